What follows belongs to an exercise in optimizing a design on an open flow for small area; a production flow would make more cautious choices. In this exercise RTL edits were held to simulation tests only and were not proved equivalent to the original. The runs stand in the order in which they began. Some may have run side by side, so a run need not build on the results above it, and the first need not be the original design. The series may have gaps, and a smaller design here may also do less where the tests do not look. Power and IR drop assume default switching activity.

===== flow/config.mk =====
export PLATFORM = sky130hd
export DESIGN_NAME = pfse_frdec
export DESIGN_NICKNAME = pfse_frdec
export VERILOG_FILES = /design/flow/design.v
export SDC_FILE = /design/flow/constraint.sdc
export NUM_CORES = 4
export LEC_CHECK = 0
export CAP_MARGIN = 20
export CORE_MARGIN = 2
export CORE_UTILIZATION = 40
export SLEW_MARGIN = 20

===== flow/constraint.sdc =====
create_clock -name core_clock -period 20.0 [get_ports {clk}]
set_input_delay 4.0000 -clock core_clock [delete_from_list [all_inputs] [get_ports {clk}]]
set_output_delay 4.0000 -clock core_clock [all_outputs]
set_load 0.01 [all_outputs]

===== flow/design.v =====
module pfse_frdec (
    input  wire        clk,
    input  wire        rst,
    input  wire        in_valid,
    input  wire [7:0]  in_data,
    input  wire        in_last,
    output wire        out_valid,
    output wire [1:0]  out_demux,       
    output wire [11:0] out_status,      
    output wire [6:0]  out_rel_id,
    output wire        out_agg,
    output wire [31:0] out_entry_id,
    output wire [31:0] out_attr2,
    output wire [31:0] out_attr3,
    output wire [31:0] out_udp_ports,   
    output wire [31:0] out_udp_lencs,   
    output wire [15:0] out_pay_off,
    output wire [15:0] out_pay_len,
    output wire [47:0] out_dmac,
    output wire [47:0] out_smac,
    output wire [31:0] out_src_ip,
    output wire [31:0] out_dst_ip,
    output wire [3:0]  out_ihl,
    output wire [7:0]  out_proto,
    output wire [15:0] out_totlen
);
    localparam [7:0] PROTO_REL = 8'd250;
    localparam [7:0] PROTO_UDP = 8'd17;
    reg        fresh;      
    reg        fin;        
    reg [16:0] pos;        
    wire [16:0] p = fresh ? 17'd0 : pos;    
    reg [47:0] dmac, smac;
    reg [15:0] ethtype;
    reg [7:0]  verihl;
    reg [15:0] tot;
    reg [15:0] frag;
    reg [7:0]  proto;
    reg [31:0] src_ip, dst_ip;
    reg [7:0]  rh;
    reg [95:0] er;         
    reg [63:0] hdr1;       
    reg [63:0] hdr2;       
    reg [31:0] ip_acc;     
    reg [31:0] sum1;       
    reg [31:0] sum2;       
    wire [3:0]  ihl  = verihl[3:0];
    wire [16:0] hl   = {11'd0, ihl, 2'b00};
    wire [16:0] off  = 17'd14 + hl;
    wire [16:0] endp = 17'd14 + {1'b0, tot};
    wire [16:0] s1   = (proto == PROTO_REL) ? off + 17'd1 : off;
    wire [16:0] s2   = off + 17'd13;
    wire in_iphdr = (p == 17'd14) || (p > 17'd14 && p < off);
    wire in_seg1  = (p >= s1) && (p < endp);
    wire in_seg2  = (p >= s2) && (p < endp);
    wire [16:0] d1 = p - s1;
    wire [16:0] d2 = p - s2;
    wire [15:0] hw_hi = {in_data, 8'h00};
    wire [15:0] hw_lo = {8'h00, in_data};
    always @(posedge clk) begin
        if (rst) begin
            fresh <= 1'b1;
            fin   <= 1'b0;
            pos   <= 17'd0;
        end else begin
            fin <= in_valid & in_last;
            if (in_valid) begin
                pos   <= p + 17'd1;
                fresh <= in_last;
            end
        end
    end
    always @(posedge clk) begin
        if (in_valid) begin
            if (p < 17'd6)
                dmac <= {dmac[39:0], in_data};
            if (p >= 17'd6 && p < 17'd12)
                smac <= {smac[39:0], in_data};
            if (p == 17'd12) ethtype[15:8] <= in_data;
            if (p == 17'd13) ethtype[7:0]  <= in_data;
            if (p == 17'd14) verihl       <= in_data;
            if (p == 17'd16) tot[15:8]    <= in_data;
            if (p == 17'd17) tot[7:0]     <= in_data;
            if (p == 17'd20) frag[15:8]   <= in_data;
            if (p == 17'd21) frag[7:0]    <= in_data;
            if (p == 17'd23) proto        <= in_data;
            if (p >= 17'd26 && p < 17'd30)
                src_ip <= {src_ip[23:0], in_data};
            if (p >= 17'd30 && p < 17'd34)
                dst_ip <= {dst_ip[23:0], in_data};
            if (p >= 17'd34) begin
                if (p == off)
                    rh <= in_data;
                if (p > off && p < off + 17'd13)
                    er <= {er[87:0], in_data};
                if (p >= s1 && p < s1 + 17'd8)
                    hdr1 <= {hdr1[55:0], in_data};
                if (p >= s2 && p < s2 + 17'd8)
                    hdr2 <= {hdr2[55:0], in_data};
            end
            if (fresh)
                ip_acc <= 32'd0;
            else if (in_iphdr)
                ip_acc <= ip_acc + {16'd0, p[0] ? hw_lo : hw_hi};
            if (fresh)
                sum1 <= 32'd0;
            else if (p >= 17'd34 && in_seg1)
                sum1 <= sum1 + {16'd0, d1[0] ? hw_lo : hw_hi};
            if (fresh)
                sum2 <= 32'd0;
            else if (p >= 17'd34 && in_seg2)
                sum2 <= sum2 + {16'd0, d2[0] ? hw_lo : hw_hi};
        end
    end
    function [15:0] fold;
        input [31:0] t;
        reg   [16:0] a;
        reg   [16:0] b;
        begin
            a    = {1'b0, t[15:0]} + {1'b0, t[31:16]};
            b    = {1'b0, a[15:0]} + {16'd0, a[16]};
            fold = b[15:0];
        end
    endfunction
    wire [16:0] n = pos;
    wire is_ipv4  = (n >= 17'd24) && (ethtype == 16'h0800);
    wire cls_rel  = is_ipv4 && (proto == PROTO_REL);
    wire cls_udp  = is_ipv4 && (proto == PROTO_UDP);
    wire [1:0] demux = cls_rel ? 2'd1 : cls_udp ? 2'd2 : 2'd3;
    wire [16:0] L      = {1'b0, tot} - hl;           
    wire ip_bad = (verihl[7:4] != 4'd4) || (ihl < 4'd5) ||
                  ({1'b0, tot} < hl) || (n < endp) ||
                  frag[13] || (frag[12:0] != 13'd0);
    wire [16:0] rem    = L - 17'd1;
    wire [15:0] lenA   = hdr1[31:16];
    wire [15:0] lenB   = hdr2[31:16];
    wire valid_a = (L >= 17'd1) && (rem >= 17'd8)  && ({1'b0, lenA} == rem);
    wire valid_b = (L >= 17'd1) && (rem >= 17'd20) && ({1'b0, lenB} == rem - 17'd12);
    wire rel_bad = (L < 17'd1) || (!valid_a && !valid_b);
    wire udp_bad = (L < 17'd8);
    wire malformed = ip_bad || (cls_rel && rel_bad) || (cls_udp && udp_bad);
    wire good      = (cls_rel || cls_udp) && !malformed;
    wire entry = cls_rel && valid_b;
    wire ambig = cls_rel && valid_b && valid_a;
    wire [63:0] uh    = entry ? hdr2 : hdr1;
    wire [16:0] u     = entry ? s2 : s1;
    wire [16:0] ulen  = endp - u;
    wire [31:0] usum  = entry ? sum2 : sum1;
    wire        lenok = ({1'b0, uh[31:16]} == ulen);
    wire        ipok  = (fold(ip_acc) == 16'hFFFF);
    wire [31:0] ph    = {16'd0, src_ip[31:16]} + {16'd0, src_ip[15:0]} +
                        {16'd0, dst_ip[31:16]} + {16'd0, dst_ip[15:0]} +
                        32'd17 + {15'd0, ulen};
    wire        udpok = !lenok ? 1'b0 :
                        (uh[15:0] == 16'd0) ? 1'b1 :
                        (fold(ph + usum) == 16'hFFFF);
    wire [11:0] status = !good ? (cls_rel || cls_udp ? 12'h083 : 12'h0B0) :
                         {lenok, udpok, ipok, ambig, 1'b1, entry,
                          (cls_rel ? 2'd1 : 2'd2), 4'd0};
    reg        r_valid;
    reg [1:0]  r_demux;
    reg [11:0] r_status;
    reg [6:0]  r_rel_id;
    reg        r_agg;
    reg [31:0] r_entry_id, r_attr2, r_attr3;
    reg [31:0] r_udp_ports, r_udp_lencs;
    reg [15:0] r_pay_off, r_pay_len;
    reg [47:0] r_dmac, r_smac;
    reg [31:0] r_src_ip, r_dst_ip;
    reg [3:0]  r_ihl;
    reg [7:0]  r_proto;
    reg [15:0] r_totlen;
    always @(posedge clk) begin
        if (rst)
            r_valid <= 1'b0;
        else
            r_valid <= fin;
        if (fin) begin
            r_demux     <= demux;
            r_status    <= status;
            r_rel_id    <= (good && cls_rel) ? rh[7:1] : 7'd0;
            r_agg       <= (good && cls_rel) ? rh[0]   : 1'b0;
            r_entry_id  <= (good && entry) ? er[95:64] : 32'd0;
            r_attr2     <= (good && entry) ? er[63:32] : 32'd0;
            r_attr3     <= (good && entry) ? er[31:0]  : 32'd0;
            r_udp_ports <= good ? uh[63:32] : 32'd0;
            r_udp_lencs <= good ? uh[31:0]  : 32'd0;
            r_pay_off   <= good ? u[15:0] + 16'd8 : 16'd0;
            r_pay_len   <= good ? ulen[15:0] - 16'd8 : 16'd0;
            r_dmac      <= good ? dmac   : 48'd0;
            r_smac      <= good ? smac   : 48'd0;
            r_src_ip    <= good ? src_ip : 32'd0;
            r_dst_ip    <= good ? dst_ip : 32'd0;
            r_ihl       <= good ? ihl    : 4'd0;
            r_proto     <= good ? proto  : 8'd0;
            r_totlen    <= good ? tot    : 16'd0;
        end
    end
    assign out_valid     = r_valid;
    assign out_demux     = r_demux;
    assign out_status    = r_status;
    assign out_rel_id    = r_rel_id;
    assign out_agg       = r_agg;
    assign out_entry_id  = r_entry_id;
    assign out_attr2     = r_attr2;
    assign out_attr3     = r_attr3;
    assign out_udp_ports = r_udp_ports;
    assign out_udp_lencs = r_udp_lencs;
    assign out_pay_off   = r_pay_off;
    assign out_pay_len   = r_pay_len;
    assign out_dmac      = r_dmac;
    assign out_smac      = r_smac;
    assign out_src_ip    = r_src_ip;
    assign out_dst_ip    = r_dst_ip;
    assign out_ihl       = r_ihl;
    assign out_proto     = r_proto;
    assign out_totlen    = r_totlen;
endmodule

===== flow/run.sh =====
#!/bin/bash
# synth_recipe.tcl (not shown) runs the flow's synth.tcl, then flattens the netlist and writes it again
# the make line also repeats each setting of config.mk as NAME=value (left out here)
make -C /OpenROAD-flow-scripts/flow DESIGN_CONFIG=/design/flow/config.mk WORK_HOME=/design/flow/orfs CLKGATE_MAP_FILE= SYNTH_SCRIPT=/design/flow/synth_recipe.tcl finish

==> implementation parameters, run 1 <==
Parameter                              Value

Outcome
  Run status ... timing/DRC/antenna clean

Power
  Leakage power figure ... 19.90 nW
  Power, Total ... about 4.5 mW
  Maximum VDD drop ... 0.00006436 V
  Power density normalized to cell area ... 80.53 nW/um^2

Finish
  Area Overhead vs Synth ... 19.49%
  Share of post-route cells with drive strength above 1 ... 0.06452
  Count of non-filler cells in the finished layout ... 5746
  Most frequent cells in the layout ... sky130_fd_sc_hd__edfxtp_1 (941), sky130_fd_sc_hd__clkdlybuf4s50_1 (404), sky130_fd_sc_hd__and2_1 (299)
  Most common library cell in the layout ignoring fill and taps ... sky130_fd_sc_hd__edfxtp_1
  Final design utilization ... 0.4829
  Nets@finish ... roughly 4400

Global route
  Global-route wire length before repair ... around 190 mm
  Met3 global-route usage ... 0.03472
  Number of antenna violations at the first check in global routing ... 8
  GRT met2 Usage ... 0.3220
  Most crowded layer after global routing ... met2
  Global Route met1 Usage ... 0.3017
  Largest net degree at the start of global routing ... 103
  Global-route usage over all layers ... 0.2069
  Via count of the first global-routing pass ... 28710
  Remaining global-route overflow ... 0

Worst hold path
  Worst min-delay path endpoint ... er[17]$_DFFE_PP_
  Classification of the worst-slack hold path ... reg2reg
  Worst Min Path Start ... er[9]$_DFFE_PP_
  Cell depth of the worst hold path ... 0

Clock tree
  CTS hold repair buffers ... 0
  Post-CTS setup buffer count ... 0
  Sink count of the clock tree ... a little under 1000
  H-tree level count ... 3
  Count of instances resized after the clock tree is built ... 0
  Cell at the root of the clock tree ... sky130_fd_sc_hd__clkbuf_16
  CTS tree ... done
  Insertion delay to the later sink of the worst-skew pair ... 0.70 ns
  Buffer levels on the longest clock path ... 3
  Clock-pin slew on the worst setup and hold paths ... about 0.06 ns
  Number of buffers created by CTS ... 102

Logic synthesis
  Synth Flop Type ... sky130_fd_sc_hd__edfxtp_1
  Cell area after synthesis ... 47030 sq um
  Post-synthesis instance total ... 3687
  Top cell type's share of synthesized area ... 0.6008
  Post-synthesis area per instance ... 12.76 sq um
  Cell type with the highest aggregate area in the netlist ... sky130_fd_sc_hd__edfxtp_1
  Number of synthesized flops with an enable pin ... around 940
  Part of the Yosys area used for sequential elements ... 0.6094
  Post-synthesis sequential element count ... about 960
  Largest cells by area after synthesis ... sky130_fd_sc_hd__edfxtp_1 (60%), sky130_fd_sc_hd__ha_1 (5.7%), sky130_fd_sc_hd__and2_1 (4.0%)
  Count of synthesis-stage warnings from yosys ... 1
  Count of distinct cell types in the synthesized netlist ... 108
  Post-synthesis async set-or-reset flop share ... 0

Placement
  Placed cell count ... 5554
  I/O Buffers ... 404
  Pre-CTS setup slack ... 4.404 ns
  DP HPWL ... 90.80 mm
  Routability-driven placement congestion ratio ... 0.8980

Routing
  DRC violation count after routing ... 0
  Antenna-violating nets left ... 0
  Post-DR wirelength/cell ... roughly 22 um
  DRC marker count from the first detailed-route iteration ... 2677
  DR vias/cell ... 5.213
  Pre-Repair DR Iteration Count ... 5
  Vias ... 29950
  Total wirelength of the detailed-routed design ... 126.3 mm

Worst setup path
  Worst setup slack for register-to-register paths ... 4.31 ns
  Crit path kind ... reg2reg
  Crit-path slowest cell ... sky130_fd_sc_hd__mux2i_1
  Critical Path Fanout Max ... 11
  Crit. End Element ... flop
  Cell mode on critical path ... sky130_fd_sc_hd__a21oi_1
  Kind of cell with the highest combined delay on the critical path ... simple AND/OR/NAND/NOR gates
  Crit path buf inv count ... 4
  Data arrival at the endpoint of the critical path ... 16.20 ns
  Kind of start point of the critical path ... flop
  Depth of the worst register-to-register path ... 63
  Endpoint of the lowest-slack register-to-register path ... r_status[10]$_SDFFCE_PN0P_
  Required arrival time at the worst endpoint ... roughly 21 ns
  Slowest cell delay on critical path ... 0.86 ns
  Worst flop-to-flop path startpoint ... verihl[0]$_DFFE_PP_

Floorplanning
  Placeable core region ... 116400 sq um
  Chip Height ... 346.9 um
  Die outline area ... approximately 120000 sq um
  Ports placed on the boundary ... 415
  Floorplan row count ... 125
  Starting density of the core ... 0.4042
  X dimension of the die ... ~350 um

Timing
  Slew Limit Headroom ... 0.2590
  Final setup margin ... 4.315 ns
  Highest Clock Rate ... roughly 64 MHz
  RSZ-0062 raised after global routing ... no
  Crit path time final ... between 15 and 20 ns
  Final Hold Viols ... 0
  Share of the cycle needed by the critical path after routing ... 0.7843
  Summed negative setup slack over all endpoints ... 0 ns
  Number of max-slew violations in the final report ... 0
  Slew at the pin closest to its max-slew limit ... 1.081 ns
  Final setup viols ... 0
  Worst Clk Skew ... 0.03459 ns

Flow run
  Max-capacitance violation count ... 0
==> cells in the mapped netlist (7+ instances only) <==
master                      instances
sky130_fd_sc_hd__o21ai_0           91
sky130_fd_sc_hd__a211oi_1          26
sky130_fd_sc_hd__edfxtp_1         941
sky130_fd_sc_hd__ha_1             215
sky130_fd_sc_hd__o21bai_1          22
sky130_fd_sc_hd__nand3_1           67
sky130_fd_sc_hd__mux2_2             8
sky130_fd_sc_hd__nor3_1            76
sky130_fd_sc_hd__buf_2              9
sky130_fd_sc_hd__a211o_1            8
sky130_fd_sc_hd__nor2b_1           58
sky130_fd_sc_hd__o2111ai_1          7
sky130_fd_sc_hd__xnor2_1          187
sky130_fd_sc_hd__dfxtp_1           20
sky130_fd_sc_hd__xor2_1            58
sky130_fd_sc_hd__nor4_1            43
sky130_fd_sc_hd__nand4_1           32
sky130_fd_sc_hd__mux2i_1           30
sky130_fd_sc_hd__a31o_2             8
sky130_fd_sc_hd__buf_4             11
sky130_fd_sc_hd__or3_1             18
sky130_fd_sc_hd__or2_2             10
sky130_fd_sc_hd__a31oi_1           12
sky130_fd_sc_hd__nor2_1           263
sky130_fd_sc_hd__a2111oi_0          7
sky130_fd_sc_hd__fa_1              68
sky130_fd_sc_hd__a21boi_0           9
sky130_fd_sc_hd__nand2_1          269
sky130_fd_sc_hd__o211ai_1          11
sky130_fd_sc_hd__clkbuf_1          91
sky130_fd_sc_hd__buf_1              7
sky130_fd_sc_hd__a21o_1            25
sky130_fd_sc_hd__xnor3_1            9
sky130_fd_sc_hd__o21a_1            28
sky130_fd_sc_hd__and2_1           300
sky130_fd_sc_hd__inv_1            250
sky130_fd_sc_hd__and3_1            44
sky130_fd_sc_hd__nand2b_1          17
sky130_fd_sc_hd__a21oi_1          191
==> power by group <==
| part | total [mW] | internal, mW | leakage (nW) | switching, mW |
|---|---|---|---|---|
| Clock | 1.80 | 1.01 | 1.52 | 0.787 |
| Combinational | 0.447 | 0.196 | 10.2 | 0.251 |
| Sequential | 2.28 | 2.25 | 8.20 | 0.0307 |
==> flip-flops by register name (all words and copies together), names as in the netlist, 16 cells and up <==
name / cells
ethtype: 16
pos: 17
tot: 16
er: 96
r_dst_ip: 32
src_ip: 32
r_udp_lencs: 32
ip_acc: 32
r_smac: 48
sum2: 32
hdr1: 64
dst_ip: 32
r_pay_len: 16
r_dmac: 48
r_udp_ports: 32
r_totlen: 16
sum1: 32
hdr2: 64
dmac: 48
r_attr3: 32
smac: 48
r_entry_id: 32
r_src_ip: 32
r_attr2: 32
==> layer usage <==
metal / vias up / wire (um)
li1: 14110 / -
met1: 14740 / 58870
met2: 944 / 57190
met5: - / 0
met3: 158 / 7730
met4: 0 / 2552
==> cell type report <==
class,count,area [sq um]
Multi-Input combinational cell,2365,17080
Clock buffer,134,2673
Tap cell,1524,1907
Fill cell,10360,60170
Inverter,254,955.9
Antenna cell,6,15.01
Sequential cell,961,28670
Timing Repair Buffer,451,4409
Clock inverter,51,489.2
==> kinds of logic after synthesis <==
kind of cell,share of synthesized area
buffers and inverters,0.03081
XOR/XNOR,0.05435
multiplexers,0.008301
other,0.0001597
AO/OA/AOI/OAI,0.07183
AND/OR/NAND/NOR,0.1390
adder cells (fa/ha/maj),0.08615
flip-flops,0.6094
==> through the flow <==
step,area [sq um],hold slack [ns]
6_report,56190,0.4228
5_1_grt,56180,0.4309
4_1_cts,56150,0.4213
3_5_place_dp,52990,0.4232
3_3_place_gp,52980,0.4184
2_1_floorplan,47070,0.4174
==> worst max-delay path by stage <==
stage                            endpoint  slack [ns]  cells after the start                start
2_1_floorplan           hdr1[0]$_DFFE_PP_        4.72                      4             in_valid
3_3_place_gp   r_status[10]$_SDFFCE_PN0P_        4.70                     62  verihl[0]$_DFFE_PP_
3_5_place_dp   r_status[10]$_SDFFCE_PN0P_        4.40                     63  verihl[0]$_DFFE_PP_
4_1_cts        r_status[10]$_SDFFCE_PN0P_        4.32                     63  verihl[0]$_DFFE_PP_
5_1_grt        r_status[10]$_SDFFCE_PN0P_        3.06                     65  verihl[0]$_DFFE_PP_
6_report       r_status[10]$_SDFFCE_PN0P_        4.31                     63  verihl[0]$_DFFE_PP_
==> run 2, diff against run 1 <==
==> flow/design.v (replaced) <==
module pfse_frdec (
    input  wire        clk,
    input  wire        rst,
    input  wire        in_valid,
    input  wire [7:0]  in_data,
    input  wire        in_last,
    output wire        out_valid,
    output wire [1:0]  out_demux,       
    output wire [11:0] out_status,      
    output wire [6:0]  out_rel_id,
    output wire        out_agg,
    output wire [31:0] out_entry_id,
    output wire [31:0] out_attr2,
    output wire [31:0] out_attr3,
    output wire [31:0] out_udp_ports,   
    output wire [31:0] out_udp_lencs,   
    output wire [15:0] out_pay_off,
    output wire [15:0] out_pay_len,
    output wire [47:0] out_dmac,
    output wire [47:0] out_smac,
    output wire [31:0] out_src_ip,
    output wire [31:0] out_dst_ip,
    output wire [3:0]  out_ihl,
    output wire [7:0]  out_proto,
    output wire [15:0] out_totlen
);
    reg        fin;        
    reg [6:0]  cnt;        
    reg [3:0]  ihl;
    reg        eo;         
    reg        ipk;        
    reg        cls_rel, cls_udp;
    wire [6:0] off = 7'd14 + {1'b0, ihl, 2'b00};
    wire [7:0] rd  = {1'b0, cnt} - {1'b0, off};
    wire       inr = ~rd[7];           
    wire [6:0] r   = rd[6:0];          
    wire [6:0] rs  = r - {6'd0, cls_rel};   
    integer k;
    always @(posedge clk) begin
        if (rst) begin
            fin <= 1'b0;
            cnt <= 7'd0;
        end else begin
            fin <= in_valid & in_last;
            if (in_valid)
                cnt <= in_last ? 7'd0 : (cnt + {6'd0, ~&cnt});
        end
    end
    reg [95:0] nmac;       
    reg [63:0] nip;        
    reg [15:0] ntot;       
    reg [7:0]  nrh;        
    reg [95:0] ner;        
    reg [47:0] nu;         
    reg        f1eq, f1ge, fb, hm, ipok;
    reg [15:0] K;
    wire       act = (|K[15:3]) | (K[2] & K[1]);    
    wire       ge8 = |K[15:3];
    wire [15:0] Kn = (cnt == 7'd17) ? {~ntot[15:8], in_data} :
                     (act && cnt != 7'd18) ? K - 16'd1 : K;
    wire       eqlo = hm && (in_data == K[7:0]);
    reg [15:0] a1;  reg c1;
    reg [15:0] a2;  reg c2;
    wire ext_a = cls_rel;
    wire [7:0] ycon = ~({1'b0, ihl, 2'b00} + {7'd0, ext_a} - 8'd17);
    wire seg1 = inr && (r >= {6'd0, cls_rel}) && act;
    wire hdr1 = (cnt == 7'd14) || (cnt > 7'd14 && !inr);
    wire [7:0] b1 = (seg1 || hdr1) ? in_data : 8'd0;
    wire cp1  = (cnt == 7'd14) || (inr && r == {6'd0, cls_rel});
    wire [15:0] a1s = cp1 ? a2 : a1;
    wire        c1s = cp1 ? c2 : c1;
    wire [8:0]  s1 = {1'b0, a1s[15:8]} + {1'b0, b1} + {8'd0, c1s};
    wire [7:0] b2 = (cnt == 7'd16 || cnt == 7'd17 ||
                     (cnt >= 7'd26 && cnt < 7'd34) ||
                     (inr && r >= 7'd13 && act)) ? in_data :
                    (cnt == 7'd24 || (inr && r == 7'd1)) ? 8'hFF :
                    (cnt == 7'd25) ? ycon :
                    (inr && r == 7'd2) ? 8'hF3 : 8'h00;
    wire        skip2 = cls_rel && inr && r == 7'd0;
    wire [15:0] a2s = (cnt == 7'd0) ? 16'd0 : a2;
    wire        c2s = (cnt == 7'd0) ? 1'b0  : c2;
    wire [8:0]  s2 = {1'b0, a2s[15:8]} + {1'b0, b2} + {8'd0, c2s};
    function chk;
        input [15:0] a;
        input        c;
        begin
            chk = (a[7:0] == 8'hFF) && (a[15:9] == 7'h7F) && (a[8] ^ c);
        end
    endfunction
    always @(posedge clk) begin
        if (in_valid) begin
            if (cnt < 7'd12) nmac <= {nmac[87:0], ~in_data};
            if (cnt >= 7'd26 && cnt < 7'd34) nip <= {nip[55:0], ~in_data};
            if (cnt == 7'd16) ntot[15:8] <= ~in_data;
            if (cnt == 7'd17) ntot[7:0]  <= ~in_data;
            if (cnt == 7'd14) ihl <= in_data[3:0];
            if (cnt == 7'd12) eo <= (in_data == 8'h08);
            if (cnt == 7'd13) eo <= eo & (in_data == 8'h00);
            if (cnt == 7'd14) ipk <= (in_data[7:4] == 4'd4) && (in_data[3:0] >= 4'd5);
            if (cnt == 7'd20) ipk <= ipk & (in_data[5:0] == 6'd0);
            if (cnt == 7'd21) ipk <= ipk & (in_data == 8'd0);
            if (cnt == 7'd0) begin
                cls_rel <= 1'b0;
                cls_udp <= 1'b0;
            end else if (cnt == 7'd23) begin
                cls_rel <= eo & (in_data == 8'd250);
                cls_udp <= eo & (in_data == 8'd17);
            end
            K  <= Kn;
            hm <= (in_data == Kn[15:8]);
            if (cnt == 7'd0) begin
                f1eq <= 1'b0;
                f1ge <= 1'b0;
                fb   <= 1'b0;
            end else if (inr) begin
                if (r == (cls_rel ? 7'd6 : 7'd5)) begin
                    f1eq <= eqlo;
                    f1ge <= ge8;
                end
                if (r == 7'd18)
                    fb <= eqlo & ge8;
            end
            if (inr && r == 7'd0) begin
                nrh  <= ~in_data;
                ipok <= chk(a1, c1);
            end
            for (k = 0; k < 12; k = k + 1)
                if (inr && rs == k)
                    ner[95-8*k -: 8] <= ~in_data;
            if (inr && ((r >= 7'd13 && r < 7'd17) || r == 7'd19 || r == 7'd20))
                nu <= {nu[39:0], ~in_data};
            a1 <= {a1s[7:0], s1[7:0]};
            c1 <= s1[8];
            if (!skip2) begin
                a2 <= {a2s[7:0], s2[7:0]};
                c2 <= s2[8];
            end
        end
    end
    wire cls_any = cls_rel | cls_udp;
    wire va      = f1eq & f1ge;
    wire good    = cls_any & ipk & ~act & (cls_rel ? (va | fb) : f1ge);
    wire entry   = cls_rel & fb;
    wire ambig   = entry & va;
    wire lenok   = cls_rel | f1eq;
    wire [15:0] ck    = entry ? ~nu[15:0] : ~ner[47:32];
    wire        sumok = entry ? chk(a2, c2) : chk(a1, c1);
    wire        udpok = lenok & ((ck == 16'd0) | sumok);
    wire [6:0]  ext   = entry ? 7'd13 : {6'd0, cls_rel};
    wire [15:0] ulen  = ~ntot - {9'd0, {1'b0, ihl, 2'b00} + ext};
    wire [15:0] plen  = ulen - 16'd8;
    wire [6:0]  poff  = 7'd22 + {1'b0, ihl, 2'b00} + ext;
    wire ge  = good & entry;
    wire [31:0] ports = entry ? ~nu[47:16] : ~ner[95:64];
    wire [15:0] ulf   = entry ? ulen : ~ner[63:48];
    assign out_valid     = fin & ~rst;
    assign out_demux     = {~cls_rel, ~cls_udp};
    assign out_status    = good ? {lenok, udpok, ipok, ambig, 1'b1, entry,
                                   ~cls_rel, cls_rel, 4'd0} :
                           (cls_any ? 12'h083 : 12'h0B0);
    assign out_rel_id    = {7{good & cls_rel}} & ~nrh[7:1];
    assign out_agg       = good & cls_rel & ~nrh[0];
    assign out_entry_id  = {32{ge}} & ~ner[95:64];
    assign out_attr2     = {32{ge}} & ~ner[63:32];
    assign out_attr3     = {32{ge}} & ~ner[31:0];
    assign out_udp_ports = {32{good}} & ports;
    assign out_udp_lencs = {32{good}} & {ulf, ck};
    assign out_pay_off   = {9'd0, {7{good}} & poff};
    assign out_pay_len   = {16{good}} & plen;
    assign out_dmac      = {48{good}} & ~nmac[95:48];
    assign out_smac      = {48{good}} & ~nmac[47:0];
    assign out_src_ip    = {32{good}} & ~nip[63:32];
    assign out_dst_ip    = {32{good}} & ~nip[31:0];
    assign out_ihl       = {4{good}} & ihl;
    assign out_proto     = good ? (cls_rel ? 8'd250 : 8'd17) : 8'd0;
    assign out_totlen    = {16{good}} & ~ntot;
endmodule
==> run 2 against run 1 <==
  * Global-route usage is 2.8 points higher
  * Total power fell by 59%
  * Clock skew decreased by 0.012 ns
  * Largest power group unchanged
  * Critical endpoint is now out_pay_len[12]
  * Cell count fell by 54%
  * Fmax rose by 63%
  * Non-clock buffer count decreased by 29
  * Die area fell by 59%
  * Final area decreased by 55%
==> implementation parameters, run 2 <==
Parameter                              Value

Finish
  Filler Cell Count ... 4144 (-60%)
  Largest registers ... ner (96), nmac (96), nip (64)
  Share of post-route cells with drive strength above 1 ... 0.06641 (+0.001890)
  Area Overhead vs Synth ... 31.44%
  Nets@finish ... 2082 (-53%)
  Most frequent cells in the layout ... sky130_fd_sc_hd__clkdlybuf4s50_1 (401), sky130_fd_sc_hd__edfxtp_1 (391), sky130_fd_sc_hd__nor2_1 (381)
  Most common library cell in the layout ignoring fill and taps ... sky130_fd_sc_hd__clkdlybuf4s50_1

Global route
  Number of antenna violations at the first check in global routing ... 2 (-6)
  Global-route usage over all layers ... 0.2349 (+0.02802)
  Largest net degree at the start of global routing ... 208 (+100%)
  Remaining global-route overflow ... 0 (unchanged)
  Global-route wire length before repair ... 88.09 mm (-53%)
  Via count of the first global-routing pass ... 13660 (-52%)

Floorplanning
  Placeable core region ... 47450 sq um (-59%)
  Starting density of the core ... 0.4031 (-0.001102)
  Die outline area ... 49570 sq um (-59%)
  Floorplan row count ... 80 (-36%)
  X dimension of the die ... 222.7 um (-36%)
  Ports placed on the boundary ... 415 (unchanged)
  Chip Height ... 222.7 um (-36%)

Routing
  Antenna-violating nets left ... 0 (unchanged)
  DRC violation count after routing ... 0 (unchanged)
  Total wirelength of the detailed-routed design ... 60.37 mm (-52%)
  Vias ... 14380 (-52%)
  Pre-Repair DR Iteration Count ... 6 (+1)
  Post-DR wirelength/cell ... 22.66 um (+3.1%)
  DR vias/cell ... 5.396 (+3.5%)
  DRC marker count from the first detailed-route iteration ... 1290 (-52%)

Timing
  Highest Clock Rate ... 104.1 MHz (+63%)
  Slew Limit Headroom ... 0.3002 (+0.04123)
  RSZ-0062 raised after global routing ... no
  Slew at the pin closest to its max-slew limit ... 1.050 ns (-0.03092 ns)
  Final setup viols ... 0 (unchanged)
  Final setup margin ... 10.39 ns (+6.075 ns)
  Number of max-slew violations in the final report ... 0 (unchanged)
  Share of the cycle needed by the critical path after routing ... 0.4805 (-0.3038)
  Summed negative setup slack over all endpoints ... 0 ns (unchanged)
  Crit path time final ... 9.610 ns (-6.075 ns)
  Worst Clk Skew ... 0.02269 ns (-0.01189 ns)
  Final Hold Viols ... 0 (unchanged)

Power
  Power density normalized to cell area ... 73.55 nW/um^2 (-8.7%)
  Leakage power figure ... 8.811 nW (-56%)
  Maximum VDD drop ... 0.00006931 V (+7.7%)

Worst setup path
  Required arrival time at the worst endpoint ... 16.00 ns (-4.51 ns)
  Endpoint of the lowest-slack register-to-register path ... c1$_DFFE_PP_
  Worst flop-to-flop path startpoint ... ihl[1]$_DFFE_PP_
  Crit path kind ... reg2out
  Kind of start point of the critical path ... flop
  Data arrival at the endpoint of the critical path ... 5.61 ns (-10.59 ns)
  Worst setup slack for register-to-register paths ... 14.09 ns (+9.78 ns)
  Depth of the worst register-to-register path ... 20 (-68%)
  Critical Path Fanout Max ... 15 (+4)
  Crit. End Element ... primary output

Clock tree
  Cell at the root of the clock tree ... sky130_fd_sc_hd__clkbuf_16
  Post-CTS setup buffer count ... 0 (unchanged)
  Clock-pin slew on the worst setup and hold paths ... 0.06 ns (about the same)
  Sink count of the clock tree ... 399 (-58%)
  Count of instances resized after the clock tree is built ... 0 (unchanged)
  Buffer levels on the longest clock path ... 3 (unchanged)
  Insertion delay to the later sink of the worst-skew pair ... 0.58 ns (-0.12 ns)
  CTS tree ... done
  CTS hold repair buffers ... 0 (unchanged)
  H-tree level count ... 2 (-1)
  Number of buffers created by CTS ... 45 (-56%)

Placement
  Pre-CTS setup slack ... 10.88 ns (+6.472 ns)
  Routability-driven placement congestion ratio ... 0.8837 (-1.6%)
  I/O Buffers ... 401 (-0.74%)
  DP HPWL ... 42.24 mm (-53%)

Logic synthesis
  Count of synthesis-stage warnings from yosys ... 1 (unchanged)
  Commonest cells post-synth ... sky130_fd_sc_hd__edfxtp_1 (391), sky130_fd_sc_hd__nor2_1 (382), sky130_fd_sc_hd__clkbuf_1 (82)
  Cell area after synthesis ... 19120 sq um (-59%)
  Number of synthesized flops with an enable pin ... 391 (-58%)
  Synth Flop Type ... sky130_fd_sc_hd__edfxtp_1
  Post-synthesis instance total ... 1642 (-55%)
  Cell type with the highest aggregate area in the netlist ... sky130_fd_sc_hd__edfxtp_1
  Largest cells by area after synthesis ... sky130_fd_sc_hd__edfxtp_1 (61%), sky130_fd_sc_hd__nor2_1 (7.5%), sky130_fd_sc_hd__ha_1 (3.3%)
  Top cell type's share of synthesized area ... 0.6140 (+0.01313)
  Count of distinct cell types in the synthesized netlist ... 78 (-28%)
  Part of the Yosys area used for sequential elements ... 0.6224 (+0.01299)
  Post-synthesis area per instance ... 11.65 sq um (-8.7%)
  Post-synthesis sequential element count ... 399 (-58%)
  Post-synthesis async set-or-reset flop share ... 0 (unchanged)
  Cell with the most instances after synthesis ... sky130_fd_sc_hd__edfxtp_1

Flow run
  Max-capacitance violation count ... 0 (unchanged)

Worst hold path
  Worst Min Path Start ... nmac[19]$_DFFE_PP_
  Worst min-delay path endpoint ... nmac[27]$_DFFE_PP_
  Classification of the worst-slack hold path ... reg2reg
  Cell depth of the worst hold path ... 0 (unchanged)

Outcome
  Run status ... timing/DRC/antenna clean
run 2: power by group:
part           total [mW]  leakage (nW)  internal, mW  switching [mW]
clock network       0.812         0.705         0.463           0.349
registers           0.956          3.71         0.939          0.0165
logic              0.0811          4.39        0.0268          0.0543
run 2: worst max-delay path by stage:
stage / from / to / depth (start not counted)
2_1_floorplan: in_valid / nip[0]$_DFFE_PP_ / 4
3_3_place_gp: rst / out_valid / 3
3_5_place_dp: rst / out_valid / 3
4_1_cts: cls_rel$_SDFFCE_PP0P_ / out_pay_len[12] / 11
5_1_grt: cls_rel$_SDFFCE_PP0P_ / out_pay_len[12] / 11
6_report: cls_rel$_SDFFCE_PP0P_ / out_pay_len[12] / 11
run 2: cell type report:
class                   count  area (sq um)  share of cell area
multi-input cells        1080          6591              0.2622
inverters                  64         240.2            0.009557
repair buffers            422          4188              0.1666
clock inverters            24         212.7            0.008462
diodes                      1         2.502          0.00009956
clock buffers              59          1230             0.04893
well taps                 615         769.5             0.03061
flip-flops and latches    399         11900              0.4735
run 2: stage by stage:
step | area [sq um] | total power [mW] | hold WS, ns | util | instances
final | 25140 | 1.849 | 0.4361 | 0.5298 | 2664
after global routing | 25130 | 1.903 | 0.4542 | 0.5297 | 2663
after CTS | 25120 | 1.863 | 0.4403 | 0.5294 | 2663
after detailed placement | 23670 | 1.053 | 0.4327 | 0.4989 | 2580
after global placement | 23660 | 1.051 | 0.4295 | 0.4988 | 2580
after floorplan | 19160 | 1.019 | 0.4272 | - | 1653
run 2: routing by layer:
layer,up-vias,GRT usage,part of all wire
li1,6604,-,-
met5,-,0,0
met1,7077,0.3340,0.45
met3,87,0.04734,0.071
met4,0,0.06408,0.023
met2,607,0.3671,0.46
run 2: critical path, cell delays in order (launching register included):
cell and delay, ns:
sky130_fd_sc_hd__edfxtp_1 0.76, sky130_fd_sc_hd__nand2_2 0.18, sky130_fd_sc_hd__fa_1 0.57, sky130_fd_sc_hd__nor4b_2 0.41
sky130_fd_sc_hd__and4bb_1 0.26, sky130_fd_sc_hd__or4_1 0.69, sky130_fd_sc_hd__xnor2_4 0.23, sky130_fd_sc_hd__nor4_4 0.36
sky130_fd_sc_hd__o31ai_2 0.17, sky130_fd_sc_hd__or4_1 0.54, sky130_fd_sc_hd__a21oi_1 0.16, sky130_fd_sc_hd__clkdlybuf4s50_1 0.68
run 2: cell families after synthesis:
kind of cell	Yosys count	synth area share
other cells	2	0.0003927
flops	399	0.6223
mux	22	0.01263
compound gates	228	0.08054
buf+inv	174	0.03873
xor+xnor	78	0.03710
simple gates	681	0.1676
fa+ha+maj	58	0.04070
==> run 3, diff against run 2 <==
==> flow/flow/run.sh (new file) <==
#!/bin/bash
# Standard layout, with the port buffers made from the smallest buffer cell.
set -euo pipefail
export BUFFER_PORTS_ARGS="-buffer_cell sky130_fd_sc_hd__buf_1"
bash standard.sh > standard.log 2>&1
==> flow/standard.sh (new file) <==
#!/bin/bash
# synth_recipe.tcl (not shown) runs the flow's synth.tcl, then flattens the netlist and writes it again
# the make line also repeats each setting of config.mk as NAME=value (left out here)
make -C /OpenROAD-flow-scripts/flow DESIGN_CONFIG=/design/flow/config.mk WORK_HOME=/design/flow/orfs CLKGATE_MAP_FILE= SYNTH_SCRIPT=/design/flow/synth_recipe.tcl "${@:-finish}"
--- a/flow/config.mk
+++ b/flow/config.mk
@@ -9,3 +9,5 @@
 export CORE_MARGIN = 2
-export CORE_UTILIZATION = 40
+export CORE_UTILIZATION = 60
+export CTS_BUF_LIST = sky130_fd_sc_hd__clkbuf_8
+export CTS_CLUSTER_SIZE = 30
 export SLEW_MARGIN = 20
removed: flow/run.sh
==> run 3 against run 2 <==
  * Fmax is 3.0% lower
  * Clock power is 16% lower
  * Utilization is 17 points higher
  * Critical path depth is 1 higher
  * Combinational power is 5.4% lower
  * Sequential power hardly changed
  * Largest cell class unchanged
  * Cell count is 6.8% lower
  * Flip-flop and latch count stayed put
  * Highest routed layer unchanged
  * First-iteration DRC count is 14% lower
  * Count of clock-buffer cells in the layout is 9 higher
  * Via count is 0.70% higher
  * Still clean on timing, DRC and antenna
==> implementation parameters, run 3 <==
Parameter                              Value

Logic synthesis
  Commonest cells post-synth ... sky130_fd_sc_hd__edfxtp_1 (391), sky130_fd_sc_hd__nor2_1 (382), sky130_fd_sc_hd__clkbuf_1 (82)
  Top cell type's share of synthesized area ... 0.6140 (unchanged)
  Part of the Yosys area used for sequential elements ... 0.6224 (unchanged)
  Post-synthesis sequential element count ... 399 (unchanged)
  Post-synthesis instance total ... 1642 (unchanged)
  Post-synthesis area per instance ... 11.65 sq um (unchanged)
  Count of distinct cell types in the synthesized netlist ... 78 (unchanged)
  Post-synthesis async set-or-reset flop share ... 0 (unchanged)
  Largest cells by area after synthesis ... sky130_fd_sc_hd__edfxtp_1 (61%), sky130_fd_sc_hd__nor2_1 (7.5%), sky130_fd_sc_hd__ha_1 (3.3%)
  Count of synthesis-stage warnings from yosys ... 1 (unchanged)
  Cell area after synthesis ... 19120 sq um (unchanged)
  Number of synthesized flops with an enable pin ... 391 (unchanged)
  Synth Flop Type ... sky130_fd_sc_hd__edfxtp_1
  Cell with the most instances after synthesis ... sky130_fd_sc_hd__edfxtp_1
  Cell type with the highest aggregate area in the netlist ... sky130_fd_sc_hd__edfxtp_1

Worst setup path
  Crit path buf inv count ... 2 (+1)
  Crit. End Element ... primary output
  Crit-path slowest cell ... sky130_fd_sc_hd__or4_1
  Endpoint of the lowest-slack register-to-register path ... c1$_DFFE_PP_
  Kind of start point of the critical path ... flop
  Critical Path Fanout Max ... 57 (+42)
  Critical Path End ... out_pay_len[12]
  Worst setup slack for register-to-register paths ... 14.24 ns (+0.15 ns)
  Kind of cell with the highest combined delay on the critical path ... simple AND/OR/NAND/NOR gates
  Stages on worst setup path ... 12 (+1)
  Cell mode on critical path ... sky130_fd_sc_hd__or4_1
  Required arrival time at the worst endpoint ... 16.00 ns (about the same)
  Worst flop-to-flop path startpoint ... ihl[1]$_DFFE_PP_
  Depth of the worst register-to-register path ... 20 (unchanged)
  Crit path kind ... reg2out
  Data arrival at the endpoint of the critical path ... 5.91 ns (+0.30 ns)
  Slowest cell delay on critical path ... 0.71 ns (-0.05 ns)
  Cells along the critical path ... nand2_2 > buf_4 > fa_1 > nor4b_2 > and4bb_1 > or4_1 > xnor2_4 > nor4_4 > o31ai_2 > or4_1 > a21oi_1 > buf_1
  Beginning of the critical path ... cls_rel$_SDFFCE_PP0P_

Timing
  Final setup viols ... 0 (unchanged)
  Number of max-slew violations in the final report ... 0 (unchanged)
  Worst Hold Slack ... 0.4442 ns (+0.008133 ns)
  RSZ-0062 raised after global routing ... no
  Share of the cycle needed by the critical path after routing ... 0.4954 (+0.01492)
  Slew at the pin closest to its max-slew limit ... 1.368 ns (+0.3181 ns)
  Final Hold Viols ... 0 (unchanged)
  Worst Clk Skew ... 0.02565 ns (+0.002957 ns)
  Summed negative setup slack over all endpoints ... 0 ns (unchanged)
  Highest Clock Rate ... 100.9 MHz (-3.0%)
  Crit path time final ... 9.909 ns (+0.2984 ns)
  Slew Limit Headroom ... 0.08813 (-0.2121)

Clock tree
  Insertion delay to the later sink of the worst-skew pair ... 0.61 ns (+0.03 ns)
  Count of instances resized after the clock tree is built ... 0 (unchanged)
  Clock-pin slew on the worst setup and hold paths ... 0.06 ns (about the same)
  Post-CTS setup buffer count ... 0 (unchanged)
  Cell at the root of the clock tree ... sky130_fd_sc_hd__clkbuf_8
  Buffer levels on the longest clock path ... 3 (unchanged)
  CTS tree ... done
  Sink count of the clock tree ... 399 (unchanged)
  Number of buffers created by CTS ... 66 (+47%)
  H-tree level count ... 3 (+1)
  CTS hold repair buffers ... 0 (unchanged)

Floorplanning
  Chip Height ... 182.5 um (-18%)
  Die outline area ... 33320 sq um (-33%)
  X dimension of the die ... 182.5 um (-18%)
  Placeable core region ... 31470 sq um (-34%)
  Floorplan row count ... 65 (-19%)
  Starting density of the core ... 0.6076 (+0.2045)
  Ports placed on the boundary ... 415 (unchanged)

Finish
  Count of non-filler cells in the finished layout ... 2482 (-6.8%)
  Largest registers ... ner (96), nmac (96), nip (64)
  Share of post-route cells with drive strength above 1 ... 0.07260 (+0.006190)
  Antenna cells ... 0 (-1)
  Most common library cell in the layout ignoring fill and taps ... sky130_fd_sc_hd__buf_1
  Most frequent cells in the layout ... sky130_fd_sc_hd__buf_1 (400), sky130_fd_sc_hd__edfxtp_1 (391), sky130_fd_sc_hd__nor2_1 (381)
  Footprint of the flip-flops and latches ... 11900 sq um (unchanged)
  Area Overhead vs Synth ... 15.73%
  Filler Cell Count ... 2405 (-42%)
  Nets@finish ... 2103 (+1.0%)
  Footprint of the multi-input gates ... 6578 sq um (-0.21%)

Global route
  Global-route wire length before repair ... 79.32 mm (-9.9%)
  Most crowded layer after global routing ... met2
  Number of antenna violations at the first check in global routing ... 0 (-2)
  Remaining global-route overflow ... 0 (unchanged)
  Via count of the first global-routing pass ... 13720 (+0.46%)
  GRT met2 Usage ... 0.5081 (+0.1410)
  Global-route usage over all layers ... 0.3139 (+0.07903)
  Largest net degree at the start of global routing ... 225 (+8.2%)
  Met3 global-route usage ... 0.06127 (+0.01392)
  Global Route met1 Usage ... 0.4200 (+0.08602)

Routing
  Total wirelength of the detailed-routed design ... 53.56 mm (-11%)
  Antenna-violating nets left ... 0 (unchanged)
  DR vias/cell ... 5.832 (+8.1%)
  DRC violation count after routing ... 0 (unchanged)
  DRC marker count from the first detailed-route iteration ... 1115 (-14%)
  Pre-Repair DR Iteration Count ... 5 (-1)
  Post-DR wirelength/cell ... 21.58 um (-4.8%)
  Vias ... 14480 (+0.70%)

Placement
  Routability-driven placement congestion ratio ... 0.9614 (+8.8%)
  DP HPWL ... 36.37 mm (-14%)
  I/O Buffers ... 401 (unchanged)
  Placed cell count ... 2367 (-8.3%)

Worst hold path
  Classification of the worst-slack hold path ... reg2reg

Power
  Leakage power figure ... 7.924 nW (-10%)
  Power density normalized to cell area ... 77.45 nW/um^2 (+5.3%)
  Maximum VDD drop ... 0.00005666 V (-18%)

Outcome
  Run status ... timing/DRC/antenna clean

Flow run
  Max-capacitance violation count ... 0 (unchanged)
-- run 3: cell types whose count changed in the layout (fill, tap and decap cells not counted), moves of 2 or more --
cell / delta
sky130_fd_sc_hd__clkinv_1: +6
sky130_fd_sc_hd__buf_1: +400
sky130_fd_sc_hd__inv_12: +2
sky130_fd_sc_hd__clkbuf_16: -46
sky130_fd_sc_hd__inv_1: +21
sky130_fd_sc_hd__clkdlybuf4s50_1: -401
sky130_fd_sc_hd__clkinv_2: -4
sky130_fd_sc_hd__clkbuf_1: -10
sky130_fd_sc_hd__clkbuf_8: +65
-- run 3: how the worst min path moves through the flow --
stage | startpoint | endpoint | slack (ns) | depth (start not counted)
detailed placement | nmac[2]$_DFFE_PP_ | nmac[10]$_DFFE_PP_ | 0.43 | 0
global placement | nip[41]$_DFFE_PP_ | nip[49]$_DFFE_PP_ | 0.43 | 0
global route | nmac[74]$_DFFE_PP_ | nmac[82]$_DFFE_PP_ | 0.45 | 0
CTS | nmac[77]$_DFFE_PP_ | nmac[85]$_DFFE_PP_ | 0.44 | 0
floorplan | nip[2]$_DFFE_PP_ | nip[10]$_DFFE_PP_ | 0.43 | 0
finish | nu[24]$_DFFE_PP_ | nu[32]$_DFFE_PP_ | 0.44 | 0
-- run 3: logic make-up (layout without fill, tap and decap cells) --
family | after synthesis | in the layout | share of synthesized area
adders and majority gates | 58 | 58 | 0.04070
xor gates and xnor gates | 78 | 78 | 0.03710
and+or+nand+nor | 681 | 681 | 0.1676
buffers and inverters | 174 | 601 | 0.03873
other | 2 | 13 | 0.0003927
AOI/OAI and AO/OA | 228 | 228 | 0.08054
muxes | 22 | 22 | 0.01263
DFF | 399 | 399 | 0.6223
-- run 3: layout make-up --
type,count,share of cell area
sequential,399,0.5378
multi-input combinational,1080,0.2972
clock buffer,68,0.04229
inverter,64,0.01085
clock inverter,47,0.01340
timing repair buffer,422,0.07576
tap,402,0.02273
-- run 3: power by group --
part,leakage [nW],switching (mW),total [mW],internal [mW]
sequential,3.71,0.0163,0.955,0.939
combinational,3.50,0.0525,0.0767,0.0242
clock,0.709,0.334,0.682,0.348
total,7.92,0.403,1.71,1.31
-- run 3: through the flow --
stage	util	instance area, sq um	total power, mW	setup WS, ns
after floorplan	-	19160	1.019	10.45
after global placement	0.6637	20890	1.045	10.89
after detailed placement	0.6637	20890	1.047	10.79
after CTS	0.7029	22120	1.724	10.13
after global routing	0.7032	22130	1.769	9.845
final	0.7032	22130	1.714	10.09
-- run 3: worst register-to-register path: stages (launching register included) --
cell and delay (ns):
sky130_fd_sc_hd__edfxtp_1 0.46, sky130_fd_sc_hd__inv_1 0.27, sky130_fd_sc_hd__ha_1 0.30, sky130_fd_sc_hd__ha_1 0.35, sky130_fd_sc_hd__nor2b_1 0.17, sky130_fd_sc_hd__o21a_1 0.20
sky130_fd_sc_hd__or4_1 0.54, sky130_fd_sc_hd__a31oi_1 0.33, sky130_fd_sc_hd__nand2_1 0.12, sky130_fd_sc_hd__o21ai_2 0.74, sky130_fd_sc_hd__mux2_2 0.44, sky130_fd_sc_hd__fa_1 0.41
sky130_fd_sc_hd__inv_1 0.09, sky130_fd_sc_hd__fa_1 0.21, sky130_fd_sc_hd__inv_1 0.05, sky130_fd_sc_hd__a21oi_1 0.11, sky130_fd_sc_hd__o21bai_1 0.11, sky130_fd_sc_hd__a21oi_1 0.16
sky130_fd_sc_hd__o21bai_1 0.10, sky130_fd_sc_hd__a21o_1 0.19, sky130_fd_sc_hd__a21o_1 0.17
-- run 3: layer usage --
| metal | wire [um] | share of wire |
|---|---|---|
| met4 | 1869 | 0.035 |
| met1 | 21630 | 0.40 |
| met3 | 4646 | 0.087 |
| met2 | 25420 | 0.47 |
| met5 | 0 | 0 |
==> run 4, diff against run 3 <==
--- a/flow/config.mk
+++ b/flow/config.mk
@@ -9,5 +9,5 @@
 export CORE_MARGIN = 2
-export CORE_UTILIZATION = 60
-export CTS_BUF_LIST = sky130_fd_sc_hd__clkbuf_8
-export CTS_CLUSTER_SIZE = 30
+export CORE_UTILIZATION = 40
+export CTS_BUF_LIST = sky130_fd_sc_hd__clkbuf_4
+export CTS_CLUSTER_SIZE = 20
 export SLEW_MARGIN = 20
==> run 4 against run 3 <==
  * Total power up 4.9%
  * Hold slack worse by 0.027 ns
  * Critical path depth unchanged
  * Worst setup slack better by 0.44 ns
  * Clock power up 12%
  * Die area up 49%
  * Combinational power up 1%
  * Critical path type unchanged
  * Still clean on timing, DRC and antenna
  * Cell count up 12%
  * Utilization down 23 points
==> implementation parameters, run 4 <==
Parameter                              Value

Outcome
  Run status ... timing/DRC/antenna clean

Logic synthesis
  Post-synthesis instance total ... 1642 (unchanged)
  Top cell type's share of synthesized area ... 0.6140 (unchanged)
  Count of distinct cell types in the synthesized netlist ... 78 (unchanged)
  Cell type with the highest aggregate area in the netlist ... sky130_fd_sc_hd__edfxtp_1
  Post-synthesis sequential element count ... 399 (unchanged)
  Post-synthesis async set-or-reset flop share ... 0 (unchanged)
  Number of synthesized flops with an enable pin ... 391 (unchanged)
  Commonest cells post-synth ... sky130_fd_sc_hd__edfxtp_1 (391), sky130_fd_sc_hd__nor2_1 (382), sky130_fd_sc_hd__clkbuf_1 (82)
  Synth Flop Type ... sky130_fd_sc_hd__edfxtp_1
  Cell area after synthesis ... 19120 sq um (unchanged)
  Part of the Yosys area used for sequential elements ... 0.6224 (unchanged)
  Count of synthesis-stage warnings from yosys ... 1 (unchanged)
  Cell with the most instances after synthesis ... sky130_fd_sc_hd__edfxtp_1
  Largest cells by area after synthesis ... sky130_fd_sc_hd__edfxtp_1 (61%), sky130_fd_sc_hd__nor2_1 (7.5%), sky130_fd_sc_hd__ha_1 (3.3%)
  Post-synthesis area per instance ... 11.65 sq um (unchanged)

Finish
  Count of non-filler cells in the finished layout ... 2778 (+12%)
  Area Overhead vs Synth ... 18.31%
  Post-route standard cell area excluding fillers ... 22620 sq um (+2.2%)
  Largest registers ... ner (96), nmac (96), nip (64)
  Most common library cell in the layout ignoring fill and taps ... sky130_fd_sc_hd__buf_1
  Most frequent cells in the layout ... sky130_fd_sc_hd__buf_1 (400), sky130_fd_sc_hd__edfxtp_1 (391), sky130_fd_sc_hd__nor2_1 (381)
  Share of post-route cells with drive strength above 1 ... 0.1153 (+0.04274)
  Final design utilization ... 0.4768 (-0.2263)
  Nets@finish ... 2149 (+2.2%)

Global route
  Global-route usage over all layers ... 0.2292 (-0.08469)
  Number of antenna violations at the first check in global routing ... 3 (+3)
  Largest net degree at the start of global routing ... 107 (-52%)
  Via count of the first global-routing pass ... 14110 (+2.9%)
  Remaining global-route overflow ... 0 (unchanged)
  Global-route wire length before repair ... 86.04 mm (+8.5%)

Timing
  Highest Clock Rate ... 105.6 MHz (+4.6%)
  Worst Clk Skew ... 0.07710 ns (+0.05145 ns)
  Slew at the pin closest to its max-slew limit ... 1.103 ns (-0.2652 ns)
  Share of the cycle needed by the critical path after routing ... 0.4735 (-0.02191)
  Final Hold Viols ... 0 (unchanged)
  Number of max-slew violations in the final report ... 0 (unchanged)
  Final setup margin ... 10.53 ns (+0.4381 ns)
  Summed negative setup slack over all endpoints ... 0 ns (unchanged)
  Final setup viols ... 0 (unchanged)
  Worst Hold Slack ... 0.4172 ns (-0.02709 ns)
  Crit path time final ... 9.470 ns (-0.4381 ns)
  RSZ-0062 raised after global routing ... no
  Slew Limit Headroom ... 0.2600 (+0.1718)

Placement
  Cell area after placement ... 21140 sq um (+1.2%)
  Routability-driven placement congestion ratio ... 0.8907 (-7.4%)
  Placed cell count ... 2580 (+9.0%)
  Pre-CTS setup slack ... 11.48 ns (+0.6854 ns)
  DP HPWL ... 40.15 mm (+10%)
  I/O Buffers ... 401 (unchanged)

Clock tree
  Count of instances resized after the clock tree is built ... 0 (unchanged)
  H-tree level count ... 3 (unchanged)
  Cell at the root of the clock tree ... sky130_fd_sc_hd__clkbuf_4
  Clock-pin slew on the worst setup and hold paths ... 0.08 ns (+0.02 ns)
  Sink count of the clock tree ... 399 (unchanged)
  Buffer levels on the longest clock path ... 3 (unchanged)
  Number of buffers created by CTS ... 112 (+70%)
  Insertion delay to the later sink of the worst-skew pair ... 0.88 ns (+0.27 ns)
  CTS hold repair buffers ... 0 (unchanged)
  CTS tree ... done
  Post-CTS setup buffer count ... 0 (unchanged)

Routing
  Total wirelength of the detailed-routed design ... 58.49 mm (+9.2%)
  Antenna-violating nets left ... 0 (unchanged)
  DR vias/cell ... 5.329 (-8.6%)
  DRC violation count after routing ... 0 (unchanged)
  Vias ... 14800 (+2.3%)
  Pre-Repair DR Iteration Count ... 5 (unchanged)
  DRC marker count from the first detailed-route iteration ... 1239 (+11%)
  Post-DR wirelength/cell ... 21.06 um (-2.4%)

Floorplanning
  Placeable core region ... 47450 sq um (+51%)
  Chip Height ... 222.7 um (+22%)
  Ports placed on the boundary ... 415 (unchanged)
  Floorplan row count ... 80 (+23%)
  Starting density of the core ... 0.4031 (-0.2045)
  X dimension of the die ... 222.7 um (+22%)
  Die outline area ... 49570 sq um (+49%)

Power
  Net switching power of the design ... 0.4167 mW (+3.4%)
  Internal power ... 1.382 mW (+5.4%)
  Leakage power figure ... 8.072 nW (+1.9%)
  Power density normalized to cell area ... 79.50 nW/um^2 (+2.6%)
  Portion of total power attributed to sequential cells ... 0.532 (-0.025)
  Maximum VDD drop ... 0.00005094 V (-10%)
  Power, Total ... 1.799 mW (+4.9%)
  Switching Share ... 0.2317 (-0.003486)
  Power share of the combinational group ... 0.043 (-0.002)
  Clock share of power ... 0.425 (+0.027)

Worst setup path
  Crit. End Element ... primary output
  Crit path kind ... reg2out
  Worst setup slack for register-to-register paths ... 14.08 ns (-0.16 ns)
  Worst flop-to-flop path startpoint ... cnt[1]$_SDFFE_PP0P_
  Critical Path Fanout Max ... 15 (-74%)
  Cells along the critical path ... nand2_2 > fa_1 > ha_1 > nand2_2 > and4bb_1 > or4_1 > xnor2_4 > nor4_4 > o31ai_2 > or4_1 > a21oi_1 > buf_1
  Required arrival time at the worst endpoint ... 16.00 ns (about the same)
  Depth of the worst register-to-register path ... 21 (+5.0%)
  Slowest cell delay on critical path ... 0.76 ns (+0.05 ns)
  Kind of cell with the highest combined delay on the critical path ... simple AND/OR/NAND/NOR gates
  Crit path buf inv count ... 1 (-1)
  Kind of start point of the critical path ... flop
  Endpoint of the lowest-slack register-to-register path ... c2$_DFFE_PP_
  Data arrival at the endpoint of the critical path ... 5.47 ns (-0.44 ns)
  Crit-path slowest cell ... sky130_fd_sc_hd__edfxtp_1

Flow run
  Max-capacitance violation count ... 0 (unchanged)

Worst hold path
  Classification of the worst-slack hold path ... reg2reg
  Cell depth of the worst hold path ... 0 (unchanged)
  Worst min-delay path endpoint ... nu[32]$_DFFE_PP_
  Worst Min Path Start ... nu[24]$_DFFE_PP_
-- run 4: changes by cell type in the layout (fill, tap and decap cells not counted), moves of 4 or more --
cell / previous run / this run
sky130_fd_sc_hd__clkbuf_4: 0 / 168
sky130_fd_sc_hd__clkbuf_8: 68 / 0
sky130_fd_sc_hd__clkinv_1: 17 / 22
sky130_fd_sc_hd__diode_2: 0 / 4
sky130_fd_sc_hd__inv_1: 79 / 57
-- run 4: worst max-delay path by stage --
| stage | startpoint | end | slack (ns) | depth (start not counted) |
|---|---|---|---|---|
| 2_1_floorplan | in_valid | nip[0]$_DFFE_PP_ | 10.45 | 4 |
| 3_3_place_gp | cls_rel$_SDFFCE_PP0P_ | out_pay_len[12] | 11.59 | 12 |
| 3_5_place_dp | cls_rel$_SDFFCE_PP0P_ | out_pay_len[12] | 11.48 | 11 |
| 4_1_cts | cls_rel$_SDFFCE_PP0P_ | out_pay_len[12] | 10.46 | 12 |
| 5_1_grt | cls_rel$_SDFFCE_PP0P_ | out_pay_len[12] | 10.18 | 11 |
| 6_report | cls_rel$_SDFFCE_PP0P_ | out_pay_len[12] | 10.53 | 12 |
-- run 4: cell type report --
cell class / count / area (sq um)
sequential: 399 / 11900
clock inverter: 26 / 195.2
fill: 4473 / 24820
timing repair buffer: 422 / 1668
inverter: 64 / 240.2
multi-input combinational: 1080 / 6579
tap: 615 / 769.5
clock buffer: 168 / 1261
antenna: 4 / 10.01
-- run 4: routing by layer --
layer / vias to the layer above / global-route usage / wire (um)
met1: 7206 / 0.3052 / 24760
met5: - / 0 / 12
met3: 85 / 0.07022 / 5273
li1: 6793 / - / -
met4: 2 / 0.07880 / 1452
met2: 718 / 0.3563 / 26990
-- run 4: cell families after synthesis --
logic type	synth area share
adder cells (fa/ha/maj)	0.04070
other	0.0003927
AO/OA/AOI/OAI	0.08054
buffers and inverters	0.03873
multiplexers	0.01263
AND/OR/NAND/NOR	0.1676
XOR/XNOR	0.03710
flip-flops	0.6223
-- run 4: power groups by stage --
stage          Sequential, mW  Clock [mW]  Combinational [mW]
6_report                0.956       0.764              0.0778
5_1_grt                 0.958       0.830              0.0851
4_1_cts                 0.956       0.788              0.0770
3_5_place_dp            0.974           0              0.0766
3_3_place_gp            0.973           0              0.0753
2_1_floorplan           0.965           0              0.0547
==> run 5, diff against run 4 <==
--- a/flow/design.v
+++ b/flow/design.v
@@ -26,4 +26,116 @@
 );
+    function [8:0] add8;                    
+        input [7:0] a;
+        input [7:0] b;
+        input       c;
+        integer i;
+        reg cc;
+        begin
+            cc = c;
+            for (i = 0; i < 8; i = i + 1) begin
+                add8[i] = a[i] ^ b[i] ^ cc;
+                cc = (a[i] & b[i]) | (cc & (a[i] ^ b[i]));
+            end
+            add8[8] = cc;
+        end
+    endfunction
+    function [15:0] add16;                  
+        input [15:0] a;
+        input [15:0] b;
+        integer i;
+        reg cc;
+        begin
+            cc = 1'b0;
+            for (i = 0; i < 16; i = i + 1) begin
+                add16[i] = a[i] ^ b[i] ^ cc;
+                cc = (a[i] & b[i]) | (cc & (a[i] ^ b[i]));
+            end
+        end
+    endfunction
+    function [15:0] inc16;                  
+        input [15:0] a;
+        integer i;
+        reg cc;
+        begin
+            cc = 1'b1;
+            for (i = 0; i < 16; i = i + 1) begin
+                inc16[i] = a[i] ^ cc;
+                cc = cc & a[i];
+            end
+        end
+    endfunction
+    function [7:0] sub8;                    
+        input [6:0] a;
+        input [6:0] b;
+        integer i;
+        reg bb;
+        begin
+            bb = 1'b0;
+            for (i = 0; i < 7; i = i + 1) begin
+                sub8[i] = a[i] ^ b[i] ^ bb;
+                bb = (~a[i] & b[i]) | (bb & ~(a[i] ^ b[i]));
+            end
+            sub8[7] = bb;
+        end
+    endfunction
+    function [15:0] dec16;                  
+        input [15:0] a;
+        integer i;
+        reg bb;
+        begin
+            bb = 1'b1;
+            for (i = 0; i < 16; i = i + 1) begin
+                dec16[i] = a[i] ^ bb;
+                bb = bb & ~a[i];
+            end
+        end
+    endfunction
+    function [12:0] inc13;                  
+        input [12:0] a;
+        integer i;
+        reg cc;
+        begin
+            cc = 1'b1;
+            for (i = 0; i < 13; i = i + 1) begin
+                inc13[i] = a[i] ^ cc;
+                cc = cc & a[i];
+            end
+        end
+    endfunction
+    function ltc7;                          
+        input [6:0] a;
+        input [6:0] b;
+        integer i;
+        reg lt;
+        begin
+            lt = 1'b0;
+            for (i = 0; i < 7; i = i + 1)
+                lt = b[i] ? (~a[i] | lt) : (~a[i] & lt);
+            ltc7 = lt;
+        end
+    endfunction
+    function [12:0] dec13;                  
+        input [12:0] a;
+        integer i;
+        reg bb;
+        begin
+            bb = 1'b1;
+            for (i = 0; i < 13; i = i + 1) begin
+                dec13[i] = a[i] ^ bb;
+                bb = bb & ~a[i];
+            end
+        end
+    endfunction
     reg        fin;        
     reg [6:0]  cnt;        
+    reg [6:0]  cnt_inc;
+    integer    j;
+    reg        cc;
+    always @(*) begin
+        cc = ~&cnt;
+        for (j = 0; j < 7; j = j + 1) begin
+            cnt_inc[j] = cnt[j] ^ cc;
+            cc = cc & cnt[j];
+        end
+    end
     reg [3:0]  ihl;
@@ -32,7 +144,7 @@
     reg        cls_rel, cls_udp;
-    wire [6:0] off = 7'd14 + {1'b0, ihl, 2'b00};
-    wire [7:0] rd  = {1'b0, cnt} - {1'b0, off};
+    wire [4:0] ihl3 = {1'b0, ihl} + 5'd3;
+    wire [6:0] off = {ihl3, 2'b10};         
+    wire [7:0] rd  = sub8(cnt, off);
     wire       inr = ~rd[7];           
     wire [6:0] r   = rd[6:0];          
-    wire [6:0] rs  = r - {6'd0, cls_rel};   
     integer k;
@@ -45,3 +157,3 @@
             if (in_valid)
-                cnt <= in_last ? 7'd0 : (cnt + {6'd0, ~&cnt});
+                cnt <= in_last ? 7'd0 : cnt_inc;
         end
@@ -55,7 +167,8 @@
     reg        f1eq, f1ge, fb, hm, ipok;
-    reg [15:0] K;
+    reg [15:0] nK;         
+    wire [15:0] K  = ~nK;
     wire       act = (|K[15:3]) | (K[2] & K[1]);    
     wire       ge8 = |K[15:3];
-    wire [15:0] Kn = (cnt == 7'd17) ? {~ntot[15:8], in_data} :
-                     (act && cnt != 7'd18) ? K - 16'd1 : K;
+    wire [15:0] nKn = (cnt == 7'd17) ? {ntot[15:8], ~in_data} :
+                      (act && cnt != 7'd18) ? inc16(nK) : nK;
     wire       eqlo = hm && (in_data == K[7:0]);
@@ -65,4 +178,4 @@
     wire [7:0] ycon = ~({1'b0, ihl, 2'b00} + {7'd0, ext_a} - 8'd17);
-    wire seg1 = inr && (r >= {6'd0, cls_rel}) && act;
-    wire hdr1 = (cnt == 7'd14) || (cnt > 7'd14 && !inr);
+    wire seg1 = inr && (cls_rel ? (r != 7'd0) : 1'b1) && act;
+    wire hdr1 = (cnt == 7'd14) || (!ltc7(cnt, 7'd15) && !inr);
     wire [7:0] b1 = (seg1 || hdr1) ? in_data : 8'd0;
@@ -71,13 +184,14 @@
     wire        c1s = cp1 ? c2 : c1;
-    wire [8:0]  s1 = {1'b0, a1s[15:8]} + {1'b0, b1} + {8'd0, c1s};
+    wire [8:0]  s1 = add8(a1s[15:8], b1, c1s);
     wire [7:0] b2 = (cnt == 7'd16 || cnt == 7'd17 ||
-                     (cnt >= 7'd26 && cnt < 7'd34) ||
-                     (inr && r >= 7'd13 && act)) ? in_data :
+                     (!ltc7(cnt, 7'd26) && ltc7(cnt, 7'd34)) ||
+                     (inr && !ltc7(r, 7'd13) && act)) ? in_data :
                     (cnt == 7'd24 || (inr && r == 7'd1)) ? 8'hFF :
                     (cnt == 7'd25) ? ycon :
-                    (inr && r == 7'd2) ? 8'hF3 : 8'h00;
+                    (inr && r == 7'd2) ? 8'hF3 :
+                    (cnt == 7'd0 || cnt == 7'd1) ? ~a2[15:8] : 8'h00;
     wire        skip2 = cls_rel && inr && r == 7'd0;
-    wire [15:0] a2s = (cnt == 7'd0) ? 16'd0 : a2;
-    wire        c2s = (cnt == 7'd0) ? 1'b0  : c2;
-    wire [8:0]  s2 = {1'b0, a2s[15:8]} + {1'b0, b2} + {8'd0, c2s};
+    wire [15:0] a2s = a2;
+    wire        c2s = (cnt == 7'd0 || cnt == 7'd1) ? 1'b0 : c2;
+    wire [8:0]  s2 = add8(a2s[15:8], b2, c2s);
     function chk;
@@ -91,4 +205,4 @@
         if (in_valid) begin
-            if (cnt < 7'd12) nmac <= {nmac[87:0], ~in_data};
-            if (cnt >= 7'd26 && cnt < 7'd34) nip <= {nip[55:0], ~in_data};
+            if (ltc7(cnt, 7'd12)) nmac <= {nmac[87:0], ~in_data};
+            if (!ltc7(cnt, 7'd26) && ltc7(cnt, 7'd34)) nip <= {nip[55:0], ~in_data};
             if (cnt == 7'd16) ntot[15:8] <= ~in_data;
@@ -98,3 +212,3 @@
             if (cnt == 7'd13) eo <= eo & (in_data == 8'h00);
-            if (cnt == 7'd14) ipk <= (in_data[7:4] == 4'd4) && (in_data[3:0] >= 4'd5);
+            if (cnt == 7'd14) ipk <= (in_data[7:4] == 4'd4) && (in_data[3] | (in_data[2] & (in_data[1] | in_data[0])));
             if (cnt == 7'd20) ipk <= ipk & (in_data[5:0] == 6'd0);
@@ -108,4 +222,4 @@
             end
-            K  <= Kn;
-            hm <= (in_data == Kn[15:8]);
+            nK <= nKn;
+            hm <= (in_data == ~nKn[15:8]);
             if (cnt == 7'd0) begin
@@ -127,5 +241,5 @@
             for (k = 0; k < 12; k = k + 1)
-                if (inr && rs == k)
+                if (inr && r == k + cls_rel)
                     ner[95-8*k -: 8] <= ~in_data;
-            if (inr && ((r >= 7'd13 && r < 7'd17) || r == 7'd19 || r == 7'd20))
+            if (inr && ((!ltc7(r, 7'd13) && ltc7(r, 7'd17)) || r == 7'd19 || r == 7'd20))
                 nu <= {nu[39:0], ~in_data};
@@ -148,9 +262,12 @@
     wire        udpok = lenok & ((ck == 16'd0) | sumok);
-    wire [6:0]  ext   = entry ? 7'd13 : {6'd0, cls_rel};
-    wire [15:0] ulen  = ~ntot - {9'd0, {1'b0, ihl, 2'b00} + ext};
-    wire [15:0] plen  = ulen - 16'd8;
-    wire [6:0]  poff  = 7'd22 + {1'b0, ihl, 2'b00} + ext;
+    wire [4:0]  m     = {1'b0, ihl} + (entry ? 5'd3 : 5'd0);
+    wire [15:0] nul   = add16(ntot, {9'd0, m, 1'b0, cls_rel});
+    wire [15:0] ulen  = ~nul;
+    wire [15:0] plen  = ~{inc13(nul[15:3]), nul[2:0]};
+    wire [6:0]  poff  = {m + 5'd5, 1'b1, cls_rel};
     wire ge  = good & entry;
-    wire [31:0] ports = entry ? ~nu[47:16] : ~ner[95:64];
-    wire [15:0] ulf   = entry ? ulen : ~ner[63:48];
+    wire gn  = good & ~entry;
+    wire [31:0] ports = ~((~{32{ge}} | nu[47:16]) & (~{32{gn}} | ner[95:64]));
+    wire [15:0] ckf   = ~((~{16{ge}} | nu[15:0])  & (~{16{gn}} | ner[47:32]));
+    wire [15:0] ulf   = ({16{ge}} & ulen) | ({16{gn}} & ~ner[63:48]);
     assign out_valid     = fin & ~rst;
@@ -165,4 +282,4 @@
     assign out_attr3     = {32{ge}} & ~ner[31:0];
-    assign out_udp_ports = {32{good}} & ports;
-    assign out_udp_lencs = {32{good}} & {ulf, ck};
+    assign out_udp_ports = ports;
+    assign out_udp_lencs = {ulf, ckf};
     assign out_pay_off   = {9'd0, {7{good}} & poff};
==> flow/flow/run.sh (replaced) <==
#!/bin/bash
# Standard layout (standard.sh), with the port buffers made from the smallest
# buffer cell and a smaller clock tree: clkbuf leaves over clusters of nearby
# flip-flops, no dummy loads.
set -euo pipefail
export BUFFER_PORTS_ARGS="-buffer_cell sky130_fd_sc_hd__buf_1"
export CTS_ARGS="-sink_clustering_enable -repair_clock_nets -dont_use_dummy_load -buf_list sky130_fd_sc_hd__clkbuf_4 -sink_clustering_size 12 -sink_clustering_max_diameter 40"
bash standard.sh > standard.log 2>&1
--- a/flow/config.mk
+++ b/flow/config.mk
@@ -7,7 +7,6 @@
 export LEC_CHECK = 0
+export ABC_AREA = 1
 export CAP_MARGIN = 20
 export CORE_MARGIN = 2
-export CORE_UTILIZATION = 40
-export CTS_BUF_LIST = sky130_fd_sc_hd__clkbuf_4
-export CTS_CLUSTER_SIZE = 20
+export CORE_UTILIZATION = 60
 export SLEW_MARGIN = 20
==> run 5 against run 4 <==
  * Cell count down 17%
  * Sequential share of layout area up 7.3 points
  * Fmax down 18%
  * Die area down 38%
  * Sequential power up 2%
  * Via count down 12%
  * Critical path type unchanged
==> implementation parameters, run 5 <==
Parameter                              Value

Timing
  Highest Clock Rate ... 86.88 MHz (-18%)
  Share of the cycle needed by the critical path after routing ... 0.5755 (+0.1020)
  Slew Limit Headroom ... 0.2836 (+0.02364)
  Summed negative setup slack over all endpoints ... 0 ns (unchanged)
  Number of max-slew violations in the final report ... 0 (unchanged)
  Crit path time final ... 11.51 ns (+2.039 ns)
  Final Hold Viols ... 0 (unchanged)
  RSZ-0062 raised after global routing ... no
  Final setup viols ... 0 (unchanged)
  Slew at the pin closest to its max-slew limit ... 1.075 ns (-0.02806 ns)
  Worst Clk Skew ... 0.08073 ns (+0.003627 ns)

Finish
  Most common library cell in the layout ignoring fill and taps ... sky130_fd_sc_hd__buf_1
  Share of post-route cells with drive strength above 1 ... 0.04616 (-0.06917)
  Post-route standard cell area excluding fillers ... 19850 sq um (-12%)
  Footprint of the multi-input gates ... 4996 sq um (-24%)
  Filler Cell Count ... 2256 (-50%)
  Final design utilization ... 0.6861 (+0.2092)
  Area Overhead vs Synth ... 11.93%
  Footprint of the flip-flops and latches ... 11900 sq um (unchanged)
  Nets@finish ... 2016 (-6.2%)
  Most frequent cells in the layout ... sky130_fd_sc_hd__buf_1 (400), sky130_fd_sc_hd__nor2_1 (394), sky130_fd_sc_hd__edfxtp_1 (391)
  Largest registers ... ner (96), nmac (96), nip (64)

Clock tree
  CTS tree ... done
  Post-CTS setup buffer count ... 0 (unchanged)
  Insertion delay to the later sink of the worst-skew pair ... 0.73 ns (-0.15 ns)
  Count of instances resized after the clock tree is built ... 0 (unchanged)
  Clock-pin slew on the worst setup and hold paths ... 0.11 ns (+0.03 ns)
  Cell at the root of the clock tree ... sky130_fd_sc_hd__clkbuf_4
  Sink count of the clock tree ... 399 (unchanged)
  Buffer levels on the longest clock path ... 3 (unchanged)
  Number of buffers created by CTS ... 49 (-56%)
  H-tree level count ... 2 (-1)
  CTS hold repair buffers ... 0 (unchanged)

Worst setup path
  Crit path kind ... reg2out
  Data arrival at the endpoint of the critical path ... 7.51 ns (+2.04 ns)
  Depth of the worst register-to-register path ... 23 (+9.5%)
  Worst setup slack for register-to-register paths ... 12.06 ns (-2.02 ns)
  Crit. End Element ... primary output
  Kind of start point of the critical path ... flop
  Required arrival time at the worst endpoint ... 16.00 ns (about the same)
  Critical Path Fanout Max ... 21 (+6)

Routing
  Vias ... 13090 (-12%)
  Antenna-violating nets left ... 0 (unchanged)
  DRC marker count from the first detailed-route iteration ... 1391 (+12%)
  Total wirelength of the detailed-routed design ... 51.05 mm (-13%)
  Pre-Repair DR Iteration Count ... 8 (+3)
  DR vias/cell ... 5.658 (+6.2%)
  Post-DR wirelength/cell ... 22.06 um (+4.8%)
  DRC violation count after routing ... 0 (unchanged)

Logic synthesis
  Cell area after synthesis ... 17740 sq um (-7.3%)
  Post-synthesis area per instance ... 11.57 sq um (-0.66%)
  Top cell type's share of synthesized area ... 0.6620 (+0.04804)
  Synth Flop Type ... sky130_fd_sc_hd__edfxtp_1
  Cell with the most instances after synthesis ... sky130_fd_sc_hd__nor2_1
  Post-synthesis async set-or-reset flop share ... 0 (unchanged)
  Part of the Yosys area used for sequential elements ... 0.6710 (+0.04869)
  Post-synthesis sequential element count ... 399 (unchanged)
  Post-synthesis instance total ... 1533 (-6.6%)
  Commonest cells post-synth ... sky130_fd_sc_hd__nor2_1 (395), sky130_fd_sc_hd__edfxtp_1 (391), sky130_fd_sc_hd__nand2_1 (178)
  Count of distinct cell types in the synthesized netlist ... 37 (-53%)
  Number of synthesized flops with an enable pin ... 391 (unchanged)
  Count of synthesis-stage warnings from yosys ... 1 (unchanged)
  Largest cells by area after synthesis ... sky130_fd_sc_hd__edfxtp_1 (66%), sky130_fd_sc_hd__nor2_1 (8.4%), sky130_fd_sc_hd__nand2_1 (3.8%)
  Cell type with the highest aggregate area in the netlist ... sky130_fd_sc_hd__edfxtp_1

Power
  Power, Total ... 1.414 mW (-21%)
  Leakage power figure ... 7.448 nW (-7.7%)
  Power density normalized to cell area ... 71.23 nW/um^2 (-10%)
  Maximum VDD drop ... 0.00005665 V (+11%)

Worst hold path
  Cell depth of the worst hold path ... 0 (unchanged)
  Classification of the worst-slack hold path ... reg2reg

Placement
  I/O Buffers ... 401 (unchanged)
  DP HPWL ... 36.41 mm (-9.3%)
  Cell area after placement ... 19470 sq um (-7.9%)
  Routability-driven placement congestion ratio ... 0.9671 (+8.6%)

Global route
  GRT met2 Usage ... 0.5192 (+0.1629)
  Largest net degree at the start of global routing ... 113 (+5.6%)
  Via count of the first global-routing pass ... 12380 (-12%)
  Global Route met1 Usage ... 0.4295 (+0.1244)
  Global-route wire length before repair ... 74.31 mm (-14%)
  Global-route usage over all layers ... 0.3222 (+0.09292)
  Remaining global-route overflow ... 0 (unchanged)
  Number of antenna violations at the first check in global routing ... 1 (-2)
  Most crowded layer after global routing ... met2
  Met3 global-route usage ... 0.06417 (-0.006051)

Floorplanning
  Floorplan row count ... 62 (-23%)
  Starting density of the core ... 0.6129 (+0.2099)
  X dimension of the die ... 175.9 um (-21%)
  Ports placed on the boundary ... 415 (unchanged)
  Die outline area ... 30950 sq um (-38%)
  Placeable core region ... 28940 sq um (-39%)
  Chip Height ... 175.9 um (-21%)

Flow run
  Max-capacitance violation count ... 0 (unchanged)

Outcome
  Run status ... timing/DRC/antenna clean
==> run 5: changes by cell type in the layout (fill, tap and decap cells not counted), sizes merged, moves of 23 or more <==
cell    delta
a211oi    -67
a21oi     -27
and2      -79
clkbuf   -119
clkinv    -23
inv       +54
nand2    +128
nand3     +46
o22ai     +41
xnor2     -40
xor2      -25
==> run 5: stage by stage <==
step / instances / setup WS (ns) / hold slack, ns
6_report: 2314 / 8.491 / 0.4193
2_1_floorplan: 1544 / 8.389 / 0.4268
5_1_grt: 2313 / 8.175 / 0.4187
3_5_place_dp: 2263 / 9.285 / 0.4320
3_3_place_gp: 2263 / 9.481 / 0.4302
4_1_cts: 2312 / 8.482 / 0.4126
==> run 5: logic make-up (layout without fill, tap and decap cells) <==
family                   Yosys count  in the layout  synth area share
adder cells (fa/ha/maj)           74             74           0.06363
AND/OR/NAND/NOR                  700            700            0.1613
flip-flops                       399            399            0.6710
other                              2             15         0.0004234
XOR/XNOR                          13             13          0.006420
multiplexers                       3              3          0.001834
buffers and inverters            203            587           0.05086
AO/OA/AOI/OAI                    139            139           0.04452
==> run 5: power breakdown <==
part,internal [mW],switching (mW)
logic,0.0253,0.0551
registers,0.951,0.0218
clock network,0.112,0.248
total,1.09,0.325
==> run 5: final timing paths <==
| kind | from | end |
|---|---|---|
| setup / recovery | cls_rel$_SDFFCE_PN0P_ | out_pay_len[15] |
| hold reg to reg | nmac[1]$_DFFE_PP_ | nmac[9]$_DFFE_PP_ |
| setup reg to reg | cnt[1]$_SDFFE_PP0P_ | a1[7]$_DFFE_PP_ |
| hold / removal | nmac[1]$_DFFE_PP_ | nmac[9]$_DFFE_PP_ |
==> run 5: cell type report <==
| cell class | count | area share |
|---|---|---|
| repair buffers | 420 | 0.08326 |
| well taps | 384 | 0.02420 |
| multi-input cells | 942 | 0.2517 |
| inverters | 118 | 0.02256 |
| diodes | 2 | 0.0002521 |
| clock buffers | 49 | 0.01853 |
| flip-flops and latches | 399 | 0.5995 |
==> run 5: worst max-delay path, stage by stage (launching register included) <==
cell and delay (ns):
sky130_fd_sc_hd__edfxtp_1 0.64, sky130_fd_sc_hd__nand2_2 0.39, sky130_fd_sc_hd__clkinv_1 0.58, sky130_fd_sc_hd__ha_1 0.60, sky130_fd_sc_hd__fa_1 0.43, sky130_fd_sc_hd__fa_1 0.44
sky130_fd_sc_hd__fa_1 0.43, sky130_fd_sc_hd__fa_1 0.43, sky130_fd_sc_hd__fa_1 0.41, sky130_fd_sc_hd__ha_1 0.31, sky130_fd_sc_hd__ha_1 0.22, sky130_fd_sc_hd__ha_1 0.20
sky130_fd_sc_hd__ha_1 0.21, sky130_fd_sc_hd__ha_1 0.20, sky130_fd_sc_hd__ha_1 0.25, sky130_fd_sc_hd__ha_1 0.23, sky130_fd_sc_hd__ha_1 0.21, sky130_fd_sc_hd__ha_1 0.21
sky130_fd_sc_hd__xnor2_1 0.14, sky130_fd_sc_hd__nor2_1 0.10, sky130_fd_sc_hd__buf_1 0.17
==> run 5: layer usage <==
layer | vias up | share of wire
li1 | 6006 | -
met1 | 6309 | 0.39
met2 | 653 | 0.47
met3 | 125 | 0.091
met4 | 0 | 0.048
met5 | - | 0
==> run 6, diff against run 5 <==
==> flow/flow/run.sh (replaced) <==
#!/bin/bash
# Standard layout (standard.sh), with the port buffers made from the smallest
# buffer cell and a smaller clock tree: clkbuf leaves over clusters of nearby
# flip-flops, no dummy loads.
set -euo pipefail
export BUFFER_PORTS_ARGS="-buffer_cell sky130_fd_sc_hd__buf_1"
export CTS_ARGS="-sink_clustering_enable -repair_clock_nets -dont_use_dummy_load -buf_list sky130_fd_sc_hd__clkbuf_8 -sink_clustering_size 16 -sink_clustering_max_diameter 50"
bash standard.sh > standard.log 2>&1
--- a/flow/config.mk
+++ b/flow/config.mk
@@ -10,3 +10,3 @@
 export CORE_MARGIN = 2
-export CORE_UTILIZATION = 60
+export CORE_UTILIZATION = 70
 export SLEW_MARGIN = 20
==> run 6 against run 5 <==
  * Still clean
  * Flip-flop and latch count did not move
  * Hold slack better by 0.0038 ns
  * Synthesized area unchanged
  * Via count grew 5.9%
  * Global-route usage increased by 8.0 points
  * Critical path depth stayed put
  * Routed wire length increased by 6.6%
  * Total power up 3.4%
  * Clock power up 12%
  * Sequential share of layout area decreased by 0.11 points
  * Die area decreased by 14%
  * Fmax grew 0.76%
==> implementation parameters, run 6 <==
Parameter                              Value

Floorplanning
  Chip Height ... 163.2 um (-7.3%)
  Placeable core region ... 25040 sq um (-13%)
  Floorplan row count ... 58 (-6.5%)
  Ports placed on the boundary ... 415 (unchanged)
  Starting density of the core ... 0.7084 (+0.09545)
  X dimension of the die ... 163.2 um (-7.3%)
  Die outline area ... 26630 sq um (-14%)

Clock tree
  CTS hold repair buffers ... 0 (unchanged)
  Buffer levels on the longest clock path ... 3 (unchanged)
  CTS tree ... done
  Number of buffers created by CTS ... 34 (-31%)
  Count of instances resized after the clock tree is built ... 0 (unchanged)
  H-tree level count ... 2 (unchanged)
  Sink count of the clock tree ... 399 (unchanged)
  Clock-pin slew on the worst setup and hold paths ... 0.10 ns (about the same)
  Post-CTS setup buffer count ... 0 (unchanged)
  Cell at the root of the clock tree ... sky130_fd_sc_hd__clkbuf_8
  Insertion delay to the later sink of the worst-skew pair ... 0.59 ns (-0.14 ns)

Timing
  Number of max-slew violations in the final report ... 0 (unchanged)
  Crit path time final ... 11.42 ns (-0.08698 ns)
  Highest Clock Rate ... 87.55 MHz (+0.76%)
  Slew at the pin closest to its max-slew limit ... 1.084 ns (+0.009488 ns)
  Share of the cycle needed by the critical path after routing ... 0.5711 (-0.004349)
  Summed negative setup slack over all endpoints ... 0 ns (unchanged)
  Worst Clk Skew ... 0.07596 ns (-0.004768 ns)
  Final Hold Viols ... 0 (unchanged)
  Final setup viols ... 0 (unchanged)
  Slew Limit Headroom ... 0.2773 (-0.006326)
  RSZ-0062 raised after global routing ... no

Routing
  Total wirelength of the detailed-routed design ... 54.40 mm (+6.6%)
  Vias ... 13870 (+5.9%)
  DR vias/cell ... 6.180 (+9.2%)
  Post-DR wirelength/cell ... 24.24 um (+9.9%)
  DRC marker count from the first detailed-route iteration ... 2047 (+47%)
  Pre-Repair DR Iteration Count ... 8 (unchanged)
  DRC violation count after routing ... 0 (unchanged)
  Antenna-violating nets left ... 0 (unchanged)

Worst setup path
  Cell mode on critical path ... sky130_fd_sc_hd__ha_1
  Cells along the critical path ... nand2_2 > clkinv_1 > ha_1 > fa_1 > fa_1 > fa_1 > fa_1 > fa_1 > ha_1 > ha_1 > ha_1 > ha_1 > ha_1 > ha_1 > ha_1 > ha_1 > ha_1 > xnor2_1 > nor2_1 > buf_1
  Crit path kind ... reg2out
  Critical Path Fanout Max ... 21 (unchanged)
  Slowest cell delay on critical path ... 0.65 ns (about the same)
  Crit-path slowest cell ... sky130_fd_sc_hd__edfxtp_1
  Kind of start point of the critical path ... flop
  Required arrival time at the worst endpoint ... 16.00 ns (about the same)
  Data arrival at the endpoint of the critical path ... 7.42 ns (-0.09 ns)
  Depth of the worst register-to-register path ... 25 (+8.7%)
  Crit. End Element ... primary output

Finish
  Footprint of the multi-input gates ... 5001 sq um (+0.10%)
  Filler Cell Count ... 1552 (-31%)
  Most frequent cells in the layout ... sky130_fd_sc_hd__buf_1 (400), sky130_fd_sc_hd__nor2_1 (394), sky130_fd_sc_hd__edfxtp_1 (391)
  Most common library cell in the layout ignoring fill and taps ... sky130_fd_sc_hd__buf_1
  Nets@finish ... 2002 (-0.69%)
  Footprint of the flip-flops and latches ... 11900 sq um (unchanged)
  Largest registers ... ner (96), nmac (96), nip (64)
  Antenna cells ... 0 (-2)
  Share of post-route cells with drive strength above 1 ... 0.03971 (-0.006454)
  Area Overhead vs Synth ... 12.13%

Placement
  DP HPWL ... 38.32 mm (+5.2%)
  Routability-driven placement congestion ratio ... 0.9441 (-2.4%)
  I/O Buffers ... 401 (unchanged)

Logic synthesis
  Post-synthesis async set-or-reset flop share ... 0 (unchanged)
  Count of distinct cell types in the synthesized netlist ... 37 (unchanged)
  Post-synthesis instance total ... 1533 (unchanged)
  Cell type with the highest aggregate area in the netlist ... sky130_fd_sc_hd__edfxtp_1
  Largest cells by area after synthesis ... sky130_fd_sc_hd__edfxtp_1 (66%), sky130_fd_sc_hd__nor2_1 (8.4%), sky130_fd_sc_hd__nand2_1 (3.8%)
  Synth Flop Type ... sky130_fd_sc_hd__edfxtp_1
  Post-synthesis area per instance ... 11.57 sq um (unchanged)
  Cell area after synthesis ... 17740 sq um (unchanged)
  Cell with the most instances after synthesis ... sky130_fd_sc_hd__nor2_1
  Part of the Yosys area used for sequential elements ... 0.6710 (unchanged)
  Number of synthesized flops with an enable pin ... 391 (unchanged)
  Count of synthesis-stage warnings from yosys ... 1 (unchanged)
  Commonest cells post-synth ... sky130_fd_sc_hd__nor2_1 (395), sky130_fd_sc_hd__edfxtp_1 (391), sky130_fd_sc_hd__nand2_1 (178)
  Top cell type's share of synthesized area ... 0.6620 (unchanged)
  Post-synthesis sequential element count ... 399 (unchanged)

Worst hold path
  Cell depth of the worst hold path ... 0 (unchanged)
  Classification of the worst-slack hold path ... reg2reg

Power
  Maximum VDD drop ... 0.00006209 V (+9.6%)
  Power, Total ... 1.462 mW (+3.4%)
  Leakage power figure ... 7.471 nW (+0.30%)
  Power density normalized to cell area ... 73.52 nW/um^2 (+3.2%)

Outcome
  Run status ... timing/DRC/antenna clean

Global route
  Via count of the first global-routing pass ... 12840 (+3.7%)
  Global-route wire length before repair ... 78.02 mm (+5.0%)
  Largest net degree at the start of global routing ... 116 (+2.7%)
  Remaining global-route overflow ... 0 (unchanged)
  Global-route usage over all layers ... 0.4020 (+0.07981)
  Number of antenna violations at the first check in global routing ... 0 (-1)

Flow run
  Max-capacitance violation count ... 0 (unchanged)
-- run 6: cells by family after synthesis --
kind of cell | count (synthesis) | share of synthesized area
multiplexers | 3 | 0.001834
buffers and inverters | 203 | 0.05086
flip-flops | 399 | 0.6710
XOR/XNOR | 13 | 0.006420
AND/OR/NAND/NOR | 700 | 0.1613
adder cells (fa/ha/maj) | 74 | 0.06363
AO/OA/AOI/OAI | 139 | 0.04452
other | 2 | 0.0004234
-- run 6: final cells by class --
type                            count  area share
Tap cell                          330     0.02076
Inverter                          118     0.02252
Sequential cell                   399      0.5984
Multi-Input combinational cell    942      0.2515
Timing Repair Buffer              421     0.08330
Clock buffer                       34     0.02353
-- run 6: report_power, final --
part,switching (mW),internal [mW]
clock,0.249,0.153
combinational,0.0591,0.0265
sequential,0.0228,0.951
-- run 6: stage by stage --
| step | cell area [sq um] | instances | setup slack (ns) | hold slack [ns] | utilization |
|---|---|---|---|---|---|
| 3_5_place_dp | 19410 | 2210 | 9.283 | 0.4325 | 0.7754 |
| 3_3_place_gp | 19410 | 2210 | 9.420 | 0.4284 | 0.7754 |
| 4_1_cts | 19880 | 2244 | 8.652 | 0.4267 | 0.7941 |
| 6_report | 19890 | 2244 | 8.577 | 0.4231 | 0.7944 |
| 2_1_floorplan | 17780 | 1544 | 8.389 | 0.4268 | - |
| 5_1_grt | 19890 | 2244 | 8.264 | 0.4387 | 0.7944 |
-- run 6: worst paths after layout --
kind | startpoint | endpoint | slack [ns]
min | nip[23]$_DFFE_PP_ | nip[31]$_DFFE_PP_ | 0.42
max | cls_rel$_SDFFCE_PN0P_ | out_pay_len[15] | 8.58
max reg2reg | ihl[1]$_DFFE_PP_ | a1[7]$_DFFE_PP_ | 12.22
min reg2reg | nip[23]$_DFFE_PP_ | nip[31]$_DFFE_PP_ | 0.42
-- run 6: worst max-delay path: cells and delay by family (launching register included) --
kind / cells / cell delay (ns)
xor gates and xnor gates: 1 / 0.13
DFF: 1 / 0.65
and+or+nand+nor: 2 / 0.53
adders and majority gates: 15 / 4.79
buffers and inverters: 2 / 0.77
-- run 6: metal layers --
layer	track usage	up-vias	share of wire
li1	-	5966	-
met1	0.5188	6607	0.34
met2	0.6446	1072	0.48
met3	0.08456	223	0.12
met4	0.2228	0	0.065
met5	0	-	0
==> run 7, diff against run 6 <==
--- a/flow/design.v
+++ b/flow/design.v
@@ -160,6 +160,6 @@
     end
-    reg [95:0] nmac;       
-    reg [63:0] nip;        
-    reg [15:0] ntot;       
-    reg [7:0]  nrh;        
+    reg [95:0] mac;        
+    reg [63:0] ip;         
+    reg [15:0] tot;        
+    reg [7:0]  rh;         
     reg [95:0] ner;        
@@ -167,8 +167,8 @@
     reg        f1eq, f1ge, fb, hm, ipok;
-    reg [15:0] nK;         
-    wire [15:0] K  = ~nK;
+    reg [15:0] K;
     wire       act = (|K[15:3]) | (K[2] & K[1]);    
     wire       ge8 = |K[15:3];
-    wire [15:0] nKn = (cnt == 7'd17) ? {ntot[15:8], ~in_data} :
-                      (act && cnt != 7'd18) ? inc16(nK) : nK;
+    wire [15:0] Kn = (cnt == 7'd17) ? {tot[15:8], in_data} :
+                     (act && cnt != 7'd18) ? dec16(K) : K;
+    wire       act_n = (|Kn[15:3]) | (Kn[2] & Kn[1]);
     wire       eqlo = hm && (in_data == K[7:0]);
@@ -203,8 +203,29 @@
     endfunction
+    wire cls_rel_n = (cnt == 7'd0)  ? 1'b0 :
+                     (cnt == 7'd23) ? eo & (in_data == 8'd250) : cls_rel;
+    wire cls_udp_n = (cnt == 7'd0)  ? 1'b0 :
+                     (cnt == 7'd23) ? eo & (in_data == 8'd17) : cls_udp;
+    wire ipk_n = (cnt == 7'd14) ? (in_data[7:4] == 4'd4) &&
+                                  (in_data[3] | (in_data[2] & (in_data[1] | in_data[0]))) :
+                 (cnt == 7'd20) ? ipk & (in_data[5:0] == 6'd0) :
+                 (cnt == 7'd21) ? ipk & (in_data == 8'd0) : ipk;
+    wire f1sel = inr && r == (cls_rel ? 7'd6 : 7'd5);
+    wire f1eq_n = (cnt == 7'd0) ? 1'b0 : f1sel ? eqlo : f1eq;
+    wire f1ge_n = (cnt == 7'd0) ? 1'b0 : f1sel ? ge8  : f1ge;
+    wire fb_n   = (cnt == 7'd0) ? 1'b0 : (inr && r == 7'd18) ? eqlo & ge8 : fb;
+    wire good_n = (cls_rel_n | cls_udp_n) & ipk_n & ~act_n &
+                  (cls_rel_n ? ((f1eq_n & f1ge_n) | fb_n) : f1ge_n);
+    wire       clr  = in_last & ~good_n;
+    wire       clrh = in_last & ~(good_n & cls_rel_n);
+    wire [7:0] dcap = in_data & {8{~clr}};
     always @(posedge clk) begin
         if (in_valid) begin
-            if (ltc7(cnt, 7'd12)) nmac <= {nmac[87:0], ~in_data};
-            if (!ltc7(cnt, 7'd26) && ltc7(cnt, 7'd34)) nip <= {nip[55:0], ~in_data};
-            if (cnt == 7'd16) ntot[15:8] <= ~in_data;
-            if (cnt == 7'd17) ntot[7:0]  <= ~in_data;
+            for (k = 0; k < 12; k = k + 1)
+                if (cnt == k || clr)
+                    mac[95-8*k -: 8] <= dcap;
+            for (k = 0; k < 8; k = k + 1)
+                if (cnt == 26 + k || clr)
+                    ip[63-8*k -: 8] <= dcap;
+            if (cnt == 7'd16 || clr) tot[15:8] <= dcap;
+            if (cnt == 7'd17 || clr) tot[7:0]  <= dcap;
             if (cnt == 7'd14) ihl <= in_data[3:0];
@@ -212,30 +233,14 @@
             if (cnt == 7'd13) eo <= eo & (in_data == 8'h00);
-            if (cnt == 7'd14) ipk <= (in_data[7:4] == 4'd4) && (in_data[3] | (in_data[2] & (in_data[1] | in_data[0])));
-            if (cnt == 7'd20) ipk <= ipk & (in_data[5:0] == 6'd0);
-            if (cnt == 7'd21) ipk <= ipk & (in_data == 8'd0);
-            if (cnt == 7'd0) begin
-                cls_rel <= 1'b0;
-                cls_udp <= 1'b0;
-            end else if (cnt == 7'd23) begin
-                cls_rel <= eo & (in_data == 8'd250);
-                cls_udp <= eo & (in_data == 8'd17);
-            end
-            nK <= nKn;
-            hm <= (in_data == ~nKn[15:8]);
-            if (cnt == 7'd0) begin
-                f1eq <= 1'b0;
-                f1ge <= 1'b0;
-                fb   <= 1'b0;
-            end else if (inr) begin
-                if (r == (cls_rel ? 7'd6 : 7'd5)) begin
-                    f1eq <= eqlo;
-                    f1ge <= ge8;
-                end
-                if (r == 7'd18)
-                    fb <= eqlo & ge8;
-            end
-            if (inr && r == 7'd0) begin
-                nrh  <= ~in_data;
+            ipk     <= ipk_n;
+            cls_rel <= cls_rel_n;
+            cls_udp <= cls_udp_n;
+            K  <= Kn;
+            hm <= (in_data == Kn[15:8]);
+            f1eq <= f1eq_n;
+            f1ge <= f1ge_n;
+            fb   <= fb_n;
+            if ((inr && r == 7'd0) || clrh)
+                rh <= in_data & {8{~clrh}};
+            if (inr && r == 7'd0)
                 ipok <= chk(a1, c1);
-            end
             for (k = 0; k < 12; k = k + 1)
@@ -263,3 +268,3 @@
     wire [4:0]  m     = {1'b0, ihl} + (entry ? 5'd3 : 5'd0);
-    wire [15:0] nul   = add16(ntot, {9'd0, m, 1'b0, cls_rel});
+    wire [15:0] nul   = add16(~tot, {9'd0, m, 1'b0, cls_rel});
     wire [15:0] ulen  = ~nul;
@@ -277,4 +282,4 @@
                            (cls_any ? 12'h083 : 12'h0B0);
-    assign out_rel_id    = {7{good & cls_rel}} & ~nrh[7:1];
-    assign out_agg       = good & cls_rel & ~nrh[0];
+    assign out_rel_id    = rh[7:1];
+    assign out_agg       = rh[0];
     assign out_entry_id  = {32{ge}} & ~ner[95:64];
@@ -286,9 +291,9 @@
     assign out_pay_len   = {16{good}} & plen;
-    assign out_dmac      = {48{good}} & ~nmac[95:48];
-    assign out_smac      = {48{good}} & ~nmac[47:0];
-    assign out_src_ip    = {32{good}} & ~nip[63:32];
-    assign out_dst_ip    = {32{good}} & ~nip[31:0];
+    assign out_dmac      = mac[95:48];
+    assign out_smac      = mac[47:0];
+    assign out_src_ip    = ip[63:32];
+    assign out_dst_ip    = ip[31:0];
     assign out_ihl       = {4{good}} & ihl;
     assign out_proto     = good ? (cls_rel ? 8'd250 : 8'd17) : 8'd0;
-    assign out_totlen    = {16{good}} & ~ntot;
+    assign out_totlen    = tot;
 endmodule
==> flow/flow/run.sh (replaced) <==
#!/bin/bash
# Standard layout (standard.sh), with the port buffers made from the smallest
# buffer cell and a smaller clock tree: clkbuf leaves over clusters of nearby
# flip-flops, no dummy loads.
set -euo pipefail
export BUFFER_PORTS_ARGS="-buffer_cell sky130_fd_sc_hd__buf_1"
export CTS_ARGS="-sink_clustering_enable -repair_clock_nets -dont_use_dummy_load -buf_list sky130_fd_sc_hd__clkbuf_4 -sink_clustering_size 10 -sink_clustering_max_diameter 35"
bash standard.sh > standard.log 2>&1
--- a/flow/config.mk
+++ b/flow/config.mk
@@ -8,5 +8,5 @@
 export ABC_AREA = 1
-export CAP_MARGIN = 20
+export CAP_MARGIN = 0
 export CORE_MARGIN = 2
-export CORE_UTILIZATION = 70
-export SLEW_MARGIN = 20
+export CORE_UTILIZATION = 65
+export SLEW_MARGIN = 0
==> run 7 against run 6 <==
  * Sequential share of layout area grew 0.83 points
  * First-iteration DRC count down 22%
  * Clock power shrank 8.4%
  * Fmax is 3.7% lower
  * Critical endpoint unchanged
==> implementation parameters, run 7 <==
Parameter                              Value

Global route
  Number of antenna violations at the first check in global routing ... 1 (+1)
  Remaining global-route overflow ... 0 (unchanged)
  Largest net degree at the start of global routing ... 85 (-27%)
  Global-route wire length before repair ... 69.85 mm (-10%)
  Via count of the first global-routing pass ... 12060 (-6.1%)
  Global-route usage over all layers ... 0.3299 (-0.07203)

Logic synthesis
  Post-synthesis instance total ... 1431 (-6.7%)
  Post-synthesis area per instance ... 12.22 sq um (+5.7%)
  Number of synthesized flops with an enable pin ... 391 (unchanged)
  Top cell type's share of synthesized area ... 0.6712 (+0.009186)
  Main combinational cell family by area after synthesis ... simple AND/OR/NAND/NOR gates
  Share of cell area taken by muxes after synthesis ... 0.004435 (+0.002600)
  Fraction of the mapped netlist area in simple logic gates ... 0.1374 (-0.02387)
  Synth Flop Type ... sky130_fd_sc_hd__edfxtp_1
  Part of the Yosys area used for sequential elements ... 0.6804 (+0.009311)
  Post-synthesis sequential element count ... 399 (unchanged)
  Largest cells by area after synthesis ... sky130_fd_sc_hd__edfxtp_1 (67%), sky130_fd_sc_hd__nor2_1 (5.0%), sky130_fd_sc_hd__nand2_1 (4.3%)
  Area fraction in compound gates after synthesis ... 0.04821 (+0.003693)
  Count of synthesis-stage warnings from yosys ... 1 (unchanged)
  Adder-cell share of the synthesized area ... 0.06452 (+0.0008830)
  Post-synthesis share of cell area spent on xor and xnor gates ... 0.009513 (+0.003093)
  Post-synthesis async set-or-reset flop share ... 0 (unchanged)
  Commonest cells post-synth ... sky130_fd_sc_hd__edfxtp_1 (391), sky130_fd_sc_hd__nor2_1 (234), sky130_fd_sc_hd__nand2_1 (202)
  Cell type with the highest aggregate area in the netlist ... sky130_fd_sc_hd__edfxtp_1
  Cell area after synthesis ... 17490 sq um (-1.4%)
  Cell with the most instances after synthesis ... sky130_fd_sc_hd__edfxtp_1
  Count of distinct cell types in the synthesized netlist ... 48 (+30%)

Floorplanning
  Floorplan row count ... 60 (+3.4%)
  Ports placed on the boundary ... 415 (unchanged)
  Starting density of the core ... 0.6564 (-0.05201)
  Placeable core region ... 26650 sq um (+6.4%)
  Die outline area ... 28240 sq um (+6.1%)
  X dimension of the die ... 168.1 um (+3.0%)
  Chip Height ... 168.1 um (+3.0%)

Timing
  Highest Clock Rate ... 84.34 MHz (-3.7%)
  Share of the cycle needed by the critical path after routing ... 0.5928 (+0.02168)
  Final setup viols ... 0 (unchanged)
  Final Hold Viols ... 0 (unchanged)
  Worst Clk Skew ... 0.09197 ns (+0.01601 ns)
  Worst Hold Slack ... 0.3754 ns (-0.04771 ns)
  Slew at the pin closest to its max-slew limit ... 1.334 ns (+0.2503 ns)
  Slew Limit Headroom ... 0.1010 (-0.1762)
  Crit path time final ... 11.86 ns (+0.4336 ns)
  Number of max-slew violations in the final report ... 0 (unchanged)
  RSZ-0062 raised after global routing ... no
  Summed negative setup slack over all endpoints ... 0 ns (unchanged)

Finish
  Most common library cell in the layout ignoring fill and taps ... sky130_fd_sc_hd__buf_1
  Area Overhead vs Synth ... 12.13% (about the same)
  Most frequent cells in the layout ... sky130_fd_sc_hd__buf_1 (400), sky130_fd_sc_hd__edfxtp_1 (391), sky130_fd_sc_hd__nor2_1 (234)
  Largest registers ... mac (96), ner (96), ip (64)
  Share of post-route cells with drive strength above 1 ... 0.06026 (+0.02055)
  Nets@finish ... 1930 (-3.6%)

Power
  Internal power ... 1.132 mW (about the same)
  Clock share of power ... 0.246 (-0.029)
  Switching Share ... 0.2436 (+0.01698)
  Power share of the combinational group ... 0.093 (+0.034)
  Leakage power figure ... 7.338 nW (-1.8%)
  Net switching power of the design ... 0.3645 mW (+10%)
  Maximum VDD drop ... 0.00005651 V (-9.0%)
  Power density normalized to cell area ... 76.28 nW/um^2 (+3.8%)
  Portion of total power attributed to sequential cells ... 0.661 (-0.005)

Flow run
  Max-capacitance violation count ... 0 (unchanged)

Routing
  DRC violation count after routing ... 0 (unchanged)
  Pre-Repair DR Iteration Count ... 5 (-3)
  Post-DR wirelength/cell ... 21.75 um (-10%)
  DRC marker count from the first detailed-route iteration ... 1604 (-22%)
  Total wirelength of the detailed-routed design ... 47.51 mm (-13%)
  Vias ... 12600 (-9.1%)
  Antenna-violating nets left ... 0 (unchanged)
  DR vias/cell ... 5.770 (-6.6%)

Worst setup path
  Required arrival time at the worst endpoint ... 16.00 ns (about the same)
  Critical Path Fanout Max ... 21 (unchanged)
  Kind of start point of the critical path ... flop
  Data arrival at the endpoint of the critical path ... 7.86 ns (+0.44 ns)
  Crit. End Element ... primary output
  Crit path kind ... reg2out

Clock tree
  Insertion delay to the later sink of the worst-skew pair ... 0.72 ns (+0.13 ns)
  Buffer levels on the longest clock path ... 3 (unchanged)
  Post-CTS setup buffer count ... 0 (unchanged)
  Clock-pin slew on the worst setup and hold paths ... 0.10 ns (about the same)
  Sink count of the clock tree ... 399 (unchanged)
  Number of buffers created by CTS ... 55 (+62%)
  Count of instances resized after the clock tree is built ... 0 (unchanged)
  CTS hold repair buffers ... 0 (unchanged)
  Cell at the root of the clock tree ... sky130_fd_sc_hd__clkbuf_4
  CTS tree ... done
  H-tree level count ... 2 (unchanged)

Worst hold path
  Classification of the worst-slack hold path ... reg2reg

Outcome
  Run status ... timing/DRC/antenna clean

Placement
  Routability-driven placement congestion ratio ... 0.9354 (-0.92%)
  I/O Buffers ... 401 (unchanged)
  DP HPWL ... 33.77 mm (-12%)
-- run 7: cell types whose count changed after synthesis, moves of 6 or more --
cell                       previous run  this run
sky130_fd_sc_hd__inv_1              113       142
sky130_fd_sc_hd__clkbuf_1            32        26
sky130_fd_sc_hd__nand2_1            178       202
sky130_fd_sc_hd__xor2_1               4        15
sky130_fd_sc_hd__nand3_1             67        56
sky130_fd_sc_hd__o21ai_0             56        32
sky130_fd_sc_hd__nand2_2              2         9
sky130_fd_sc_hd__nor2_1             395       234
sky130_fd_sc_hd__a21oi_1             22        43
sky130_fd_sc_hd__or2_2                8         1
sky130_fd_sc_hd__o22ai_1             49        56
-- run 7: per-layer routing --
metal	global-route usage	vias up	wire length, um	share of wire
li1	-	5719	-	-
met1	0.4458	6089	18310	0.39
met2	0.5550	709	23580	0.50
met3	0.07052	84	4636	0.098
met4	0.08696	0	988	0.021
met5	0	-	0	0
-- run 7: worst paths after layout --
path,from,to,slack [ns],depth (start not counted)
worst max-delay path,cls_rel$_DFFE_PP_,out_pay_len[15],8.14,22
worst min register to register,nu[7]$_DFFE_PP_,nu[15]$_DFFE_PP_,0.38,0
worst min-delay path,nu[7]$_DFFE_PP_,nu[15]$_DFFE_PP_,0.38,0
worst max register to register,ihl[1]$_DFFE_PP_,a1[7]$_DFFE_PP_,12.36,23
-- run 7: cell families (layout without fill, tap and decap cells) --
family,Yosys count,in the layout
XOR/XNOR,19,19
AO/OA/AOI/OAI,147,147
buffers and inverters,221,621
multiplexers,7,7
other,2,14
flip-flops,399,399
AND/OR/NAND/NOR,562,562
adder cells (fa/ha/maj),74,74
-- run 7: final cells by class --
type / instances / area, sq um
clock buffers: 55 / 412.9
inverters: 150 / 565.5
multi-input cells: 822 / 4687
diodes: 1 / 2.502
repair buffers: 416 / 1619
fillers: 1822 / 7036
flip-flops and latches: 399 / 11900
well taps: 341 / 426.7
-- run 7: metrics by stage --
step | cells | setup slack (ns) | total power, mW | instance area, sq um | util
after floorplan | 1442 | 10.14 | 1.084 | 17530 | -
after global placement | 2128 | 9.193 | 1.138 | 19200 | 0.7204
after detailed placement | 2128 | 8.948 | 1.145 | 19200 | 0.7204
after CTS | 2183 | 8.169 | 1.499 | 19610 | 0.7359
after global routing | 2184 | 7.771 | 1.551 | 19620 | 0.7360
final | 2184 | 8.144 | 1.496 | 19620 | 0.7360
-- run 7: critical path, stage by stage (launching register included) --
cell                       delay (ns)
sky130_fd_sc_hd__edfxtp_1        0.62
sky130_fd_sc_hd__nand2_1         0.58
sky130_fd_sc_hd__clkinv_1        0.70
sky130_fd_sc_hd__ha_1            0.46
sky130_fd_sc_hd__fa_1            0.56
sky130_fd_sc_hd__inv_1           0.07
sky130_fd_sc_hd__fa_1            0.40
sky130_fd_sc_hd__fa_1            0.45
sky130_fd_sc_hd__fa_1            0.45
sky130_fd_sc_hd__fa_1            0.51
sky130_fd_sc_hd__inv_1           0.05
sky130_fd_sc_hd__ha_1            0.19
sky130_fd_sc_hd__ha_1            0.18
sky130_fd_sc_hd__ha_1            0.18
sky130_fd_sc_hd__ha_1            0.22
sky130_fd_sc_hd__ha_1            0.21
sky130_fd_sc_hd__ha_1            0.23
sky130_fd_sc_hd__ha_1            0.24
sky130_fd_sc_hd__ha_1            0.21
sky130_fd_sc_hd__ha_1            0.20
sky130_fd_sc_hd__xor2_1          0.16
sky130_fd_sc_hd__nor2_1          0.12
sky130_fd_sc_hd__buf_1           0.16
-- run 7: power groups by stage --
stage | combinational (mW) | clock, mW | sequential [mW]
floorplan | 0.0729 | 0 | 1.01
global placement | 0.133 | 0 | 1.01
detailed placement | 0.138 | 0 | 1.01
CTS | 0.139 | 0.372 | 0.988
global route | 0.155 | 0.403 | 0.993
finish | 0.139 | 0.369 | 0.988
==> run 8, diff against run 7 <==
--- a/flow/design.v
+++ b/flow/design.v
@@ -144,3 +144,4 @@
     reg        cls_rel, cls_udp;
-    wire [4:0] ihl3 = {1'b0, ihl} + 5'd3;
+    wire [8:0] ihl3s = add8({4'd0, ihl}, 8'd3, 1'b0);
+    wire [4:0] ihl3 = ihl3s[4:0];
     wire [6:0] off = {ihl3, 2'b10};         
@@ -177,3 +178,4 @@
     wire ext_a = cls_rel;
-    wire [7:0] ycon = ~({1'b0, ihl, 2'b00} + {7'd0, ext_a} - 8'd17);
+    wire [8:0] ycs  = add8({2'b11, ~ihl, ext_a, ext_a}, {3'b000, 1'b1, 1'b0, ~ext_a, 2'b00}, 1'b0);
+    wire [7:0] ycon = ycs[7:0];
     wire seg1 = inr && (cls_rel ? (r != 7'd0) : 1'b1) && act;
@@ -246,3 +248,3 @@
             for (k = 0; k < 12; k = k + 1)
-                if (inr && r == k + cls_rel)
+                if (inr && (cls_rel ? r == k + 1 : r == k))
                     ner[95-8*k -: 8] <= ~in_data;
@@ -267,3 +269,4 @@
     wire        udpok = lenok & ((ck == 16'd0) | sumok);
-    wire [4:0]  m     = {1'b0, ihl} + (entry ? 5'd3 : 5'd0);
+    wire [8:0]  ms    = add8({4'd0, ihl}, {6'd0, entry, entry}, 1'b0);
+    wire [4:0]  m     = ms[4:0];
     wire [15:0] nul   = add16(~tot, {9'd0, m, 1'b0, cls_rel});
@@ -271,3 +274,4 @@
     wire [15:0] plen  = ~{inc13(nul[15:3]), nul[2:0]};
-    wire [6:0]  poff  = {m + 5'd5, 1'b1, cls_rel};
+    wire [8:0]  m5s   = add8({3'd0, m}, 8'd5, 1'b0);
+    wire [6:0]  poff  = {m5s[4:0], 1'b1, cls_rel};
     wire ge  = good & entry;
--- a/flow/config.mk
+++ b/flow/config.mk
@@ -7,6 +7,6 @@
 export LEC_CHECK = 0
-export ABC_AREA = 1
+export ABC_AREA = 0
 export CAP_MARGIN = 0
 export CORE_MARGIN = 2
-export CORE_UTILIZATION = 65
+export CORE_UTILIZATION = 70
 export SLEW_MARGIN = 0
==> run 8 against run 7 <==
  * Still clean
  * Critical path type unchanged
  * Clock power hardly changed
  * Via count is 0.25% lower
  * Routed wire length is 4.0% higher
  * Critical endpoint unchanged
==> implementation parameters, run 8 <==
Parameter                              Value

Timing
  Number of max-slew violations in the final report ... 0 (unchanged)
  Highest Clock Rate ... 83.92 MHz (-0.51%)
  Final setup margin ... 8.084 ns (-0.06023 ns)
  Slew Limit Headroom ... 0.1105 (+0.009411)
  Final setup viols ... 0 (unchanged)
  RSZ-0062 raised after global routing ... no
  Worst Clk Skew ... 0.1033 ns (+0.01133 ns)
  Worst Hold Slack ... 0.4322 ns (+0.05675 ns)
  Crit path time final ... 11.92 ns (+0.06023 ns)
  Share of the cycle needed by the critical path after routing ... 0.5958 (+0.003011)
  Slew at the pin closest to its max-slew limit ... 1.320 ns (-0.01397 ns)
  Final Hold Viols ... 0 (unchanged)
  Summed negative setup slack over all endpoints ... 0 ns (unchanged)

Routing
  Pre-Repair DR Iteration Count ... 6 (+1)
  Vias ... 12570 (-0.25%)
  DRC marker count from the first detailed-route iteration ... 1595 (-0.56%)
  Total wirelength of the detailed-routed design ... 49.43 mm (+4.0%)
  DR vias/cell ... 6.304 (+9.3%)
  Post-DR wirelength/cell ... 24.79 um (+14%)
  Antenna-violating nets left ... 0 (unchanged)
  DRC violation count after routing ... 0 (unchanged)

Placement
  Pre-CTS setup slack ... 8.994 ns (+0.04611 ns)
  Cell area after placement ... 19140 sq um (-0.29%)
  Routability-driven placement congestion ratio ... 0.9740 (+4.1%)
  DP HPWL ... 35.36 mm (+4.7%)
  Placed cell count ... 1939 (-8.9%)
  I/O Buffers ... 401 (unchanged)

Floorplanning
  Starting density of the core ... 0.7126 (+0.05617)
  X dimension of the die ... 161.3 um (-4.0%)
  Ports placed on the boundary ... 415 (unchanged)
  Chip Height ... 161.3 um (-4.0%)
  Die outline area ... 26030 sq um (-7.8%)
  Floorplan row count ... 57 (-5.0%)
  Placeable core region ... 24320 sq um (-8.7%)

Logic synthesis
  Largest cells by area after synthesis ... sky130_fd_sc_hd__edfxtp_1 (68%), sky130_fd_sc_hd__ha_1 (3.8%), sky130_fd_sc_hd__nor2_1 (3.7%)
  Post-synthesis sequential element count ... 399 (unchanged)
  Share of cell area taken by muxes after synthesis ... 0.01401 (+0.009573)
  Synth Flop Type ... sky130_fd_sc_hd__edfxtp_1
  Post-synthesis async set-or-reset flop share ... 0 (unchanged)
  Top cell type's share of synthesized area ... 0.6775 (+0.006349)
  Post-synthesis share of cell area spent on xor and xnor gates ... 0.01112 (+0.001606)
  Post-synthesis area per instance ... 13.78 sq um (+13%)
  Number of synthesized flops with an enable pin ... 391 (unchanged)
  Count of synthesis-stage warnings from yosys ... 1 (unchanged)
  Fraction of the mapped netlist area in simple logic gates ... 0.1046 (-0.03278)
  Main combinational cell family by area after synthesis ... simple AND/OR/NAND/NOR gates
  Post-synthesis instance total ... 1258 (-12%)
  Part of the Yosys area used for sequential elements ... 0.6868 (+0.006435)
  Cell area after synthesis ... 17330 sq um (-0.94%)
  Count of distinct cell types in the synthesized netlist ... 66 (+38%)
  Cell with the most instances after synthesis ... sky130_fd_sc_hd__edfxtp_1
  Adder-cell share of the synthesized area ... 0.07061 (+0.006098)
  Cell type with the highest aggregate area in the netlist ... sky130_fd_sc_hd__edfxtp_1
  Commonest cells post-synth ... sky130_fd_sc_hd__edfxtp_1 (391), sky130_fd_sc_hd__nor2_1 (171), sky130_fd_sc_hd__inv_1 (85)
  Area fraction in compound gates after synthesis ... 0.07069 (+0.02248)

Power
  Switching Share ... 0.2430 (-0.0005940)
  Internal power ... 1.131 mW (about the same)
  Leakage power figure ... 6.811 nW (-7.2%)
  Power share of the combinational group ... 0.091 (-0.002)
  Maximum VDD drop ... 0.00007135 V (+26%)
  Net switching power of the design ... 0.3633 mW (-0.34%)
  Portion of total power attributed to sequential cells ... 0.664 (+0.003)
  Clock share of power ... 0.245 (about the same)
  Power density normalized to cell area ... 76.45 nW/um^2 (+0.22%)

Clock tree
  Number of buffers created by CTS ... 54 (-1.8%)
  Cell at the root of the clock tree ... sky130_fd_sc_hd__clkbuf_4
  CTS tree ... done
  Buffer levels on the longest clock path ... 3 (unchanged)
  Count of instances resized after the clock tree is built ... 0 (unchanged)
  Post-CTS setup buffer count ... 0 (unchanged)
  CTS hold repair buffers ... 0 (unchanged)
  Sink count of the clock tree ... 399 (unchanged)
  Clock-pin slew on the worst setup and hold paths ... 0.10 ns (about the same)
  Insertion delay to the later sink of the worst-skew pair ... 0.74 ns (+0.02 ns)
  H-tree level count ... 2 (unchanged)

Finish
  Most common library cell in the layout ignoring fill and taps ... sky130_fd_sc_hd__buf_1
  Area Overhead vs Synth ... 12.83%
  Count of non-filler cells in the finished layout ... 1994 (-8.7%)
  Footprint of the flip-flops and latches ... 11900 sq um (unchanged)
  Share of post-route cells with drive strength above 1 ... 0.07969 (+0.01943)
  Nets@finish ... 1764 (-8.6%)
  Filler Cell Count ... 1468 (-19%)
  Most frequent cells in the layout ... sky130_fd_sc_hd__buf_1 (400), sky130_fd_sc_hd__edfxtp_1 (391), sky130_fd_sc_hd__nor2_1 (171)
  Footprint of the multi-input gates ... 4806 sq um (+2.5%)
  Largest registers ... mac (96), ner (96), ip (64)
  Post-route standard cell area excluding fillers ... 19550 sq um (-0.32%)

Global route
  Number of antenna violations at the first check in global routing ... 1 (unchanged)
  Largest net degree at the start of global routing ... 122 (+44%)
  Global-route usage over all layers ... 0.3759 (+0.04591)
  Global-route wire length before repair ... 71.74 mm (+2.7%)
  Via count of the first global-routing pass ... 11600 (-3.8%)
  Remaining global-route overflow ... 0 (unchanged)

Worst setup path
  Data arrival at the endpoint of the critical path ... 7.92 ns (+0.06 ns)
  Kind of start point of the critical path ... flop
  Crit. End Element ... primary output
  Required arrival time at the worst endpoint ... 16.00 ns (about the same)
  Crit path kind ... reg2out
  Critical Path Fanout Max ... 21 (unchanged)

Worst hold path
  Classification of the worst-slack hold path ... reg2reg

Outcome
  Run status ... timing/DRC/antenna clean

Flow run
  Max-capacitance violation count ... 0 (unchanged)
==> run 8: cell count changes after synthesis, sizes merged, moves of 19 or more <==
cell	change
nand3	-45
and2	+31
a211oi	+19
clkbuf	+24
inv	-61
nand2	-163
nor2	-69
==> run 8: worst paths after layout <==
| kind | from | to | slack [ns] | cells past startpoint |
|---|---|---|---|---|
| max reg2reg | cnt[2]$_SDFFE_PP0P_ | a1[7]$_DFFE_PP_ | 12.10 | 22 |
| min reg2reg | nu[16]$_DFFE_PP_ | nu[24]$_DFFE_PP_ | 0.43 | 0 |
| min | nu[16]$_DFFE_PP_ | nu[24]$_DFFE_PP_ | 0.43 | 0 |
| max | cls_rel$_DFFE_PP_ | out_pay_len[15] | 8.08 | 22 |
==> run 8: cell families after synthesis <==
group           after synthesis
fa+ha+maj                    81
mux                          22
other cells                   2
compound gates              190
simple gates                374
buf+inv                     168
xor+xnor                     22
flops                       399
==> run 8: layer usage <==
layer / GRT usage / vias to the layer above / part of all wire / wire length (um)
met3: 0.06882 / 150 / 0.10 / 5089
li1: - / 5404 / - / -
met1: 0.4922 / 6111 / 0.35 / 17130
met2: 0.6346 / 905 / 0.51 / 25090
met5: 0 / - / 0 / 0
met4: 0.1477 / 0 / 0.043 / 2115
==> run 8: final cells by class <==
class | count | area share
diodes | 1 | 0.0001280
clock buffers | 54 | 0.02073
inverters | 86 | 0.01651
multi-input cells | 702 | 0.2458
flip-flops and latches | 399 | 0.6087
well taps | 324 | 0.02073
repair buffers | 428 | 0.08741
==> run 8: power groups by stage <==
| stage | Clock (mW) | Sequential [mW] | Combinational [mW] |
|---|---|---|---|
| floorplan | 0 | 1.01 | 0.0681 |
| global placement | 0 | 1.01 | 0.130 |
| detailed placement | 0 | 1.01 | 0.133 |
| CTS | 0.368 | 0.992 | 0.134 |
| global route | 0.402 | 0.996 | 0.149 |
| finish | 0.367 | 0.992 | 0.136 |
==> run 8: critical path: stages (launching register included) <==
cell,delay [ns]
sky130_fd_sc_hd__edfxtp_1,0.70
sky130_fd_sc_hd__nand2_1,0.54
sky130_fd_sc_hd__clkinv_1,0.66
sky130_fd_sc_hd__ha_1,0.57
sky130_fd_sc_hd__inv_1,0.06
sky130_fd_sc_hd__fa_1,0.39
sky130_fd_sc_hd__fa_1,0.43
sky130_fd_sc_hd__fa_1,0.42
sky130_fd_sc_hd__fa_1,0.45
sky130_fd_sc_hd__fa_1,0.52
sky130_fd_sc_hd__inv_1,0.06
sky130_fd_sc_hd__ha_1,0.25
sky130_fd_sc_hd__ha_1,0.22
sky130_fd_sc_hd__ha_1,0.18
sky130_fd_sc_hd__ha_1,0.18
sky130_fd_sc_hd__ha_1,0.20
sky130_fd_sc_hd__ha_1,0.20
sky130_fd_sc_hd__ha_1,0.19
sky130_fd_sc_hd__ha_1,0.22
sky130_fd_sc_hd__ha_1,0.29
sky130_fd_sc_hd__xnor2_1,0.17
sky130_fd_sc_hd__nor2_1,0.11
sky130_fd_sc_hd__buf_1,0.18
==> run 8: per-stage QoR <==
stage	utilization	power, mW
2_1_floorplan	-	1.080
3_3_place_gp	0.7872	1.140
3_5_place_dp	0.7872	1.144
4_1_cts	0.8039	1.494
5_1_grt	0.8040	1.546
6_report	0.8040	1.495
==> run 9, diff against run 8 <==
--- a/flow/design.v
+++ b/flow/design.v
@@ -165,3 +165,4 @@
     reg [7:0]  rh;         
-    reg [95:0] ner;        
+    reg [95:32] ner;       
+    reg [31:0] at3;        
     reg [47:0] nu;         
@@ -221,2 +222,4 @@
     wire       clrh = in_last & ~(good_n & cls_rel_n);
+    wire       clre = in_last & ~(good_n & cls_rel_n & fb_n);    
+    wire [7:0] dcae = in_data & {8{~clre}};
     wire [7:0] dcap = in_data & {8{~clr}};
@@ -247,5 +250,8 @@
                 ipok <= chk(a1, c1);
-            for (k = 0; k < 12; k = k + 1)
+            for (k = 0; k < 8; k = k + 1)
                 if (inr && (cls_rel ? r == k + 1 : r == k))
                     ner[95-8*k -: 8] <= ~in_data;
+            for (k = 8; k < 12; k = k + 1)
+                if ((inr && (cls_rel ? r == k + 1 : r == k)) || clre)
+                    at3[95-8*k -: 8] <= dcae;
             if (inr && ((!ltc7(r, 7'd13) && ltc7(r, 7'd17)) || r == 7'd19 || r == 7'd20))
@@ -290,3 +296,3 @@
     assign out_attr2     = {32{ge}} & ~ner[63:32];
-    assign out_attr3     = {32{ge}} & ~ner[31:0];
+    assign out_attr3     = at3[31:0];
     assign out_udp_ports = ports;
==> run 9 against run 8 <==
  * Utilization shrank 0.68 points
  * Critical path type unchanged
  * Flip-flop and latch count unchanged
  * Still clean
  * Hold slack better by 0.015 ns
  * Routed wire length down 2.0%
  * Sequential power rose by 0.5%
  * Global-route usage down 0.31 points
  * Critical path depth unchanged
  * Fmax increased by 4.6%
  * Synthesized area barely moved
==> implementation parameters, run 9 <==
Parameter                              Value

Outcome
  Run status ... timing/DRC/antenna clean

Worst hold path
  Worst Min Path Start ... nu[28]$_DFFE_PP_
  Cell depth of the worst hold path ... 0 (unchanged)
  Worst min-delay path endpoint ... nu[36]$_DFFE_PP_
  Classification of the worst-slack hold path ... reg2reg

Timing
  Worst Clk Skew ... 0.06623 ns (-0.03708 ns)
  RSZ-0062 raised after global routing ... no
  Crit path time final ... 11.39 ns (-0.5276 ns)
  Number of max-slew violations in the final report ... 0 (unchanged)
  Share of the cycle needed by the critical path after routing ... 0.5694 (-0.02638)
  Summed negative setup slack over all endpoints ... 0 ns (unchanged)
  Final Hold Viols ... 0 (unchanged)
  Final setup viols ... 0 (unchanged)
  Slew Limit Headroom ... 0.1712 (+0.06078)
  Highest Clock Rate ... 87.81 MHz (+4.6%)
  Slew at the pin closest to its max-slew limit ... 1.230 ns (-0.09022 ns)

Clock tree
  Buffer levels on the longest clock path ... 3 (unchanged)
  CTS tree ... done
  CTS hold repair buffers ... 0 (unchanged)
  Cell at the root of the clock tree ... sky130_fd_sc_hd__clkbuf_4
  Post-CTS setup buffer count ... 0 (unchanged)
  Insertion delay to the later sink of the worst-skew pair ... 0.69 ns (-0.05 ns)
  H-tree level count ... 2 (unchanged)
  Sink count of the clock tree ... 399 (unchanged)
  Number of buffers created by CTS ... 52 (-3.7%)
  Count of instances resized after the clock tree is built ... 0 (unchanged)
  Clock-pin slew on the worst setup and hold paths ... 0.09 ns (about the same)

Global route
  Global-route usage over all layers ... 0.3727 (-0.003120)
  Via count of the first global-routing pass ... 11750 (+1.2%)
  Global-route wire length before repair ... 71.31 mm (-0.60%)
  Number of antenna violations at the first check in global routing ... 1 (unchanged)
  Remaining global-route overflow ... 0 (unchanged)
  Largest net degree at the start of global routing ... 113 (-7.4%)

Finish
  Most frequent cells in the layout ... sky130_fd_sc_hd__buf_1 (400), sky130_fd_sc_hd__edfxtp_1 (391), sky130_fd_sc_hd__nor2_1 (135)
  Most common library cell in the layout ignoring fill and taps ... sky130_fd_sc_hd__buf_1
  Area Overhead vs Synth ... 11.93%
  Nets@finish ... 1730 (-1.9%)
  Max reg flops ... 96
  Largest registers ... mac (96), ip (64), ner (64)
  Register containing the most flip-flops in the final layout ... mac
  Share of post-route cells with drive strength above 1 ... 0.06422 (-0.01547)

Floorplanning
  Placeable core region ... 24320 sq um (unchanged)
  Ports placed on the boundary ... 415 (unchanged)
  X dimension of the die ... 161.3 um (about the same)
  Die outline area ... 26020 sq um (about the same)
  Chip Height ... 161.3 um (about the same)
  Starting density of the core ... 0.7122 (about the same)
  Floorplan row count ... 57 (unchanged)

Logic synthesis
  Post-synthesis instance total ... 1235 (-1.8%)
  Cell type with the highest aggregate area in the netlist ... sky130_fd_sc_hd__edfxtp_1
  Number of synthesized flops with an enable pin ... 391 (unchanged)
  Post-synthesis async set-or-reset flop share ... 0 (unchanged)
  Post-synthesis area per instance ... 14.02 sq um (+1.8%)
  Commonest cells post-synth ... sky130_fd_sc_hd__edfxtp_1 (391), sky130_fd_sc_hd__nor2_1 (135), sky130_fd_sc_hd__inv_1 (87)
  Synth Flop Type ... sky130_fd_sc_hd__edfxtp_1
  Part of the Yosys area used for sequential elements ... 0.6871 (about the same)
  Post-synthesis sequential element count ... 399 (unchanged)
  Top cell type's share of synthesized area ... 0.6779 (about the same)
  Largest cells by area after synthesis ... sky130_fd_sc_hd__edfxtp_1 (68%), sky130_fd_sc_hd__ha_1 (3.8%), sky130_fd_sc_hd__fa_1 (3.2%)
  Count of synthesis-stage warnings from yosys ... 1 (unchanged)
  Count of distinct cell types in the synthesized netlist ... 71 (+7.6%)
  Cell with the most instances after synthesis ... sky130_fd_sc_hd__edfxtp_1
  Cell area after synthesis ... 17320 sq um (about the same)

Power
  Internal power ... 1.135 mW (+0.29%)
  Power, Total ... 1.496 mW (about the same)
  Portion of total power attributed to sequential cells ... 0.666 (+0.002)
  Leakage power figure ... 6.687 nW (-1.8%)
  Switching Share ... 0.2414 (-0.001673)
  Clock share of power ... 0.239 (-0.006)
  Power share of the combinational group ... 0.095 (+0.004)
  Net switching power of the design ... 0.3610 mW (-0.62%)
  Maximum VDD drop ... 0.00007447 V (+4.4%)
  Power density normalized to cell area ... 77.15 nW/um^2 (+0.92%)

Worst setup path
  Crit. End Element ... primary output
  Required arrival time at the worst endpoint ... 16.00 ns (about the same)
  Crit path kind ... reg2out
  Kind of start point of the critical path ... flop
  Beginning of the critical path ... cls_rel$_DFFE_PP_
  Worst flop-to-flop path startpoint ... cnt[1]$_SDFFE_PP0P_
  Kind of cell with the highest combined delay on the critical path ... adder cells
  Crit path buf inv count ... 4 (unchanged)
  Slowest cell delay on critical path ... 0.68 ns (-0.02 ns)
  Depth of the worst register-to-register path ... 24 (+9.1%)
  Worst setup slack for register-to-register paths ... 11.46 ns (-0.64 ns)
  Crit-path slowest cell ... sky130_fd_sc_hd__edfxtp_1
  Cell mode on critical path ... sky130_fd_sc_hd__ha_1
  Data arrival at the endpoint of the critical path ... 7.39 ns (-0.53 ns)
  Endpoint of the lowest-slack register-to-register path ... a1[7]$_DFFE_PP_
  Critical Path Fanout Max ... 20 (-4.8%)
  Cells along the critical path ... nand2_1 > clkinv_1 > ha_1 > fa_1 > inv_1 > fa_1 > fa_1 > fa_1 > fa_1 > inv_1 > ha_1 > ha_1 > ha_1 > ha_1 > ha_1 > ha_1 > ha_1 > ha_1 > ha_1 > xnor2_1 > nor2_1 > buf_1

Placement
  DP HPWL ... 35.18 mm (-0.50%)
  Routability-driven placement congestion ratio ... 0.9517 (-2.3%)
  I/O Buffers ... 401 (unchanged)

Routing
  DRC marker count from the first detailed-route iteration ... 2016 (+26%)
  DR vias/cell ... 6.298 (about the same)
  Vias ... 12340 (-1.8%)
  Antenna-violating nets left ... 0 (unchanged)
  Post-DR wirelength/cell ... 24.72 um (-0.28%)
  Pre-Repair DR Iteration Count ... 5 (-1)
  DRC violation count after routing ... 0 (unchanged)
  Total wirelength of the detailed-routed design ... 48.45 mm (-2.0%)

Flow run
  Max-capacitance violation count ... 0 (unchanged)
[run 9: changes by cell type after synthesis, moves of 5 or more]
cell                      previous run  this run
sky130_fd_sc_hd__nor2_1            171       135
sky130_fd_sc_hd__and2_1             31        51
sky130_fd_sc_hd__a21oi_1            36        19
sky130_fd_sc_hd__nand2_1            51        42
sky130_fd_sc_hd__xnor2_1            12        21
sky130_fd_sc_hd__xor2_1             10         1
sky130_fd_sc_hd__o21ai_0            36        44
sky130_fd_sc_hd__mux2_2             18        11
sky130_fd_sc_hd__nor4_1             14         7
sky130_fd_sc_hd__a31oi_1             3         9
sky130_fd_sc_hd__buf_6               0         5
sky130_fd_sc_hd__o22ai_1            53        58
[run 9: routing by layer]
layer  global-route usage  vias up  wire, um
met2               0.5921      923     22970
met5                    0        -         0
met3              0.08012      156      5385
met4               0.1640        0      2468
li1                     -     5321         -
met1               0.5077     5944     17630
[run 9: cell type report]
cell class                      instances  area [sq um]
Antenna cell                            1         2.502
Clock buffer                           52         390.4
Fill cell                            1511          4932
Inverter                               89         334.1
Multi-Input combinational cell        677          4720
Sequential cell                       399         11900
Tap cell                              324         405.4
Timing Repair Buffer                  418          1634
[run 9: logic make-up after synthesis]
logic type / Yosys count / share of synthesized area
DFF: 399 / 0.6871
and+or+nand+nor: 342 / 0.09781
AOI/OAI and AO/OA: 203 / 0.07896
buffers and inverters: 170 / 0.04385
adders and majority gates: 81 / 0.07065
xor gates and xnor gates: 22 / 0.01113
muxes: 16 / 0.01004
other: 2 / 0.0004336
[run 9: worst max path at each step]
stage	endpoint	slack [ns]	depth (start not counted)
6_report	out_pay_len[15]	8.61	22
5_1_grt	out_pay_len[15]	8.26	22
4_1_cts	out_pay_len[15]	8.68	22
3_5_place_dp	out_pay_len[15]	9.37	22
3_3_place_gp	out_pay_len[15]	9.51	22
2_1_floorplan	nu[0]$_DFFE_PP_	10.24	4
[run 9: power by group through the flow]
stage	Sequential, mW	Combinational, mW	Clock, mW
2_1_floorplan	1.02	0.0709	0
3_3_place_gp	1.01	0.136	0
3_5_place_dp	1.02	0.140	0
4_1_cts	0.997	0.141	0.359
5_1_grt	1.00	0.155	0.391
6_report	0.997	0.142	0.357
[run 9: metrics by stage]
stage | area (sq um) | util | setup WS [ns] | std cells | hold WS (ns)
finish | 19390 | 0.7972 | 8.611 | 1960 | 0.4473
CTS | 19380 | 0.7971 | 8.679 | 1959 | 0.4436
global route | 19390 | 0.7972 | 8.256 | 1960 | 0.4568
floorplan | 17360 | - | 10.24 | 1246 | 0.4268
detailed placement | 18990 | 0.7810 | 9.373 | 1907 | 0.4358
global placement | 18990 | 0.7810 | 9.511 | 1907 | 0.4316
[run 9: worst reg2reg max path: cells and delay by family, from the launching register on]
family | cells | cell delay [ns]
buffers and inverters | 4 | 0.26
muxes | 1 | 0.49
adders and majority gates | 13 | 4.71
AOI/OAI and AO/OA | 2 | 0.35
DFF | 1 | 0.82
and+or+nand+nor | 4 | 1.68
==> run 10, diff against run 9 <==
--- a/flow/design.v
+++ b/flow/design.v
@@ -224,3 +224,2 @@
     wire [7:0] dcae = in_data & {8{~clre}};
-    wire [7:0] dcap = in_data & {8{~clr}};
     always @(posedge clk) begin
@@ -229,9 +228,9 @@
                 if (cnt == k || clr)
-                    mac[95-8*k -: 8] <= dcap;
+                    mac[95-8*k -: 8] <= dcae;
             for (k = 0; k < 8; k = k + 1)
                 if (cnt == 26 + k || clr)
-                    ip[63-8*k -: 8] <= dcap;
-            if (cnt == 7'd16 || clr) tot[15:8] <= dcap;
-            if (cnt == 7'd17 || clr) tot[7:0]  <= dcap;
-            if (cnt == 7'd14) ihl <= in_data[3:0];
+                    ip[63-8*k -: 8] <= dcae;
+            if (cnt == 7'd16 || clr) tot[15:8] <= dcae;
+            if (cnt == 7'd17 || clr) tot[7:0]  <= dcae;
+            if (cnt == 7'd14 || clr) ihl <= dcae[3:0];
             if (cnt == 7'd12) eo <= (in_data == 8'h08);
@@ -247,3 +246,3 @@
             if ((inr && r == 7'd0) || clrh)
-                rh <= in_data & {8{~clrh}};
+                rh <= dcae;
             if (inr && r == 7'd0)
@@ -305,3 +304,3 @@
     assign out_dst_ip    = ip[31:0];
-    assign out_ihl       = {4{good}} & ihl;
+    assign out_ihl       = ihl;
     assign out_proto     = good ? (cls_rel ? 8'd250 : 8'd17) : 8'd0;
==> run 10 against run 9 <==
  * Critical endpoint unchanged
  * Die area shrank 0.95%
  * Non-clock buffer count rose by 5
  * Synthesized cell count decreased by 1.5%
  * Largest cell class unchanged
  * Sequential share of layout area rose by 0.35 points
  * Highest routed layer unchanged
==> implementation parameters, run 10 <==
Parameter                              Value

Clock tree
  Post-CTS setup buffer count ... 0 (unchanged)
  Cell at the root of the clock tree ... sky130_fd_sc_hd__clkbuf_4
  Buffer levels on the longest clock path ... 3 (unchanged)
  Count of instances resized after the clock tree is built ... 0 (unchanged)
  Clock-pin slew on the worst setup and hold paths ... 0.09 ns (about the same)
  CTS tree ... done
  Sink count of the clock tree ... 399 (unchanged)
  Insertion delay to the later sink of the worst-skew pair ... 0.70 ns (about the same)
  H-tree level count ... 2 (unchanged)
  CTS hold repair buffers ... 0 (unchanged)
  Number of buffers created by CTS ... 53 (+1.9%)

Timing
  Final setup viols ... 0 (unchanged)
  Worst Clk Skew ... 0.1009 ns (+0.03463 ns)
  Share of the cycle needed by the critical path after routing ... 0.5586 (-0.01080)
  Slew at the pin closest to its max-slew limit ... 1.262 ns (+0.03230 ns)
  Final Hold Viols ... 0 (unchanged)
  Number of max-slew violations in the final report ... 0 (unchanged)
  Crit path time final ... 11.17 ns (-0.2160 ns)
  RSZ-0062 raised after global routing ... no
  Highest Clock Rate ... 89.50 MHz (+1.9%)
  Summed negative setup slack over all endpoints ... 0 ns (unchanged)
  Slew Limit Headroom ... 0.1495 (-0.02176)

Worst setup path
  Worst flop-to-flop path startpoint ... cnt[2]$_SDFFE_PP0P_
  Endpoint of the lowest-slack register-to-register path ... a1[7]$_DFFE_PP_
  Data arrival at the endpoint of the critical path ... 7.17 ns (-0.22 ns)
  Critical Path Fanout Max ... 20 (unchanged)
  Required arrival time at the worst endpoint ... 16.00 ns (about the same)
  Crit. End Element ... primary output
  Kind of start point of the critical path ... flop
  Beginning of the critical path ... cls_rel$_DFFE_PP_
  Worst setup slack for register-to-register paths ... 11.50 ns (+0.04 ns)
  Depth of the worst register-to-register path ... 24 (unchanged)
  Crit path kind ... reg2out

Logic synthesis
  Post-synthesis instance total ... 1216 (-1.5%)
  Count of synthesis-stage warnings from yosys ... 1 (unchanged)
  Commonest cells post-synth ... sky130_fd_sc_hd__edfxtp_1 (391), sky130_fd_sc_hd__nor2_1 (123), sky130_fd_sc_hd__inv_1 (87)
  Count of distinct cell types in the synthesized netlist ... 65 (-8.5%)
  Cell area after synthesis ... 17150 sq um (-0.98%)
  Post-synthesis area per instance ... 14.10 sq um (+0.57%)
  Part of the Yosys area used for sequential elements ... 0.6939 (+0.006767)
  Cell with the most instances after synthesis ... sky130_fd_sc_hd__edfxtp_1
  Top cell type's share of synthesized area ... 0.6846 (+0.006676)
  Synth Flop Type ... sky130_fd_sc_hd__edfxtp_1
  Post-synthesis async set-or-reset flop share ... 0 (unchanged)
  Number of synthesized flops with an enable pin ... 391 (unchanged)
  Cell type with the highest aggregate area in the netlist ... sky130_fd_sc_hd__edfxtp_1
  Largest cells by area after synthesis ... sky130_fd_sc_hd__edfxtp_1 (68%), sky130_fd_sc_hd__ha_1 (3.9%), sky130_fd_sc_hd__fa_1 (3.3%)
  Post-synthesis sequential element count ... 399 (unchanged)

Flow run
  Max-capacitance violation count ... 0 (unchanged)

Global route
  Largest net degree at the start of global routing ... 113 (unchanged)
  Global-route usage over all layers ... 0.3724 (about the same)
  Remaining global-route overflow ... 0 (unchanged)
  Global-route wire length before repair ... 70.58 mm (-1.0%)
  Number of antenna violations at the first check in global routing ... 1 (unchanged)
  Via count of the first global-routing pass ... 11270 (-4.1%)

Worst hold path
  Cell depth of the worst hold path ... 0 (unchanged)
  Classification of the worst-slack hold path ... reg2reg
  Worst min-delay path endpoint ... nu[32]$_DFFE_PP_
  Worst Min Path Start ... nu[24]$_DFFE_PP_

Power
  Power density normalized to cell area ... 79.18 nW/um^2 (+2.6%)
  Leakage power figure ... 6.710 nW (+0.34%)
  Maximum VDD drop ... 0.00007580 V (+1.8%)

Floorplanning
  Floorplan row count ... 57 (unchanged)
  X dimension of the die ... 160.5 um (-0.48%)
  Ports placed on the boundary ... 415 (unchanged)
  Chip Height ... 160.5 um (-0.48%)
  Die outline area ... 25770 sq um (-0.95%)
  Placeable core region ... 24180 sq um (-0.59%)
  Starting density of the core ... 0.7094 (-0.002785)

Routing
  Pre-Repair DR Iteration Count ... 6 (+1)
  Vias ... 12260 (-0.65%)
  Total wirelength of the detailed-routed design ... 48.80 mm (+0.73%)
  DRC violation count after routing ... 0 (unchanged)
  DRC marker count from the first detailed-route iteration ... 1671 (-17%)
  Post-DR wirelength/cell ... 25.07 um (+1.4%)
  DR vias/cell ... 6.299 (about the same)
  Antenna-violating nets left ... 0 (unchanged)

Finish
  Final design utilization ... 0.7973 (about the same)
  Post-route standard cell area excluding fillers ... 19280 sq um (-0.57%)
  Most common library cell in the layout ignoring fill and taps ... sky130_fd_sc_hd__buf_1
  Max reg flops ... 96 (unchanged)
  Nets@finish ... 1717 (-0.75%)
  Share of post-route cells with drive strength above 1 ... 0.06412 (-0.0001018)
  Largest registers ... mac (96), ip (64), ner (64)
  Most frequent cells in the layout ... sky130_fd_sc_hd__buf_1 (400), sky130_fd_sc_hd__edfxtp_1 (391), sky130_fd_sc_hd__nor2_1 (123)
  Register containing the most flip-flops in the final layout ... mac
  Area Overhead vs Synth ... 12.39%

Placement
  Cell area after placement ... 18880 sq um (-0.63%)
  Routability-driven placement congestion ratio ... 0.9629 (+1.2%)
  I/O Buffers ... 401 (unchanged)
  DP HPWL ... 34.94 mm (-0.70%)

Outcome
  Run status ... timing/DRC/antenna clean
run 10: how the worst max path moves through the flow:
stage	end	slack, ns	depth (start not counted)
after floorplan	out_pay_len[15]	10.51	24
final	out_pay_len[15]	8.83	23
after global placement	out_pay_len[15]	9.96	23
after detailed placement	out_pay_len[15]	9.65	23
after CTS	out_pay_len[15]	8.90	23
after global routing	out_pay_len[15]	8.60	23
run 10: logic make-up (layout without fill, tap and decap cells):
family | after synthesis | in the layout | synth area share
flops | 399 | 399 | 0.6939
simple gates | 337 | 337 | 0.09790
fa+ha+maj | 81 | 81 | 0.07135
mux | 14 | 14 | 0.008900
other cells | 2 | 14 | 0.0004379
buf+inv | 168 | 563 | 0.04311
compound gates | 193 | 193 | 0.07317
xor+xnor | 22 | 22 | 0.01123
run 10: cell type report:
| type | count | area (sq um) |
|---|---|---|
| sequential | 399 | 11900 |
| fill | 1465 | 4901 |
| multi-input combinational | 660 | 4571 |
| timing repair buffer | 423 | 1672 |
| tap | 324 | 405.4 |
| clock buffer | 53 | 397.9 |
| inverter | 87 | 326.6 |
| antenna | 1 | 2.502 |
run 10: metrics by stage:
stage / hold WS [ns] / worst slack [ns] / power [mW] / std cells
floorplan: 0.4268 / 10.51 / 1.102 / 1227
detailed placement: 0.4350 / 9.651 / 1.173 / 1893
finish: 0.4333 / 8.827 / 1.526 / 1947
global route: 0.4414 / 8.601 / 1.575 / 1947
CTS: 0.4307 / 8.903 / 1.525 / 1946
global placement: 0.4312 / 9.958 / 1.165 / 1893
run 10: critical path, stage by stage, from the launching register on:
cell and delay (ns):
sky130_fd_sc_hd__edfxtp_1 0.37, sky130_fd_sc_hd__buf_4 0.21, sky130_fd_sc_hd__nand2_1 0.43, sky130_fd_sc_hd__inv_1 0.47
sky130_fd_sc_hd__ha_1 0.35, sky130_fd_sc_hd__fa_1 0.55, sky130_fd_sc_hd__inv_1 0.07, sky130_fd_sc_hd__fa_1 0.42
sky130_fd_sc_hd__fa_1 0.42, sky130_fd_sc_hd__fa_1 0.41, sky130_fd_sc_hd__fa_1 0.50, sky130_fd_sc_hd__inv_1 0.07
sky130_fd_sc_hd__ha_1 0.23, sky130_fd_sc_hd__ha_1 0.20, sky130_fd_sc_hd__ha_1 0.20, sky130_fd_sc_hd__ha_1 0.20
sky130_fd_sc_hd__ha_1 0.19, sky130_fd_sc_hd__ha_1 0.21, sky130_fd_sc_hd__ha_1 0.19, sky130_fd_sc_hd__ha_1 0.18
sky130_fd_sc_hd__ha_1 0.18, sky130_fd_sc_hd__xnor2_1 0.12, sky130_fd_sc_hd__nor2_1 0.12, sky130_fd_sc_hd__buf_1 0.18
run 10: power by group:
group | switching [mW] | internal, mW | total [mW]
sequential | 0.0282 | 0.972 | 1.00
combinational | 0.110 | 0.0489 | 0.159
clock | 0.245 | 0.121 | 0.367
run 10: per-layer routing:
layer  wire length (um)  share of wire  vias to the layer above  track usage
li1                   -              -                     5265            -
met5                  0              0                        -            0
met2              23520           0.48                      934       0.6025
met3               5985           0.12                      136      0.07774
met1              17320           0.35                     5929       0.5112
met4               1979          0.041                        0       0.1368
==> run 11, diff against run 10 <==
==> flow/flow/run.sh (replaced) <==
#!/bin/bash
# Standard layout (standard.sh), with the port buffers made from the smallest
# buffer cell and a smaller clock tree: clkbuf leaves over clusters of nearby
# flip-flops, no dummy loads.
set -euo pipefail
export BUFFER_PORTS_ARGS="-buffer_cell sky130_fd_sc_hd__buf_1"
export CTS_ARGS="-sink_clustering_enable -repair_clock_nets -dont_use_dummy_load -buf_list sky130_fd_sc_hd__clkbuf_4 -sink_clustering_size 10 -sink_clustering_max_diameter 40"
bash standard.sh > standard.log 2>&1
==> run 11 against run 10 <==
  * Synthesized area unchanged
  * Critical endpoint unchanged
  * Utilization fell by 0.093 points
  * Flip-flop and latch count stayed put
  * Routed wire length increased by 0.19%
  * Global-route usage is 0.14 points lower
  * Final area down 0.12%
  * Non-clock buffer count stayed put
  * Synthesized cell count is the same
  * Via count barely moved
  * Largest cell class unchanged
  * Clock power down 3%
  * Cell count about the same
  * Clock skew fell by 0.051 ns
  * Highest routed layer unchanged
==> implementation parameters, run 11 <==
Parameter                              Value

Logic synthesis
  Number of synthesized flops with an enable pin ... 391 (unchanged)
  Cell type with the highest aggregate area in the netlist ... sky130_fd_sc_hd__edfxtp_1
  Post-synthesis async set-or-reset flop share ... 0 (unchanged)
  Post-synthesis sequential element count ... 399 (unchanged)
  Cell area after synthesis ... 17150 sq um (unchanged)
  Count of distinct cell types in the synthesized netlist ... 65 (unchanged)
  Post-synthesis area per instance ... 14.10 sq um (unchanged)
  Largest cells by area after synthesis ... sky130_fd_sc_hd__edfxtp_1 (68%), sky130_fd_sc_hd__ha_1 (3.9%), sky130_fd_sc_hd__fa_1 (3.3%)
  Commonest cells post-synth ... sky130_fd_sc_hd__edfxtp_1 (391), sky130_fd_sc_hd__nor2_1 (123), sky130_fd_sc_hd__inv_1 (87)
  Post-synthesis instance total ... 1216 (unchanged)
  Top cell type's share of synthesized area ... 0.6846 (unchanged)
  Part of the Yosys area used for sequential elements ... 0.6939 (unchanged)
  Cell with the most instances after synthesis ... sky130_fd_sc_hd__edfxtp_1
  Synth Flop Type ... sky130_fd_sc_hd__edfxtp_1
  Count of synthesis-stage warnings from yosys ... 1 (unchanged)

Routing
  Post-DR wirelength/cell ... 25.13 um (+0.24%)
  Total wirelength of the detailed-routed design ... 48.90 mm (+0.19%)
  Antenna-violating nets left ... 0 (unchanged)
  DRC marker count from the first detailed-route iteration ... 1475 (-12%)
  DRC violation count after routing ... 0 (unchanged)
  Pre-Repair DR Iteration Count ... 7 (+1)
  DR vias/cell ... 6.308 (+0.14%)
  Vias ... 12280 (+0.090%)

Finish
  Largest registers ... mac (96), ip (64), ner (64)
  Most common library cell in the layout ignoring fill and taps ... sky130_fd_sc_hd__buf_1
  Share of post-route cells with drive strength above 1 ... 0.06180 (-0.002314)
  Register containing the most flip-flops in the final layout ... mac
  Filler Cell Count ... 1451 (-0.96%)
  Area Overhead vs Synth ... 12.26%
  Nets@finish ... 1713 (-0.23%)
  Max reg flops ... 96 (unchanged)
  Most frequent cells in the layout ... sky130_fd_sc_hd__buf_1 (400), sky130_fd_sc_hd__edfxtp_1 (391), sky130_fd_sc_hd__nor2_1 (123)

Power
  Leakage power figure ... 6.692 nW (-0.27%)
  Net switching power of the design ... 0.3817 mW (-0.60%)
  Clock share of power ... 0.235 (-0.005)
  Internal power ... 1.134 mW (-0.76%)
  Portion of total power attributed to sequential cells ... 0.660 (+0.005)
  Power share of the combinational group ... 0.105 (about the same)
  Maximum VDD drop ... 0.00007281 V (-3.9%)
  Switching Share ... 0.2519 (+0.0003104)
  Power density normalized to cell area ... 78.70 nW/um^2 (-0.60%)

Clock tree
  Clock-pin slew on the worst setup and hold paths ... 0.11 ns (+0.02 ns)
  CTS hold repair buffers ... 0 (unchanged)
  Post-CTS setup buffer count ... 0 (unchanged)
  Cell at the root of the clock tree ... sky130_fd_sc_hd__clkbuf_4
  Buffer levels on the longest clock path ... 3 (unchanged)
  CTS tree ... done
  Insertion delay to the later sink of the worst-skew pair ... 0.68 ns (-0.02 ns)
  H-tree level count ... 2 (unchanged)
  Sink count of the clock tree ... 399 (unchanged)
  Number of buffers created by CTS ... 49 (-7.5%)
  Count of instances resized after the clock tree is built ... 0 (unchanged)

Worst setup path
  Kind of cell with the highest combined delay on the critical path ... adder cells
  Crit. End Element ... primary output
  Cells along the critical path ... buf_4 > nand2_1 > inv_1 > ha_1 > fa_1 > inv_1 > fa_1 > fa_1 > fa_1 > fa_1 > inv_1 > ha_1 > ha_1 > ha_1 > ha_1 > ha_1 > ha_1 > ha_1 > ha_1 > ha_1 > xnor2_1 > nor2_1 > buf_1
  Cell mode on critical path ... sky130_fd_sc_hd__ha_1
  Kind of start point of the critical path ... flop
  Stages on worst setup path ... 23 (unchanged)
  Crit path buf inv count ... 5 (unchanged)
  Crit path kind ... reg2out
  Depth of the worst register-to-register path ... 24 (unchanged)
  Data arrival at the endpoint of the critical path ... 7.17 ns (about the same)
  Critical Path Fanout Max ... 20 (unchanged)
  Slowest cell delay on critical path ... 0.55 ns (about the same)
  Required arrival time at the worst endpoint ... 16.00 ns (about the same)
  Crit-path slowest cell ... sky130_fd_sc_hd__fa_1

Outcome
  Run status ... timing/DRC/antenna clean

Timing
  Worst Clk Skew ... 0.04989 ns (-0.05097 ns)
  Number of max-slew violations in the final report ... 0 (unchanged)
  Slew at the pin closest to its max-slew limit ... 1.275 ns (+0.01255 ns)
  Crit path time final ... 11.17 ns (+0.0003400 ns)
  Worst Hold Slack ... 0.4215 ns (-0.01185 ns)
  Highest Clock Rate ... 89.50 MHz (about the same)
  Summed negative setup slack over all endpoints ... 0 ns (unchanged)
  Final Hold Viols ... 0 (unchanged)
  Final setup viols ... 0 (unchanged)
  Share of the cycle needed by the critical path after routing ... 0.5587 (about the same)
  Slew Limit Headroom ... 0.1410 (-0.008457)
  RSZ-0062 raised after global routing ... no

Floorplanning
  Floorplan row count ... 57 (unchanged)
  Ports placed on the boundary ... 415 (unchanged)
  Placeable core region ... 24180 sq um (unchanged)
  Starting density of the core ... 0.7094 (unchanged)
  Die outline area ... 25770 sq um (unchanged)
  Chip Height ... 160.5 um (unchanged)
  X dimension of the die ... 160.5 um (unchanged)

Global route
  Global-route wire length before repair ... 70.38 mm (-0.28%)
  Global-route usage over all layers ... 0.3710 (-0.001411)
  Most crowded layer after global routing ... met2
  Remaining global-route overflow ... 0 (unchanged)
  Global Route met1 Usage ... 0.5111 (about the same)
  Met3 global-route usage ... 0.07283 (-0.004907)
  Largest net degree at the start of global routing ... 113 (unchanged)
  Number of antenna violations at the first check in global routing ... 1 (unchanged)
  GRT met2 Usage ... 0.6082 (+0.005682)
  Via count of the first global-routing pass ... 11180 (-0.74%)

Flow run
  Max-capacitance violation count ... 0 (unchanged)

Placement
  Routability-driven placement congestion ratio ... 0.9629 (unchanged)
  DP HPWL ... 34.94 mm (unchanged)
  I/O Buffers ... 401 (unchanged)

Worst hold path
  Classification of the worst-slack hold path ... reg2reg
  Cell depth of the worst hold path ... 0 (unchanged)
==> run 11: cell counts after synthesis <==
No cell type changed its count.
==> run 11: power by group through the flow <==
stage	clock (mW)	sequential, mW	combinational [mW]
floorplan	0	1.02	0.0801
global placement	0	1.02	0.149
detailed placement	0	1.02	0.155
CTS	0.356	1.00	0.157
global route	0.386	1.00	0.173
finish	0.356	1.00	0.159
==> run 11: worst paths after layout <==
check	end	from	slack, ns
min	nu[47]$_DFFE_PP_	nu[39]$_DFFE_PP_	0.42
max reg2reg	a1[7]$_DFFE_PP_	cnt[2]$_SDFFE_PP0P_	11.57
min reg2reg	nu[47]$_DFFE_PP_	nu[39]$_DFFE_PP_	0.42
max	out_pay_len[15]	cls_rel$_DFFE_PP_	8.83
==> run 11: logic make-up after synthesis <==
| logic type | synth area share |
|---|---|
| flops | 0.6939 |
| simple gates | 0.09790 |
| compound gates | 0.07317 |
| buf+inv | 0.04311 |
| fa+ha+maj | 0.07135 |
| xor+xnor | 0.01123 |
| mux | 0.008900 |
| other cells | 0.0004379 |
==> run 11: final cells by class <==
cell class / count / area, sq um / share of cell area
Clock buffer: 49 / 367.9 / 0.01911
Sequential cell: 399 / 11900 / 0.6181
Timing Repair Buffer: 423 / 1672 / 0.08682
Inverter: 87 / 326.6 / 0.01696
Multi-Input combinational cell: 660 / 4571 / 0.2374
Antenna cell: 4 / 10.01 / 0.0005199
Tap cell: 324 / 405.4 / 0.02106
==> run 11: metrics by stage <==
step                      setup slack [ns]  std cells  area (sq um)    util  power, mW
after global routing                 8.612       1946         19250  0.7964      1.563
after CTS                            8.934       1942         19240  0.7959      1.512
after floorplan                      10.51       1227         17190       -      1.102
final                                8.827       1946         19250  0.7964      1.515
after detailed placement             9.651       1893         18880  0.7807      1.173
after global placement               9.958       1893         18880  0.7807      1.165
==> run 11: worst reg2reg max path, cell delays in order (launching register included) <==
cell                      delay (ns)
sky130_fd_sc_hd__dfxtp_1        0.73
sky130_fd_sc_hd__fa_1           0.28
sky130_fd_sc_hd__inv_1          0.05
sky130_fd_sc_hd__fa_1           0.38
sky130_fd_sc_hd__fa_1           0.37
sky130_fd_sc_hd__inv_1          0.08
sky130_fd_sc_hd__fa_1           0.18
sky130_fd_sc_hd__fa_1           0.46
sky130_fd_sc_hd__or3b_2         0.52
sky130_fd_sc_hd__nor3_1         0.37
sky130_fd_sc_hd__nand2_1        0.22
sky130_fd_sc_hd__o21a_1         0.22
sky130_fd_sc_hd__o22ai_1        0.28
sky130_fd_sc_hd__nand2_1        0.56
sky130_fd_sc_hd__mux2_2         0.50
sky130_fd_sc_hd__fa_1           0.38
sky130_fd_sc_hd__fa_1           0.39
sky130_fd_sc_hd__fa_1           0.39
sky130_fd_sc_hd__fa_1           0.39
sky130_fd_sc_hd__fa_1           0.36
sky130_fd_sc_hd__inv_1          0.08
sky130_fd_sc_hd__fa_1           0.16
sky130_fd_sc_hd__inv_1          0.05
sky130_fd_sc_hd__fa_1           0.37
sky130_fd_sc_hd__fa_1           0.43
==> run 11: routing by layer <==
layer	vias to the layer above	routed length (um)
li1	5252	-
met4	0	1784
met3	124	5735
met5	-	0
met1	5951	17630
met2	948	23750
==> run 12, diff against run 11 <==
==> flow/flow/run.sh (replaced) <==
#!/bin/bash
# Standard layout (standard.sh), with the port buffers made from the smallest
# buffer cell and a smaller clock tree: clkbuf leaves over clusters of nearby
# flip-flops, no dummy loads.
set -euo pipefail
export BUFFER_PORTS_ARGS="-buffer_cell sky130_fd_sc_hd__buf_1"
export CTS_ARGS="-sink_clustering_enable -repair_clock_nets -dont_use_dummy_load -buf_list sky130_fd_sc_hd__clkbuf_4 -sink_clustering_size 10 -sink_clustering_max_diameter 35"
bash standard.sh > standard.log 2>&1
--- a/flow/config.mk
+++ b/flow/config.mk
@@ -10,3 +10,3 @@
 export CORE_MARGIN = 2
-export CORE_UTILIZATION = 70
+export CORE_UTILIZATION = 72
 export SLEW_MARGIN = 0
==> run 12 against run 11 <==
  * Still clean on timing, DRC and antenna
  * Via count shrank 0.91%
  * Clock power grew 1%
  * Global-route usage grew 0.62 points
  * Routed wire length shrank 2.3%
  * Flip-flop and latch count is the same
  * Synthesized area is the same
  * Combinational power is essentially flat
  * Fmax is essentially flat
  * Cell count shrank 0.36%
  * Clock skew grew 0.014 ns
  * Critical path type unchanged
==> implementation parameters, run 12 <==
Parameter                              Value

Floorplanning
  Starting density of the core ... 0.7329 (+0.02348)
  X dimension of the die ... 158.3 um (-1.4%)
  Chip Height ... 158.3 um (-1.4%)
  Placeable core region ... 23400 sq um (-3.2%)
  Die outline area ... 25070 sq um (-2.7%)
  Ports placed on the boundary ... 415 (unchanged)
  Floorplan row count ... 56 (-1.8%)

Logic synthesis
  Cell area after synthesis ... 17150 sq um (unchanged)
  Top cell type's share of synthesized area ... 0.6846 (unchanged)
  Cell with the most instances after synthesis ... sky130_fd_sc_hd__edfxtp_1
  Post-synthesis area per instance ... 14.10 sq um (unchanged)
  Post-synthesis instance total ... 1216 (unchanged)
  Part of the Yosys area used for sequential elements ... 0.6939 (unchanged)
  Largest cells by area after synthesis ... sky130_fd_sc_hd__edfxtp_1 (68%), sky130_fd_sc_hd__ha_1 (3.9%), sky130_fd_sc_hd__fa_1 (3.3%)
  Commonest cells post-synth ... sky130_fd_sc_hd__edfxtp_1 (391), sky130_fd_sc_hd__nor2_1 (123), sky130_fd_sc_hd__inv_1 (87)
  Synth Flop Type ... sky130_fd_sc_hd__edfxtp_1
  Count of distinct cell types in the synthesized netlist ... 65 (unchanged)
  Post-synthesis sequential element count ... 399 (unchanged)
  Cell type with the highest aggregate area in the netlist ... sky130_fd_sc_hd__edfxtp_1
  Number of synthesized flops with an enable pin ... 391 (unchanged)
  Post-synthesis async set-or-reset flop share ... 0 (unchanged)
  Count of synthesis-stage warnings from yosys ... 1 (unchanged)

Placement
  Routability-driven placement congestion ratio ... 0.9863 (+2.4%)
  Pre-CTS setup slack ... 9.592 ns (-0.05879 ns)
  I/O Buffers ... 401 (unchanged)
  DP HPWL ... 34.10 mm (-2.4%)

Worst setup path
  Crit. End Element ... primary output
  Data arrival at the endpoint of the critical path ... 7.18 ns (about the same)
  Critical Path Fanout Max ... 20 (unchanged)
  Kind of start point of the critical path ... flop
  Required arrival time at the worst endpoint ... 16.00 ns (about the same)
  Depth of the worst register-to-register path ... 24 (unchanged)
  Crit path kind ... reg2out

Routing
  Total wirelength of the detailed-routed design ... 47.75 mm (-2.3%)
  DRC marker count from the first detailed-route iteration ... 1660 (+13%)
  Antenna-violating nets left ... 0 (unchanged)
  Vias ... 12160 (-0.91%)
  Post-DR wirelength/cell ... 24.63 um (-2.0%)
  DR vias/cell ... 6.273 (-0.55%)
  DRC violation count after routing ... 0 (unchanged)
  Pre-Repair DR Iteration Count ... 6 (-1)

Timing
  Crit path time final ... 11.18 ns (+0.005850 ns)
  Highest Clock Rate ... 89.45 MHz (about the same)
  Worst Hold Slack ... 0.4530 ns (+0.03149 ns)
  Summed negative setup slack over all endpoints ... 0 ns (unchanged)
  Slew at the pin closest to its max-slew limit ... 1.228 ns (-0.04725 ns)
  Final setup margin ... 8.821 ns (-0.005850 ns)
  RSZ-0062 raised after global routing ... no
  Final Hold Viols ... 0 (unchanged)
  Number of max-slew violations in the final report ... 0 (unchanged)
  Final setup viols ... 0 (unchanged)
  Slew Limit Headroom ... 0.1729 (+0.03184)
  Share of the cycle needed by the critical path after routing ... 0.5589 (about the same)
  Worst Clk Skew ... 0.06421 ns (+0.01433 ns)

Clock tree
  Sink count of the clock tree ... 399 (unchanged)
  Post-CTS setup buffer count ... 0 (unchanged)
  CTS tree ... done
  Number of buffers created by CTS ... 53 (+8.2%)
  Insertion delay to the later sink of the worst-skew pair ... 0.70 ns (+0.02 ns)
  Buffer levels on the longest clock path ... 3 (unchanged)
  Cell at the root of the clock tree ... sky130_fd_sc_hd__clkbuf_4
  Count of instances resized after the clock tree is built ... 0 (unchanged)
  H-tree level count ... 2 (unchanged)
  Clock-pin slew on the worst setup and hold paths ... 0.11 ns (about the same)
  CTS hold repair buffers ... 0 (unchanged)

Worst hold path
  Cell depth of the worst hold path ... 0 (unchanged)
  Classification of the worst-slack hold path ... reg2reg

Finish
  Area Overhead vs Synth ... 12.25% (about the same)
  Most frequent cells in the layout ... sky130_fd_sc_hd__buf_1 (400), sky130_fd_sc_hd__edfxtp_1 (391), sky130_fd_sc_hd__nor2_1 (123)
  Share of post-route cells with drive strength above 1 ... 0.06300 (+0.001197)
  Most common library cell in the layout ignoring fill and taps ... sky130_fd_sc_hd__buf_1
  Nets@finish ... 1714 (+0.058%)
  Register containing the most flip-flops in the final layout ... mac
  Max reg flops ... 96 (unchanged)
  Largest registers ... mac (96), ip (64), ner (64)

Power
  Net switching power of the design ... 0.3756 mW (-1.6%)
  Switching Share ... 0.2476 (-0.004275)
  Leakage power figure ... 6.696 nW (about the same)
  Clock share of power ... 0.238 (+0.003)
  Maximum VDD drop ... 0.00006871 V (-5.6%)
  Power density normalized to cell area ... 78.78 nW/um^2 (about the same)
  Power share of the combinational group ... 0.103 (-0.002)
  Internal power ... 1.141 mW (+0.67%)
  Portion of total power attributed to sequential cells ... 0.659 (about the same)

Global route
  Via count of the first global-routing pass ... 11130 (-0.46%)
  Remaining global-route overflow ... 0 (unchanged)
  Global-route wire length before repair ... 67.92 mm (-3.5%)
  Global-route usage over all layers ... 0.3772 (+0.006209)
  Largest net degree at the start of global routing ... 113 (unchanged)
  Number of antenna violations at the first check in global routing ... 2 (+1)

Flow run
  Max-capacitance violation count ... 0 (unchanged)

Outcome
  Run status ... timing/DRC/antenna clean
-- run 12: layout make-up --
type                    instances  area (sq um)
inverters                      87         326.6
multi-input cells             660          4576
diodes                          1         2.502
repair buffers                420          1649
clock buffers                  53         397.9
well taps                     319         399.1
flip-flops and latches        399         11900
fillers                      1313          4150
-- run 12: worst max-delay path, cell delays in order (launching register included) --
cell and delay (ns):
sky130_fd_sc_hd__edfxtp_1 0.67, sky130_fd_sc_hd__nand2_1 0.52, sky130_fd_sc_hd__inv_1 0.46, sky130_fd_sc_hd__ha_1 0.35
sky130_fd_sc_hd__fa_1 0.53, sky130_fd_sc_hd__inv_1 0.07, sky130_fd_sc_hd__fa_1 0.41, sky130_fd_sc_hd__fa_1 0.39
sky130_fd_sc_hd__fa_1 0.39, sky130_fd_sc_hd__fa_1 0.50, sky130_fd_sc_hd__inv_1 0.06, sky130_fd_sc_hd__ha_1 0.21
sky130_fd_sc_hd__ha_1 0.18, sky130_fd_sc_hd__ha_1 0.18, sky130_fd_sc_hd__ha_1 0.18, sky130_fd_sc_hd__ha_1 0.20
sky130_fd_sc_hd__ha_1 0.19, sky130_fd_sc_hd__ha_1 0.18, sky130_fd_sc_hd__ha_1 0.18, sky130_fd_sc_hd__ha_1 0.19
sky130_fd_sc_hd__xnor2_1 0.14, sky130_fd_sc_hd__nor2_1 0.13, sky130_fd_sc_hd__buf_1 0.18
-- run 12: cells by family (layout without fill, tap and decap cells) --
logic type,after synthesis,count (layout),share of synthesized area
fa+ha+maj,81,81,0.07135
other cells,2,14,0.0004379
mux,14,14,0.008900
xor+xnor,22,22,0.01123
simple gates,337,337,0.09790
flops,399,399,0.6939
buf+inv,168,560,0.04311
compound gates,193,193,0.07317
-- run 12: worst paths after layout --
check | startpoint | slack (ns) | to
worst max register to register | cnt[2]$_SDFFE_PP0P_ | 11.61 | a1[7]$_DFFE_PP_
worst min register to register | nu[33]$_DFFE_PP_ | 0.45 | nu[41]$_DFFE_PP_
worst min-delay path | nu[33]$_DFFE_PP_ | 0.45 | nu[41]$_DFFE_PP_
worst max-delay path | cls_rel$_DFFE_PP_ | 8.82 | out_pay_len[15]
-- run 12: power groups by stage --
stage | Clock, mW | Sequential (mW) | Combinational (mW)
final | 0.361 | 1.00 | 0.156
after global routing | 0.392 | 1.00 | 0.171
after CTS | 0.365 | 0.999 | 0.154
after detailed placement | 0 | 1.02 | 0.151
after global placement | 0 | 1.02 | 0.146
after floorplan | 0 | 1.02 | 0.0801
-- run 12: per-layer routing --
metal | share of wire | vias up | track usage
met2 | 0.47 | 962 | 0.5901
met5 | 0 | - | 0
met1 | 0.36 | 5772 | 0.5131
met4 | 0.052 | 0 | 0.1742
li1 | - | 5258 | -
met3 | 0.12 | 171 | 0.08900
-- run 12: per-stage QoR --
| stage | util | area [sq um] | total power, mW | cells |
|---|---|---|---|---|
| CTS | 0.8226 | 19250 | 1.518 | 1938 |
| detailed placement | 0.8056 | 18850 | 1.169 | 1885 |
| global route | 0.8227 | 19250 | 1.567 | 1939 |
| floorplan | - | 17190 | 1.102 | 1227 |
| global placement | 0.8056 | 18850 | 1.163 | 1885 |
| finish | 0.8227 | 19250 | 1.517 | 1939 |

[what the ideal ports hide]
Ports are ideal in the flow. The routed layouts listed here were re-timed in OpenROAD.
Step 1 assumes that a clkbuf_16 drives the clock port and a buf_2 every other input.
Step 2, shift: input delay + t, output delay - t, t = (earliest + latest rising clock arrival at the registers) / 2. This alone moves slack from input paths to output paths.
a / b / c = ideal / step 1 / step 2; a / b = the first two.
run | t (ns) | setup WS [ns] | hold WS [ns] | slew at the worst register clock pin (ns) | pins driven straight from the clock port
run 1 | 0.758 | 4.315 / 4.315 / 4.315 | 0.423 / 0.423 / 0.423 | 0.07 / 0.07 | 1
run 2 | 0.619 | 10.390 / 10.340 / 10.853 | 0.436 / 0.436 / 0.436 | 0.07 / 0.07 | 1
run 3 | 0.647 | 10.091 / 10.041 / 10.689 | 0.444 / 0.444 / 0.444 | 0.07 / 0.07 | 1
run 4 | 0.897 | 10.530 / 10.478 / 11.376 | 0.417 / 0.417 / 0.417 | 0.08 / 0.08 | 1
run 5 | 0.731 | 8.491 / 8.442 / 9.173 | 0.419 / 0.419 / 0.419 | 0.12 / 0.12 | 1
run 6 | 0.599 | 8.577 / 8.528 / 9.127 | 0.423 / 0.423 / 0.423 | 0.10 / 0.10 | 1
run 7 | 0.726 | 8.144 / 8.097 / 8.823 | 0.375 / 0.375 / 0.375 | 0.11 / 0.11 | 1
run 8 | 0.735 | 8.084 / 8.036 / 8.771 | 0.432 / 0.432 / 0.432 | 0.11 / 0.11 | 1
run 9 | 0.706 | 8.611 / 8.567 / 9.272 | 0.447 / 0.447 / 0.447 | 0.11 / 0.11 | 1
run 10 | 0.704 | 8.827 / 8.779 / 9.482 | 0.433 / 0.433 / 0.433 | 0.11 / 0.11 | 1
run 11 | 0.709 | 8.827 / 8.777 / 9.486 | 0.422 / 0.422 / 0.422 | 0.11 / 0.11 | 1
run 12 | 0.725 | 8.821 / 8.772 / 9.497 | 0.453 / 0.453 / 0.453 | 0.11 / 0.11 | 1
After both steps setup and hold are still met in every run listed.
